Background: an optimization exercise with open tools, aiming at small area, a short achievable clock period and few clock cycles. Do not read the settings as production practice. At most, simulation tests tie the RTL to the original design; equivalence was not proved. Order is by start time. A run may have started before the one above it ended, and the first run may already hold edits. Not every run is shown, and edits may drop behaviour that the tests do not exercise. The RTL of runs 2 to 7, 9, 11, 12, 17 and 25 was laid out without a check of its function.

--- flow/config.mk ---
export PLATFORM = sky130hd
export DESIGN_NAME = alu_core
export DESIGN_NICKNAME = alu_core
export VERILOG_FILES = /design/flow/design.v
export SDC_FILE = /design/flow/constraint.sdc
export NUM_CORES = 4
export LEC_CHECK = 0
export CAP_MARGIN = 20
export CORE_MARGIN = 2
export CORE_UTILIZATION = 25
export PLACE_DENSITY = 0.5
export SLEW_MARGIN = 20
--- flow/constraint.sdc ---
create_clock -name core_clock -period 10.0 [get_ports {clk}]
set_input_delay 2.0000 -clock core_clock [delete_from_list [all_inputs] [get_ports {clk}]]
set_output_delay 2.0000 -clock core_clock [all_outputs]
set_load 0.01 [all_outputs]
--- flow/design.v ---
module alu_core (
    input  wire        clk,
    input  wire        rst,         
    input  wire        cmd_valid,
    output wire        cmd_ready,
    input  wire [31:0] cmd,
    input  wire [3:0]  rd_idx,
    output wire [15:0] rd_data,
    output wire [3:0]  flags        
);
    localparam OP_ADD = 4'h1, OP_SUB = 4'h2, OP_MUL = 4'h3, OP_DIV = 4'h4,
               OP_INC = 4'h5, OP_DEC = 4'h6, OP_NEG = 4'h7, OP_SHL = 4'h8,
               OP_SHR = 4'h9, OP_SAR = 4'hA, OP_ROL = 4'hB, OP_ROR = 4'hC,
               OP_CMP = 4'hD, OP_MOV = 4'hE, OP_LDI = 4'hF;
    reg [15:0] regs [0:15];
    reg        cf, zf, sf, of;
    assign rd_data = regs[rd_idx];
    assign flags   = {of, sf, zf, cf};
    reg        busy;
    reg        busy_div;      
    reg [3:0]  iter;
    reg [3:0]  dst_a;         
    reg [3:0]  dst_b;         
    reg [3:0]  dst_c;         
    reg [15:0] mul_acc, mul_t, mul_q;
    reg        mul_m0;
    reg [15:0] div_rem, div_dq, div_b;
    assign cmd_ready = !busy;
    wire [3:0]  op = cmd[31:28];
    wire [3:0]  fa = cmd[27:24];
    wire [3:0]  fb = cmd[23:20];
    wire [3:0]  fc = cmd[19:16];
    wire [3:0]  fd = cmd[15:12];
    wire [3:0]  fe = cmd[11:8];
    wire [15:0] imm = cmd[15:0];
    reg word_ok;
    always @(*) begin
        case (op)
            OP_ADD, OP_SUB, OP_MOV: word_ok = (cmd[19:0] == 20'd0);
            OP_MUL:                 word_ok = (cmd[11:0] == 12'd0);
            OP_DIV:                 word_ok = (cmd[7:0] == 8'd0);
            OP_INC, OP_DEC:         word_ok = (cmd[23:0] == 24'd0);
            OP_NEG, OP_CMP:         word_ok = (cmd[15:0] == 16'd0);
            OP_SHL, OP_SHR, OP_SAR,
            OP_ROL, OP_ROR:         word_ok = 1'b1;
            OP_LDI:                 word_ok = (cmd[23:16] == 8'd0);
            default:                word_ok = 1'b0;
        endcase
    end
    wire accept = cmd_valid && !busy && word_ok;
    wire [15:0] ra = regs[fa];
    wire [15:0] rb = regs[fb];
    wire [16:0] add_full = {1'b0, ra} + {1'b0, rb};
    wire [15:0] add_s    = add_full[15:0];
    wire        add_cf   = add_full[16];
    wire        add_of   = (ra[15] == rb[15]) && (add_s[15] != ra[15]);
    wire [15:0] sub_s    = ra - rb;
    wire        sub_cf   = (ra < rb);
    wire        sub_of   = (ra[15] != rb[15]) && (sub_s[15] != ra[15]);
    wire [15:0] inc_s    = ra + 16'd1;
    wire        inc_of   = !ra[15] && inc_s[15];
    wire [15:0] dec_s    = ra - 16'd1;
    wire        dec_of   = ra[15] && !dec_s[15];
    wire [15:0] neg_s    = 16'd0 - ra;
    wire        neg_of   = ra[15] && neg_s[15];
    wire [4:0]  sh_n     = (imm >= 16'd16) ? 5'd16 : imm[4:0];
    wire [31:0] shl_ext  = {16'd0, ra} << sh_n;
    wire [15:0] shl_s    = shl_ext[15:0];
    wire        shl_cf   = shl_ext[16];
    wire [31:0] shr_ext  = {ra, 16'd0} >> sh_n;
    wire [15:0] shr_s    = shr_ext[31:16];
    wire        shr_cf   = shr_ext[15];
    wire [31:0] sar_ext  = $signed({ra, 16'd0}) >>> sh_n;
    wire [15:0] sar_s    = sar_ext[31:16];
    wire        sar_cf   = sar_ext[15];
    wire [3:0]  rot_k    = imm[3:0];
    wire [31:0] rol_ext  = {ra, ra} << rot_k;
    wire [15:0] rol_s    = rol_ext[31:16];
    wire        rol_cf   = (rot_k != 4'd0) && rol_s[0];
    wire [31:0] ror_ext  = {ra, ra} >> rot_k;
    wire [15:0] ror_s    = ror_ext[15:0];
    wire        ror_cf   = (rot_k != 4'd0) && ror_s[15];
    wire [15:0] mul_acc_nx = mul_q[0] ? (mul_acc + mul_t) : mul_acc;
    wire [15:0] mul_t_nx   = {mul_t[14:0], 1'b0};
    wire [15:0] mul_q_nx   = {1'b0, mul_q[15:1]};
    wire [16:0] div_r17    = {div_rem, div_dq[15]};
    wire [16:0] div_diff   = div_r17 - {1'b0, div_b};
    wire        div_ge     = !div_diff[16];
    wire [15:0] div_rem_nx = div_ge ? div_diff[15:0] : div_r17[15:0];
    wire [15:0] div_dq_nx  = {div_dq[14:0], div_ge};
    wire last_iter = busy && (iter == 4'd15);
    reg        we_a, we_b, we_c;
    reg [3:0]  wa_a, wa_b, wa_c;
    reg [15:0] wd_a, wd_b, wd_c;
    reg        fl_we, cf_we;
    reg        cf_nx, zf_nx, sf_nx, of_nx;
    reg        start_mul, start_div;
    always @(*) begin
        we_a = 1'b0; we_b = 1'b0; we_c = 1'b0;
        wa_a = fa;   wa_b = fb;   wa_c = fc;
        wd_a = 16'd0; wd_b = 16'd0; wd_c = 16'd0;
        fl_we = 1'b0; cf_we = 1'b0;
        cf_nx = 1'b0; zf_nx = 1'b0; sf_nx = 1'b0; of_nx = 1'b0;
        start_mul = 1'b0; start_div = 1'b0;
        if (busy) begin
            if (last_iter) begin
                fl_we = 1'b1; cf_we = 1'b1;
                if (busy_div) begin
                    we_a = 1'b1; wa_a = dst_a; wd_a = div_dq_nx;
                    we_b = 1'b1; wa_b = dst_b; wd_b = div_dq_nx;
                    we_c = 1'b1; wa_c = dst_c; wd_c = div_rem_nx;
                    cf_nx = 1'b0;
                    zf_nx = (div_dq_nx == 16'd0);
                    sf_nx = div_dq_nx[15];
                    of_nx = 1'b0;
                end else begin
                    we_a = 1'b1; wa_a = dst_a; wd_a = mul_acc_nx;
                    we_b = 1'b1; wa_b = dst_b; wd_b = mul_t_nx;
                    cf_nx = mul_m0;
                    zf_nx = 1'b1;
                    sf_nx = 1'b0;
                    of_nx = mul_m0;
                end
            end
        end else if (accept) begin
            case (op)
                OP_ADD: begin
                    we_a = 1'b1; wd_a = add_s;
                    fl_we = 1'b1; cf_we = 1'b1;
                    cf_nx = add_cf; zf_nx = (add_s == 16'd0);
                    sf_nx = add_s[15]; of_nx = add_of;
                end
                OP_SUB: begin
                    we_a = 1'b1; wd_a = sub_s;
                    fl_we = 1'b1; cf_we = 1'b1;
                    cf_nx = sub_cf; zf_nx = (sub_s == 16'd0);
                    sf_nx = sub_s[15]; of_nx = sub_of;
                end
                OP_MUL: begin
                    start_mul = 1'b1;
                end
                OP_DIV: begin
                    if (rb == 16'd0) begin
                        we_a = 1'b1; wd_a = 16'd0;
                        fl_we = 1'b1; cf_we = 1'b1;
                        cf_nx = 1'b1; zf_nx = 1'b1; sf_nx = 1'b0; of_nx = 1'b1;
                    end else begin
                        start_div = 1'b1;
                    end
                end
                OP_INC: begin
                    we_a = 1'b1; wd_a = inc_s;
                    fl_we = 1'b1;
                    zf_nx = (inc_s == 16'd0); sf_nx = inc_s[15]; of_nx = inc_of;
                end
                OP_DEC: begin
                    we_a = 1'b1; wd_a = dec_s;
                    fl_we = 1'b1;
                    zf_nx = (dec_s == 16'd0); sf_nx = dec_s[15]; of_nx = dec_of;
                end
                OP_NEG: begin
                    we_a = 1'b1; wd_a = neg_s;
                    we_b = 1'b1; wd_b = neg_s;               
                    fl_we = 1'b1; cf_we = 1'b1;
                    zf_nx = (neg_s == 16'd0); cf_nx = !zf_nx;
                    sf_nx = neg_s[15]; of_nx = neg_of;
                end
                OP_SHL: begin
                    we_a = 1'b1; wd_a = shl_s;
                    we_c = 1'b1; wd_c = shl_s;               
                    fl_we = 1'b1; cf_we = 1'b1;
                    cf_nx = shl_cf; zf_nx = (shl_s == 16'd0); sf_nx = shl_s[15];
                    of_nx = (imm == 16'd1) && (shl_s[15] ^ shl_cf);
                end
                OP_SHR: begin
                    we_a = 1'b1; wd_a = shr_s;
                    we_c = 1'b1; wd_c = shr_s;
                    fl_we = 1'b1; cf_we = 1'b1;
                    cf_nx = shr_cf; zf_nx = (shr_s == 16'd0); sf_nx = shr_s[15];
                    of_nx = 1'b0;
                end
                OP_SAR: begin
                    we_a = 1'b1; wd_a = sar_s;
                    we_c = 1'b1; wd_c = sar_s;
                    fl_we = 1'b1; cf_we = 1'b1;
                    cf_nx = sar_cf; zf_nx = (sar_s == 16'd0); sf_nx = sar_s[15];
                    of_nx = 1'b0;
                end
                OP_ROL: begin
                    we_a = 1'b1; wd_a = rol_s;
                    we_c = 1'b1; wd_c = rol_s;
                    fl_we = 1'b1; cf_we = 1'b1;
                    cf_nx = rol_cf; zf_nx = (rol_s == 16'd0); sf_nx = rol_s[15];
                    of_nx = (rot_k == 4'd1) && (rol_s[15] ^ rol_cf);
                end
                OP_ROR: begin
                    we_a = 1'b1; wd_a = ror_s;
                    we_c = 1'b1; wd_c = ror_s;
                    fl_we = 1'b1; cf_we = 1'b1;
                    cf_nx = ror_cf; zf_nx = (ror_s == 16'd0); sf_nx = ror_s[15];
                    of_nx = (rot_k == 4'd1) && (ror_s[15] ^ ror_s[14]);
                end
                OP_CMP: begin
                    we_c = 1'b1; wd_c = sub_s;               
                    fl_we = 1'b1; cf_we = 1'b1;
                    cf_nx = sub_cf; zf_nx = (sub_s == 16'd0);
                    sf_nx = sub_s[15]; of_nx = sub_of;
                end
                OP_MOV: begin
                    we_a = 1'b1; wd_a = rb;
                end
                OP_LDI: begin
                    we_a = 1'b1; wd_a = imm;
                end
                default: ;
            endcase
        end
    end
    integer i;
    always @(posedge clk) begin
        if (rst) begin
            for (i = 0; i < 16; i = i + 1)
                regs[i] <= 16'd0;
            cf <= 1'b0; zf <= 1'b0; sf <= 1'b0; of <= 1'b0;
        end else begin
            for (i = 0; i < 16; i = i + 1) begin
                if (we_a && wa_a == i)
                    regs[i] <= wd_a;
                else if (we_b && wa_b == i)
                    regs[i] <= wd_b;
                else if (we_c && wa_c == i)
                    regs[i] <= wd_c;
            end
            if (fl_we) begin
                zf <= zf_nx; sf <= sf_nx; of <= of_nx;
                if (cf_we)
                    cf <= cf_nx;
            end
        end
    end
    always @(posedge clk) begin
        if (rst) begin
            busy     <= 1'b0;
            busy_div <= 1'b0;
            iter     <= 4'd0;
        end else if (busy) begin
            iter <= iter + 4'd1;
            if (last_iter)
                busy <= 1'b0;
        end else if (start_mul || start_div) begin
            busy     <= 1'b1;
            busy_div <= start_div;
            iter     <= 4'd0;
        end
    end
    always @(posedge clk) begin
        if (start_mul) begin
            dst_a   <= fa;
            dst_b   <= fc;           
            mul_acc <= 16'd0;
            mul_t   <= ra;
            mul_q   <= rb;
            mul_m0  <= ra[0];
        end else if (start_div) begin
            dst_a   <= fa;
            dst_b   <= fc;           
            dst_c   <= fd;           
            div_rem <= 16'd0;
            div_dq  <= ra;
            div_b   <= rb;
        end else if (busy) begin
            if (busy_div) begin
                div_rem <= div_rem_nx;
                div_dq  <= div_dq_nx;
            end else begin
                mul_acc <= mul_acc_nx;
                mul_t   <= mul_t_nx;
                mul_q   <= mul_q_nx;
            end
        end
    end
endmodule
--- flow/run.sh ---
#!/bin/bash
# synth_recipe.tcl (not shown) runs the flow's synth.tcl, then flattens the netlist and writes it again
# the make line also repeats each setting of config.mk as NAME=value (left out here)
make -C /OpenROAD-flow-scripts/flow DESIGN_CONFIG=/design/flow/config.mk WORK_HOME=/design/flow/orfs CLKGATE_MAP_FILE= SYNTH_SCRIPT=/design/flow/synth_recipe.tcl finish
==> flow_summary.yaml, run 1 <==
run_status:
  status: "timing/DRC/antenna clean"
timing:
  rsz0062_at_grt: "false"
  hold_viol: 0
  timing.final.crit_share_pct: 84.77
  slew_headroom_pct: 17.17
  worstMarginPinSlew_ns: 1.241
  max_freq_mhz: 118.0
  finalSetupTns_ns: 0
  period_needed_ns: 8.477
  finalSetupViolCount: 0
  drv_slew: 0
  fin_skew_ns: 0.04412
floorplan:
  start_util_pct: 25.15
  die_x_um: 383.9
  core_area_um2: 143500
  die_h_um: 383.9
  dieArea_um2: 147400
  num_rows: 139
  io_pins: 60
setup_path:
  reg2reg_to: "regs[5][15]"
  rr_worst_depth: 21
  cp_max_fo: 29
  crit_type: "in2reg"
  worstPathRequired_ns: 10.58
  reg2reg_from: "regs[15][5]"
  cp_common_cell: "buf_4"
  ff2ff_setup_slack_ns: 3.38
  path_cells: "buf_2 -> buf_4 -> nor2_2 -> a22o_1 -> a221oi_1 -> a21o_2 -> inv_2 -> ha_1 -> o21ai_0 -> nand2_1 -> and3_1 -> a2111oi_0 -> buf_4 -> o311ai_0 -> a21o_1 -> xnor2_1 -> nor2_1 -> nor3_1 -> a21oi_1 -> buf_4 -> nor2_1 -> or3_1 -> a21oi_1"
  worstSetupEndpointType: "register"
  cp_slowest_cell: "a221oi_1"
  cp_slowest_stage_delay_ns: 0.62
  setup.worst_path.start_class: "input pin"
  arrival_ns: 9.05
finish:
  multi_input_area_um2: 25710
  syn2layout_area_growth_pct: 15.40
  drive_gt1_share_pct: 12.89
  mostFrequentLayoutCell: "nor2_1"
  final_nets: 5000
  final_cell_mix: "494 x nor2_1, 454 x nand2_1, 371 x a21oi_1"
  regArea_um2: 8438
  nFillCells: 15780
drt:
  drc_errors: 0
  drt_iter0_markers: 8662
  vias: 47830
  avgViaCountPerCell: 6.994
  dr.pass1.iters: 9
  wl_per_cell_um: 44.46
  postRouteWirelength_um: 304000
  ant_nets: 0
synthesis:
  syn_area_per_cell_um2: 7.372
  synth_seq_area_share_pct: 23.38
  synth_fp_nets: 5009
  synth_area_leaders: "dfxtp_1 16%, edfxtp_1 7.7%, nor2_1 5.4%"
  netlist_instances: 4895
  yosysUniqueCellTypes: 114
  syn_area_um2: 36080
  synthArstFlopShare_pct: 0
  synth.top_cell.area_share_pct: 15.64
  ys.flop_type: "dfxtp_1"
  yosysWarnings: 2
  ys_ff_latch: 375
  synth_edf_count: 93
  post-synth-top-area-cell: "dfxtp_1"
placement:
  io_buffers: 59
  gp_congestion: 1.094
  post-dp-hpwl_um: 228300
global_routing:
  antenna_found_initial: 25
  overflow: 0
  track_usage_pct: 39.48
  grt_max_degree: 78
  grt_first_pass_wirelength_um: 400800
  grt_pass1_vias: 43720
cts:
  holdBufCountCts: 0
  clk_path_buf_depth: 3
  post_cts_resized: 0
  post-cts-setup-buffers: 0
  insertion_delay_ns: 0.67
  clock_sinks: 375
  path_clk_slew_ns: 0.06
  cts_tree: "built"
  root_buffer: "clkbuf_16"
  htreeDepth: 2
  numCtsBuffers: 48
min_path:
  hp-class: "reg2reg"
  worstHoldStart: "mul_acc[11]"
  hold_end: "mul_acc[11]"
  holdPathStages: 2
job:
  drv_cap: 0
==> Yosys cell counts, types with 17 or more instances <==
master and count:
nor4_1 51, o21ai_0 262, a2111oi_0 20, nor3_1 139, dfxtp_1 282, mux2_2 38, nand3b_1 31, nor2_1 520
o21ai_1 34, a21oi_1 373, and2_1 33, nor3b_1 17, ha_1 71, a32oi_1 34, o22ai_1 173, and3_1 39
mux2i_1 131, o31ai_1 32, a22o_1 46, edfxtp_1 93, a311oi_1 22, o21a_1 17, clkbuf_1 306, o22a_1 27
a211oi_1 149, o221ai_1 93, buf_1 32, a31oi_1 39, nand4_1 46, buf_2 76, inv_1 89, a21o_1 31
nor2b_1 47, or3_1 29, a221oi_1 103, xnor2_1 66, nand3_1 163, nand2b_1 46, nand2_1 455, a22oi_1 159
o211ai_1 54, o32ai_1 17
==> flip-flops by register name, indices dropped and copies added, names as in the netlist, 4 cells and up <==
| name | count |
|---|---|
| div_rem | 16 |
| mul_t | 16 |
| dst_a | 4 |
| regs | 256 |
| div_dq | 16 |
| mul_q | 16 |
| mul_acc | 16 |
| dst_b | 4 |
| iter | 4 |
| dst_c | 4 |
| div_b | 16 |
==> cells by family (layout without fill, tap and decap cells) <==
group                      count (synthesis)  count (layout)  share of synthesized area (%)
AOI/OAI and AO/OA                       1910            1910                          36.89
xor gates and xnor gates                  83              83                          2.067
adders and majority gates                 75              75                          2.684
buffers and inverters                    553             583                          6.474
DFF                                      375             375                          23.38
muxes                                    187             187                          5.829
other                                      0              11                              0
and+or+nand+nor                         1712            1712                          22.67
==> routing by layer <==
metal / track usage, % / share of wire (%)
met1: 48.76 / 38
met3: 12.91 / 12
met2: 57.13 / 41
met5: 0 / 0.026
met4: 28.75 / 9.0
==> through the flow <==
stage                     setup slack (ns)  utilization [%]  instance area [µm²]  instances  hold slack, ns
after floorplan                      3.091                -                36080       4895          0.4530
after global placement              0.7163            27.88                40000       6739          0.4697
after detailed placement             1.156            27.89                40020       6739          0.4835
after CTS                            1.823            28.99                41600       6828          0.4921
after global routing                 1.446            29.00                41610       6829          0.5233
final                                1.523            29.02                41640       6839          0.4899
==> worst max-delay path, delay by kind of cell <==
family,cells,cell delay [ns]
AO/OA/AOI/OAI,9,3.30
XOR/XNOR,1,0.23
adder cells (fa/ha/maj),1,0.38
buffers and inverters,5,1.53
AND/OR/NAND/NOR,7,1.54
==> how the worst max path moves through the flow <==
stage	cells past startpoint	startpoint	end	slack, ns
after floorplan	26	cmd[24]	regs[5][15]	3.09
after global placement	22	cmd[26]	regs[5][15]	0.72
after detailed placement	23	cmd[25]	regs[5][15]	1.16
after CTS	23	cmd[25]	regs[5][15]	1.82
after global routing	23	cmd[25]	regs[5][15]	1.45
final	23	cmd[25]	regs[5][15]	1.52
==> area by class of cell <==
| type | count | share of cell area, % |
|---|---|---|
| clock inverters | 25 | 0.6460 |
| clock buffers | 64 | 3.149 |
| diodes | 11 | 0.06611 |
| flip-flops and latches | 375 | 20.26 |
| inverters | 109 | 0.9826 |
| repair buffers | 385 | 7.437 |
| multi-input cells | 3967 | 61.74 |
| well taps | 1903 | 5.718 |
Testbench counts, summed over its fixed seeds: cycles 15,488.
Power of run 1 is not shown: the default activity estimate is doubtful for this run.
==> run 2: changes to the inputs <==
==> flow/design.v (replaced) <==
module alu_core (
    input  wire        clk,
    input  wire        rst,         
    input  wire        cmd_valid,
    output wire        cmd_ready,
    input  wire [31:0] cmd,
    input  wire [3:0]  rd_idx,
    output wire [15:0] rd_data,
    output wire [3:0]  flags        
);
    reg [255:0] rf;                 
    reg         cf, zf, sf, of;
    assign rd_data = rf[16*rd_idx +: 16];
    assign flags   = {of, sf, zf, cf};
    reg        busy;
    reg        mode_div;            
    reg [2:0]  cnt;                 
    reg [3:0]  da, dc, dd;          
    reg [15:0] opa;                 
    reg [15:0] opb;                 
    reg [15:0] rem;                 
    assign cmd_ready = !busy;
    wire [3:0]  op  = cmd[31:28];
    wire [3:0]  fa  = cmd[27:24];
    wire [3:0]  fb  = cmd[23:20];
    wire [3:0]  fc  = cmd[19:16];
    wire [3:0]  fd  = cmd[15:12];
    wire [15:0] imm = cmd[15:0];
    reg word_ok;
    always @(*) begin
        case (op)
            4'h1, 4'h2, 4'hE: word_ok = (cmd[19:0] == 20'd0);
            4'h3:             word_ok = (cmd[11:0] == 12'd0);
            4'h4:             word_ok = (cmd[7:0] == 8'd0);
            4'h5, 4'h6:       word_ok = (cmd[23:0] == 24'd0);
            4'h7, 4'hD:       word_ok = (cmd[15:0] == 16'd0);
            4'h8, 4'h9, 4'hA, 4'hB, 4'hC: word_ok = 1'b1;
            4'hF:             word_ok = (cmd[23:16] == 8'd0);
            default:          word_ok = 1'b0;
        endcase
    end
    wire acc = cmd_valid && !busy && word_ok && !rst;
    wire isADD = (op == 4'h1), isSUB = (op == 4'h2), isMUL = (op == 4'h3),
         isDIV = (op == 4'h4), isINC = (op == 4'h5), isDEC = (op == 4'h6),
         isNEG = (op == 4'h7), isSHL = (op == 4'h8), isSHR = (op == 4'h9),
         isSAR = (op == 4'hA), isROL = (op == 4'hB), isROR = (op == 4'hC),
         isCMP = (op == 4'hD), isMOV = (op == 4'hE), isLDI = (op == 4'hF);
    wire isSH  = isSHL | isSHR | isSAR;
    wire isROT = isROL | isROR;
    wire [15:0] A = rf[16*fa +: 16];
    wire [15:0] B = rf[16*fb +: 16];
    wire a_z = (A == 16'd0), a_1 = (A == 16'd1);
    wire b_z = (B == 16'd0), b_1 = (B == 16'd1);
    wire use_xa = isADD | isSUB | isCMP | isINC | isDEC | isDIV;
    wire use_yb = isADD | isSUB | isCMP | isDIV | isMUL | isMOV;
    wire inv_y  = isSUB | isCMP | isDIV | isDEC | isNEG;
    wire cin    = isSUB | isCMP | isDIV | isINC | isNEG;
    wire [15:0] X = use_xa ? A : 16'd0;
    wire [15:0] Y = (({16{use_yb}} & B) | ({16{isNEG}} & A) | ({16{isLDI}} & imm))
                    ^ {16{inv_y}};
    wire [16:0] sum = {1'b0, X} + {1'b0, Y} + {16'd0, cin};
    wire [15:0] s   = sum[15:0];
    wire        c16 = sum[16];
    wire        add_of = (X[15] ~^ Y[15]) & (s[15] ^ X[15]);
    wire        a_lt_b = !c16;                        
    wire        n16   = |imm[15:4];                   
    wire [3:0]  amt   = isSH  ? (n16 ? 4'd0 : imm[3:0]) :
                        isROT ? imm[3:0] : 4'd0;
    wire        left  = isSHL | isROL;
    wire [3:0]  r     = left ? (4'd0 - amt) : amt;
    wire [31:0] rr    = {A, A} >> r;
    wire [15:0] rot   = rr[15:0];
    reg  [15:0] thr;                                  
    integer m;
    always @(*)
        for (m = 0; m < 16; m = m + 1)
            thr[m] = n16 | (m < imm[3:0]);
    wire [15:0] thr_rev;
    genvar g;
    generate for (g = 0; g < 16; g = g + 1) begin : g_rev
        assign thr_rev[g] = thr[15-g];
    end endgenerate
    wire [15:0] fillm = ({16{isSHL}} & thr) | ({16{isSHR | isSAR}} & thr_rev);
    wire        fillv = isSAR & A[15];
    wire [15:0] sh    = (rot & ~fillm) | ({16{fillv}} & fillm);
    wire        sh_nz = isSH ? (n16 | (imm[3:0] != 4'd0)) : (imm[3:0] != 4'd0);
    wire        sh_cf = sh_nz & (left ? rot[0] : rot[15]);
    wire        k1    = (imm[3:0] == 4'd1);
    wire        sh_of = isSHL ? ((imm == 16'd1) & (sh[15] ^ sh_cf)) :
                        isROL ? (k1 & (sh[15] ^ sh_cf)) :
                        isROR ? (k1 & (sh[15] ^ sh[14])) : 1'b0;
    wire mul_triv = a_z | b_z | a_1 | b_1;
    wire div_triv = b_z | b_1 | a_lt_b;
    wire div_skip = ({4'd0, A[15:4]} < B);            
    wire sel_sum = isADD | isSUB | isCMP | isINC | isDEC | isNEG | isMOV | isLDI
                 | (isMUL & a_1 & !b_1);
    wire sel_sh  = isSH | isROT | ((isMUL | isDIV) & b_1);
    wire [15:0] w1_acc = ({16{sel_sum}} & s) | ({16{sel_sh}} & sh);
    wire [15:0] w2_acc = {16{isDIV & !b_1}} & A;
    wire        div_nt = isDIV & !div_triv;
    wire [15:0] prod = opa * opb;
    wire [16:0] r1   = {rem, opa[15]};
    wire [16:0] d1   = r1 - {1'b0, opb};
    wire        ge1  = !d1[16];
    wire [15:0] rem1 = ge1 ? d1[15:0] : r1[15:0];
    wire [15:0] dq1  = {opa[14:0], ge1};
    wire [16:0] r2   = {rem1, dq1[15]};
    wire [16:0] d2   = r2 - {1'b0, opb};
    wire        ge2  = !d2[16];
    wire [15:0] rem2 = ge2 ? d2[15:0] : r2[15:0];
    wire [15:0] dq2  = {dq1[14:0], ge2};
    wire fin = busy && (cnt == 3'd0);
    wire [15:0] w1 = busy ? (mode_div ? dq2 : prod) : w1_acc;
    wire [15:0] w2 = busy ? rem2 : w2_acc;
    wire wa = acc & (isADD | isSUB | isINC | isDEC | isNEG | isSH | isROT | isMOV | isLDI
                     | (isMUL & mul_triv) | (isDIV & div_triv));
    wire wb = acc & isNEG;
    wire wc = acc & (isCMP | isSH | isROT | (isDIV & (b_1 | a_lt_b)));
    wire wd = acc & isDIV & (b_1 | a_lt_b);
    wire wz = acc & isMUL;                            
    reg [15:0] e1, e2;
    integer i;
    always @(*) begin
        for (i = 0; i < 16; i = i + 1) begin
            e1[i] = (wa & (fa == i)) | (wb & (fb == i)) | (wc & (fc == i))
                  | (fin & ((da == i) | (mode_div & (dc == i))));
            e2[i] = (wd & (fd == i)) | (wz & (fc == i))
                  | (fin & mode_div & (dd == i));
        end
    end
    wire fl_we = acc & !isMOV & !isLDI;
    wire cf_we = fl_we & !isINC & !isDEC;
    wire w1_z  = (w1_acc == 16'd0);
    wire zf_nx = isMUL | (w1_z & !div_nt);
    wire sf_nx = w1_acc[15] & !isMUL & !div_nt;
    wire cf_nx = (isADD & c16) | ((isSUB | isCMP) & !c16) | (isNEG & !w1_z)
               | ((isSH | isROT) & sh_cf) | (isMUL & A[0]) | (isDIV & b_z);
    wire of_nx = ((isADD | isSUB | isCMP | isINC | isDEC | isNEG) & add_of)
               | ((isSH | isROT) & sh_of) | (isMUL & A[0]) | (isDIV & b_z);
    always @(posedge clk) begin
        for (i = 0; i < 16; i = i + 1)
            rf[16*i +: 16] <= ({16{e1[i] & !rst}} & w1)
                            | ({16{e2[i] & !rst}} & w2)
                            | ({16{!(e1[i] | e2[i] | rst)}} & rf[16*i +: 16]);
        if (rst) begin
            cf <= 1'b0; zf <= 1'b0; sf <= 1'b0; of <= 1'b0;
        end else if (fl_we) begin
            zf <= zf_nx; sf <= sf_nx; of <= of_nx;
            if (cf_we) cf <= cf_nx;
        end
    end
    always @(posedge clk) begin
        if (rst) begin
            busy <= 1'b0;
        end else if (busy) begin
            if (cnt == 3'd0) busy <= 1'b0;
        end else if (acc & ((isMUL & !mul_triv) | div_nt)) begin
            busy <= 1'b1;
        end
    end
    always @(posedge clk) begin
        if (!busy) begin
            mode_div <= isDIV;
            cnt      <= isDIV ? (div_skip ? 3'd1 : 3'd7) : 3'd0;
            da       <= fa;
            dc       <= fc;
            dd       <= fd;
            opa      <= (isDIV & div_skip) ? {A[3:0], 12'd0} : A;
            opb      <= B;
            rem      <= (isDIV & div_skip) ? {4'd0, A[15:4]} : 16'd0;
        end else begin
            cnt <= cnt - 3'd1;
            if (mode_div) begin
                opa <= dq2;
                rem <= rem2;
            end
        end
    end
endmodule
==> flow_summary.yaml, run 2 <==
run_status:
  status: "timing/DRC/antenna clean"
cts:
  cts_tree: "built"
  clk_path_buf_depth: 3
  post_cts_resized: 0
  insertion_delay_ns: 0.63
  holdBufCountCts: 0
  path_clk_slew_ns: 0.06
  htreeDepth: 2
  numCtsBuffers: 42
  clock_sinks: 325
  post-cts-setup-buffers: 0
  root_buffer: "clkbuf_16"
floorplan:
  start_util_pct: 25.16
  die_x_um: 345.5
  dieArea_um2: 119400
  num_rows: 125
  core_area_um2: 115900
  io_pins: 60
  die_h_um: 345.5
synthesis:
  syn_area_per_cell_um2: 9.269
  synth_fp_nets: 3381
  netlist_top_cells_count: "431 x nand2_1, 264 x dfxtp_1, 219 x nor2_1"
  synth_seq_area_share_pct: 24.41
  synthArstFlopShare_pct: 0
  yosysUniqueCellTypes: 98
  muxShareOfSynthArea_pct: 18.76
  synthSimpleGateAreaFrac_pct: 16.31
  syn_area_um2: 29160
  synth_edf_count: 61
  synth.top_cell.area_share_pct: 18.12
  yosysWarnings: 1
  synth_adder_area_share_pct: 10.57
  synth-xor-area-share_pct: 2.819
  netlist_instances: 3146
  yosysMostFrequentCell: "nand2_1"
  synth_area_leaders: "dfxtp_1 18%, mux4_2 16%, edfxtp_1 6.3%"
  post-synth-top-area-cell: "dfxtp_1"
  ys_ff_latch: 325
  synth_compound_area_share_pct: 21.11
  synth_comb_area_leader: "compound AO/OA/AOI/OAI gates"
  ys.flop_type: "dfxtp_1"
global_routing:
  grt_pass1_vias: 26120
  grt_first_pass_wirelength_um: 183400
  track_usage_pct: 20.46
  antenna_found_initial: 2
  grt_max_degree: 65
  overflow: 0
timing:
  rsz0062_at_grt: "false"
  period_needed_ns: 8.628
  max_freq_mhz: 115.9
  finalSetupViolCount: 0
  fin_skew_ns: 0.03930
  setup_ws_ns: 1.372
  slew_headroom_pct: 19.86
  drv_slew: 0
  timing.final.crit_share_pct: 86.28
  finalSetupTns_ns: 0
  worstMarginPinSlew_ns: 1.195
  hold_viol: 0
placement:
  pre_cts_slack_ns: 0.9587
  gp_congestion: 0.9248
  io_buffers: 59
  dp.cells: 4596
  post-dp-hpwl_um: 89730
setup_path:
  setup.worst_path.start_class: "input pin"
  arrival_ns: 9.16
  worstSetupEndpointType: "register"
  worstPathRequired_ns: 10.54
  cp_max_fo: 20
  crit_type: "in2reg"
min_path:
  hp-class: "reg2reg"
finish:
  multi_input_area_um2: 20430
  drive_gt1_share_pct: 15.78
  mostFrequentLayoutCell: "nand2_1"
  utilization_pct: 28.56
  largest_register_ffs: 256
  largest-register: "rf"
  final_cell_mix: "431 x nand2_1, 263 x dfxtp_1, 217 x nor2_1"
  n_antenna_cell: 0
  final_nets: 3351
  syn2layout_area_growth_pct: 13.52
  regArea_um2: 7118
  nFillCells: 12150
  final_cells: 4673
job:
  drv_cap: 0
drt:
  vias: 27490
  wl_per_cell_um: 27.14
  dr.pass1.iters: 7
  drt_iter0_markers: 3844
  postRouteWirelength_um: 126800
  avgViaCountPerCell: 5.882
  ant_nets: 0
  drc_errors: 0
==> run 2: critical path, stage by stage <==
cell and delay (ns):
clkdlybuf4s50_1 0.93, nand2_1 0.33, nor2_1 0.17, o21ai_0 0.09, o21ai_1 0.12, buf_4 0.25, a221oi_1 0.13, xor2_1 0.18
fa_1 0.46, fa_1 0.47, nor2b_1 0.13, o21ai_0 0.10, a21boi_0 0.35, o221a_2 0.28, o21ai_0 0.23, a21o_1 0.35
o21ai_1 0.61, nor3b_1 0.22, a221o_1 0.57, nor3_2 0.92, a221o_1 0.27
==> run 2: path summary, 6_finish.rpt <==
path                            slack [ns]  cells after the start     from  endpoint
worst min-delay path                  0.51                      2  rf[110]   rf[110]
worst max-delay path                  1.37                     21  cmd[31]    rf[19]
worst min register to register        0.51                      2  rf[110]   rf[110]
worst max register to register        1.83                     25   opb[1]    rf[68]
==> run 2: kinds of logic after synthesis <==
kind of cell | after synthesis
buffers and inverters | 426
DFF | 325
adders and majority gates | 196
AOI/OAI and AO/OA | 807
muxes | 284
and+or+nand+nor | 1015
xor gates and xnor gates | 93
==> run 2: cell type report <==
type	count	area share, %
flip-flops and latches	325	21.50
clock inverters	14	0.8882
clock buffers	63	3.874
multi-input cells	2395	61.71
repair buffers	168	4.180
well taps	1524	5.760
inverters	184	2.086
==> run 2: layer usage <==
layer / vias to the layer above / routed length (µm) / global-route usage (%)
li1: 11780 / - / -
met1: 13740 / 52770 / 27.64
met2: 1648 / 56000 / 31.90
met3: 314 / 12540 / 4.217
met4: 4 / 5502 / 8.047
met5: - / 24 / 0
==> run 2: stage by stage <==
step                area [µm²]  hold slack (ns)
floorplan                29160           0.4550
global placement         31510           0.4813
detailed placement       31520           0.4860
CTS                      33090           0.5040
global route             33100           0.5301
finish                   33100           0.5081
Power of run 2 is not shown: the default activity estimate is doubtful for this run.
==> run 3: changes to the inputs <==
--- a/flow/design.v
+++ b/flow/design.v
@@ -11,8 +11,39 @@
     reg [255:0] rf;                 
     reg         cf, zf, sf, of;
+    function [16:0] add16(input [15:0] x, input [15:0] y, input ci);
+        reg [15:0] p, g, P, G;
+        integer l, k;
+        begin
+            p = x ^ y; g = x & y;
+            G = g; P = p;
+            G[0] = g[0] | (p[0] & ci);
+            for (l = 1; l < 16; l = l * 2)
+                for (k = 15; k >= l; k = k - 1) begin
+                    G[k] = G[k] | (P[k] & G[k-l]);
+                    P[k] = P[k] & P[k-l];
+                end
+            add16 = {G[15], p ^ {G[14:0], ci}};
+        end
+    endfunction
+    function [17:0] add17(input [16:0] x, input [16:0] y, input ci);
+        reg [16:0] p, g, P, G;
+        integer l, k;
+        begin
+            p = x ^ y; g = x & y;
+            G = g; P = p;
+            G[0] = g[0] | (p[0] & ci);
+            for (l = 1; l < 17; l = l * 2)
+                for (k = 16; k >= l; k = k - 1) begin
+                    G[k] = G[k] | (P[k] & G[k-l]);
+                    P[k] = P[k] & P[k-l];
+                end
+            add17 = {G[16], p ^ {G[15:0], ci}};
+        end
+    endfunction
     assign rd_data = rf[16*rd_idx +: 16];
     assign flags   = {of, sf, zf, cf};
     reg        busy;
     reg        mode_div;            
+    reg        wr_rem;              
     reg [2:0]  cnt;                 
     reg [3:0]  da, dc, dd;          
@@ -59,5 +90,5 @@
     wire [15:0] Y = (({16{use_yb}} & B) | ({16{isNEG}} & A) | ({16{isLDI}} & imm))
                     ^ {16{inv_y}};
-    wire [16:0] sum = {1'b0, X} + {1'b0, Y} + {16'd0, cin};
+    wire [16:0] sum = add16(X, Y, cin);
     wire [15:0] s   = sum[15:0];
     wire        c16 = sum[16];
@@ -92,39 +123,40 @@
     wire mul_triv = a_z | b_z | a_1 | b_1;
     wire div_triv = b_z | b_1 | a_lt_b;
-    wire div_skip = ({4'd0, A[15:4]} < B);            
+    wire div_skip = ({2'd0, A[15:2]} < B);            
+    wire div_nt   = isDIV & !div_triv;
     wire sel_sum = isADD | isSUB | isCMP | isINC | isDEC | isNEG | isMOV | isLDI
                  | (isMUL & a_1 & !b_1);
-    wire sel_sh  = isSH | isROT | ((isMUL | isDIV) & b_1);
+    wire sel_sh  = isSH | isROT | isDIV | (isMUL & b_1);
     wire [15:0] w1_acc = ({16{sel_sum}} & s) | ({16{sel_sh}} & sh);
-    wire [15:0] w2_acc = {16{isDIV & !b_1}} & A;
-    wire        div_nt = isDIV & !div_triv;
     wire [15:0] prod = opa * opb;
     wire [16:0] r1   = {rem, opa[15]};
-    wire [16:0] d1   = r1 - {1'b0, opb};
-    wire        ge1  = !d1[16];
+    wire [17:0] d1   = add17(r1, {1'b1, ~opb}, 1'b1);
+    wire        ge1  = d1[17];
     wire [15:0] rem1 = ge1 ? d1[15:0] : r1[15:0];
     wire [15:0] dq1  = {opa[14:0], ge1};
     wire [16:0] r2   = {rem1, dq1[15]};
-    wire [16:0] d2   = r2 - {1'b0, opb};
-    wire        ge2  = !d2[16];
-    wire [15:0] rem2 = ge2 ? d2[15:0] : r2[15:0];
-    wire [15:0] dq2  = {dq1[14:0], ge2};
-    wire fin = busy && (cnt == 3'd0);
-    wire [15:0] w1 = busy ? (mode_div ? dq2 : prod) : w1_acc;
-    wire [15:0] w2 = busy ? rem2 : w2_acc;
-    wire wa = acc & (isADD | isSUB | isINC | isDEC | isNEG | isSH | isROT | isMOV | isLDI
-                     | (isMUL & mul_triv) | (isDIV & div_triv));
-    wire wb = acc & isNEG;
-    wire wc = acc & (isCMP | isSH | isROT | (isDIV & (b_1 | a_lt_b)));
-    wire wd = acc & isDIV & (b_1 | a_lt_b);
-    wire wz = acc & isMUL;                            
-    reg [15:0] e1, e2;
+    wire [17:0] d2   = add17(r2, {1'b1, ~opb}, 1'b1);
+    wire        ge2  = d2[17];
+    wire [15:0] remN = ge2 ? d2[15:0] : r2[15:0];
+    wire [15:0] dqN  = {dq1[14:0], ge2};
+    wire fin_q = busy && !wr_rem && (cnt == 3'd0);    
+    wire fin_r = busy && wr_rem;                      
+    wire [15:0] w1 = !busy ? w1_acc : wr_rem ? rem : mode_div ? dqN : prod;
+    wire wa  = acc & (isADD | isSUB | isINC | isDEC | isNEG | isSH | isROT | isMOV | isLDI
+                      | (isMUL & mul_triv) | (isDIV & !b_z & b_1));
+    wire wb  = acc & isNEG;
+    wire wc  = acc & (isCMP | isSH | isROT | (isDIV & !b_z & b_1));
+    wire wd  = acc & isDIV & !b_z & !b_1 & a_lt_b;
+    wire za  = acc & isDIV & (b_z | (!b_1 & a_lt_b));
+    wire zc  = acc & ((isDIV & !b_z & !b_1 & a_lt_b) | isMUL);
+    wire zd  = acc & isDIV & !b_z & b_1;
+    reg [15:0] e1, z;
     integer i;
     always @(*) begin
         for (i = 0; i < 16; i = i + 1) begin
-            e1[i] = (wa & (fa == i)) | (wb & (fb == i)) | (wc & (fc == i))
-                  | (fin & ((da == i) | (mode_div & (dc == i))));
-            e2[i] = (wd & (fd == i)) | (wz & (fc == i))
-                  | (fin & mode_div & (dd == i));
+            e1[i] = (wa & (fa == i)) | (wb & (fb == i)) | (wc & (fc == i)) | (wd & (fd == i))
+                  | (fin_q & ((da == i) | (mode_div & (dc == i))))
+                  | (fin_r & (dd == i));
+            z[i]  = rst | (za & (fa == i)) | (zc & (fc == i)) | (zd & (fd == i));
         end
     end
@@ -132,6 +164,6 @@
     wire cf_we = fl_we & !isINC & !isDEC;
     wire w1_z  = (w1_acc == 16'd0);
-    wire zf_nx = isMUL | (w1_z & !div_nt);
-    wire sf_nx = w1_acc[15] & !isMUL & !div_nt;
+    wire zf_nx = isMUL | (isDIV ? (b_z | (b_1 ? a_z : a_lt_b)) : w1_z);
+    wire sf_nx = (isDIV ? (!b_z & b_1 & A[15]) : w1_acc[15]) & !isMUL;
     wire cf_nx = (isADD & c16) | ((isSUB | isCMP) & !c16) | (isNEG & !w1_z)
                | ((isSH | isROT) & sh_cf) | (isMUL & A[0]) | (isDIV & b_z);
@@ -140,7 +172,6 @@
     always @(posedge clk) begin
         for (i = 0; i < 16; i = i + 1)
-            rf[16*i +: 16] <= ({16{e1[i] & !rst}} & w1)
-                            | ({16{e2[i] & !rst}} & w2)
-                            | ({16{!(e1[i] | e2[i] | rst)}} & rf[16*i +: 16]);
+            rf[16*i +: 16] <= ({16{e1[i] & !z[i]}} & w1)
+                            | ({16{!(e1[i] | z[i])}} & rf[16*i +: 16]);
         if (rst) begin
             cf <= 1'b0; zf <= 1'b0; sf <= 1'b0; of <= 1'b0;
@@ -154,5 +185,5 @@
             busy <= 1'b0;
         end else if (busy) begin
-            if (cnt == 3'd0) busy <= 1'b0;
+            if (fin_r || (fin_q && !mode_div)) busy <= 1'b0;
         end else if (acc & ((isMUL & !mul_triv) | div_nt)) begin
             busy <= 1'b1;
@@ -162,16 +193,18 @@
         if (!busy) begin
             mode_div <= isDIV;
-            cnt      <= isDIV ? (div_skip ? 3'd1 : 3'd7) : 3'd0;
+            wr_rem   <= 1'b0;
+            cnt      <= (isDIV & !div_skip) ? 3'd7 : 3'd0;
             da       <= fa;
             dc       <= fc;
             dd       <= fd;
-            opa      <= (isDIV & div_skip) ? {A[3:0], 12'd0} : A;
+            opa      <= (isDIV & div_skip) ? {A[1:0], 14'd0} : A;
             opb      <= B;
-            rem      <= (isDIV & div_skip) ? {4'd0, A[15:4]} : 16'd0;
+            rem      <= (isDIV & div_skip) ? {2'd0, A[15:2]} : 16'd0;
         end else begin
             cnt <= cnt - 3'd1;
-            if (mode_div) begin
-                opa <= dq2;
-                rem <= rem2;
+            if (fin_q) wr_rem <= 1'b1;
+            if (!wr_rem) begin
+                opa <= dqN;
+                rem <= remN;
             end
         end
--- a/flow/config.mk
+++ b/flow/config.mk
@@ -8,5 +8,6 @@
 export CAP_MARGIN = 20
 export CORE_MARGIN = 2
-export CORE_UTILIZATION = 25
-export PLACE_DENSITY = 0.5
+export CORE_UTILIZATION = 45
+export PLACE_DENSITY = 0.6
+export SETUP_SLACK_MARGIN = 3
 export SLEW_MARGIN = 20
==> flow_summary.yaml, run 3 <==
setup_path:
  ff2ff_setup_slack_ns: 3.40
  cp_common_cell: "buf_4"
  setup.worst_path.start_class: "input pin"
  worstPathRequired_ns: 10.50
  reg2reg_from: "opb[4]"
  cp_num_cells: 15
  arrival_ns: 7.45
  cp.buffers_inverters: 3
  critPathTopFamily: "simple AND/OR/NAND/NOR gates"
  crit_type: "in2reg"
  cp_max_fo: 16
  cp_slowest_cell: "a2111oi_2"
  critical_path.startpoint: "cmd[22]"
  worstSetupEndpointType: "register"
  crit_end: "rf[145]"
  cp_slowest_stage_delay_ns: 0.70
  reg2reg_to: "rf[14]"
  rr_worst_depth: 20
  path_cells: "clkdlybuf4s15_2 -> nor2_4 -> buf_4 -> a22oi_1 -> nand2_1 -> or4_1 -> nor4_4 -> a31oi_1 -> a2111oi_2 -> a221oi_1 -> o21ai_0 -> a31oi_2 -> buf_4 -> nor2_1 -> a22o_1"
synthesis:
  syn_area_um2: 28390
  synth_edf_count: 61
  yosysWarnings: 1
  synth_fp_nets: 3194
  synth_comb_area_leader: "multiplexers"
  netlist_top_cells_count: "348 x nor2_1, 265 x dfxtp_1, 247 x mux2i_1"
  synth_adder_area_share_pct: 10.95
  ys.flop_type: "dfxtp_1"
  synthArstFlopShare_pct: 0
  synth.top_cell.area_share_pct: 18.69
  syn_area_per_cell_um2: 9.600
  yosysUniqueCellTypes: 81
  synth_compound_area_share_pct: 14.41
  post-synth-top-area-cell: "dfxtp_1"
  muxShareOfSynthArea_pct: 26.60
  netlist_instances: 2957
  synthSimpleGateAreaFrac_pct: 14.26
  synth_area_leaders: "dfxtp_1 19%, mux4_2 17%, mux2i_1 8.7%"
  synth_seq_area_share_pct: 25.14
  ys_ff_latch: 326
  yosysMostFrequentCell: "nor2_1"
  synth-xor-area-share_pct: 2.900
finish:
  drive_gt1_share_pct: 19.32
  final_cell_mix: "345 x nor2_1, 264 x dfxtp_1, 245 x mux2i_1"
  nFillCells: 5610
  multi_input_area_um2: 20380
  syn2layout_area_growth_pct: 14.81
  largest-register: "rf"
  n_antenna_cell: 0
  largest_register_ffs: 256
  mostFrequentLayoutCell: "nor2_1"
  final_nets: 3220
  regArea_um2: 7138
floorplan:
  die_h_um: 255.2
  start_util_pct: 45.25
  io_pins: 60
  core_area_um2: 62740
  dieArea_um2: 65100
  num_rows: 92
  die_x_um: 255.2
cts:
  clock_sinks: 326
  numCtsBuffers: 39
  htreeDepth: 2
  cts_tree: "built"
  insertion_delay_ns: 0.58
  path_clk_slew_ns: 0.05
  root_buffer: "clkbuf_16"
  clk_path_buf_depth: 3
timing:
  period_needed_ns: 6.949
  rsz0062_at_grt: "true"
  finalSetupViolCount: 0
  finalSetupTns_ns: 0
  worstMarginPinSlew_ns: 1.133
  slew_headroom_pct: 24.22
  fin_skew_ns: 0.02950
  hold_viol: 0
  max_freq_mhz: 143.9
  timing.final.crit_share_pct: 69.49
  drv_slew: 0
global_routing:
  grt_pass1_vias: 24340
  overflow: 0
  grt_max_degree: 66
  antenna_found_initial: 1
  grt_first_pass_wirelength_um: 154200
  track_usage_pct: 31.71
placement:
  gp_congestion: 0.9861
  io_buffers: 59
  post-dp-hpwl_um: 75540
drt:
  drt_iter0_markers: 2610
  vias: 25170
  postRouteWirelength_um: 104700
  wl_per_cell_um: 27.12
  drc_errors: 0
  dr.pass1.iters: 6
  avgViaCountPerCell: 6.522
  ant_nets: 0
run_status:
  status: "timing/DRC/antenna clean"
min_path:
  hp-class: "reg2reg"
job:
  drv_cap: 0
## run 3: cell types whose count changed in the layout (fill, tap and decap cells not counted), sizes merged, moves of 39 or more
cell	change
a21oi	+39
a221o	-67
a22o	+62
mux2i	+191
nand2	-250
nor2	+116
o21ai	-51
o221ai	-136
## run 3: area by class of cell
class	count	share of cell area, %
Sequential cell	326	21.90
Tap cell	846	3.248
Timing Repair Buffer	199	6.127
Clock inverter	13	0.4300
Clock buffer	58	3.524
Multi-Input combinational cell	2225	62.54
Inverter	192	2.223
## run 3: stage by stage
stage | area, µm² | instances | worst slack, ns | utilization, % | hold slack, ns
global placement | 30070 | 3738 | 1.153 | 47.94 | 0.4249
detailed placement | 30100 | 3738 | 1.136 | 47.97 | 0.4524
finish | 32590 | 3859 | 3.051 | 51.95 | 0.4547
global route | 32590 | 3859 | 2.871 | 51.95 | 0.4783
floorplan | 28720 | 2957 | 2.924 | - | 0.4115
CTS | 31960 | 3827 | 2.992 | 50.95 | 0.4620
## run 3: worst min path at each step
stage,startpoint,endpoint,slack (ns),cells past startpoint
detailed placement,cnt[0],cnt[0],0.45,1
global placement,cnt[0],cnt[0],0.42,1
global route,cnt[0],cnt[0],0.48,1
CTS,cnt[0],cnt[0],0.46,1
finish,cnt[0],cnt[0],0.45,1
floorplan,cnt[0],cnt[0],0.41,1
## run 3: timing repair
| action | 4_1_cts | 5_1_grt |
|---|---|---|
| setup buffers | 18 | 30 |
| endpoints found under the setup margin | 277 | 270 |
| pin swaps | 7 | 19 |
| gates resized for setup | 83 | 72 |
| gates cloned | 0 | 2 |
| hold buffers | 0 | 0 |
## run 3: metal layers
metal  vias to the layer above  global-route usage [%]  part of all wire (%)
met5                         -                       0                     0
met4                         0                   11.58                   3.9
met3                       247                   5.634                   9.6
met2                      1345                   50.75                    46
met1                     12660                   43.02                    40
li1                      10920                       -                     -
## run 3: kinds of logic after synthesis
kind of cell,count (synthesis)
XOR/XNOR,94
AND/OR/NAND/NOR,867
adder cells (fa/ha/maj),198
flip-flops,326
multiplexers,488
AO/OA/AOI/OAI,578
buffers and inverters,406
Power of run 3 is not shown: the default activity estimate is doubtful for this run.
==> run 4: changes to the inputs <==
--- a/flow/config.mk
+++ b/flow/config.mk
@@ -10,4 +10,4 @@
 export CORE_UTILIZATION = 45
 export PLACE_DENSITY = 0.6
-export SETUP_SLACK_MARGIN = 3
+export SETUP_SLACK_MARGIN = 0
 export SLEW_MARGIN = 20
==> flow_summary.yaml, run 4 <==
run_status:
  status: "timing/DRC/antenna clean"
finish:
  syn2layout_area_growth_pct: 10.87
  drive_gt1_share_pct: 16.49
  nFillCells: 5764
  largest_register_ffs: 256
  regArea_um2: 7138
  mostFrequentLayoutCell: "nor2_1"
  final_nets: 3197
  final_cell_mix: "347 x nor2_1, 264 x dfxtp_1, 245 x mux2i_1"
  multi_input_area_um2: 19820
  largest-register: "rf"
synthesis:
  synth_edf_count: 61
  yosysWarnings: 1
  netlist_instances: 2957
  post-synth-top-area-cell: "dfxtp_1"
  yosysUniqueCellTypes: 81
  synthArstFlopShare_pct: 0
  ys_ff_latch: 326
  syn_area_per_cell_um2: 9.600
  synth.top_cell.area_share_pct: 18.69
  synth_fp_nets: 3194
  synth_area_leaders: "dfxtp_1 19%, mux4_2 17%, mux2i_1 8.7%"
  syn_area_um2: 28390
  netlist_top_cells_count: "348 x nor2_1, 265 x dfxtp_1, 247 x mux2i_1"
  ys.flop_type: "dfxtp_1"
  synth_seq_area_share_pct: 25.14
  yosysMostFrequentCell: "nor2_1"
drt:
  wl_per_cell_um: 27.28
  routed.top_layer: "met4"
  drt_iter0_markers: 2607
  avgViaCountPerCell: 6.526
  drc_errors: 0
  postRouteWirelength_um: 104700
  wl_met3_um: 9439
  ant_nets: 0
  wl_met1_um: 42090
  dr.pass1.iters: 8
  vias: 25050
  routed-wl-met2_um: 48790
timing:
  worstMarginPinSlew_ns: 1.299
  hold_viol: 0
  max_freq_mhz: 112.0
  finalSetupViolCount: 0
  timing.final.crit_share_pct: 89.31
  rsz0062_at_grt: "false"
  fin_skew_ns: 0.02912
  slew_headroom_pct: 13.05
  setup_ws_ns: 1.069
  period_needed_ns: 8.931
  finalSetupTns_ns: 0
  drv_slew: 0
floorplan:
  die_x_um: 255.2
  io_pins: 60
  core_area_um2: 62740
  dieArea_um2: 65100
  num_rows: 92
  die_h_um: 255.2
  start_util_pct: 45.25
cts:
  insertion_delay_ns: 0.60
  cts_tree: "built"
  post-cts-setup-buffers: 0
  post_cts_resized: 0
  holdBufCountCts: 0
  clk_path_buf_depth: 3
  path_clk_slew_ns: 0.06
  root_buffer: "clkbuf_16"
  htreeDepth: 2
  clock_sinks: 326
  numCtsBuffers: 40
global_routing:
  grt_pass1_vias: 24270
  track_usage_pct: 31.93
  overflow: 0
  grt_first_pass_wirelength_um: 154800
  antenna_found_initial: 5
  grt_max_degree: 68
setup_path:
  arrival_ns: 9.40
  worstPathRequired_ns: 10.47
  setup.worst_path.start_class: "input pin"
  cp_max_fo: 18
  crit_type: "in2reg"
  worstSetupEndpointType: "register"
placement:
  pre_cts_slack_ns: 0.6365
  post-dp-hpwl_um: 76240
  gp_congestion: 0.9670
  io_buffers: 59
job:
  drv_cap: 0
min_path:
  hp-class: "reg2reg"
-- run 4: area by class of cell --
class | instances | area share (%)
Antenna cell | 2 | 0.01590
Sequential cell | 326 | 22.68
Tap cell | 846 | 3.363
Timing Repair Buffer | 175 | 4.592
Multi-Input combinational cell | 2225 | 62.97
Clock inverter | 16 | 0.4652
Clock buffer | 56 | 3.626
Inverter | 192 | 2.290
-- run 4: cell families (layout without fill, tap and decap cells) --
| group | after synthesis | count (layout) | share of synthesized area, % |
|---|---|---|---|
| muxes | 488 | 488 | 26.60 |
| adders and majority gates | 198 | 198 | 10.95 |
| AOI/OAI and AO/OA | 578 | 578 | 14.41 |
| other | 0 | 2 | 0 |
| and+or+nand+nor | 867 | 867 | 14.26 |
| xor gates and xnor gates | 94 | 94 | 2.900 |
| DFF | 326 | 326 | 25.14 |
| buffers and inverters | 406 | 439 | 5.735 |
-- run 4: final timing paths --
kind	end	depth (start not counted)	startpoint	slack (ns)
max	rf[129]	21	cmd[28]	1.07
min	cnt[0]	1	cnt[0]	0.45
max reg2reg	rf[208]	27	opb[1]	2.24
min reg2reg	cnt[0]	1	cnt[0]	0.45
-- run 4: worst max-delay path: stages --
cell             delay (ns)
clkdlybuf4s50_1        0.84
nor2b_1                0.35
nor4_1                 0.08
a21oi_1                0.91
inv_1                  0.20
a222oi_1               0.38
xnor2_1                0.14
fa_1                   0.46
fa_1                   0.47
a21o_1                 0.19
a21oi_1                0.23
nor2b_1                0.11
o211ai_1               0.24
a311oi_1               0.17
o211ai_1               0.27
nand2_1                0.32
nor2_1                 0.84
nand3_1                0.14
o211a_1                0.50
nor2b_1                0.33
a22o_1                 0.20
-- run 4: through the flow --
stage / util (%) / cells / hold slack, ns / area, µm²
after floorplan: - / 2957 / 0.4115 / 28390
after global placement: 48.06 / 3763 / 0.4250 / 30150
after detailed placement: 48.07 / 3763 / 0.4422 / 30150
after CTS: 50.12 / 3835 / 0.4512 / 31440
after global routing: 50.16 / 3836 / 0.4696 / 31470
final: 50.17 / 3838 / 0.4480 / 31470
-- run 4: layer usage --
metal	up-vias	GRT usage, %
met5	-	0
met2	1314	51.95
li1	10860	-
met4	0	13.50
met1	12610	42.43
met3	260	4.861
Power of run 4 is not shown: the default activity estimate is doubtful for this run.
==> run 5: changes to the inputs <==
==> flow/flow/run.sh (new file) <==
#!/bin/bash
# Standard ORFS layout, with the port buffers made from plain buffers (buf_4)
# instead of the delay cells buffer_ports picks by default, and with timing
# repair free to resize cells across footprints.
set -euo pipefail
export BUFFER_PORTS_ARGS="-buffer_cell sky130_fd_sc_hd__buf_4"
bash standard.sh MATCH_CELL_FOOTPRINT=0 "BUFFER_PORTS_ARGS=-buffer_cell sky130_fd_sc_hd__buf_4" finish > make_finish.log 2>&1
==> flow/standard.sh (new file) <==
#!/bin/bash
# synth_recipe.tcl (not shown) runs the flow's synth.tcl, then flattens the netlist and writes it again
# the make line also repeats each setting of config.mk as NAME=value (left out here)
make -C /OpenROAD-flow-scripts/flow DESIGN_CONFIG=/design/flow/config.mk WORK_HOME=/design/flow/orfs CLKGATE_MAP_FILE= SYNTH_SCRIPT=/design/flow/synth_recipe.tcl "${@:-finish}"
--- a/flow/config.mk
+++ b/flow/config.mk
@@ -10,4 +10,4 @@
 export CORE_UTILIZATION = 45
 export PLACE_DENSITY = 0.6
-export SETUP_SLACK_MARGIN = 0
+export SETUP_SLACK_MARGIN = 3
 export SLEW_MARGIN = 20
removed: flow/run.sh
==> flow_summary.yaml, run 5 <==
run_status:
  status: "timing/DRC/antenna clean"
cts:
  insertion_delay_ns: 0.59
  clk_path_buf_depth: 3
  clock_sinks: 326
  numCtsBuffers: 39
  cts_tree: "built"
  path_clk_slew_ns: 0.06
  htreeDepth: 2
  root_buffer: "clkbuf_16"
synthesis:
  ys.flop_type: "dfxtp_1"
  synthArstFlopShare_pct: 0
  synth-xor-area-share_pct: 2.900
  synth_adder_area_share_pct: 10.95
  ys_ff_latch: 326
  yosysWarnings: 1
  netlist_instances: 2957
  synth_area_leaders: "dfxtp_1 19%, mux4_2 17%, mux2i_1 8.7%"
  synth.top_cell.area_share_pct: 18.69
  yosysUniqueCellTypes: 81
  synth_compound_area_share_pct: 14.41
  yosysMostFrequentCell: "nor2_1"
  netlist_top_cells_count: "348 x nor2_1, 265 x dfxtp_1, 247 x mux2i_1"
  muxShareOfSynthArea_pct: 26.60
  synth_fp_nets: 3194
  syn_area_um2: 28390
  synth_comb_area_leader: "multiplexers"
  synthSimpleGateAreaFrac_pct: 14.26
  syn_area_per_cell_um2: 9.600
  synth_seq_area_share_pct: 25.14
  synth_edf_count: 61
  post-synth-top-area-cell: "dfxtp_1"
min_path:
  hp-class: "reg2reg"
placement:
  gp_congestion: 0.9568
  io_buffers: 59
  post-dp-hpwl_um: 76510
  pre_cts_slack_ns: 1.301
setup_path:
  worstSetupEndpointType: "register"
  arrival_ns: 7.40
  crit_type: "in2reg"
  worstPathRequired_ns: 10.47
  setup.worst_path.start_class: "input pin"
  cp_max_fo: 16
timing:
  max_freq_mhz: 144.2
  period_needed_ns: 6.933
  worstMarginPinSlew_ns: 1.187
  drv_slew: 0
  timing.final.crit_share_pct: 69.33
  rsz0062_at_grt: "true"
  finalSetupViolCount: 0
  hold_viol: 0
  finalSetupTns_ns: 0
  fin_skew_ns: 0.02254
  setup_ws_ns: 3.067
  slew_headroom_pct: 20.88
drt:
  dr.pass1.iters: 5
  vias: 25420
  ant_nets: 0
  avgViaCountPerCell: 6.507
  postRouteWirelength_um: 110000
  drc_errors: 0
  wl_per_cell_um: 28.15
  drt_iter0_markers: 2630
floorplan:
  start_util_pct: 45.25
  num_rows: 92
  dieArea_um2: 65100
  die_x_um: 255.2
  io_pins: 60
  core_area_um2: 62740
  die_h_um: 255.2
finish:
  syn2layout_area_growth_pct: 15.79
  largest-register: "rf"
  final_nets: 3265
  drive_gt1_share_pct: 21.84
  mostFrequentLayoutCell: "nor2_1"
  largest_register_ffs: 256
  final_cell_mix: "345 x nor2_1, 264 x dfxtp_1, 245 x mux2i_1"
global_routing:
  track_usage_pct: 32.75
  grt_first_pass_wirelength_um: 158500
  grt_max_degree: 68
  antenna_found_initial: 3
  grt_pass1_vias: 24980
  overflow: 0
job:
  drv_cap: 0
run 5: cell count changes in the layout (fill, tap and decap cells not counted), sizes merged:
cell / before / now
bufinv: 1 / 5
buf: 123 / 236
clkinv: 11 / 15
clkdlybuf4s50: 52 / 0
run 5: critical path: stages:
cell      delay, ns
buf_4          0.27
nor2b_2        0.40
buf_4          0.34
a22oi_1        0.17
nand2_1        0.31
inv_1          0.12
o22ai_1        0.29
a21oi_1        0.12
xnor2_2        0.20
fa_2           0.37
a21o_1         0.18
a21oi_2        0.19
nor2b_2        0.08
o211ai_1       0.26
a311oi_2       0.19
o211ai_1       0.30
nand2_2        0.18
buf_12         0.17
nor2_4         0.17
nand4_1        0.10
and3_2         0.48
nor2b_1        0.27
a22o_1         0.23
run 5: path summary, 6_finish.rpt:
check / start / to / slack (ns) / depth (start not counted)
setup / recovery: cmd[23] / rf[250] / 3.07 / 23
hold / removal: cnt[0] / cnt[0] / 0.46 / 1
setup reg to reg: opb[4] / rf[222] / 3.23 / 20
hold reg to reg: cnt[0] / cnt[0] / 0.46 / 1
run 5: what timing repair did:
action | in CTS | in global routing
setup buffers | 22 | 59
endpoints found under the setup margin | 274 | 266
pin swaps | 12 | 19
cloned | 0 | 7
gates resized for setup | 55 | 42
hold buffers | 0 | 0
run 5: metal layers:
layer | GRT usage [%] | part of all wire [%] | wire length (µm) | vias up
li1 | - | - | - | 11010
met1 | 41.54 | 39 | 42490 | 12590
met3 | 6.295 | 9.0 | 9847 | 349
met2 | 53.41 | 47 | 51350 | 1462
met5 | 0 | 0.012 | 13 | -
met4 | 16.54 | 5.7 | 6280 | 2
run 5: logic make-up (layout without fill, tap and decap cells):
group | Yosys count | in the layout
flops | 326 | 326
simple gates | 867 | 867
compound gates | 578 | 578
xor+xnor | 94 | 94
fa+ha+maj | 198 | 198
other cells | 0 | 2
mux | 488 | 488
buf+inv | 406 | 508
run 5: per-stage QoR:
step                      cell area (µm²)  std cells  hold WS (ns)  util, %
after floorplan                     28720       2957        0.4115        -
after global placement              29990       3743        0.4273    47.81
after detailed placement            30040       3745        0.4330    47.88
after CTS                           31970       3839        0.4600    50.96
after global routing                32860       3905        0.4723    52.39
final                               32870       3907        0.4571    52.39
run 5: area by class of cell:
| cell class | instances | area, µm² |
|---|---|---|
| fill | 5719 | 29870 |
| multi-input combinational | 2225 | 20330 |
| sequential | 326 | 7138 |
| timing repair buffer | 244 | 2226 |
| clock buffer | 48 | 1081 |
| tap | 846 | 1059 |
| inverter | 192 | 720.7 |
| clock inverter | 24 | 305.3 |
| antenna | 2 | 5.005 |
Power of run 5 is not shown: the default activity estimate is doubtful for this run.
==> run 6: changes to the inputs <==
--- a/flow/design.v
+++ b/flow/design.v
@@ -9,6 +9,4 @@
     output wire [3:0]  flags        
 );
-    reg [255:0] rf;                 
-    reg         cf, zf, sf, of;
     function [16:0] add16(input [15:0] x, input [15:0] y, input ci);
         reg [15:0] p, g, P, G;
@@ -41,4 +39,6 @@
         end
     endfunction
+    reg [255:0] rf;                 
+    reg         cf, zf, sf, of;
     assign rd_data = rf[16*rd_idx +: 16];
     assign flags   = {of, sf, zf, cf};
@@ -81,8 +81,8 @@
     wire [15:0] A = rf[16*fa +: 16];
     wire [15:0] B = rf[16*fb +: 16];
-    wire a_z = (A == 16'd0), a_1 = (A == 16'd1);
+    wire a_z = (A == 16'd0);
     wire b_z = (B == 16'd0), b_1 = (B == 16'd1);
     wire use_xa = isADD | isSUB | isCMP | isINC | isDEC | isDIV;
-    wire use_yb = isADD | isSUB | isCMP | isDIV | isMUL | isMOV;
+    wire use_yb = isADD | isSUB | isCMP | isDIV | isMOV;
     wire inv_y  = isSUB | isCMP | isDIV | isDEC | isNEG;
     wire cin    = isSUB | isCMP | isDIV | isINC | isNEG;
@@ -121,12 +121,12 @@
                         isROL ? (k1 & (sh[15] ^ sh_cf)) :
                         isROR ? (k1 & (sh[15] ^ sh[14])) : 1'b0;
-    wire mul_triv = a_z | b_z | a_1 | b_1;
-    wire div_triv = b_z | b_1 | a_lt_b;
+    wire mul_z    = a_z | b_z;                        
+    wire div_now  = b_z | a_z;                        
+    wire div_one  = !b_z & !a_z & (b_1 | a_lt_b);     
     wire div_skip = ({2'd0, A[15:2]} < B);            
-    wire div_nt   = isDIV & !div_triv;
-    wire sel_sum = isADD | isSUB | isCMP | isINC | isDEC | isNEG | isMOV | isLDI
-                 | (isMUL & a_1 & !b_1);
-    wire sel_sh  = isSH | isROT | isDIV | (isMUL & b_1);
-    wire [15:0] w1_acc = ({16{sel_sum}} & s) | ({16{sel_sh}} & sh);
+    wire div_run  = !b_z & !a_z & !b_1 & !a_lt_b;     
+    wire sel_sum = isADD | isSUB | isCMP | isINC | isDEC | isNEG | isMOV | isLDI;
+    wire sel_sh  = isSH | isROT | (isDIV & b_1);
+    wire [15:0] w_acc = ({16{sel_sum}} & s) | ({16{sel_sh}} & sh);
     wire [15:0] prod = opa * opb;
     wire [16:0] r1   = {rem, opa[15]};
@@ -142,29 +142,26 @@
     wire fin_q = busy && !wr_rem && (cnt == 3'd0);    
     wire fin_r = busy && wr_rem;                      
-    wire [15:0] w1 = !busy ? w1_acc : wr_rem ? rem : mode_div ? dqN : prod;
-    wire wa  = acc & (isADD | isSUB | isINC | isDEC | isNEG | isSH | isROT | isMOV | isLDI
-                      | (isMUL & mul_triv) | (isDIV & !b_z & b_1));
-    wire wb  = acc & isNEG;
-    wire wc  = acc & (isCMP | isSH | isROT | (isDIV & !b_z & b_1));
-    wire wd  = acc & isDIV & !b_z & !b_1 & a_lt_b;
-    wire za  = acc & isDIV & (b_z | (!b_1 & a_lt_b));
-    wire zc  = acc & ((isDIV & !b_z & !b_1 & a_lt_b) | isMUL);
-    wire zd  = acc & isDIV & !b_z & b_1;
-    reg [15:0] e1, z;
+    wire [15:0] w = !busy ? w_acc : wr_rem ? rem : mode_div ? dqN : prod;
+    wire wa = acc & (isADD | isSUB | isINC | isDEC | isNEG | isSH | isROT | isMOV | isLDI
+                     | (isMUL & mul_z) | (isDIV & (div_now | div_one)));
+    wire wb = acc & isNEG;
+    wire wc = acc & (isCMP | isSH | isROT | isMUL | (isDIV & !b_z));
+    wire wd = acc & isDIV & !b_z & a_z;
+    reg [15:0] we;
     integer i;
     always @(*) begin
-        for (i = 0; i < 16; i = i + 1) begin
-            e1[i] = (wa & (fa == i)) | (wb & (fb == i)) | (wc & (fc == i)) | (wd & (fd == i))
+        for (i = 0; i < 16; i = i + 1)
+            we[i] = rst
+                  | (wa & (fa == i)) | (wb & (fb == i)) | (wc & (fc == i)) | (wd & (fd == i))
                   | (fin_q & ((da == i) | (mode_div & (dc == i))))
                   | (fin_r & (dd == i));
-            z[i]  = rst | (za & (fa == i)) | (zc & (fc == i)) | (zd & (fd == i));
-        end
-    end
+    end
+    wire [15:0] wdat = rst ? 16'd0 : w;
     wire fl_we = acc & !isMOV & !isLDI;
     wire cf_we = fl_we & !isINC & !isDEC;
-    wire w1_z  = (w1_acc == 16'd0);
-    wire zf_nx = isMUL | (isDIV ? (b_z | (b_1 ? a_z : a_lt_b)) : w1_z);
-    wire sf_nx = (isDIV ? (!b_z & b_1 & A[15]) : w1_acc[15]) & !isMUL;
-    wire cf_nx = (isADD & c16) | ((isSUB | isCMP) & !c16) | (isNEG & !w1_z)
+    wire w_z   = (w_acc == 16'd0);
+    wire zf_nx = isMUL | (isDIV ? (b_z | a_z | (!b_1 & a_lt_b)) : w_z);
+    wire sf_nx = (isDIV ? (b_1 & A[15]) : w_acc[15]) & !isMUL;
+    wire cf_nx = (isADD & c16) | ((isSUB | isCMP) & !c16) | (isNEG & !a_z)
                | ((isSH | isROT) & sh_cf) | (isMUL & A[0]) | (isDIV & b_z);
     wire of_nx = ((isADD | isSUB | isCMP | isINC | isDEC | isNEG) & add_of)
@@ -172,6 +169,5 @@
     always @(posedge clk) begin
         for (i = 0; i < 16; i = i + 1)
-            rf[16*i +: 16] <= ({16{e1[i] & !z[i]}} & w1)
-                            | ({16{!(e1[i] | z[i])}} & rf[16*i +: 16]);
+            if (we[i]) rf[16*i +: 16] <= wdat;
         if (rst) begin
             cf <= 1'b0; zf <= 1'b0; sf <= 1'b0; of <= 1'b0;
@@ -186,5 +182,5 @@
         end else if (busy) begin
             if (fin_r || (fin_q && !mode_div)) busy <= 1'b0;
-        end else if (acc & ((isMUL & !mul_triv) | div_nt)) begin
+        end else if (acc & ((isMUL & !mul_z) | (isDIV & (div_one | div_run)))) begin
             busy <= 1'b1;
         end
@@ -193,5 +189,5 @@
         if (!busy) begin
             mode_div <= isDIV;
-            wr_rem   <= 1'b0;
+            wr_rem   <= isDIV & !div_run;
             cnt      <= (isDIV & !div_skip) ? 3'd7 : 3'd0;
             da       <= fa;
@@ -200,5 +196,6 @@
             opa      <= (isDIV & div_skip) ? {A[1:0], 14'd0} : A;
             opb      <= B;
-            rem      <= (isDIV & div_skip) ? {2'd0, A[15:2]} : 16'd0;
+            rem      <= b_1 ? 16'd0 : a_lt_b ? A :
+                        (isDIV & div_skip) ? {2'd0, A[15:2]} : 16'd0;
         end else begin
             cnt <= cnt - 3'd1;
--- a/flow/config.mk
+++ b/flow/config.mk
@@ -10,4 +10,4 @@
 export CORE_UTILIZATION = 45
 export PLACE_DENSITY = 0.6
-export SETUP_SLACK_MARGIN = 3
+export SETUP_SLACK_MARGIN = 4
 export SLEW_MARGIN = 20
==> flow_summary.yaml, run 6 <==
cts:
  path_clk_slew_ns: 0.07
  clk_path_buf_depth: 3
  insertion_delay_ns: 0.58
  clock_sinks: 326
  root_buffer: "clkbuf_16"
  numCtsBuffers: 39
  htreeDepth: 2
  holdBufCountCts: 0
  cts_tree: "built"
finish:
  final_nets: 2753
  mostFrequentLayoutCell: "edfxtp_1"
  final_cell_mix: "318 x edfxtp_1, 198 x mux4_2, 189 x nand2_1"
  n_antenna_cell: 0
  fin_area_um2: 32840
  syn2layout_area_growth_pct: 20.53
  utilization_pct: 54.62
  drive_gt1_share_pct: 28.90
  nFillCells: 5027
  largest_register_ffs: 256
  largest-register: "rf"
synthesis:
  synth_edf_count: 318
  netlist_top_cells_count: "318 x edfxtp_1, 198 x mux4_2, 196 x nand2_1"
  synth_fp_nets: 2608
  syn_area_um2: 27250
  yosysMostFrequentCell: "edfxtp_1"
  synth_seq_area_share_pct: 35.63
  synth.top_cell.area_share_pct: 35.04
  yosysWarnings: 1
  ys.flop_type: "edfxtp_1"
  post-synth-top-area-cell: "edfxtp_1"
  netlist_instances: 2371
  synth_area_leaders: "edfxtp_1 35%, mux4_2 16%, fa_1 6.2%"
  yosysUniqueCellTypes: 92
  syn_area_per_cell_um2: 11.49
  ys_ff_latch: 326
  synthArstFlopShare_pct: 0
timing:
  hold_viol: 0
  timing.final.crit_share_pct: 64.19
  finalSetupViolCount: 0
  rsz0062_at_grt: "true"
  worstMarginPinSlew_ns: 1.024
  whs_ns: 0.4436
  drv_slew: 0
  max_freq_mhz: 155.8
  period_needed_ns: 6.419
  slew_headroom_pct: 31.76
  fin_skew_ns: 0.02028
  finalSetupTns_ns: 0
floorplan:
  num_rows: 90
  start_util_pct: 45.32
  dieArea_um2: 62540
  die_x_um: 250.1
  die_h_um: 250.1
  io_pins: 60
  core_area_um2: 60130
drt:
  wl_per_cell_um: 29.77
  drc_errors: 0
  drt_iter0_markers: 2902
  dr.pass1.iters: 5
  avgViaCountPerCell: 6.670
  postRouteWirelength_um: 98880
  ant_nets: 0
  vias: 22160
setup_path:
  critPathTopFamily: "compound AO/OA/AOI/OAI gates"
  path_cells: "buf_16 -> mux4_2 -> a22oi_2 -> a21oi_2 -> a221oi_2 -> xor2_1 -> fa_2 -> fa_2 -> nor2b_1 -> o21a_1 -> o21a_1 -> o22a_1 -> o2111ai_2 -> a21oi_2 -> o211ai_1 -> a211o_1 -> a211oi_2 -> a211o_4 -> buf_6 -> nor3_4 -> a211o_4 -> clkbuf_16"
  reg2reg_from: "opb[1]"
  setup.worst_path.start_class: "input pin"
  worstPathRequired_ns: 10.32
  crit_type: "in2reg"
  reg2reg_to: "rf[255]"
  ff2ff_setup_slack_ns: 3.89
  arrival_ns: 6.74
  cp_slowest_cell: "mux4_2"
  cp.buffers_inverters: 3
  rr_worst_depth: 23
  worstSetupEndpointType: "register"
  cp_slowest_stage_delay_ns: 0.54
  cp_max_fo: 6
global_routing:
  grt_max_degree: 69
  track_usage_pct: 31.04
  grt_pass1_vias: 21560
  grt_first_pass_wirelength_um: 143500
  overflow: 0
  antenna_found_initial: 3
min_path:
  hp-class: "reg2reg"
  worstHoldStart: "cnt[0]"
  holdPathStages: 1
  hold_end: "cnt[0]"
run_status:
  status: "timing/DRC/antenna clean"
job:
  drv_cap: 0
placement:
  place_area_um2: 28390
  io_buffers: 59
  gp_congestion: 0.9776
  post-dp-hpwl_um: 64460
-- run 6: cell count changes in the layout (fill, tap and decap cells not counted), sizes merged, moves of 20 or more --
cell	delta
edfxtp	+257
nand2	+20
nor2b	-52
nor2	-232
a22oi	+49
dfxtp	-257
a22o	-90
mux2i	-169
-- run 6: logic make-up (layout without fill, tap and decap cells) --
logic type	count (synthesis)	in the layout	share of synthesized area, %
flip-flops	326	326	35.63
buffers and inverters	361	526	5.739
AO/OA/AOI/OAI	515	517	12.97
multiplexers	302	302	20.85
XOR/XNOR	88	88	2.828
adder cells (fa/ha/maj)	198	198	11.41
AND/OR/NAND/NOR	581	583	10.57
-- run 6: cell type report --
cell class,count,area [µm²],area share [%]
timing repair buffer,262,3043,9.265
sequential,326,9711,29.57
multi-input combinational,1688,17140,52.18
clock inverter,24,240.2,0.7314
tap,782,978.4,2.979
clock buffer,41,983.4,2.994
inverter,199,752.0,2.290
-- run 6: worst max path at each step --
stage / slack [ns] / start / endpoint / cells after the start
global route: 3.40 / cmd[30] / rf[241] / 23
detailed placement: 1.61 / cmd[20] / rf[90] / 17
finish: 3.58 / cmd[24] / rf[243] / 22
floorplan: 3.24 / cmd[20] / rf[144] / 22
global placement: 1.72 / cmd[20] / rf[87] / 17
CTS: 3.70 / cmd[20] / rf[6] / 22
-- run 6: per-layer routing --
metal  up-vias  wire (µm)  global-route usage [%]  share of wire [%]
li1       9323          -                       -                  -
met1     11190      37480                   41.61                 38
met2      1373      46180                   49.99                 47
met3       276      10040                   5.061                 10
met4         0       5179                   13.70                5.2
met5         -          0                       0                  0
-- run 6: stage by stage --
stage | instances | setup slack, ns
3_5_place_dp | 3088 | 1.608
2_1_floorplan | 2371 | 3.241
6_report | 3322 | 3.581
3_3_place_gp | 3088 | 1.716
4_1_cts | 3289 | 3.696
5_1_grt | 3322 | 3.405
-- run 6: timing repair --
action / 4_1_cts / 5_1_grt
cloned: 15 / 4
pin swaps: 67 / 57
gates resized for setup: 188 / 64
endpoints found under the setup margin: 564 / 518
setup buffers: 121 / 29
Power of run 6 is not shown: the default activity estimate is doubtful for this run.
==> run 7: changes to the inputs <==
==> flow/run.sh (new file) <==
#!/bin/bash
# synth_recipe.tcl (not shown) runs the flow's synth.tcl, then flattens the netlist and writes it again
# the make line also repeats each setting of config.mk as NAME=value (left out here)
make -C /OpenROAD-flow-scripts/flow DESIGN_CONFIG=/design/flow/config.mk WORK_HOME=/design/flow/orfs CLKGATE_MAP_FILE= SYNTH_SCRIPT=/design/flow/synth_recipe.tcl finish
removed: flow/flow/run.sh
removed: flow/standard.sh
==> flow_summary.yaml, run 7 <==
setup_path:
  cp.buffers_inverters: 6
  crit_type: "in2reg"
  worstPathRequired_ns: 10.32
  rr_worst_depth: 22
  cp_max_fo: 8
  reg2reg_to: "rf[111]"
  worstSetupEndpointType: "register"
  ff2ff_setup_slack_ns: 3.94
  cp_slowest_cell: "a221o_4"
  setup.worst_path.start_class: "input pin"
  critPathTopFamily: "compound AO/OA/AOI/OAI gates"
  cp_slowest_stage_delay_ns: 0.49
  reg2reg_from: "opb[1]"
  arrival_ns: 7.01
global_routing:
  track_usage_pct: 31.90
  grt_first_pass_wirelength_um: 147200
  antenna_found_initial: 4
  grt_max_degree: 66
  overflow: 0
  grt_pass1_vias: 21930
timing:
  finalSetupViolCount: 0
  max_freq_mhz: 149.5
  drv_slew: 0
  rsz0062_at_grt: "true"
  worstMarginPinSlew_ns: 1.138
  period_needed_ns: 6.690
  fin_skew_ns: 0.03890
  whs_ns: 0.4413
  hold_viol: 0
  slew_headroom_pct: 24.10
  timing.final.crit_share_pct: 66.90
  finalSetupTns_ns: 0
cts:
  cts_tree: "built"
  htreeDepth: 2
  numCtsBuffers: 39
  root_buffer: "clkbuf_16"
  path_clk_slew_ns: 0.06
  clock_sinks: 326
  holdBufCountCts: 0
  insertion_delay_ns: 0.59
  clk_path_buf_depth: 3
job:
  drv_cap: 0
synthesis:
  synth_seq_area_share_pct: 35.63
  syn_area_per_cell_um2: 11.49
  yosysUniqueCellTypes: 92
  syn_area_um2: 27250
  synth_edf_count: 318
  netlist_top_cells_count: "318 x edfxtp_1, 198 x mux4_2, 196 x nand2_1"
  ys.flop_type: "edfxtp_1"
  yosysMostFrequentCell: "edfxtp_1"
  synth_fp_nets: 2608
  post-synth-top-area-cell: "edfxtp_1"
  synth_area_leaders: "edfxtp_1 35%, mux4_2 16%, fa_1 6.2%"
  synth.top_cell.area_share_pct: 35.04
  netlist_instances: 2371
  yosysWarnings: 1
  ys_ff_latch: 326
  synthArstFlopShare_pct: 0
floorplan:
  io_pins: 60
  core_area_um2: 60130
  die_x_um: 250.1
  start_util_pct: 45.32
  num_rows: 90
  die_h_um: 250.1
  dieArea_um2: 62540
finish:
  n_antenna_cell: 0
  syn2layout_area_growth_pct: 22.71
  final_nets: 2785
  drive_gt1_share_pct: 29.01
  final_cell_mix: "318 x edfxtp_1, 198 x mux4_2, 186 x nand2_1"
  largest_register_ffs: 256
  largest-register: "rf"
  utilization_pct: 55.61
  mostFrequentLayoutCell: "edfxtp_1"
  fin_area_um2: 33440
placement:
  gp_congestion: 0.9483
  place_area_um2: 28590
  io_buffers: 59
  post-dp-hpwl_um: 66830
drt:
  wl_per_cell_um: 30.23
  vias: 22490
  avgViaCountPerCell: 6.699
  drc_errors: 0
  dr.pass1.iters: 6
  postRouteWirelength_um: 101500
  ant_nets: 0
  drt_iter0_markers: 2938
min_path:
  hp-class: "reg2reg"
  worstHoldStart: "cnt[0]"
  hold_end: "cnt[0]"
  holdPathStages: 1
run_status:
  status: "timing/DRC/antenna clean"
run 7: worst max path at each step:
| stage | startpoint | endpoint | slack, ns | cells after the start |
|---|---|---|---|---|
| final | cmd[26] | rf[94] | 3.31 | 25 |
| after global routing | cmd[20] | rf[145] | 3.14 | 25 |
| after CTS | cmd[20] | rf[94] | 3.44 | 24 |
| after detailed placement | cmd[20] | rf[98] | 1.71 | 22 |
| after global placement | cmd[24] | rf[198] | 1.81 | 19 |
| after floorplan | cmd[20] | rf[100] | 3.24 | 22 |
run 7: metal layers:
metal	share of wire (%)	GRT usage [%]	vias to the layer above	routed length, µm
li1	-	-	9404	-
met1	39	43.12	11310	39280
met2	45	49.64	1455	45710
met3	11	6.672	315	10850
met4	5.5	14.47	8	5615
met5	0.043	0	-	44
run 7: cell type report:
| type | count | area [µm²] |
|---|---|---|
| flip-flops and latches | 326 | 9711 |
| fillers | 4962 | 26700 |
| well taps | 782 | 978.4 |
| inverters | 199 | 752.0 |
| repair buffers | 289 | 3461 |
| clock buffers | 44 | 994.7 |
| multi-input cells | 1693 | 17340 |
| clock inverters | 24 | 202.7 |
run 7: cells by family (layout without fill, tap and decap cells):
group,after synthesis,after routing,share of synthesized area [%]
xor+xnor,88,88,2.828
mux,302,302,20.85
buf+inv,361,556,5.739
fa+ha+maj,198,198,11.41
compound gates,515,523,12.97
simple gates,581,582,10.57
flops,326,326,35.63
run 7: worst reg2reg max path: stages (launching register included):
cell	delay, ns
edfxtp_1	0.38
buf_12	0.17
buf_12	0.13
nand2_1	0.08
fa_1	0.55
inv_1	0.06
fa_1	0.54
inv_1	0.05
fa_1	0.50
inv_1	0.05
fa_1	0.53
inv_1	0.05
fa_1	0.50
inv_1	0.06
fa_1	0.45
ha_1	0.33
or3_1	0.36
o21ai_0	0.12
a21oi_2	0.08
xnor2_1	0.20
nor3_2	0.09
a2111oi_4	0.40
buf_12	0.20
run 7: per-stage QoR:
| stage | setup WS, ns | cells |
|---|---|---|
| after floorplan | 3.241 | 2371 |
| after global placement | 1.811 | 3097 |
| after detailed placement | 1.707 | 3097 |
| after CTS | 3.436 | 3318 |
| after global routing | 3.143 | 3357 |
| final | 3.310 | 3357 |
run 7: repair_timing:
item	in CTS	in global routing
resized for setup	245	131
pin swaps	65	38
gates cloned	24	2
setup buffers	129	37
setup endpoints to repair	565	533
Power of run 7 is not shown: the default activity estimate is doubtful for this run.
==> run 8: changes to the inputs <==
--- a/flow/design.v
+++ b/flow/design.v
@@ -15,11 +15,16 @@
             p = x ^ y; g = x & y;
             G = g; P = p;
-            G[0] = g[0] | (p[0] & ci);
-            for (l = 1; l < 16; l = l * 2)
+            G[1] = g[1] | ((p[1] & x[0]) & y[0]);
+            P[1] = p[1] & p[0];
+            for (k = 15; k >= 2; k = k - 1) begin
+                G[k] = G[k] | (P[k] & G[k-1]);
+                P[k] = P[k] & P[k-1];
+            end
+            for (l = 2; l < 16; l = l * 2)
                 for (k = 15; k >= l; k = k - 1) begin
                     G[k] = G[k] | (P[k] & G[k-l]);
                     P[k] = P[k] & P[k-l];
                 end
-            add16 = {G[15], p ^ {G[14:0], ci}};
+            add16 = {G[15], p ^ {G[14:0], 1'b0}};
         end
     endfunction
@@ -83,16 +88,22 @@
     wire a_z = (A == 16'd0);
     wire b_z = (B == 16'd0), b_1 = (B == 16'd1);
-    wire use_xa = isADD | isSUB | isCMP | isINC | isDEC | isDIV;
-    wire use_yb = isADD | isSUB | isCMP | isDIV | isMOV;
-    wire inv_y  = isSUB | isCMP | isDIV | isDEC | isNEG;
-    wire cin    = isSUB | isCMP | isDIV | isINC | isNEG;
-    wire [15:0] X = use_xa ? A : 16'd0;
-    wire [15:0] Y = (({16{use_yb}} & B) | ({16{isNEG}} & A) | ({16{isLDI}} & imm))
-                    ^ {16{inv_y}};
-    wire [16:0] sum = add16(X, Y, cin);
-    wire [15:0] s   = sum[15:0];
-    wire        c16 = sum[16];
-    wire        add_of = (X[15] ~^ Y[15]) & (s[15] ^ X[15]);
-    wire        a_lt_b = !c16;                        
+    wire x_inv  = isSUB | isCMP | isDIV | isINC;
+    wire y_b    = isADD | isSUB | isCMP | isDIV;
+    wire y_ones = isINC | isDEC | isNEG;
+    wire r_inv  = isSUB | isCMP | isINC | isNEG;
+    wire [15:0] X = A ^ {16{x_inv}};
+    wire [15:0] Y = ({16{y_b}} & B) | {16{y_ones}};
+    wire [16:0] t = add16(X, Y, 1'b0);
+    wire [15:0] R = t[15:0] ^ {16{r_inv}};
+    wire        c16 = t[16];
+    wire        a_lt_b = c16;                         
+    wire [15:0] pxy = X ^ Y;
+    wire        t_z = (pxy == {(X[14:0] | Y[14:0]), 1'b0});
+    wire        t_f = &pxy;
+    wire        r_z = r_inv ? t_f : t_z;
+    wire        add_of = isADD ? ((A[15] ~^ B[15]) & (R[15] ^ A[15])) :
+                         (isSUB | isCMP) ? ((A[15] ^ B[15]) & (R[15] ^ A[15])) :
+                         isINC ? (!A[15] & R[15]) :
+                         (A[15] & (isDEC ^ R[15]));    
     wire        n16   = |imm[15:4];                   
     wire [3:0]  amt   = isSH  ? (n16 ? 4'd0 : imm[3:0]) :
@@ -126,7 +137,8 @@
     wire div_skip = ({2'd0, A[15:2]} < B);            
     wire div_run  = !b_z & !a_z & !b_1 & !a_lt_b;     
-    wire sel_sum = isADD | isSUB | isCMP | isINC | isDEC | isNEG | isMOV | isLDI;
+    wire sel_r   = isADD | isSUB | isCMP | isINC | isDEC | isNEG;
     wire sel_sh  = isSH | isROT | (isDIV & b_1);
-    wire [15:0] w_acc = ({16{sel_sum}} & s) | ({16{sel_sh}} & sh);
+    wire [15:0] w_acc = ({16{sel_r}} & R) | ({16{sel_sh}} & sh)
+                      | ({16{isMOV}} & B) | ({16{isLDI}} & imm);
     wire [15:0] prod = opa * opb;
     wire [16:0] r1   = {rem, opa[15]};
@@ -144,8 +156,8 @@
     wire [15:0] w = !busy ? w_acc : wr_rem ? rem : mode_div ? dqN : prod;
     wire wa = acc & (isADD | isSUB | isINC | isDEC | isNEG | isSH | isROT | isMOV | isLDI
-                     | (isMUL & mul_z) | (isDIV & (div_now | div_one)));
+                     | isMUL | isDIV);
     wire wb = acc & isNEG;
     wire wc = acc & (isCMP | isSH | isROT | isMUL | (isDIV & !b_z));
-    wire wd = acc & isDIV & !b_z & a_z;
+    wire wd = acc & isDIV & !b_z;
     reg [15:0] we;
     integer i;
@@ -160,8 +172,9 @@
     wire fl_we = acc & !isMOV & !isLDI;
     wire cf_we = fl_we & !isINC & !isDEC;
-    wire w_z   = (w_acc == 16'd0);
-    wire zf_nx = isMUL | (isDIV ? (b_z | a_z | (!b_1 & a_lt_b)) : w_z);
-    wire sf_nx = (isDIV ? (b_1 & A[15]) : w_acc[15]) & !isMUL;
-    wire cf_nx = (isADD & c16) | ((isSUB | isCMP) & !c16) | (isNEG & !a_z)
+    wire sh_z  = (sh == 16'd0);
+    wire zf_nx = isMUL | (isDIV ? (b_z | a_z | (!b_1 & a_lt_b)) :
+                          (isSH | isROT) ? sh_z : r_z);
+    wire sf_nx = isDIV ? (b_1 & A[15]) : (isSH | isROT) ? sh[15] : (R[15] & !isMUL);
+    wire cf_nx = ((isADD | isSUB | isCMP) & c16) | (isNEG & !a_z)
                | ((isSH | isROT) & sh_cf) | (isMUL & A[0]) | (isDIV & b_z);
     wire of_nx = ((isADD | isSUB | isCMP | isINC | isDEC | isNEG) & add_of)
==> flow/flow/run.sh (new file) <==
#!/bin/bash
# Standard ORFS layout, with the port buffers made from plain buffers (buf_4)
# instead of the delay cells buffer_ports picks by default, and with timing
# repair free to resize cells across footprints.
set -euo pipefail
export BUFFER_PORTS_ARGS="-buffer_cell sky130_fd_sc_hd__buf_4"
bash standard.sh MATCH_CELL_FOOTPRINT=0 "BUFFER_PORTS_ARGS=-buffer_cell sky130_fd_sc_hd__buf_4" finish > make_finish.log 2>&1
==> flow/standard.sh (new file) <==
#!/bin/bash
# synth_recipe.tcl (not shown) runs the flow's synth.tcl, then flattens the netlist and writes it again
# the make line also repeats each setting of config.mk as NAME=value (left out here)
make -C /OpenROAD-flow-scripts/flow DESIGN_CONFIG=/design/flow/config.mk WORK_HOME=/design/flow/orfs CLKGATE_MAP_FILE= SYNTH_SCRIPT=/design/flow/synth_recipe.tcl "${@:-finish}"
--- a/flow/config.mk
+++ b/flow/config.mk
@@ -10,4 +10,4 @@
 export CORE_UTILIZATION = 45
 export PLACE_DENSITY = 0.6
-export SETUP_SLACK_MARGIN = 4
+export SETUP_SLACK_MARGIN = 5
 export SLEW_MARGIN = 20
removed: flow/run.sh
==> flow_summary.yaml, run 8 <==
timing:
  period_needed_ns: 5.956
  finalSetupViolCount: 0
  drv_slew: 0
  max_freq_mhz: 167.9
  rsz0062_at_grt: "true"
  slew_headroom_pct: 27.60
  hold_viol: 0
  finalSetupTns_ns: 0
  fin_skew_ns: 0.02452
  worstMarginPinSlew_ns: 1.086
  timing.final.crit_share_pct: 59.56
floorplan:
  num_rows: 90
  die_h_um: 251.8
  die_x_um: 251.8
  core_area_um2: 60580
  start_util_pct: 45.63
  dieArea_um2: 63430
  io_pins: 60
global_routing:
  grt_pass1_vias: 23560
  overflow: 0
  grt_max_degree: 46
  grt.busiest_layer: "met2"
  gr-usage-met1_pct: 42.34
  track_usage_pct: 33.43
  antenna_found_initial: 0
  use_met3_pct: 6.541
  grt_use_met2_pct: 54.42
  grt_first_pass_wirelength_um: 155400
setup_path:
  setup.worst_path.start_class: "register"
  critPathTopFamily: "adder cells"
  worstSetupEndpointType: "register"
  cp_slowest_stage_delay_ns: 0.53
  cp_common_cell: "fa_1"
  cp_max_fo: 11
  cp.buffers_inverters: 7
  path_cells: "buf_12 -> and2_1 -> fa_1 -> inv_1 -> fa_1 -> fa_2 -> fa_1 -> inv_1 -> fa_1 -> inv_2 -> fa_1 -> inv_2 -> ha_4 -> nand2_4 -> a21oi_4 -> a211oi_4 -> o31a_1 -> o311a_4 -> nor4_4 -> buf_4 -> clkbuf_16"
  crit_type: "reg2reg"
  ff2ff_setup_slack_ns: 4.04
  worstPathRequired_ns: 10.46
  arrival_ns: 6.41
  cp_slowest_cell: "fa_1"
synthesis:
  synth-xor-area-share_pct: 4.024
  yosysWarnings: 1
  yosysUniqueCellTypes: 77
  netlist_instances: 2414
  muxShareOfSynthArea_pct: 20.96
  synth.top_cell.area_share_pct: 34.54
  post-synth-top-area-cell: "edfxtp_1"
  synth_edf_count: 318
  synth_comb_area_leader: "multiplexers"
  synth_seq_area_share_pct: 35.12
  yosysMostFrequentCell: "edfxtp_1"
  synth_compound_area_share_pct: 12.59
  synth_adder_area_share_pct: 11.99
  netlist_top_cells_count: "318 x edfxtp_1, 227 x mux4_2, 221 x nand2_1"
  synthSimpleGateAreaFrac_pct: 10.18
  synthArstFlopShare_pct: 0
  synth_area_leaders: "edfxtp_1 35%, mux4_2 18%, fa_1 6.0%"
  syn_area_um2: 27640
  syn_area_per_cell_um2: 11.45
  ys_ff_latch: 326
  ys.flop_type: "edfxtp_1"
  synth_fp_nets: 2668
cts:
  htreeDepth: 2
  path_clk_slew_ns: 0.07
  root_buffer: "clkbuf_16"
  clock_sinks: 326
  clk_path_buf_depth: 3
  holdBufCountCts: 0
  numCtsBuffers: 39
  insertion_delay_ns: 0.60
  cts_tree: "built"
placement:
  io_buffers: 59
  post-dp-hpwl_um: 65780
  gp_congestion: 0.9946
run_status:
  status: "timing/DRC/antenna clean"
drt:
  ant_nets: 0
  avgViaCountPerCell: 6.764
  drt_iter0_markers: 3030
  drc_errors: 0
  postRouteWirelength_um: 108700
  dr.pass1.iters: 6
  vias: 23840
  wl_per_cell_um: 30.84
finish:
  nFillCells: 4696
  largest-register: "rf"
  mostFrequentLayoutCell: "edfxtp_1"
  syn2layout_area_growth_pct: 30.85
  final_nets: 2974
  n_antenna_cell: 0
  final_cell_mix: "318 x edfxtp_1, 239 x buf_4, 227 x mux4_2"
  largest_register_ffs: 256
  drive_gt1_share_pct: 38.33
job:
  drv_cap: 0
min_path:
  hp-class: "reg2reg"
==> run 8: cell count changes in the layout (fill, tap and decap cells not counted), sizes merged, moves of 21 or more <==
cell / before / now
a22oi: 68 / 47
buf: 232 / 389
clkbuf: 49 / 74
clkdlybuf4s50: 29 / 0
mux2i: 78 / 38
nand2: 200 / 222
nor2: 116 / 92
o21ai: 97 / 128
xnor2: 63 / 92
==> run 8: layer usage <==
layer / routed length, µm / part of all wire [%]
met2: 51480 / 47
met3: 11310 / 10
met1: 38730 / 36
met4: 7151 / 6.6
met5: 0 / 0
==> run 8: logic make-up after synthesis <==
| family | count (synthesis) |
|---|---|
| and+or+nand+nor | 580 |
| AOI/OAI and AO/OA | 511 |
| buffers and inverters | 364 |
| DFF | 326 |
| muxes | 291 |
| adders and majority gates | 215 |
| xor gates and xnor gates | 127 |
==> run 8: area by class of cell <==
| class | count | area (µm²) | area share [%] |
|---|---|---|---|
| inverter | 207 | 812.0 | 2.245 |
| tap | 782 | 978.4 | 2.705 |
| timing repair buffer | 416 | 4803 | 13.28 |
| sequential | 326 | 9711 | 26.85 |
| multi-input combinational | 1730 | 18720 | 51.75 |
| clock buffer | 47 | 1006 | 2.781 |
| clock inverter | 16 | 140.1 | 0.3874 |
==> run 8: worst paths after layout <==
check / startpoint / endpoint / depth (start not counted)
worst max-delay path: opb[5] / rf[95] / 21
worst min-delay path: cnt[0] / cnt[0] / 1
worst max register to register: opb[5] / rf[95] / 21
worst min register to register: cnt[0] / cnt[0] / 1
==> run 8: what timing repair did <==
item                                    4_1_cts  5_1_grt
pin swaps                                   146       86
gates resized for setup                     374      166
endpoints found under the setup margin      569      568
setup buffers                               202       82
cloned                                       37        4
==> run 8: per-stage QoR <==
step | instance area, µm² | setup slack (ns) | instances | util [%] | hold WS (ns)
global placement | 29260 | 2.141 | 3135 | 48.30 | 0.4265
global route | 36170 | 3.880 | 3524 | 59.70 | 0.4734
finish | 36170 | 4.044 | 3524 | 59.70 | 0.4339
CTS | 34740 | 4.006 | 3438 | 57.35 | 0.4393
detailed placement | 29270 | 2.154 | 3136 | 48.31 | 0.4324
floorplan | 28530 | 3.707 | 2414 | - | 0.4115
Testbench counts for the RTL of run 8, summed over its fixed seeds: cycles 5,283.
Power of run 8 is not shown: the default activity estimate is doubtful for this run.
==> run 9: changes to the inputs <==
--- a/flow/design.v
+++ b/flow/design.v
@@ -31,13 +31,18 @@
     function [17:0] add17(input [16:0] x, input [16:0] y, input ci);
         reg [16:0] p, g, P, G;
-        integer l, k;
+        integer d, k;
         begin
             p = x ^ y; g = x & y;
             G = g; P = p;
             G[0] = g[0] | (p[0] & ci);
-            for (l = 1; l < 17; l = l * 2)
-                for (k = 16; k >= l; k = k - 1) begin
-                    G[k] = G[k] | (P[k] & G[k-l]);
-                    P[k] = P[k] & P[k-l];
+            for (d = 1; d < 17; d = d * 2)
+                for (k = 2 * d - 1; k < 17; k = k + 2 * d) begin
+                    G[k] = G[k] | (P[k] & G[k-d]);
+                    P[k] = P[k] & P[k-d];
+                end
+            for (d = 8; d >= 1; d = d / 2)
+                for (k = 3 * d - 1; k < 17; k = k + 2 * d) begin
+                    G[k] = G[k] | (P[k] & G[k-d]);
+                    P[k] = P[k] & P[k-d];
                 end
             add17 = {G[16], p ^ {G[15:0], ci}};
@@ -141,5 +146,118 @@
     wire [15:0] w_acc = ({16{sel_r}} & R) | ({16{sel_sh}} & sh)
                       | ({16{isMOV}} & B) | ({16{isLDI}} & imm);
-    wire [15:0] prod = opa * opb;
+    wire [15:0] mpp [0:15];
+    genvar gm;
+    generate for (gm = 0; gm < 16; gm = gm + 1) begin : g_mpp
+        assign mpp[gm] = {16{opa[gm]}} & opb;
+    end endgenerate
+    wire mt1, mt2, mt3, mt4, mt5, mt6, mt7, mt8, mt9, mt10, mt11, mt12, mt13, mt14, mt15, mt16, mt17, mt18, mt19, mt20, mt21, mt22, mt23, mt24, mt25, mt26, mt27, mt28, mt29, mt30, mt31, mt32, mt33, mt34, mt35, mt36, mt37, mt38, mt39, mt40, mt41, mt42, mt43, mt44, mt45, mt46, mt47, mt48, mt49, mt50, mt51, mt52, mt53, mt54, mt55, mt56, mt57, mt58, mt59, mt60, mt61, mt62, mt63, mt64, mt65, mt66, mt67, mt68, mt69, mt70, mt71, mt72, mt73, mt74, mt75, mt76, mt77, mt78, mt79, mt80, mt81, mt82, mt83, mt84, mt85, mt86, mt87, mt88, mt89, mt90, mt91, mt92, mt93, mt94, mt95, mt96, mt97, mt98, mt99, mt100, mt101, mt102, mt103, mt104, mt105, mt106, mt107, mt108, mt109, mt110, mt111, mt112, mt113, mt114, mt115, mt116, mt117, mt118, mt119, mt120, mt121, mt122, mt123, mt124, mt125, mt126, mt127, mt128, mt129, mt130, mt131, mt132, mt133, mt134, mt135, mt136, mt137, mt138, mt139, mt140, mt141, mt142, mt143, mt144, mt145, mt146, mt147, mt148, mt149, mt150, mt151, mt152, mt153, mt154, mt155, mt156, mt157, mt158, mt159, mt160, mt161, mt162, mt163, mt164, mt165, mt166, mt167, mt168, mt169, mt170, mt171, mt172, mt173, mt174, mt175, mt176, mt177, mt178, mt179, mt180, mt181, mt182, mt183, mt184, mt185, mt186, mt187, mt188, mt189, mt190, mt191, mt192, mt193, mt194, mt195, mt196;
+    assign {mt2, mt1} = mpp[0][13] + mpp[1][12];
+    assign {mt4, mt3} = mpp[0][14] + mpp[1][13] + mpp[2][12];
+    assign {mt6, mt5} = mpp[3][11] + mpp[4][10];
+    assign mt7 = mpp[0][15] ^ mpp[1][14] ^ mpp[2][13];
+    assign mt8 = mpp[3][12] ^ mpp[4][11] ^ mpp[5][10];
+    assign mt9 = mpp[6][9] ^ mpp[7][8];
+    assign {mt11, mt10} = mpp[0][9] + mpp[1][8];
+    assign {mt13, mt12} = mpp[0][10] + mpp[1][9] + mpp[2][8];
+    assign {mt15, mt14} = mpp[3][7] + mpp[4][6];
+    assign {mt17, mt16} = mpp[0][11] + mpp[1][10] + mpp[2][9];
+    assign {mt19, mt18} = mpp[3][8] + mpp[4][7] + mpp[5][6];
+    assign {mt21, mt20} = mpp[6][5] + mpp[7][4];
+    assign {mt23, mt22} = mpp[0][12] + mpp[1][11] + mpp[2][10];
+    assign {mt25, mt24} = mpp[3][9] + mpp[4][8] + mpp[5][7];
+    assign {mt27, mt26} = mpp[6][6] + mpp[7][5] + mpp[8][4];
+    assign {mt29, mt28} = mpp[9][3] + mpp[10][2];
+    assign {mt31, mt30} = mt1 + mpp[2][11] + mpp[3][10];
+    assign {mt33, mt32} = mpp[4][9] + mpp[5][8] + mpp[6][7];
+    assign {mt35, mt34} = mpp[7][6] + mpp[8][5] + mpp[9][4];
+    assign {mt37, mt36} = mpp[10][3] + mpp[11][2] + mpp[12][1];
+    assign {mt39, mt38} = mt3 + mt5 + mpp[5][9];
+    assign {mt41, mt40} = mpp[6][8] + mpp[7][7] + mpp[8][6];
+    assign {mt43, mt42} = mpp[9][5] + mpp[10][4] + mpp[11][3];
+    assign {mt45, mt44} = mpp[12][2] + mpp[13][1] + mpp[14][0];
+    assign mt46 = mt7 ^ mt8 ^ mt9;
+    assign mt47 = mpp[8][7] ^ mpp[9][6] ^ mpp[10][5];
+    assign mt48 = mpp[11][4] ^ mpp[12][3] ^ mpp[13][2];
+    assign mt49 = mpp[14][1] ^ mpp[15][0] ^ mt4;
+    assign {mt51, mt50} = mpp[0][6] + mpp[1][5];
+    assign {mt53, mt52} = mpp[0][7] + mpp[1][6] + mpp[2][5];
+    assign {mt55, mt54} = mpp[3][4] + mpp[4][3];
+    assign {mt57, mt56} = mpp[0][8] + mpp[1][7] + mpp[2][6];
+    assign {mt59, mt58} = mpp[3][5] + mpp[4][4] + mpp[5][3];
+    assign {mt61, mt60} = mpp[6][2] + mpp[7][1];
+    assign {mt63, mt62} = mt10 + mpp[2][7] + mpp[3][6];
+    assign {mt65, mt64} = mpp[4][5] + mpp[5][4] + mpp[6][3];
+    assign {mt67, mt66} = mpp[7][2] + mpp[8][1] + mpp[9][0];
+    assign {mt69, mt68} = mt12 + mt14 + mpp[5][5];
+    assign {mt71, mt70} = mpp[6][4] + mpp[7][3] + mpp[8][2];
+    assign {mt73, mt72} = mpp[9][1] + mpp[10][0] + mt11;
+    assign {mt75, mt74} = mt16 + mt18 + mt20;
+    assign {mt77, mt76} = mpp[8][3] + mpp[9][2] + mpp[10][1];
+    assign {mt79, mt78} = mpp[11][0] + mt13 + mt15;
+    assign {mt81, mt80} = mt22 + mt24 + mt26;
+    assign {mt83, mt82} = mt28 + mpp[11][1] + mpp[12][0];
+    assign {mt85, mt84} = mt17 + mt19 + mt21;
+    assign {mt87, mt86} = mt30 + mt32 + mt34;
+    assign {mt89, mt88} = mt36 + mpp[13][0] + mt23;
+    assign {mt91, mt90} = mt25 + mt27 + mt29;
+    assign {mt93, mt92} = mt38 + mt40 + mt42;
+    assign {mt95, mt94} = mt44 + mt2 + mt31;
+    assign {mt97, mt96} = mt33 + mt35 + mt37;
+    assign mt98 = mt46 ^ mt47 ^ mt48;
+    assign mt99 = mt49 ^ mt6 ^ mt39;
+    assign mt100 = mt41 ^ mt43 ^ mt45;
+    assign {mt102, mt101} = mpp[0][4] + mpp[1][3];
+    assign {mt104, mt103} = mpp[0][5] + mpp[1][4] + mpp[2][3];
+    assign {mt106, mt105} = mpp[3][2] + mpp[4][1];
+    assign {mt108, mt107} = mt50 + mpp[2][4] + mpp[3][3];
+    assign {mt110, mt109} = mpp[4][2] + mpp[5][1] + mpp[6][0];
+    assign {mt112, mt111} = mt52 + mt54 + mpp[5][2];
+    assign {mt114, mt113} = mpp[6][1] + mpp[7][0] + mt51;
+    assign {mt116, mt115} = mt56 + mt58 + mt60;
+    assign {mt118, mt117} = mpp[8][0] + mt53 + mt55;
+    assign {mt120, mt119} = mt62 + mt64 + mt66;
+    assign {mt122, mt121} = mt57 + mt59 + mt61;
+    assign {mt124, mt123} = mt68 + mt70 + mt72;
+    assign {mt126, mt125} = mt63 + mt65 + mt67;
+    assign {mt128, mt127} = mt74 + mt76 + mt78;
+    assign {mt130, mt129} = mt69 + mt71 + mt73;
+    assign {mt132, mt131} = mt80 + mt82 + mt84;
+    assign {mt134, mt133} = mt75 + mt77 + mt79;
+    assign {mt136, mt135} = mt86 + mt88 + mt90;
+    assign {mt138, mt137} = mt81 + mt83 + mt85;
+    assign {mt140, mt139} = mt92 + mt94 + mt96;
+    assign {mt142, mt141} = mt87 + mt89 + mt91;
+    assign mt143 = mt98 ^ mt99 ^ mt100;
+    assign mt144 = mt93 ^ mt95 ^ mt97;
+    assign {mt146, mt145} = mpp[0][3] + mpp[1][2];
+    assign {mt148, mt147} = mt101 + mpp[2][2] + mpp[3][1];
+    assign {mt150, mt149} = mt103 + mt105 + mpp[5][0];
+    assign {mt152, mt151} = mt107 + mt109 + mt104;
+    assign {mt154, mt153} = mt111 + mt113 + mt108;
+    assign {mt156, mt155} = mt115 + mt117 + mt112;
+    assign {mt158, mt157} = mt119 + mt121 + mt116;
+    assign {mt160, mt159} = mt123 + mt125 + mt120;
+    assign {mt162, mt161} = mt127 + mt129 + mt124;
+    assign {mt164, mt163} = mt131 + mt133 + mt128;
+    assign {mt166, mt165} = mt135 + mt137 + mt132;
+    assign {mt168, mt167} = mt139 + mt141 + mt136;
+    assign mt169 = mt143 ^ mt144 ^ mt140;
+    assign {mt171, mt170} = mpp[0][2] + mpp[1][1];
+    assign {mt173, mt172} = mt145 + mpp[2][1] + mpp[3][0];
+    assign {mt175, mt174} = mt147 + mpp[4][0] + mt146;
+    assign {mt177, mt176} = mt149 + mt102 + mt148;
+    assign {mt179, mt178} = mt151 + mt106 + mt150;
+    assign {mt181, mt180} = mt153 + mt110 + mt152;
+    assign {mt183, mt182} = mt155 + mt114 + mt154;
+    assign {mt185, mt184} = mt157 + mt118 + mt156;
+    assign {mt187, mt186} = mt159 + mt122 + mt158;
+    assign {mt189, mt188} = mt161 + mt126 + mt160;
+    assign {mt191, mt190} = mt163 + mt130 + mt162;
+    assign {mt193, mt192} = mt165 + mt134 + mt164;
+    assign {mt195, mt194} = mt167 + mt138 + mt166;
+    assign mt196 = mt169 ^ mt142 ^ mt168;
+    wire [15:0] mr0 = {mt196, mt194, mt192, mt190, mt188, mt186, mt184, mt182, mt180, mt178, mt176, mt174, mt172, mt170, mpp[0][1], mpp[0][0]};
+    wire [15:0] mr1 = {mt195, mt193, mt191, mt189, mt187, mt185, mt183, mt181, mt179, mt177, mt175, mt173, mt171, mpp[2][0], mpp[1][0], 1'b0};
+    wire [15:0] prod = mr0 + mr1;
     wire [16:0] r1   = {rem, opa[15]};
     wire [17:0] d1   = add17(r1, {1'b1, ~opb}, 1'b1);
--- a/flow/config.mk
+++ b/flow/config.mk
@@ -8,6 +8,6 @@
 export CAP_MARGIN = 20
 export CORE_MARGIN = 2
-export CORE_UTILIZATION = 45
-export PLACE_DENSITY = 0.6
-export SETUP_SLACK_MARGIN = 5
+export CORE_UTILIZATION = 60
+export PLACE_DENSITY = 0.72
+export SETUP_SLACK_MARGIN = 4
 export SLEW_MARGIN = 20
==> flow_summary.yaml, run 9 <==
synthesis:
  yosysWarnings: 1
  synth.top_cell.area_share_pct: 35.02
  syn_area_per_cell_um2: 11.75
  post-synth-top-area-cell: "edfxtp_1"
  ys_ff_latch: 326
  yosysMostFrequentCell: "edfxtp_1"
  synth_area_leaders: "edfxtp_1 35%, mux4_2 18%, fa_1 7.0%"
  yosysUniqueCellTypes: 72
  synthArstFlopShare_pct: 0
  syn_area_um2: 27270
  synth_seq_area_share_pct: 35.60
  synth_fp_nets: 2563
  ys.flop_type: "edfxtp_1"
  synth_edf_count: 318
  netlist_instances: 2320
  netlist_top_cells_count: "318 x edfxtp_1, 224 x mux4_2, 177 x nand2_1"
timing:
  max_freq_mhz: 161.6
  worstMarginPinSlew_ns: 1.153
  fin_skew_ns: 0.02768
  drv_slew: 0
  rsz0062_at_grt: "true"
  timing.final.crit_share_pct: 61.88
  setup_ws_ns: 3.812
  finalSetupTns_ns: 0
  period_needed_ns: 6.188
  finalSetupViolCount: 0
  slew_headroom_pct: 22.82
  hold_viol: 0
finish:
  drive_gt1_share_pct: 25.27
  utilization_pct: 69.31
  mostFrequentLayoutCell: "edfxtp_1"
  largest_register_ffs: 256
  final_cell_mix: "318 x edfxtp_1, 224 x mux4_2, 171 x inv_1"
  n_antenna_cell: 0
  final_nets: 2635
  largest-register: "rf"
  syn2layout_area_growth_pct: 14.60
  nFillCells: 3183
  fin_area_um2: 31250
run_status:
  status: "timing/DRC/antenna clean"
setup_path:
  cp_max_fo: 6
  worstSetupEndpointType: "register"
  crit_type: "in2reg"
  cp_slowest_cell: "mux4_2"
  critPathTopFamily: "compound AO/OA/AOI/OAI gates"
  critical_path.startpoint: "cmd[20]"
  cp_slowest_stage_delay_ns: 0.53
  cp.buffers_inverters: 2
  arrival_ns: 6.63
  worstPathRequired_ns: 10.44
  path_cells: "buf_16 -> mux4_2 -> mux4_2 -> a21o_1 -> ha_4 -> a31oi_4 -> fa_2 -> nor3b_4 -> a2111oi_4 -> nor2_2 -> a2111oi_4 -> nor2_1 -> a21oi_2 -> xnor2_2 -> inv_2 -> ha_4 -> nor3b_2 -> a311oi_2 -> o2111ai_1 -> and3_1"
  reg2reg_from: "opa[7]"
  setup.worst_path.start_class: "input pin"
drt:
  dr.pass1.iters: 7
  postRouteWirelength_um: 93670
  drt_iter0_markers: 3339
  drc_errors: 0
  ant_nets: 0
  avgViaCountPerCell: 7.217
  vias: 21780
  wl_per_cell_um: 31.04
cts:
  path_clk_slew_ns: 0.05
  cts_tree: "built"
  clk_path_buf_depth: 3
  root_buffer: "clkbuf_16"
  insertion_delay_ns: 0.56
  clock_sinks: 326
  numCtsBuffers: 36
  holdBufCountCts: 0
  htreeDepth: 2
floorplan:
  start_util_pct: 60.48
  io_pins: 60
  core_area_um2: 45090
  die_x_um: 217.2
  die_h_um: 217.2
  num_rows: 78
  dieArea_um2: 47170
global_routing:
  overflow: 0
  grt_pass1_vias: 21430
  grt_max_degree: 72
  antenna_found_initial: 0
  track_usage_pct: 39.57
  grt_first_pass_wirelength_um: 137100
placement:
  post-dp-hpwl_um: 61890
  gp_congestion: 0.9905
  pre_cts_slack_ns: 2.082
  place_area_um2: 28350
  io_buffers: 59
min_path:
  hp-class: "reg2reg"
  worstHoldStart: "cnt[0]"
job:
  drv_cap: 0
==> run 9: routing by layer <==
layer	track usage, %	up-vias	part of all wire, %	wire, µm
met5	0	-	0	0
met1	50.57	10720	34	31850
met3	6.904	439	11	10250
li1	-	8970	-	-
met2	64.50	1657	47	44490
met4	22.05	0	7.5	7071
==> run 9: final timing paths <==
| path | end | slack (ns) | depth (start not counted) |
|---|---|---|---|
| worst max-delay path | of | 3.81 | 20 |
| worst min register to register | cnt[0] | 0.46 | 1 |
| worst max register to register | rf[63] | 4.01 | 16 |
| worst min-delay path | cnt[0] | 0.46 | 1 |
==> run 9: metrics by stage <==
| step | std cells | hold WS [ns] |
|---|---|---|
| floorplan | 2320 | 0.4266 |
| global placement | 2859 | 0.4407 |
| detailed placement | 2859 | 0.4562 |
| CTS | 2975 | 0.4645 |
| global route | 3018 | 0.5018 |
| finish | 3018 | 0.4623 |
==> run 9: final cells by class <==
cell class,instances,area (µm²),area share [%]
flip-flops and latches,326,9711,31.07
clock buffers,43,927.1,2.967
inverters,177,668.1,2.138
clock inverters,21,222.7,0.7126
well taps,600,750.7,2.402
repair buffers,188,1886,6.033
multi-input cells,1663,17090,54.68
==> run 9: cell families after synthesis <==
| kind of cell | share of synthesized area (%) |
|---|---|
| AND/OR/NAND/NOR | 10.53 |
| XOR/XNOR | 3.886 |
| flip-flops | 35.60 |
| multiplexers | 22.15 |
| adder cells (fa/ha/maj) | 12.00 |
| buffers and inverters | 4.795 |
| AO/OA/AOI/OAI | 11.03 |
==> run 9: worst reg2reg max path, stage by stage, from the launching register on <==
cell and delay, ns:
edfxtp_1 0.65, and2_1 0.29, fa_1 0.48, inv_1 0.05
fa_1 0.48, fa_1 0.62, fa_1 0.46, fa_1 0.52
inv_1 0.05, ha_1 0.20, or3_1 0.38, a2111oi_1 0.45
o31ai_1 0.23, xnor2_1 0.19, mux2i_2 0.37, a211oi_4 0.12
buf_12 0.18
==> run 9: timing repair <==
item	4_1_cts	5_1_grt
setup buffers	46	42
gates cloned	6	1
resized for setup	84	60
endpoints found under the setup margin	558	462
pin swaps	19	45
Power of run 9 is not shown: the default activity estimate is doubtful for this run.
==> run 10: changes to the inputs <==
==> flow/design.v: back to that of run 8 <==
--- a/flow/config.mk
+++ b/flow/config.mk
@@ -8,6 +8,6 @@
 export CAP_MARGIN = 20
 export CORE_MARGIN = 2
-export CORE_UTILIZATION = 60
-export PLACE_DENSITY = 0.72
+export CORE_UTILIZATION = 45
+export PLACE_DENSITY = 0.6
 export SETUP_SLACK_MARGIN = 4
 export SLEW_MARGIN = 20
==> flow_summary.yaml, run 10 <==
run_status:
  status: "timing/DRC/antenna clean"
cts:
  insertion_delay_ns: 0.57
  clk_path_buf_depth: 3
  cts_tree: "built"
  clock_sinks: 326
  path_clk_slew_ns: 0.06
  holdBufCountCts: 0
  htreeDepth: 2
  root_buffer: "clkbuf_16"
  numCtsBuffers: 38
setup_path:
  setup.worst_path.start_class: "input pin"
  reg2reg_from: "opb[5]"
  cp_max_fo: 4
  critical_path.startpoint: "cmd[4]"
  worstSetupEndpointType: "register"
  crit_type: "in2reg"
  arrival_ns: 6.49
  rr_worst_depth: 20
  worstPathRequired_ns: 10.52
  ff2ff_setup_slack_ns: 4.06
  reg2reg_to: "rf[78]"
floorplan:
  core_area_um2: 60580
  die_h_um: 251.8
  dieArea_um2: 63430
  start_util_pct: 45.63
  io_pins: 60
  num_rows: 90
  die_x_um: 251.8
timing:
  period_needed_ns: 5.979
  setup_ws_ns: 4.021
  hold_viol: 0
  finalSetupViolCount: 0
  rsz0062_at_grt: "true"
  slew_headroom_pct: 27.55
  finalSetupTns_ns: 0
  fin_skew_ns: 0.02002
  max_freq_mhz: 167.3
  timing.final.crit_share_pct: 59.79
  worstMarginPinSlew_ns: 1.087
  drv_slew: 0
drt:
  wl_per_cell_um: 29.71
  postRouteWirelength_um: 99280
  drt_iter0_markers: 2551
  avgViaCountPerCell: 6.721
  drc_errors: 0
  vias: 22460
  ant_nets: 0
  dr.pass1.iters: 6
synthesis:
  synth_edf_count: 318
  synth.top_cell.area_share_pct: 34.54
  yosysUniqueCellTypes: 77
  ys_ff_latch: 326
  synth_fp_nets: 2668
  synth_area_leaders: "edfxtp_1 35%, mux4_2 18%, fa_1 6.0%"
  syn_area_um2: 27640
  synth_seq_area_share_pct: 35.12
  ys.flop_type: "edfxtp_1"
  netlist_instances: 2414
  synthArstFlopShare_pct: 0
  post-synth-top-area-cell: "edfxtp_1"
  yosysMostFrequentCell: "edfxtp_1"
  syn_area_per_cell_um2: 11.45
  netlist_top_cells_count: "318 x edfxtp_1, 227 x mux4_2, 221 x nand2_1"
  yosysWarnings: 1
global_routing:
  overflow: 0
  antenna_found_initial: 2
  grt_pass1_vias: 22190
  grt_first_pass_wirelength_um: 144000
  track_usage_pct: 30.81
  grt_max_degree: 69
min_path:
  hold_end: "cnt[0]"
  holdPathStages: 1
  worstHoldStart: "cnt[0]"
  hp-class: "reg2reg"
finish:
  mostFrequentLayoutCell: "edfxtp_1"
  final_nets: 2787
  largest-register: "rf"
  multi_input_area_um2: 17460
  largest_register_ffs: 256
  nFillCells: 5095
  syn2layout_area_growth_pct: 17.71
  regArea_um2: 9711
  drive_gt1_share_pct: 27.98
  final_cell_mix: "318 x edfxtp_1, 227 x mux4_2, 206 x nand2_1"
job:
  drv_cap: 0
placement:
  io_buffers: 59
  post-dp-hpwl_um: 65690
  pre_cts_slack_ns: 2.143
  gp_congestion: 0.9651
## run 10: cell types whose count changed in the layout (fill, tap and decap cells not counted), sizes merged, moves of 15 or more
cell / before / now
buf: 183 / 227
nand2: 177 / 221
nand3: 58 / 24
mux2i: 69 / 38
and2: 102 / 72
inv: 178 / 208
ha: 108 / 132
o21ai: 106 / 125
a21oi: 68 / 83
o221ai: 3 / 18
## run 10: worst max path at each step
stage               to  slack (ns)  depth (start not counted)
6_report            zf        4.02                         19
5_1_grt        rf[126]        3.85                         20
4_1_cts         rf[22]        3.86                         14
3_5_place_dp   rf[167]        2.14                         12
3_3_place_gp    rem[3]        2.29                         16
2_1_floorplan       of        3.71                         23
## run 10: timing repair
action,in CTS,in global routing
setup endpoints to repair,559,525
gates resized for setup,125,74
pin swaps,45,48
setup buffers,83,40
cloned,5,4
## run 10: cell families (layout without fill, tap and decap cells)
kind of cell               count (synthesis)  after routing  share of synthesized area [%]
muxes                                    291            291                          20.96
other                                      0              1                              0
DFF                                      326            326                          35.12
AOI/OAI and AO/OA                        511            512                          12.59
and+or+nand+nor                          580            580                          10.18
buffers and inverters                    364            508                          5.137
xor gates and xnor gates                 127            127                          4.024
adders and majority gates                215            215                          11.99
## run 10: layer usage
layer	global-route usage (%)	share of wire (%)	wire length (µm)
met2	49.33	47	46230
met3	5.798	11	10450
met4	14.45	5.2	5117
met5	0	0.013	13
met1	40.69	38	37470
## run 10: area by class of cell
type                            count  area share, %
Multi-Input combinational cell   1725          53.66
Sequential cell                   326          29.84
Clock buffer                       42          2.969
Clock inverter                     24         0.8268
Tap cell                          782          3.007
Antenna cell                        1       0.007691
Timing Repair Buffer              235          7.268
Inverter                          207          2.419
## run 10: stage by stage
stage	std cells	cell area, µm²	util (%)	hold slack, ns
6_report	3342	32540	53.71	0.4580
3_3_place_gp	3143	29050	47.96	0.4255
3_5_place_dp	3143	29070	47.98	0.4492
5_1_grt	3341	32540	53.70	0.4886
4_1_cts	3297	31690	52.31	0.4597
2_1_floorplan	2414	27990	-	0.4115
## run 10: critical path: stages
cell and delay, ns:
buf_4 0.13, or4_1 0.67, o311ai_4 0.41, buf_6 0.18
nand3_1 0.18, ha_4 0.26, o2111a_1 0.28, nor2_4 0.17
buf_4 0.14, mux4_2 0.52, nor2_1 0.11, a21oi_1 0.07
mux2i_2 0.24, ha_1 0.19, nand2_1 0.05, a21oi_1 0.13
nand4_1 0.16, nor4_4 0.42, a21bo_1 0.16
Testbench counts for the RTL of run 10, summed over its fixed seeds: cycles 5,283.
Power of run 10 is not shown: the default activity estimate is doubtful for this run.
==> run 11: changes to the inputs <==
--- a/flow/design.v
+++ b/flow/design.v
@@ -31,13 +31,18 @@
     function [17:0] add17(input [16:0] x, input [16:0] y, input ci);
         reg [16:0] p, g, P, G;
-        integer l, k;
+        integer d, k;
         begin
             p = x ^ y; g = x & y;
             G = g; P = p;
             G[0] = g[0] | (p[0] & ci);
-            for (l = 1; l < 17; l = l * 2)
-                for (k = 16; k >= l; k = k - 1) begin
-                    G[k] = G[k] | (P[k] & G[k-l]);
-                    P[k] = P[k] & P[k-l];
+            for (d = 1; d < 17; d = d * 2)
+                for (k = 2 * d - 1; k < 17; k = k + 2 * d) begin
+                    G[k] = G[k] | (P[k] & G[k-d]);
+                    P[k] = P[k] & P[k-d];
+                end
+            for (d = 8; d >= 1; d = d / 2)
+                for (k = 3 * d - 1; k < 17; k = k + 2 * d) begin
+                    G[k] = G[k] | (P[k] & G[k-d]);
+                    P[k] = P[k] & P[k-d];
                 end
             add17 = {G[16], p ^ {G[15:0], ci}};
@@ -46,5 +51,14 @@
     reg [255:0] rf;                 
     reg         cf, zf, sf, of;
-    assign rd_data = rf[16*rd_idx +: 16];
+    function [15:0] rdport(input [255:0] v, input [15:0] sel);
+        integer j;
+        begin
+            rdport = 16'd0;
+            for (j = 0; j < 16; j = j + 1)
+                rdport = rdport | ({16{sel[j]}} & v[16*j +: 16]);
+        end
+    endfunction
+    wire [15:0] rd_sel = 16'd1 << rd_idx;
+    assign rd_data = rdport(rf, rd_sel);
     assign flags   = {of, sf, zf, cf};
     reg        busy;
@@ -141,5 +155,118 @@
     wire [15:0] w_acc = ({16{sel_r}} & R) | ({16{sel_sh}} & sh)
                       | ({16{isMOV}} & B) | ({16{isLDI}} & imm);
-    wire [15:0] prod = opa * opb;
+    wire [15:0] mpp [0:15];
+    genvar gm;
+    generate for (gm = 0; gm < 16; gm = gm + 1) begin : g_mpp
+        assign mpp[gm] = {16{opa[gm]}} & opb;
+    end endgenerate
+    wire mt1, mt2, mt3, mt4, mt5, mt6, mt7, mt8, mt9, mt10, mt11, mt12, mt13, mt14, mt15, mt16, mt17, mt18, mt19, mt20, mt21, mt22, mt23, mt24, mt25, mt26, mt27, mt28, mt29, mt30, mt31, mt32, mt33, mt34, mt35, mt36, mt37, mt38, mt39, mt40, mt41, mt42, mt43, mt44, mt45, mt46, mt47, mt48, mt49, mt50, mt51, mt52, mt53, mt54, mt55, mt56, mt57, mt58, mt59, mt60, mt61, mt62, mt63, mt64, mt65, mt66, mt67, mt68, mt69, mt70, mt71, mt72, mt73, mt74, mt75, mt76, mt77, mt78, mt79, mt80, mt81, mt82, mt83, mt84, mt85, mt86, mt87, mt88, mt89, mt90, mt91, mt92, mt93, mt94, mt95, mt96, mt97, mt98, mt99, mt100, mt101, mt102, mt103, mt104, mt105, mt106, mt107, mt108, mt109, mt110, mt111, mt112, mt113, mt114, mt115, mt116, mt117, mt118, mt119, mt120, mt121, mt122, mt123, mt124, mt125, mt126, mt127, mt128, mt129, mt130, mt131, mt132, mt133, mt134, mt135, mt136, mt137, mt138, mt139, mt140, mt141, mt142, mt143, mt144, mt145, mt146, mt147, mt148, mt149, mt150, mt151, mt152, mt153, mt154, mt155, mt156, mt157, mt158, mt159, mt160, mt161, mt162, mt163, mt164, mt165, mt166, mt167, mt168, mt169, mt170, mt171, mt172, mt173, mt174, mt175, mt176, mt177, mt178, mt179, mt180, mt181, mt182, mt183, mt184, mt185, mt186, mt187, mt188, mt189, mt190, mt191, mt192, mt193, mt194, mt195, mt196;
+    assign {mt2, mt1} = mpp[0][13] + mpp[1][12];
+    assign {mt4, mt3} = mpp[0][14] + mpp[1][13] + mpp[2][12];
+    assign {mt6, mt5} = mpp[3][11] + mpp[4][10];
+    assign mt7 = mpp[0][15] ^ mpp[1][14] ^ mpp[2][13];
+    assign mt8 = mpp[3][12] ^ mpp[4][11] ^ mpp[5][10];
+    assign mt9 = mpp[6][9] ^ mpp[7][8];
+    assign {mt11, mt10} = mpp[0][9] + mpp[1][8];
+    assign {mt13, mt12} = mpp[0][10] + mpp[1][9] + mpp[2][8];
+    assign {mt15, mt14} = mpp[3][7] + mpp[4][6];
+    assign {mt17, mt16} = mpp[0][11] + mpp[1][10] + mpp[2][9];
+    assign {mt19, mt18} = mpp[3][8] + mpp[4][7] + mpp[5][6];
+    assign {mt21, mt20} = mpp[6][5] + mpp[7][4];
+    assign {mt23, mt22} = mpp[0][12] + mpp[1][11] + mpp[2][10];
+    assign {mt25, mt24} = mpp[3][9] + mpp[4][8] + mpp[5][7];
+    assign {mt27, mt26} = mpp[6][6] + mpp[7][5] + mpp[8][4];
+    assign {mt29, mt28} = mpp[9][3] + mpp[10][2];
+    assign {mt31, mt30} = mt1 + mpp[2][11] + mpp[3][10];
+    assign {mt33, mt32} = mpp[4][9] + mpp[5][8] + mpp[6][7];
+    assign {mt35, mt34} = mpp[7][6] + mpp[8][5] + mpp[9][4];
+    assign {mt37, mt36} = mpp[10][3] + mpp[11][2] + mpp[12][1];
+    assign {mt39, mt38} = mt3 + mt5 + mpp[5][9];
+    assign {mt41, mt40} = mpp[6][8] + mpp[7][7] + mpp[8][6];
+    assign {mt43, mt42} = mpp[9][5] + mpp[10][4] + mpp[11][3];
+    assign {mt45, mt44} = mpp[12][2] + mpp[13][1] + mpp[14][0];
+    assign mt46 = mt7 ^ mt8 ^ mt9;
+    assign mt47 = mpp[8][7] ^ mpp[9][6] ^ mpp[10][5];
+    assign mt48 = mpp[11][4] ^ mpp[12][3] ^ mpp[13][2];
+    assign mt49 = mpp[14][1] ^ mpp[15][0] ^ mt4;
+    assign {mt51, mt50} = mpp[0][6] + mpp[1][5];
+    assign {mt53, mt52} = mpp[0][7] + mpp[1][6] + mpp[2][5];
+    assign {mt55, mt54} = mpp[3][4] + mpp[4][3];
+    assign {mt57, mt56} = mpp[0][8] + mpp[1][7] + mpp[2][6];
+    assign {mt59, mt58} = mpp[3][5] + mpp[4][4] + mpp[5][3];
+    assign {mt61, mt60} = mpp[6][2] + mpp[7][1];
+    assign {mt63, mt62} = mt10 + mpp[2][7] + mpp[3][6];
+    assign {mt65, mt64} = mpp[4][5] + mpp[5][4] + mpp[6][3];
+    assign {mt67, mt66} = mpp[7][2] + mpp[8][1] + mpp[9][0];
+    assign {mt69, mt68} = mt12 + mt14 + mpp[5][5];
+    assign {mt71, mt70} = mpp[6][4] + mpp[7][3] + mpp[8][2];
+    assign {mt73, mt72} = mpp[9][1] + mpp[10][0] + mt11;
+    assign {mt75, mt74} = mt16 + mt18 + mt20;
+    assign {mt77, mt76} = mpp[8][3] + mpp[9][2] + mpp[10][1];
+    assign {mt79, mt78} = mpp[11][0] + mt13 + mt15;
+    assign {mt81, mt80} = mt22 + mt24 + mt26;
+    assign {mt83, mt82} = mt28 + mpp[11][1] + mpp[12][0];
+    assign {mt85, mt84} = mt17 + mt19 + mt21;
+    assign {mt87, mt86} = mt30 + mt32 + mt34;
+    assign {mt89, mt88} = mt36 + mpp[13][0] + mt23;
+    assign {mt91, mt90} = mt25 + mt27 + mt29;
+    assign {mt93, mt92} = mt38 + mt40 + mt42;
+    assign {mt95, mt94} = mt44 + mt2 + mt31;
+    assign {mt97, mt96} = mt33 + mt35 + mt37;
+    assign mt98 = mt46 ^ mt47 ^ mt48;
+    assign mt99 = mt49 ^ mt6 ^ mt39;
+    assign mt100 = mt41 ^ mt43 ^ mt45;
+    assign {mt102, mt101} = mpp[0][4] + mpp[1][3];
+    assign {mt104, mt103} = mpp[0][5] + mpp[1][4] + mpp[2][3];
+    assign {mt106, mt105} = mpp[3][2] + mpp[4][1];
+    assign {mt108, mt107} = mt50 + mpp[2][4] + mpp[3][3];
+    assign {mt110, mt109} = mpp[4][2] + mpp[5][1] + mpp[6][0];
+    assign {mt112, mt111} = mt52 + mt54 + mpp[5][2];
+    assign {mt114, mt113} = mpp[6][1] + mpp[7][0] + mt51;
+    assign {mt116, mt115} = mt56 + mt58 + mt60;
+    assign {mt118, mt117} = mpp[8][0] + mt53 + mt55;
+    assign {mt120, mt119} = mt62 + mt64 + mt66;
+    assign {mt122, mt121} = mt57 + mt59 + mt61;
+    assign {mt124, mt123} = mt68 + mt70 + mt72;
+    assign {mt126, mt125} = mt63 + mt65 + mt67;
+    assign {mt128, mt127} = mt74 + mt76 + mt78;
+    assign {mt130, mt129} = mt69 + mt71 + mt73;
+    assign {mt132, mt131} = mt80 + mt82 + mt84;
+    assign {mt134, mt133} = mt75 + mt77 + mt79;
+    assign {mt136, mt135} = mt86 + mt88 + mt90;
+    assign {mt138, mt137} = mt81 + mt83 + mt85;
+    assign {mt140, mt139} = mt92 + mt94 + mt96;
+    assign {mt142, mt141} = mt87 + mt89 + mt91;
+    assign mt143 = mt98 ^ mt99 ^ mt100;
+    assign mt144 = mt93 ^ mt95 ^ mt97;
+    assign {mt146, mt145} = mpp[0][3] + mpp[1][2];
+    assign {mt148, mt147} = mt101 + mpp[2][2] + mpp[3][1];
+    assign {mt150, mt149} = mt103 + mt105 + mpp[5][0];
+    assign {mt152, mt151} = mt107 + mt109 + mt104;
+    assign {mt154, mt153} = mt111 + mt113 + mt108;
+    assign {mt156, mt155} = mt115 + mt117 + mt112;
+    assign {mt158, mt157} = mt119 + mt121 + mt116;
+    assign {mt160, mt159} = mt123 + mt125 + mt120;
+    assign {mt162, mt161} = mt127 + mt129 + mt124;
+    assign {mt164, mt163} = mt131 + mt133 + mt128;
+    assign {mt166, mt165} = mt135 + mt137 + mt132;
+    assign {mt168, mt167} = mt139 + mt141 + mt136;
+    assign mt169 = mt143 ^ mt144 ^ mt140;
+    assign {mt171, mt170} = mpp[0][2] + mpp[1][1];
+    assign {mt173, mt172} = mt145 + mpp[2][1] + mpp[3][0];
+    assign {mt175, mt174} = mt147 + mpp[4][0] + mt146;
+    assign {mt177, mt176} = mt149 + mt102 + mt148;
+    assign {mt179, mt178} = mt151 + mt106 + mt150;
+    assign {mt181, mt180} = mt153 + mt110 + mt152;
+    assign {mt183, mt182} = mt155 + mt114 + mt154;
+    assign {mt185, mt184} = mt157 + mt118 + mt156;
+    assign {mt187, mt186} = mt159 + mt122 + mt158;
+    assign {mt189, mt188} = mt161 + mt126 + mt160;
+    assign {mt191, mt190} = mt163 + mt130 + mt162;
+    assign {mt193, mt192} = mt165 + mt134 + mt164;
+    assign {mt195, mt194} = mt167 + mt138 + mt166;
+    assign mt196 = mt169 ^ mt142 ^ mt168;
+    wire [15:0] mr0 = {mt196, mt194, mt192, mt190, mt188, mt186, mt184, mt182, mt180, mt178, mt176, mt174, mt172, mt170, mpp[0][1], mpp[0][0]};
+    wire [15:0] mr1 = {mt195, mt193, mt191, mt189, mt187, mt185, mt183, mt181, mt179, mt177, mt175, mt173, mt171, mpp[2][0], mpp[1][0], 1'b0};
+    wire [15:0] prod = mr0 + mr1;
     wire [16:0] r1   = {rem, opa[15]};
     wire [17:0] d1   = add17(r1, {1'b1, ~opb}, 1'b1);
==> flow_summary.yaml, run 11 <==
global_routing:
  overflow: 0
  antenna_found_initial: 2
  grt_first_pass_wirelength_um: 154300
  grt_pass1_vias: 22900
  grt_max_degree: 49
  track_usage_pct: 33.71
finish:
  largest-register: "rf"
  n_antenna_cell: 0
  drive_gt1_share_pct: 23.86
  final_cell_mix: "318 x edfxtp_1, 184 x buf_4, 173 x nand2_1"
  final_nets: 2796
  utilization_pct: 53.89
  largest_register_ffs: 256
  nFillCells: 5007
  mostFrequentLayoutCell: "edfxtp_1"
  syn2layout_area_growth_pct: 18.27
timing:
  finalSetupTns_ns: 0
  whs_ns: 0.4554
  worstMarginPinSlew_ns: 1.092
  rsz0062_at_grt: "true"
  fin_skew_ns: 0.02463
  hold_viol: 0
  period_needed_ns: 6.195
  max_freq_mhz: 161.4
  slew_headroom_pct: 27.00
  finalSetupViolCount: 0
  setup_ws_ns: 3.805
  timing.final.crit_share_pct: 61.95
  drv_slew: 0
setup_path:
  path_cells: "buf_4 -> and2_2 -> a311o_2 -> and2_4 -> inv_6 -> ha_4 -> and3_4 -> a41o_4 -> a211oi_2 -> a21oi_1 -> mux2_4 -> mux2i_4 -> mux2i_4 -> inv_1 -> ha_2 -> nand2_1 -> or4_1 -> or4b_1 -> or4_1 -> a21oi_1"
  cp_slowest_cell: "or4b_1"
  worstSetupEndpointType: "register"
  setup.worst_path.start_class: "input pin"
  worstPathRequired_ns: 10.51
  crit_type: "in2reg"
  cp_max_fo: 17
  arrival_ns: 6.70
  cp_slowest_stage_delay_ns: 0.50
cts:
  path_clk_slew_ns: 0.06
  htreeDepth: 2
  root_buffer: "clkbuf_16"
  clock_sinks: 326
  cts_tree: "built"
  numCtsBuffers: 37
  insertion_delay_ns: 0.59
  clk_path_buf_depth: 3
drt:
  dr.pass1.iters: 20
  wl_per_cell_um: 32.31
  vias: 23410
  ant_nets: 0
  avgViaCountPerCell: 6.976
  drt_iter0_markers: 3379
  drc_errors: 0
  postRouteWirelength_um: 108400
synthesis:
  yosysWarnings: 1
  netlist_instances: 2441
  synthSimpleGateAreaFrac_pct: 11.36
  synth.top_cell.area_share_pct: 35.44
  ys_ff_latch: 326
  synth_comb_area_leader: "compound AO/OA/AOI/OAI gates"
  ys.flop_type: "edfxtp_1"
  syn_area_per_cell_um2: 11.04
  synth-xor-area-share_pct: 3.771
  netlist_top_cells_count: "318 x edfxtp_1, 188 x nand2_1, 174 x inv_1"
  post-synth-top-area-cell: "edfxtp_1"
  synth_fp_nets: 2684
  syn_area_um2: 26940
  synth_area_leaders: "edfxtp_1 35%, mux4_2 12%, fa_1 7.1%"
  synthArstFlopShare_pct: 0
  yosysMostFrequentCell: "edfxtp_1"
  synth_edf_count: 318
  synth_compound_area_share_pct: 17.10
  muxShareOfSynthArea_pct: 14.56
  synth_adder_area_share_pct: 12.15
  synth_seq_area_share_pct: 36.04
  yosysUniqueCellTypes: 81
floorplan:
  core_area_um2: 59130
  dieArea_um2: 61850
  io_pins: 60
  die_h_um: 248.7
  num_rows: 89
  start_util_pct: 45.57
  die_x_um: 248.7
placement:
  post-dp-hpwl_um: 69460
  pre_cts_slack_ns: 1.958
  io_buffers: 59
  gp_congestion: 0.9530
job:
  drv_cap: 0
run_status:
  status: "timing/DRC/antenna clean"
min_path:
  hp-class: "reg2reg"
-- run 11: cell types whose count changed after synthesis, sizes merged, moves of 13 or more --
cell,change
nor3,+17
and2,+32
nand4,+14
a221oi,+46
fa,+13
nand2,-30
a211oi,+24
a22o,+59
mux4,-82
ha,-24
inv,-31
xor2,-16
-- run 11: cell type report --
type                    instances  area (µm²)  share of cell area [%]
repair buffers                229        2318                   7.276
clock inverters                25       216.5                  0.6793
multi-input cells            1782       17010                   53.38
clock buffers                  43       969.7                   3.043
flip-flops and latches        326        9711                   30.47
inverters                     177       671.9                   2.109
well taps                     773       967.2                   3.035
-- run 11: worst paths after layout --
check | start | endpoint | slack (ns) | depth (start not counted)
max | cmd[29] | zf | 3.80 | 20
min | cnt[0] | cnt[0] | 0.46 | 1
max reg2reg | opa[15] | rem[0] | 3.88 | 25
min reg2reg | cnt[0] | cnt[0] | 0.46 | 1
-- run 11: repair_timing --
| item | CTS | global route |
|---|---|---|
| setup buffers | 46 | 52 |
| hold endpoints to repair | 0 | 0 |
| cloned | 5 | 8 |
| setup endpoints to repair | 552 | 278 |
| resized for setup | 113 | 83 |
| hold buffers | 0 | 0 |
| pin swaps | 28 | 36 |
-- run 11: critical path: cells and delay by family --
kind / cells / cell delay (ns)
multiplexers: 3 / 0.65
adder cells (fa/ha/maj): 2 / 0.38
buffers and inverters: 3 / 0.42
AND/OR/NAND/NOR: 7 / 2.07
AO/OA/AOI/OAI: 5 / 1.15
-- run 11: through the flow --
stage               instance area (µm²)  cells
finish                            31870   3355
global route                      31870   3355
CTS                               30840   3295
detailed placement                28580   3176
global placement                  28560   3176
floorplan                         27380   2441
-- run 11: layer usage --
metal,vias up,global-route usage [%],wire [µm]
met2,1746,52.46,48840
met5,-,0,28
met1,11610,44.15,39270
met3,394,7.827,13570
met4,4,17.49,6685
li1,9651,-,-
-- run 11: cell families (layout without fill, tap and decap cells) --
group	count (synthesis)	count (layout)
flip-flops	326	326
adder cells (fa/ha/maj)	204	204
XOR/XNOR	116	116
buffers and inverters	334	474
AND/OR/NAND/NOR	602	602
multiplexers	207	207
AO/OA/AOI/OAI	652	653
Power of run 11 is not shown: the default activity estimate is doubtful for this run.
==> run 12: changes to the inputs <==
--- a/flow/config.mk
+++ b/flow/config.mk
@@ -9,4 +9,6 @@
 export CORE_MARGIN = 2
 export CORE_UTILIZATION = 45
+export CTS_BUF_LIST = sky130_fd_sc_hd__clkbuf_4 sky130_fd_sc_hd__clkbuf_8
+export CTS_CLUSTER_SIZE = 20
 export PLACE_DENSITY = 0.6
 export SETUP_SLACK_MARGIN = 4
==> flow_summary.yaml, run 12 <==
drt:
  dr.pass1.iters: 16
  ant_nets: 0
  avgViaCountPerCell: 6.975
  drc_errors: 0
  wl_per_cell_um: 31.92
  drt_iter0_markers: 3684
  postRouteWirelength_um: 107800
  vias: 23550
timing:
  finalSetupViolCount: 0
  finalSetupTns_ns: 0
  rsz0062_at_grt: "true"
  worstMarginPinSlew_ns: 1.080
  whs_ns: 0.4549
  fin_skew_ns: 0.04455
  timing.final.crit_share_pct: 60.99
  slew_headroom_pct: 27.85
  period_needed_ns: 6.099
  drv_slew: 0
  max_freq_mhz: 164.0
  hold_viol: 0
  setup_ws_ns: 3.901
min_path:
  hp-class: "reg2reg"
synthesis:
  synth_area_leaders: "edfxtp_1 35%, mux4_2 12%, fa_1 7.1%"
  netlist_top_cells_count: "318 x edfxtp_1, 188 x nand2_1, 174 x inv_1"
  syn_area_um2: 26940
  synth_edf_count: 318
  synth.top_cell.area_share_pct: 35.44
  post-synth-top-area-cell: "edfxtp_1"
  yosysWarnings: 1
  synth_seq_area_share_pct: 36.04
  yosysMostFrequentCell: "edfxtp_1"
  ys.flop_type: "edfxtp_1"
  syn_area_per_cell_um2: 11.04
  yosysUniqueCellTypes: 81
  ys_ff_latch: 326
  synthArstFlopShare_pct: 0
  synth_fp_nets: 2684
  netlist_instances: 2441
run_status:
  status: "timing/DRC/antenna clean"
global_routing:
  overflow: 0
  grt_max_degree: 63
  antenna_found_initial: 0
  track_usage_pct: 33.44
  grt_pass1_vias: 23050
  grt_first_pass_wirelength_um: 153300
cts:
  cts_tree: "built"
  path_clk_slew_ns: 0.07
  insertion_delay_ns: 0.70
  clk_path_buf_depth: 3
  root_buffer: "clkbuf_8"
  numCtsBuffers: 56
  holdBufCountCts: 0
  clock_sinks: 326
  htreeDepth: 2
floorplan:
  dieArea_um2: 61850
  core_area_um2: 59130
  num_rows: 89
  start_util_pct: 45.57
  die_x_um: 248.7
  io_pins: 60
  die_h_um: 248.7
setup_path:
  cp_slowest_cell: "a2111oi_4"
  arrival_ns: 6.50
  cp.buffers_inverters: 5
  cp_max_fo: 6
  worstSetupEndpointType: "register"
  cp_common_cell: "a21o_1"
  crit_type: "reg2reg"
  cp_slowest_stage_delay_ns: 0.45
  worstPathRequired_ns: 10.40
  critPathTopFamily: "compound AO/OA/AOI/OAI gates"
  setup.worst_path.start_class: "register"
finish:
  largest-register: "rf"
  mostFrequentLayoutCell: "edfxtp_1"
  utilization_pct: 53.61
  nFillCells: 5088
  final_cell_mix: "318 x edfxtp_1, 175 x buf_4, 174 x nand2_1"
  syn2layout_area_growth_pct: 17.66
  largest_register_ffs: 256
  final_nets: 2800
  drive_gt1_share_pct: 24.42
  n_antenna_cell: 0
placement:
  post-dp-hpwl_um: 69460
  gp_congestion: 0.9530
  pre_cts_slack_ns: 1.958
  io_buffers: 59
job:
  drv_cap: 0
-- run 12: cell counts after synthesis --
No cell type changed its count.
-- run 12: metal layers --
| layer | GRT usage, % | share of wire [%] | vias up |
|---|---|---|---|
| li1 | - | - | 9667 |
| met1 | 44.08 | 37 | 11690 |
| met2 | 52.16 | 45 | 1789 |
| met3 | 7.659 | 12 | 409 |
| met4 | 16.59 | 6.2 | 0 |
| met5 | 0 | 0 | - |
-- run 12: stage by stage --
step / instance area (µm²) / std cells
after detailed placement: 28580 / 3176
after global placement: 28560 / 3176
final: 31700 / 3377
after CTS: 30710 / 3327
after floorplan: 27380 / 2441
after global routing: 31700 / 3377
-- run 12: cell type report --
type | count | area, µm² | area share (%)
multi-input combinational | 1782 | 16980 | 53.55
tap | 773 | 967.2 | 3.051
inverter | 177 | 674.4 | 2.127
clock inverter | 30 | 334.1 | 1.054
sequential | 326 | 9711 | 30.63
clock buffer | 75 | 913.4 | 2.881
timing repair buffer | 214 | 2127 | 6.710
-- run 12: path summary, 6_finish.rpt --
path	cells after the start	endpoint	start	slack [ns]
max	26	rem[0]	opa[15]	3.90
min	1	cnt[0]	cnt[0]	0.45
min reg2reg	1	cnt[0]	cnt[0]	0.45
max reg2reg	26	rem[0]	opa[15]	3.90
-- run 12: cell families (layout without fill, tap and decap cells) --
kind of cell | Yosys count | in the layout | share of synthesized area, %
AOI/OAI and AO/OA | 652 | 653 | 17.10
and+or+nand+nor | 602 | 602 | 11.36
DFF | 326 | 326 | 36.04
buffers and inverters | 334 | 496 | 5.029
muxes | 207 | 207 | 14.56
xor gates and xnor gates | 116 | 116 | 3.771
adders and majority gates | 204 | 204 | 12.15
-- run 12: timing repair --
item	in CTS	in global routing
pin swaps	28	30
setup buffers	44	42
gates cloned	2	7
setup endpoints to repair	549	394
gates resized for setup	90	97
endpoints found under the hold margin	0	0
Power of run 12 is not shown: the default activity estimate is doubtful for this run.
==> run 13: changes to the inputs <==
--- a/flow/design.v
+++ b/flow/design.v
@@ -31,18 +31,13 @@
     function [17:0] add17(input [16:0] x, input [16:0] y, input ci);
         reg [16:0] p, g, P, G;
-        integer d, k;
+        integer l, k;
         begin
             p = x ^ y; g = x & y;
             G = g; P = p;
             G[0] = g[0] | (p[0] & ci);
-            for (d = 1; d < 17; d = d * 2)
-                for (k = 2 * d - 1; k < 17; k = k + 2 * d) begin
-                    G[k] = G[k] | (P[k] & G[k-d]);
-                    P[k] = P[k] & P[k-d];
-                end
-            for (d = 8; d >= 1; d = d / 2)
-                for (k = 3 * d - 1; k < 17; k = k + 2 * d) begin
-                    G[k] = G[k] | (P[k] & G[k-d]);
-                    P[k] = P[k] & P[k-d];
+            for (l = 1; l < 17; l = l * 2)
+                for (k = 16; k >= l; k = k - 1) begin
+                    G[k] = G[k] | (P[k] & G[k-l]);
+                    P[k] = P[k] & P[k-l];
                 end
             add17 = {G[16], p ^ {G[15:0], ci}};
@@ -299,5 +294,6 @@
     wire fl_we = acc & !isMOV & !isLDI;
     wire cf_we = fl_we & !isINC & !isDEC;
-    wire sh_z  = (sh == 16'd0);
+    wire [15:0] keep_a = isSHL ? ~thr_rev : (isSHR | isSAR) ? ~thr : 16'hFFFF;
+    wire sh_z  = ((A & keep_a) == 16'd0) & !(fillv & (|fillm));
     wire zf_nx = isMUL | (isDIV ? (b_z | a_z | (!b_1 & a_lt_b)) :
                           (isSH | isROT) ? sh_z : r_z);
--- a/flow/config.mk
+++ b/flow/config.mk
@@ -9,6 +9,4 @@
 export CORE_MARGIN = 2
 export CORE_UTILIZATION = 45
-export CTS_BUF_LIST = sky130_fd_sc_hd__clkbuf_4 sky130_fd_sc_hd__clkbuf_8
-export CTS_CLUSTER_SIZE = 20
 export PLACE_DENSITY = 0.6
 export SETUP_SLACK_MARGIN = 4
==> flow_summary.yaml, run 13 <==
synthesis:
  netlist_top_cells_count: "318 x edfxtp_1, 188 x inv_1, 146 x mux4_2"
  synthSimpleGateAreaFrac_pct: 11.61
  yosysUniqueCellTypes: 82
  ys_ff_latch: 326
  syn_area_per_cell_um2: 10.90
  synth_compound_area_share_pct: 17.63
  synth_comb_area_leader: "compound AO/OA/AOI/OAI gates"
  synth-xor-area-share_pct: 3.810
  ys.flop_type: "edfxtp_1"
  yosysWarnings: 1
  post-synth-top-area-cell: "edfxtp_1"
  synth.top_cell.area_share_pct: 34.91
  synth_area_leaders: "edfxtp_1 35%, mux4_2 12%, fa_1 6.0%"
  synth_adder_area_share_pct: 10.99
  yosysMostFrequentCell: "edfxtp_1"
  syn_area_um2: 27350
  synth_edf_count: 318
  netlist_instances: 2510
  synthArstFlopShare_pct: 0
  muxShareOfSynthArea_pct: 15.53
  synth_fp_nets: 2740
  synth_seq_area_share_pct: 35.50
timing:
  fin_skew_ns: 0.02953
  finalSetupTns_ns: 0
  timing.final.crit_share_pct: 59.74
  drv_slew: 0
  max_freq_mhz: 167.4
  hold_viol: 0
  finalSetupViolCount: 0
  worstMarginPinSlew_ns: 0.9860
  rsz0062_at_grt: "true"
  period_needed_ns: 5.974
  slew_headroom_pct: 34.15
floorplan:
  io_pins: 60
  die_h_um: 250.5
  start_util_pct: 45.40
  num_rows: 90
  die_x_um: 250.5
  dieArea_um2: 62770
  core_area_um2: 60250
setup_path:
  cp_common_cell: "buf_16"
  path_cells: "buf_16 -> buf_16 -> mux4_2 -> a22o_1 -> a221oi_2 -> buf_6 -> xor2_1 -> ha_2 -> buf_4 -> a21oi_1 -> o21ai_0 -> a211o_1 -> o21a_1 -> o21ai_1 -> o221ai_1"
  arrival_ns: 6.26
  setup.worst_path.start_class: "input pin"
  reg2reg_to: "rf[250]"
  ff2ff_setup_slack_ns: 4.09
  critPathTopFamily: "compound AO/OA/AOI/OAI gates"
  cp_slowest_cell: "mux4_2"
  rr_worst_depth: 18
  cp_slowest_stage_delay_ns: 0.52
  worstPathRequired_ns: 10.28
  cp_max_fo: 15
  worstSetupEndpointType: "register"
  cp.buffers_inverters: 4
  reg2reg_from: "opb[8]"
  crit_type: "in2reg"
global_routing:
  grt_pass1_vias: 23540
  overflow: 0
  grt_max_degree: 72
  antenna_found_initial: 1
  track_usage_pct: 34.60
  grt_first_pass_wirelength_um: 159500
cts:
  clk_path_buf_depth: 3
  root_buffer: "clkbuf_16"
  path_clk_slew_ns: 0.06
  holdBufCountCts: 0
  cts_tree: "built"
  numCtsBuffers: 37
  insertion_delay_ns: 0.58
  htreeDepth: 2
  clock_sinks: 326
finish:
  nFillCells: 5184
  syn2layout_area_growth_pct: 18.02
  mostFrequentLayoutCell: "edfxtp_1"
  largest_register_ffs: 256
  final_nets: 2856
  largest-register: "rf"
  final_cell_mix: "318 x edfxtp_1, 188 x buf_4, 184 x inv_1"
  drive_gt1_share_pct: 22.79
min_path:
  hold_end: "cnt[0]"
  hp-class: "reg2reg"
  worstHoldStart: "cnt[0]"
  holdPathStages: 1
drt:
  wl_per_cell_um: 32.29
  drt_iter0_markers: 3300
  vias: 24170
  avgViaCountPerCell: 7.031
  dr.pass1.iters: 10
  postRouteWirelength_um: 111000
  drc_errors: 0
  ant_nets: 0
placement:
  post-dp-hpwl_um: 71960
  gp_congestion: 0.9703
  io_buffers: 59
job:
  drv_cap: 0
run_status:
  status: "timing/DRC/antenna clean"
[run 13: changes by cell type after synthesis, moves of 16 or more]
cell	change
nand2_1	-53
nor2_1	+41
mux2i_1	+34
nand3_1	+34
a211oi_1	-27
a22oi_1	-19
a21oi_1	+16
xor2_1	+16
[run 13: logic make-up (layout without fill, tap and decap cells)]
kind of cell    count (synthesis)  after routing
compound gates                675            675
xor+xnor                      119            119
other cells                     0              1
buf+inv                       342            487
simple gates                  617            617
fa+ha+maj                     191            191
flops                         326            326
mux                           240            240
[run 13: cell type report]
class                           count  area, µm²  area share [%]
Multi-Input combinational cell   1842      17300           53.60
Sequential cell                   326       9711           30.08
Timing Repair Buffer              230       2310           7.155
Tap cell                          782      978.4           3.031
Clock buffer                       42      944.7           2.926
Inverter                          189      719.4           2.229
Clock inverter                     26      312.8          0.9690
Antenna cell                        1      2.502        0.007752
[run 13: timing repair]
| item | in CTS | in global routing |
|---|---|---|
| endpoints found under the setup margin | 545 | 443 |
| gates resized for setup | 92 | 69 |
| cloned | 4 | 4 |
| pin swaps | 23 | 24 |
| setup buffers | 52 | 49 |
[run 13: stage by stage]
step,area (µm²),setup WS [ns],hold WS [ns],utilization (%),instances
after floorplan,27770,3.555,0.4115,-,2510
after global placement,29040,1.878,0.4285,48.20,3260
after detailed placement,29040,1.829,0.4305,48.20,3260
after CTS,31420,3.873,0.4419,52.16,3384
after global routing,32280,3.985,0.4991,53.58,3437
final,32280,4.026,0.4354,53.58,3438
[run 13: worst max-delay path by stage]
stage | to | slack, ns | depth (start not counted) | from
after floorplan | of | 3.56 | 18 | cmd[20]
after global placement | rf[93] | 1.88 | 16 | cmd[25]
after detailed placement | rf[239] | 1.83 | 17 | cmd[25]
after CTS | rf[15] | 3.87 | 18 | cmd[20]
after global routing | rf[15] | 3.99 | 17 | opb[12]
final | rem[3] | 4.03 | 15 | cmd[24]
[run 13: routing by layer]
layer / wire length [µm] / vias to the layer above / track usage [%]
li1: - / 9939 / -
met4: 7619 / 0 / 19.78
met1: 41010 / 11950 / 45.11
met3: 12440 / 446 / 6.443
met2: 49930 / 1835 / 54.33
met5: 0 / - / 0
Testbench counts for the RTL of run 13, summed over its fixed seeds: cycles 5,283.
Power of run 13 is not shown: the default activity estimate is doubtful for this run.
==> run 14: changes to the inputs <==
--- a/flow/config.mk
+++ b/flow/config.mk
@@ -9,5 +9,7 @@
 export CORE_MARGIN = 2
 export CORE_UTILIZATION = 45
+export CTS_BUF_LIST = sky130_fd_sc_hd__clkbuf_4 sky130_fd_sc_hd__clkbuf_8
+export CTS_CLUSTER_SIZE = 20
 export PLACE_DENSITY = 0.6
-export SETUP_SLACK_MARGIN = 4
+export SETUP_SLACK_MARGIN = 4.5
 export SLEW_MARGIN = 20
==> flow_summary.yaml, run 14 <==
setup_path:
  cp.buffers_inverters: 3
  crit_end: "rf[239]"
  worstSetupEndpointType: "register"
  cp_max_fo: 8
  cp_common_cell: "mux4_2"
  rr_worst_depth: 18
  critical_path.startpoint: "cmd[20]"
  reg2reg_to: "rf[239]"
  path_cells: "buf_16 -> mux4_2 -> mux4_2 -> a21o_1 -> ha_4 -> a31oi_4 -> fa_2 -> a311oi_4 -> nor3b_4 -> nor2_2 -> a211o_1 -> a211oi_4 -> o21ai_1 -> a21oi_2 -> nor4b_4 -> buf_4 -> clkbuf_16"
  cp_slowest_cell: "mux4_2"
  critPathTopFamily: "compound AO/OA/AOI/OAI gates"
  crit_type: "in2reg"
  ff2ff_setup_slack_ns: 4.28
  cp_slowest_stage_delay_ns: 0.50
  cp_num_cells: 17
  arrival_ns: 6.20
  worstPathRequired_ns: 10.42
  reg2reg_from: "opb[12]"
  setup.worst_path.start_class: "input pin"
timing:
  slew_headroom_pct: 35.79
  worstMarginPinSlew_ns: 0.9497
  period_needed_ns: 5.778
  max_freq_mhz: 173.1
  finalSetupViolCount: 0
  fin_skew_ns: 0.04688
  timing.final.crit_share_pct: 57.78
  rsz0062_at_grt: "true"
  drv_slew: 0
  hold_viol: 0
  finalSetupTns_ns: 0
global_routing:
  track_usage_pct: 35.78
  grt_first_pass_wirelength_um: 164400
  grt_max_degree: 52
  overflow: 0
  grt_pass1_vias: 24410
  antenna_found_initial: 6
min_path:
  worstHoldStart: "cnt[0]"
  hp-class: "reg2reg"
cts:
  clk_path_buf_depth: 3
  path_clk_slew_ns: 0.07
  holdBufCountCts: 0
  numCtsBuffers: 54
  clock_sinks: 326
  root_buffer: "clkbuf_8"
  insertion_delay_ns: 0.70
  cts_tree: "built"
  htreeDepth: 2
synthesis:
  synth_area_leaders: "edfxtp_1 35%, mux4_2 12%, fa_1 6.0%"
  ys_ff_latch: 326
  synthArstFlopShare_pct: 0
  ys.flop_type: "edfxtp_1"
  netlist_instances: 2510
  synth_edf_count: 318
  yosysUniqueCellTypes: 82
  syn_area_um2: 27350
  netlist_top_cells_count: "318 x edfxtp_1, 188 x inv_1, 146 x mux4_2"
  yosysMostFrequentCell: "edfxtp_1"
  syn_area_per_cell_um2: 10.90
  synth.top_cell.area_share_pct: 34.91
  synth_seq_area_share_pct: 35.50
  post-synth-top-area-cell: "edfxtp_1"
  synth_fp_nets: 2740
  yosysWarnings: 1
floorplan:
  num_rows: 90
  io_pins: 60
  start_util_pct: 45.40
  dieArea_um2: 62770
  die_h_um: 250.5
  core_area_um2: 60250
  die_x_um: 250.5
finish:
  final_cell_mix: "318 x edfxtp_1, 237 x buf_4, 183 x inv_1"
  largest_register_ffs: 256
  regArea_um2: 9711
  final_nets: 2988
  nFillCells: 5028
  mostFrequentLayoutCell: "edfxtp_1"
  drive_gt1_share_pct: 31.35
  syn2layout_area_growth_pct: 25.91
  multi_input_area_um2: 18200
  largest-register: "rf"
placement:
  post-dp-hpwl_um: 73930
  io_buffers: 59
  gp_congestion: 0.9997
drt:
  wl_per_cell_um: 32.32
  drc_errors: 0
  postRouteWirelength_um: 116100
  drt_iter0_markers: 3374
  ant_nets: 0
  avgViaCountPerCell: 6.997
  dr.pass1.iters: 7
  vias: 25130
job:
  drv_cap: 0
run_status:
  status: "timing/DRC/antenna clean"
-- run 14: worst min path at each step --
stage / endpoint / depth (start not counted)
3_3_place_gp: cnt[0] / 1
5_1_grt: cnt[0] / 1
2_1_floorplan: cnt[0] / 1
3_5_place_dp: cnt[0] / 1
6_report: cnt[0] / 1
4_1_cts: cnt[0] / 1
-- run 14: cells by family after synthesis --
group,share of synthesized area (%)
and+or+nand+nor,11.61
adders and majority gates,10.99
buffers and inverters,4.931
DFF,35.50
AOI/OAI and AO/OA,17.63
muxes,15.53
xor gates and xnor gates,3.810
-- run 14: per-layer routing --
layer  up-vias  routed length [µm]  global-route usage, %
met5         -                   0                0.07722
met4         0                8885                  24.29
met3       518               13630                  9.072
met2      2054               51460                  54.98
met1     12340               42130                  44.54
li1      10220                   -                      -
-- run 14: through the flow --
| step | cells | hold WS [ns] | worst slack, ns | area, µm² | utilization [%] |
|---|---|---|---|---|---|
| after floorplan | 2510 | 0.4115 | 3.556 | 28050 | - |
| final | 3592 | 0.4439 | 4.222 | 34440 | 57.17 |
| after CTS | 3528 | 0.4444 | 4.278 | 32860 | 54.54 |
| after detailed placement | 3271 | 0.4364 | 2.019 | 29260 | 48.57 |
| after global placement | 3271 | 0.4255 | 2.140 | 29260 | 48.56 |
| after global routing | 3587 | 0.4562 | 4.139 | 34430 | 57.15 |
-- run 14: cell type report --
cell class              count  share of cell area [%]
clock buffers              65                   2.416
clock inverters            37                   1.152
repair buffers            343                   10.45
diodes                      6                 0.04360
inverters                 189                   2.071
flip-flops and latches    326                   28.20
multi-input cells        1844                   52.83
well taps                 782                   2.841
-- run 14: worst register-to-register path, delay by kind of cell (launching register included) --
| kind | cells | cell delay (ns) |
|---|---|---|
| adder cells (fa/ha/maj) | 6 | 2.84 |
| XOR/XNOR | 5 | 0.86 |
| flip-flops | 1 | 0.51 |
| AND/OR/NAND/NOR | 2 | 0.48 |
| AO/OA/AOI/OAI | 2 | 0.47 |
| buffers and inverters | 3 | 0.41 |
-- run 14: timing repair --
item / CTS / global route
setup buffers: 145 / 48
pin swaps: 76 / 82
setup endpoints to repair: 568 / 471
gates resized for setup: 179 / 193
gates cloned: 10 / 10
Power of run 14 is not shown: the default activity estimate is doubtful for this run.
==> run 15: changes to the inputs <==
--- a/flow/config.mk
+++ b/flow/config.mk
@@ -8,8 +8,8 @@
 export CAP_MARGIN = 20
 export CORE_MARGIN = 2
-export CORE_UTILIZATION = 45
+export CORE_UTILIZATION = 55
 export CTS_BUF_LIST = sky130_fd_sc_hd__clkbuf_4 sky130_fd_sc_hd__clkbuf_8
 export CTS_CLUSTER_SIZE = 20
-export PLACE_DENSITY = 0.6
-export SETUP_SLACK_MARGIN = 4.5
+export PLACE_DENSITY = 0.68
+export SETUP_SLACK_MARGIN = 4
 export SLEW_MARGIN = 20
==> flow_summary.yaml, run 15 <==
synthesis:
  synth_edf_count: 318
  syn_area_um2: 27350
  synth_compound_area_share_pct: 17.63
  synth_seq_area_share_pct: 35.50
  synthSimpleGateAreaFrac_pct: 11.61
  synth_area_leaders: "edfxtp_1 35%, mux4_2 12%, fa_1 6.0%"
  ys.flop_type: "edfxtp_1"
  synth.top_cell.area_share_pct: 34.91
  synth_comb_area_leader: "compound AO/OA/AOI/OAI gates"
  netlist_instances: 2510
  yosysUniqueCellTypes: 82
  synth_adder_area_share_pct: 10.99
  synthArstFlopShare_pct: 0
  syn_area_per_cell_um2: 10.90
  yosysMostFrequentCell: "edfxtp_1"
  yosysWarnings: 1
  muxShareOfSynthArea_pct: 15.53
  synth-xor-area-share_pct: 3.810
  ys_ff_latch: 326
  synth_fp_nets: 2740
  post-synth-top-area-cell: "edfxtp_1"
  netlist_top_cells_count: "318 x edfxtp_1, 188 x inv_1, 146 x mux4_2"
global_routing:
  grt_pass1_vias: 23450
  track_usage_pct: 40.85
  grt_max_degree: 59
  grt_first_pass_wirelength_um: 152800
  antenna_found_initial: 2
  overflow: 0
cts:
  holdBufCountCts: 0
  clock_sinks: 326
  clk_path_buf_depth: 3
  cts_tree: "built"
  path_clk_slew_ns: 0.06
  htreeDepth: 2
  root_buffer: "clkbuf_8"
  insertion_delay_ns: 0.70
  numCtsBuffers: 57
finish:
  drive_gt1_share_pct: 21.67
  final_cell_mix: "318 x edfxtp_1, 184 x inv_1, 163 x buf_4"
  syn2layout_area_growth_pct: 15.05
  final_nets: 2843
  largest_register_ffs: 256
  fin_area_um2: 31470
  largest-register: "rf"
  mostFrequentLayoutCell: "edfxtp_1"
floorplan:
  die_h_um: 227.0
  num_rows: 81
  core_area_um2: 49050
  dieArea_um2: 51530
  start_util_pct: 55.76
  die_x_um: 227.0
  io_pins: 60
run_status:
  status: "timing/DRC/antenna clean"
drt:
  wl_per_cell_um: 31.78
  drt_iter0_markers: 3782
  dr.pass1.iters: 6
  avgViaCountPerCell: 7.310
  vias: 24250
  ant_nets: 0
  drc_errors: 0
  postRouteWirelength_um: 105400
timing:
  timing.final.crit_share_pct: 59.63
  hold_viol: 0
  rsz0062_at_grt: "false"
  fin_skew_ns: 0.04906
  slew_headroom_pct: 31.73
  worstMarginPinSlew_ns: 1.020
  drv_slew: 0
  finalSetupTns_ns: 0
  max_freq_mhz: 167.7
  finalSetupViolCount: 0
  period_needed_ns: 5.963
setup_path:
  worstPathRequired_ns: 10.43
  worstSetupEndpointType: "register"
  arrival_ns: 6.40
  cp_max_fo: 20
  crit_type: "in2reg"
  setup.worst_path.start_class: "input pin"
placement:
  post-dp-hpwl_um: 70310
  gp_congestion: 1.010
  place_area_um2: 28880
  io_buffers: 59
min_path:
  hp-class: "reg2reg"
job:
  drv_cap: 0
[run 15: cell counts after synthesis]
No cell type changed its count.
[run 15: cells by family after synthesis]
| group | count (synthesis) |
|---|---|
| AO/OA/AOI/OAI | 675 |
| XOR/XNOR | 119 |
| adder cells (fa/ha/maj) | 191 |
| buffers and inverters | 342 |
| flip-flops | 326 |
| multiplexers | 240 |
| AND/OR/NAND/NOR | 617 |
[run 15: layer usage]
| layer | GRT usage [%] | vias to the layer above | wire (µm) | share of wire, % |
|---|---|---|---|---|
| li1 | - | 9898 | - | - |
| met1 | 53.55 | 11780 | 37260 | 35 |
| met2 | 62.51 | 2092 | 46470 | 44 |
| met3 | 10.57 | 481 | 14470 | 14 |
| met4 | 22.24 | 0 | 7241 | 6.9 |
| met5 | 0 | - | 0 | 0 |
[run 15: path summary, 6_finish.rpt]
check | slack [ns] | to | cells past startpoint | from
worst max-delay path | 4.04 | rf[135] | 17 | cmd[24]
worst min-delay path | 0.45 | cnt[0] | 1 | cnt[0]
worst max register to register | 4.14 | rem[10] | 19 | opb[9]
worst min register to register | 0.45 | cnt[0] | 1 | cnt[0]
[run 15: layout make-up]
type	count	area (µm²)
Multi-Input combinational cell	1842	17060
Timing Repair Buffer	197	1979
Clock inverter	31	306.5
Tap cell	664	830.8
Inverter	189	713.2
Fill cell	3918	17580
Antenna cell	1	2.502
Clock buffer	68	867.1
Sequential cell	326	9711
[run 15: what timing repair did]
item	CTS	global route
resized for setup	76	42
setup buffers	39	27
setup endpoints to repair	550	344
cloned	2	6
pin swaps	19	6
[run 15: critical path, cell delays in order]
cell and delay [ns]:
buf_16 0.20, mux4_2 0.53, a22o_1 0.28, a221oi_4 0.41
inv_2 0.15, xnor2_1 0.25, ha_2 0.35, nor3_1 0.32
a311oi_4 0.08, buf_4 0.16, a21o_1 0.16, a21oi_1 0.17
xnor2_1 0.13, o21ai_0 0.10, a21oi_1 0.80, a211oi_4 0.05
buf_12 0.20
[run 15: stage by stage]
| stage | hold WS [ns] | worst slack, ns | util [%] | cells |
|---|---|---|---|---|
| final | 0.4452 | 4.037 | 64.16 | 3318 |
| after global routing | 0.4808 | 3.974 | 64.15 | 3317 |
| after CTS | 0.4519 | 3.738 | 63.01 | 3284 |
| after detailed placement | 0.4409 | 1.854 | 58.88 | 3144 |
| after global placement | 0.4232 | 1.988 | 58.87 | 3144 |
| after floorplan | 0.4115 | 3.555 | - | 2510 |
Power of run 15 is not shown: the default activity estimate is doubtful for this run.
==> run 16: changes to the inputs <==
--- a/flow/config.mk
+++ b/flow/config.mk
@@ -8,8 +8,8 @@
 export CAP_MARGIN = 20
 export CORE_MARGIN = 2
-export CORE_UTILIZATION = 55
+export CORE_UTILIZATION = 45
 export CTS_BUF_LIST = sky130_fd_sc_hd__clkbuf_4 sky130_fd_sc_hd__clkbuf_8
 export CTS_CLUSTER_SIZE = 20
-export PLACE_DENSITY = 0.68
+export PLACE_DENSITY = 0.6
 export SETUP_SLACK_MARGIN = 4
 export SLEW_MARGIN = 20
==> flow_summary.yaml, run 16 <==
placement:
  io_buffers: 59
  post-dp-hpwl_um: 71960
  gp_congestion: 0.9703
drt:
  postRouteWirelength_um: 110800
  drt_iter0_markers: 3267
  ant_nets: 0
  dr.pass1.iters: 7
  wl_per_cell_um: 31.97
  drc_errors: 0
  vias: 24280
  avgViaCountPerCell: 7.009
synthesis:
  synth_fp_nets: 2740
  synth_seq_area_share_pct: 35.50
  ys.flop_type: "edfxtp_1"
  synth.top_cell.area_share_pct: 34.91
  yosysWarnings: 1
  post-synth-top-area-cell: "edfxtp_1"
  synthArstFlopShare_pct: 0
  netlist_instances: 2510
  netlist_top_cells_count: "318 x edfxtp_1, 188 x inv_1, 146 x mux4_2"
  synth_area_leaders: "edfxtp_1 35%, mux4_2 12%, fa_1 6.0%"
  syn_area_um2: 27350
  syn_area_per_cell_um2: 10.90
  ys_ff_latch: 326
  yosysUniqueCellTypes: 82
  synth_edf_count: 318
  yosysMostFrequentCell: "edfxtp_1"
timing:
  worstMarginPinSlew_ns: 0.9963
  period_needed_ns: 5.969
  drv_slew: 0
  fin_skew_ns: 0.04546
  finalSetupViolCount: 0
  rsz0062_at_grt: "true"
  max_freq_mhz: 167.5
  slew_headroom_pct: 33.46
  finalSetupTns_ns: 0
  timing.final.crit_share_pct: 59.69
  hold_viol: 0
setup_path:
  setup.worst_path.start_class: "input pin"
  cp_max_fo: 16
  crit_type: "in2reg"
  rr_worst_depth: 17
  worstSetupEndpointType: "register"
  cp_slowest_stage_delay_ns: 0.55
  cp_common_cell: "mux4_2"
  path_cells: "buf_16 -> mux4_2 -> mux4_2 -> a21o_1 -> ha_4 -> a31oi_4 -> fa_2 -> a311oi_4 -> nor3b_4 -> nor2_1 -> a211o_1 -> a211oi_4 -> o21ai_1 -> a21oi_2 -> nor4b_4 -> buf_12"
  cp_slowest_cell: "mux4_2"
  arrival_ns: 6.37
  worstPathRequired_ns: 10.40
global_routing:
  grt_pass1_vias: 23620
  track_usage_pct: 34.46
  overflow: 0
  grt_max_degree: 72
  antenna_found_initial: 2
  grt_first_pass_wirelength_um: 159300
floorplan:
  num_rows: 90
  die_x_um: 250.5
  io_pins: 60
  core_area_um2: 60250
  start_util_pct: 45.40
  die_h_um: 250.5
  dieArea_um2: 62770
finish:
  n_antenna_cell: 0
  nFillCells: 5236
  syn2layout_area_growth_pct: 17.49
  largest_register_ffs: 256
  final_nets: 2869
  largest-register: "rf"
  final_cell_mix: "318 x edfxtp_1, 188 x buf_4, 184 x inv_1"
  drive_gt1_share_pct: 23.08
  mostFrequentLayoutCell: "edfxtp_1"
run_status:
  status: "timing/DRC/antenna clean"
cts:
  cts_tree: "built"
  numCtsBuffers: 54
  clock_sinks: 326
  clk_path_buf_depth: 3
  insertion_delay_ns: 0.68
  root_buffer: "clkbuf_8"
  htreeDepth: 2
  path_clk_slew_ns: 0.05
min_path:
  holdPathStages: 1
  hp-class: "reg2reg"
job:
  drv_cap: 0
[run 16: worst paths after layout]
kind            from  endpoint  slack (ns)
min           cnt[0]    cnt[0]        0.44
max reg2reg  opb[12]    rf[31]        4.17
min reg2reg   cnt[0]    cnt[0]        0.44
max          cmd[20]    rf[31]        4.03
[run 16: layer usage]
metal | wire length, µm | track usage [%] | vias to the layer above
li1 | - | - | 9965
met1 | 40900 | 44.50 | 12000
met2 | 50200 | 54.75 | 1874
met3 | 12340 | 6.640 | 445
met4 | 7315 | 19.02 | 0
met5 | 0 | 0 | -
[run 16: critical path: cells and delay by family]
kind / cells / cell delay, ns
compound gates: 7 / 1.87
mux: 2 / 1.06
fa+ha+maj: 2 / 0.70
simple gates: 3 / 0.40
buf+inv: 2 / 0.31
[run 16: metrics by stage]
step	hold WS, ns	instance area [µm²]	instances	setup slack (ns)	util (%)
finish	0.4406	32140	3464	4.031	53.34
detailed placement	0.4305	29040	3260	1.829	48.20
floorplan	0.4115	27770	2510	3.555	-
CTS	0.4422	31280	3402	4.002	51.92
global placement	0.4285	29040	3260	1.878	48.20
global route	0.4995	32140	3464	3.972	53.34
[run 16: layout make-up]
cell class | count | area, µm² | area share [%]
inverter | 189 | 716.9 | 2.231
clock buffer | 66 | 839.6 | 2.612
sequential | 326 | 9711 | 30.22
multi-input combinational | 1842 | 17250 | 53.68
clock inverter | 33 | 399.1 | 1.242
tap | 782 | 978.4 | 3.045
timing repair buffer | 226 | 2242 | 6.977
[run 16: cell families after synthesis]
family                   count (synthesis)  share of synthesized area [%]
AO/OA/AOI/OAI                          675                          17.63
XOR/XNOR                               119                          3.810
adder cells (fa/ha/maj)                191                          10.99
buffers and inverters                  342                          4.931
flip-flops                             326                          35.50
multiplexers                           240                          15.53
AND/OR/NAND/NOR                        617                          11.61
[run 16: what timing repair did]
item,in CTS,in global routing
pin swaps,19,21
resized for setup,87,58
setup buffers,39,59
gates cloned,4,3
setup endpoints to repair,545,350
hold buffers,0,0
Power of run 16 is not shown: the default activity estimate is doubtful for this run.
==> run 17: changes to the inputs <==
--- a/flow/design.v
+++ b/flow/design.v
@@ -282,12 +282,15 @@
     wire wc = acc & (isCMP | isSH | isROT | isMUL | (isDIV & !b_z));
     wire wd = acc & isDIV & !b_z;
+    wire [3:0] ia = busy ? da : fa;
+    wire [3:0] ic = busy ? dc : fc;
+    wire [3:0] id = busy ? dd : fd;
+    wire       ea = busy ? fin_q : wa;
+    wire       ec = busy ? (fin_q & mode_div) : wc;
+    wire       ed = busy ? fin_r : wd;
     reg [15:0] we;
     integer i;
     always @(*) begin
         for (i = 0; i < 16; i = i + 1)
-            we[i] = rst
-                  | (wa & (fa == i)) | (wb & (fb == i)) | (wc & (fc == i)) | (wd & (fd == i))
-                  | (fin_q & ((da == i) | (mode_div & (dc == i))))
-                  | (fin_r & (dd == i));
+            we[i] = rst | (ea & (ia == i)) | (wb & (fb == i)) | (ec & (ic == i)) | (ed & (id == i));
     end
     wire [15:0] wdat = rst ? 16'd0 : w;
@@ -337,8 +340,6 @@
             cnt <= cnt - 3'd1;
             if (fin_q) wr_rem <= 1'b1;
-            if (!wr_rem) begin
-                opa <= dqN;
-                rem <= remN;
-            end
+            opa <= dqN;
+            rem <= remN;
         end
     end
--- a/flow/config.mk
+++ b/flow/config.mk
@@ -8,8 +8,8 @@
 export CAP_MARGIN = 20
 export CORE_MARGIN = 2
-export CORE_UTILIZATION = 45
+export CORE_UTILIZATION = 55
 export CTS_BUF_LIST = sky130_fd_sc_hd__clkbuf_4 sky130_fd_sc_hd__clkbuf_8
 export CTS_CLUSTER_SIZE = 20
-export PLACE_DENSITY = 0.6
+export PLACE_DENSITY = 0.68
 export SETUP_SLACK_MARGIN = 4
 export SLEW_MARGIN = 20
==> flow_summary.yaml, run 17 <==
global_routing:
  grt_max_degree: 62
  overflow: 0
  grt_pass1_vias: 22160
  antenna_found_initial: 0
  grt_first_pass_wirelength_um: 140400
  track_usage_pct: 38.03
setup_path:
  worstPathRequired_ns: 10.57
  reg2reg_to: "rf[47]"
  crit_type: "in2reg"
  worstSetupEndpointType: "register"
  ff2ff_setup_slack_ns: 3.91
  arrival_ns: 7.07
  critical_path.startpoint: "cmd[24]"
  rr_worst_depth: 18
  reg2reg_from: "opb[5]"
  setup.worst_path.start_class: "input pin"
  cp_max_fo: 12
timing:
  finalSetupTns_ns: 0
  period_needed_ns: 6.507
  timing.final.crit_share_pct: 65.07
  hold_viol: 0
  worstMarginPinSlew_ns: 1.055
  rsz0062_at_grt: "true"
  drv_slew: 0
  finalSetupViolCount: 0
  max_freq_mhz: 153.7
  fin_skew_ns: 0.02628
  slew_headroom_pct: 29.41
synthesis:
  netlist_instances: 2413
  syn_area_um2: 26470
  yosysUniqueCellTypes: 87
  synth_fp_nets: 2643
  synth_edf_count: 274
  yosysMostFrequentCell: "edfxtp_1"
  post-synth-top-area-cell: "edfxtp_1"
  yosysWarnings: 1
  syn_area_per_cell_um2: 10.97
  ys.flop_type: "edfxtp_1"
  synth_seq_area_share_pct: 35.01
  synth_area_leaders: "edfxtp_1 31%, mux4_2 11%, fa_1 6.2%"
  netlist_top_cells_count: "274 x edfxtp_1, 187 x inv_1, 149 x nand2_1"
  synth.top_cell.area_share_pct: 31.08
  ys_ff_latch: 326
  synthArstFlopShare_pct: 0
cts:
  htreeDepth: 2
  cts_tree: "built"
  path_clk_slew_ns: 0.07
  root_buffer: "clkbuf_8"
  insertion_delay_ns: 0.68
  clk_path_buf_depth: 3
  clock_sinks: 326
  numCtsBuffers: 57
finish:
  mostFrequentLayoutCell: "edfxtp_1"
  drive_gt1_share_pct: 23.38
  final_nets: 2752
  final_cell_mix: "274 x edfxtp_1, 184 x inv_1, 161 x buf_4"
  largest_register_ffs: 256
  nFillCells: 3745
  largest-register: "rf"
  syn2layout_area_growth_pct: 16.12
run_status:
  status: "timing/DRC/antenna clean"
drt:
  dr.pass1.iters: 6
  drt_iter0_markers: 3319
  drc_errors: 0
  vias: 22790
  avgViaCountPerCell: 7.150
  postRouteWirelength_um: 96670
  ant_nets: 0
  wl_per_cell_um: 30.33
placement:
  io_buffers: 59
  gp_congestion: 0.9686
  post-dp-hpwl_um: 63590
floorplan:
  num_rows: 80
  die_h_um: 223.4
  core_area_um2: 47650
  io_pins: 60
  start_util_pct: 55.56
  die_x_um: 223.4
  dieArea_um2: 49910
min_path:
  worstHoldStart: "dd[2]"
  hp-class: "reg2reg"
  holdPathStages: 1
  hold_end: "dd[2]"
job:
  drv_cap: 0
-- run 17: cell types whose count changed after synthesis, moves of 19 or more --
cell / before / now
dfxtp_1: 8 / 52
edfxtp_1: 318 / 274
o21ai_0: 127 / 104
nand3_1: 51 / 30
clkbuf_1: 114 / 94
a21oi_1: 105 / 86
-- run 17: area by class of cell --
type	count	area, µm²	share of cell area [%]
Clock buffer	67	890.9	2.898
Tap cell	615	769.5	2.503
Clock inverter	41	629.4	2.047
Multi-Input combinational cell	1754	16630	54.09
Sequential cell	326	9273	30.16
Inverter	189	711.9	2.316
Antenna cell	1	2.502	0.008140
Timing Repair Buffer	194	1837	5.975
-- run 17: stage by stage --
stage                     hold WS [ns]  util (%)  cells  worst slack (ns)  instance area [µm²]
final                           0.5218     64.52   3187             3.493                30740
after global routing            0.5408     64.52   3186             3.247                30740
after CTS                       0.5187     63.21   3142             3.591                30120
after detailed placement        0.5070     58.73   3003             1.924                27980
after global placement          0.4830     58.73   3003             1.913                27980
after floorplan                 0.4712         -   2413             2.727                27040
-- run 17: per-layer routing --
metal / GRT usage, % / routed length, µm / up-vias / part of all wire, %
met5: 0 / 0 / - / 0
met4: 23.10 / 7160 / 0 / 7.4
met3: 8.719 / 11760 / 430 / 12
met2: 59.21 / 43510 / 1814 / 45
met1: 48.69 / 34240 / 11110 / 35
li1: - / - / 9430 / -
-- run 17: how the worst max path moves through the flow --
stage          to  cells past startpoint  slack [ns]
6_report       of                     23        3.49
5_1_grt        of                     24        3.25
4_1_cts        of                     23        3.59
3_5_place_dp   of                     23        1.92
3_3_place_gp   of                     23        1.91
2_1_floorplan  of                     27        2.73
-- run 17: worst max-delay path, stage by stage --
cell and delay (ns):
buf_8 0.20, mux4_1 0.60, mux4_2 0.53, xnor2_2 0.18, inv_1 0.11, nor4_4 0.32
nor2_2 0.07, fa_2 0.34, a311o_1 0.42, nor3_2 0.24, nor3_2 0.10, o41ai_2 0.39
a21oi_2 0.11, xnor2_2 0.31, inv_2 0.09, ha_4 0.23, nor2_4 0.08, nor2_1 0.04
o21ai_1 0.12, o211ai_1 0.10, a21oi_1 0.12, nand3_1 0.08, a311oi_1 0.26
-- run 17: what timing repair did --
action | CTS | global route
gates resized for setup | 57 | 41
hold buffers | 0 | 0
gates cloned | 4 | 6
setup endpoints to repair | 545 | 288
setup buffers | 27 | 37
pin swaps | 19 | 27
endpoints found under the hold margin | 0 | 0
-- run 17: kinds of logic (layout without fill, tap and decap cells) --
group,Yosys count,in the layout,synth area share [%]
buf+inv,338,491,5.355
other cells,0,1,0
simple gates,598,601,11.25
xor+xnor,132,132,4.395
compound gates,570,570,15.53
mux,258,260,17.10
flops,326,326,35.01
fa+ha+maj,191,191,11.35
Power of run 17 is not shown: the default activity estimate is doubtful for this run.
==> run 18: changes to the inputs <==
--- a/flow/design.v
+++ b/flow/design.v
@@ -9,5 +9,5 @@
     output wire [3:0]  flags        
 );
-    function [16:0] add16(input [15:0] x, input [15:0] y, input ci);
+    function [17:0] add16(input [15:0] x, input [15:0] y, input ci);
         reg [15:0] p, g, P, G;
         integer l, k;
@@ -26,5 +26,5 @@
                     P[k] = P[k] & P[k-l];
                 end
-            add16 = {G[15], p ^ {G[14:0], 1'b0}};
+            add16 = {G[15], G[14], p ^ {G[14:0], 1'b0}};
         end
     endfunction
@@ -103,7 +103,8 @@
     wire [15:0] X = A ^ {16{x_inv}};
     wire [15:0] Y = ({16{y_b}} & B) | {16{y_ones}};
-    wire [16:0] t = add16(X, Y, 1'b0);
+    wire [17:0] t = add16(X, Y, 1'b0);
     wire [15:0] R = t[15:0] ^ {16{r_inv}};
-    wire        c16 = t[16];
+    wire        c16 = t[17];
+    wire        c15 = t[16];
     wire        a_lt_b = c16;                         
     wire [15:0] pxy = X ^ Y;
@@ -111,8 +112,5 @@
     wire        t_f = &pxy;
     wire        r_z = r_inv ? t_f : t_z;
-    wire        add_of = isADD ? ((A[15] ~^ B[15]) & (R[15] ^ A[15])) :
-                         (isSUB | isCMP) ? ((A[15] ^ B[15]) & (R[15] ^ A[15])) :
-                         isINC ? (!A[15] & R[15]) :
-                         (A[15] & (isDEC ^ R[15]));    
+    wire        add_of = c15 ^ c16;
     wire        n16   = |imm[15:4];                   
     wire [3:0]  amt   = isSH  ? (n16 ? 4'd0 : imm[3:0]) :
==> flow_summary.yaml, run 18 <==
finish:
  syn2layout_area_growth_pct: 14.39
  utilization_pct: 63.59
  final_nets: 2771
  nFillCells: 3757
  largest-register: "rf"
  multi_input_area_um2: 16470
  regArea_um2: 9275
  final_cells: 3202
  drive_gt1_share_pct: 22.39
  mostFrequentLayoutCell: "edfxtp_1"
  final_cell_mix: "274 x edfxtp_1, 196 x nand2_1, 177 x inv_1"
  largest_register_ffs: 256
setup_path:
  worstSetupEndpointType: "register"
  path_cells: "buf_12 -> nor2b_4 -> a221oi_2 -> a22oi_2 -> nand2_2 -> xnor2_2 -> ha_1 -> nand4_1 -> a21boi_2 -> o21a_1 -> o21ai_2 -> a21oi_2 -> o41a_1 -> a221o_1 -> a21oi_2 -> xnor2_2 -> a221oi_4 -> nor4_4 -> buf_12"
  arrival_ns: 6.44
  cp_slowest_stage_delay_ns: 0.42
  reg2reg_from: "opb[9]"
  worstPathRequired_ns: 10.42
  crit_type: "in2reg"
  cp_max_fo: 43
  cp_slowest_cell: "o41a_1"
  ff2ff_setup_slack_ns: 4.22
  setup.worst_path.start_class: "input pin"
  critical_path.startpoint: "cmd[25]"
drt:
  vias: 22940
  wl_per_cell_um: 30.55
  ant_nets: 0
  dr.pass1.iters: 7
  avgViaCountPerCell: 7.163
  drc_errors: 0
  drt_iter0_markers: 3233
  postRouteWirelength_um: 97820
cts:
  cts_tree: "built"
  clock_sinks: 326
  holdBufCountCts: 0
  path_clk_slew_ns: 0.06
  numCtsBuffers: 54
  insertion_delay_ns: 0.69
  clk_path_buf_depth: 3
  root_buffer: "clkbuf_8"
  htreeDepth: 2
timing:
  timing.final.crit_share_pct: 60.19
  whs_ns: 0.4643
  finalSetupTns_ns: 0
  max_freq_mhz: 166.2
  finalSetupViolCount: 0
  rsz0062_at_grt: "true"
  slew_headroom_pct: 27.33
  period_needed_ns: 6.019
  worstMarginPinSlew_ns: 1.080
  fin_skew_ns: 0.03520
  drv_slew: 0
  hold_viol: 0
placement:
  gp_congestion: 0.9728
  post-dp-hpwl_um: 63570
  io_buffers: 59
  dp.cells: 3029
global_routing:
  track_usage_pct: 39.08
  grt_pass1_vias: 22610
  grt_max_degree: 58
  grt_first_pass_wirelength_um: 143500
  antenna_found_initial: 0
  overflow: 0
synthesis:
  yosysWarnings: 1
  ys.flop_type: "edfxtp_1"
  synth.top_cell.area_share_pct: 31.13
  yosysMostFrequentCell: "edfxtp_1"
  netlist_instances: 2451
  synth_seq_area_share_pct: 35.07
  synth_fp_nets: 2680
  synthArstFlopShare_pct: 0
  yosysUniqueCellTypes: 88
  netlist_top_cells_count: "274 x edfxtp_1, 200 x nand2_1, 178 x inv_1"
  syn_area_um2: 26430
  syn_area_per_cell_um2: 10.78
  post-synth-top-area-cell: "edfxtp_1"
  synth_edf_count: 274
  ys_ff_latch: 326
  synth_area_leaders: "edfxtp_1 31%, mux4_2 12%, fa_1 6.2%"
floorplan:
  start_util_pct: 55.59
  die_h_um: 223.2
  core_area_um2: 47550
  dieArea_um2: 49820
  io_pins: 60
  num_rows: 80
  die_x_um: 223.2
min_path:
  hp-class: "reg2reg"
  worstHoldStart: "cnt[0]"
job:
  drv_cap: 0
run_status:
  status: "timing/DRC/antenna clean"
-- run 18: cell types whose count changed in the layout (fill, tap and decap cells not counted), sizes merged, moves of 11 or more --
cell    delta
nand2     +50
a221oi    +14
mux4      -12
a211o     +13
and2      -33
nor4      +11
a22oi     -11
mux2      -19
o21ai     -13
nor2      +16
a21oi     +39
-- run 18: final cells by class --
class	count	area share [%]
repair buffers	186	6.017
diodes	1	0.008277
flip-flops and latches	326	30.68
clock buffers	69	2.831
inverters	184	2.297
well taps	615	2.545
multi-input cells	1790	54.47
clock inverters	31	1.159
-- run 18: cell families (layout without fill, tap and decap cells) --
logic type,after synthesis,after routing,share of synthesized area [%]
AO/OA/AOI/OAI,628,630,17.54
XOR/XNOR,131,131,4.341
adder cells (fa/ha/maj),190,190,11.32
buffers and inverters,337,470,5.558
flip-flops,326,326,35.07
multiplexers,231,231,15.26
other,0,1,0
AND/OR/NAND/NOR,608,608,10.91
-- run 18: final timing paths --
path              to  cells after the start
max          rf[109]                     19
min reg2reg   cnt[0]                      1
max reg2reg  rf[154]                     18
min           cnt[0]                      1
-- run 18: stage by stage --
| step | cell area (µm²) | worst slack [ns] |
|---|---|---|
| floorplan | 26740 | 3.578 |
| global placement | 27650 | 1.799 |
| detailed placement | 27650 | 1.855 |
| CTS | 29780 | 4.009 |
| global route | 30230 | 3.879 |
| finish | 30230 | 3.981 |
-- run 18: timing repair --
action	in CTS	in global routing
pin swaps	25	10
cloned	6	1
resized for setup	83	35
setup buffers	37	28
endpoints found under the setup margin	536	256
-- run 18: critical path: cells and delay by family --
family | cells | cell delay [ns]
AO/OA/AOI/OAI | 10 | 2.36
XOR/XNOR | 2 | 0.34
adder cells (fa/ha/maj) | 1 | 0.40
buffers and inverters | 2 | 0.45
AND/OR/NAND/NOR | 4 | 0.82
-- run 18: metal layers --
metal | up-vias | track usage (%) | share of wire, %
met1 | 11090 | 49.12 | 35
met4 | 0 | 25.85 | 7.7
met5 | - | 0 | 0
met2 | 1820 | 59.85 | 45
li1 | 9530 | - | -
met3 | 496 | 10.30 | 12
Testbench counts for the RTL of run 18, summed over its fixed seeds: cycles 5,283.
Power of run 18 is not shown: the default activity estimate is doubtful for this run.
==> run 19: changes to the inputs <==
--- a/flow/config.mk
+++ b/flow/config.mk
@@ -6,5 +6,5 @@
 export NUM_CORES = 4
 export LEC_CHECK = 0
-export CAP_MARGIN = 20
+export CAP_MARGIN = 5
 export CORE_MARGIN = 2
 export CORE_UTILIZATION = 55
@@ -13,3 +13,3 @@
 export PLACE_DENSITY = 0.68
 export SETUP_SLACK_MARGIN = 4
-export SLEW_MARGIN = 20
+export SLEW_MARGIN = 5
==> flow_summary.yaml, run 19 <==
timing:
  rsz0062_at_grt: "true"
  finalSetupViolCount: 0
  period_needed_ns: 6.007
  timing.final.crit_share_pct: 60.07
  setup_ws_ns: 3.993
  drv_slew: 0
  hold_viol: 0
  slew_headroom_pct: 19.28
  max_freq_mhz: 166.5
  worstMarginPinSlew_ns: 1.204
  finalSetupTns_ns: 0
  whs_ns: 0.4641
  fin_skew_ns: 0.02399
finish:
  utilization_pct: 63.58
  largest-register: "rf"
  drive_gt1_share_pct: 22.39
  mostFrequentLayoutCell: "edfxtp_1"
  largest_register_ffs: 256
  final_nets: 2771
  final_cell_mix: "274 x edfxtp_1, 196 x nand2_1, 177 x inv_1"
  nFillCells: 3759
  syn2layout_area_growth_pct: 14.37
global_routing:
  grt_pass1_vias: 22610
  antenna_found_initial: 0
  overflow: 0
  grt_first_pass_wirelength_um: 143500
  track_usage_pct: 39.08
  grt_max_degree: 58
cts:
  path_clk_slew_ns: 0.06
  htreeDepth: 2
  root_buffer: "clkbuf_8"
  cts_tree: "built"
  clk_path_buf_depth: 3
  holdBufCountCts: 0
  clock_sinks: 326
  insertion_delay_ns: 0.68
  numCtsBuffers: 54
setup_path:
  crit_type: "in2reg"
  setup.worst_path.start_class: "input pin"
  cp_max_fo: 43
  worstPathRequired_ns: 10.42
  worstSetupEndpointType: "register"
  arrival_ns: 6.43
  ff2ff_setup_slack_ns: 4.22
run_status:
  status: "timing/DRC/antenna clean"
synthesis:
  netlist_instances: 2451
  netlist_top_cells_count: "274 x edfxtp_1, 200 x nand2_1, 178 x inv_1"
  synthSimpleGateAreaFrac_pct: 10.91
  yosysMostFrequentCell: "edfxtp_1"
  synthArstFlopShare_pct: 0
  synth_fp_nets: 2680
  synth-xor-area-share_pct: 4.341
  yosysWarnings: 1
  synth_seq_area_share_pct: 35.07
  post-synth-top-area-cell: "edfxtp_1"
  synth.top_cell.area_share_pct: 31.13
  synth_adder_area_share_pct: 11.32
  muxShareOfSynthArea_pct: 15.26
  syn_area_um2: 26430
  yosysUniqueCellTypes: 88
  synth_comb_area_leader: "compound AO/OA/AOI/OAI gates"
  synth_compound_area_share_pct: 17.54
  syn_area_per_cell_um2: 10.78
  ys.flop_type: "edfxtp_1"
  ys_ff_latch: 326
  synth_area_leaders: "edfxtp_1 31%, mux4_2 12%, fa_1 6.2%"
  synth_edf_count: 274
floorplan:
  io_pins: 60
  die_x_um: 223.2
  die_h_um: 223.2
  start_util_pct: 55.59
  dieArea_um2: 49820
  core_area_um2: 47550
  num_rows: 80
drt:
  avgViaCountPerCell: 7.161
  drc_errors: 0
  dr.pass1.iters: 8
  wl_per_cell_um: 30.57
  drt_iter0_markers: 3328
  vias: 22930
  ant_nets: 0
  postRouteWirelength_um: 97900
placement:
  pre_cts_slack_ns: 1.855
  post-dp-hpwl_um: 63570
  io_buffers: 59
  gp_congestion: 0.9728
min_path:
  hp-class: "reg2reg"
job:
  drv_cap: 0
-- run 19: cell types whose count changed in the layout (fill, tap and decap cells not counted) --
cell and delta:
nor3_2 +1, nor3_4 -1
-- run 19: logic make-up after synthesis --
| group | count (synthesis) |
|---|---|
| muxes | 231 |
| buffers and inverters | 337 |
| and+or+nand+nor | 608 |
| DFF | 326 |
| AOI/OAI and AO/OA | 628 |
| adders and majority gates | 190 |
| xor gates and xnor gates | 131 |
-- run 19: cell type report --
class                           count  area (µm²)  share of cell area (%)
Multi-Input combinational cell   1790       16460                   54.46
Clock buffer                       69       855.8                   2.831
Clock inverter                     31       350.3                   1.159
Tap cell                          615       769.5                   2.546
Sequential cell                   326        9275                   30.68
Inverter                          184       694.4                   2.297
Timing Repair Buffer              186        1819                   6.018
Antenna cell                        1       2.502                0.008278
-- run 19: through the flow --
step / cells / area [µm²]
2_1_floorplan: 2451 / 26740
3_3_place_gp: 3029 / 27650
3_5_place_dp: 3029 / 27650
4_1_cts: 3172 / 29780
5_1_grt: 3201 / 30230
6_report: 3202 / 30230
-- run 19: path summary, 6_finish.rpt --
| path | startpoint | endpoint | cells past startpoint |
|---|---|---|---|
| max | cmd[25] | rf[109] | 19 |
| min | cnt[0] | cnt[0] | 1 |
| max reg2reg | opb[9] | rf[154] | 18 |
| min reg2reg | cnt[0] | cnt[0] | 1 |
-- run 19: critical path, stage by stage --
cell	delay [ns]
buf_12	0.26
nor2b_4	0.32
a221oi_2	0.11
a22oi_2	0.38
nand2_2	0.26
xnor2_2	0.21
ha_1	0.40
nand4_1	0.14
a21boi_2	0.08
o21a_1	0.20
o21ai_2	0.15
a21oi_2	0.09
o41a_1	0.42
a221o_1	0.34
a21oi_2	0.19
xnor2_2	0.13
a221oi_4	0.39
nor4_4	0.10
buf_12	0.19
-- run 19: per-layer routing --
| metal | global-route usage [%] | wire length [µm] |
|---|---|---|
| met5 | 0 | 0 |
| met2 | 59.85 | 43450 |
| met4 | 25.85 | 7533 |
| met3 | 10.30 | 12160 |
| met1 | 49.12 | 34750 |
-- run 19: repair_timing --
item | 4_1_cts | 5_1_grt
setup buffers | 37 | 28
setup endpoints to repair | 536 | 256
resized for setup | 83 | 36
gates cloned | 6 | 1
pin swaps | 25 | 10
Power of run 19 is not shown: the default activity estimate is doubtful for this run.
==> run 20: changes to the inputs <==
==> flow/flow/run.sh (replaced) <==
#!/bin/bash
# Standard ORFS layout, with the port buffers made from plain buffers (buf_4)
# instead of the delay cells buffer_ports picks by default, timing repair
# free to resize cells across footprints, and a clock tree of clkbuf_4/8
# without dummy balancing loads.
set -euo pipefail
export BUFFER_PORTS_ARGS="-buffer_cell sky130_fd_sc_hd__buf_4"
export CTS_ARGS="-sink_clustering_enable -repair_clock_nets -sink_clustering_size 20 -buf_list {sky130_fd_sc_hd__clkbuf_4 sky130_fd_sc_hd__clkbuf_8} -dont_use_dummy_load"
bash standard.sh MATCH_CELL_FOOTPRINT=0 "BUFFER_PORTS_ARGS=$BUFFER_PORTS_ARGS" "CTS_ARGS=$CTS_ARGS" finish > make_finish.log 2>&1
--- a/flow/config.mk
+++ b/flow/config.mk
@@ -6,5 +6,5 @@
 export NUM_CORES = 4
 export LEC_CHECK = 0
-export CAP_MARGIN = 5
+export CAP_MARGIN = 20
 export CORE_MARGIN = 2
 export CORE_UTILIZATION = 55
@@ -13,3 +13,3 @@
 export PLACE_DENSITY = 0.68
 export SETUP_SLACK_MARGIN = 4
-export SLEW_MARGIN = 5
+export SLEW_MARGIN = 20
==> flow_summary.yaml, run 20 <==
timing:
  timing.final.crit_share_pct: 60.20
  rsz0062_at_grt: "true"
  max_freq_mhz: 166.1
  slew_headroom_pct: 23.05
  hold_viol: 0
  period_needed_ns: 6.020
  whs_ns: 0.4629
  worstMarginPinSlew_ns: 1.144
  fin_skew_ns: 0.09785
  finalSetupTns_ns: 0
  drv_slew: 0
  finalSetupViolCount: 0
finish:
  final_cell_mix: "274 x edfxtp_1, 195 x nand2_1, 177 x inv_1"
  fin_area_um2: 29920
  nFillCells: 3742
  largest-register: "rf"
  final_nets: 2775
  drive_gt1_share_pct: 21.58
  mostFrequentLayoutCell: "edfxtp_1"
  largest_register_ffs: 256
  utilization_pct: 62.93
  syn2layout_area_growth_pct: 13.20
  multi_input_area_um2: 16530
  regArea_um2: 9275
job:
  drv_cap: 0
drt:
  drc_errors: 0
  dr.pass1.iters: 5
  wl_per_cell_um: 31.22
  vias: 22990
  postRouteWirelength_um: 98660
  avgViaCountPerCell: 7.276
  drt_iter0_markers: 3376
  ant_nets: 0
synthesis:
  ys_ff_latch: 326
  synth.top_cell.area_share_pct: 31.13
  synth_edf_count: 274
  ys.flop_type: "edfxtp_1"
  post-synth-top-area-cell: "edfxtp_1"
  yosysUniqueCellTypes: 88
  netlist_top_cells_count: "274 x edfxtp_1, 200 x nand2_1, 178 x inv_1"
  synth_seq_area_share_pct: 35.07
  synthArstFlopShare_pct: 0
  yosysMostFrequentCell: "edfxtp_1"
  netlist_instances: 2451
  synth_fp_nets: 2680
  syn_area_um2: 26430
  syn_area_per_cell_um2: 10.78
  yosysWarnings: 1
  synth_area_leaders: "edfxtp_1 31%, mux4_2 12%, fa_1 6.2%"
cts:
  insertion_delay_ns: 0.68
  path_clk_slew_ns: 0.06
  cts_tree: "built"
  clk_path_buf_depth: 3
  holdBufCountCts: 0
  root_buffer: "clkbuf_8"
  htreeDepth: 2
  numCtsBuffers: 54
  clock_sinks: 326
setup_path:
  worstSetupEndpointType: "register"
  critical_path.startpoint: "cmd[20]"
  arrival_ns: 6.40
  crit_type: "in2reg"
  setup.worst_path.start_class: "input pin"
  cp_max_fo: 8
  reg2reg_from: "opb[9]"
  worstPathRequired_ns: 10.38
global_routing:
  antenna_found_initial: 0
  grt_first_pass_wirelength_um: 143900
  grt_max_degree: 58
  grt_pass1_vias: 22580
  overflow: 0
  track_usage_pct: 39.29
floorplan:
  core_area_um2: 47550
  start_util_pct: 55.59
  io_pins: 60
  die_x_um: 223.2
  die_h_um: 223.2
  dieArea_um2: 49820
  num_rows: 80
min_path:
  hp-class: "reg2reg"
  worstHoldStart: "cnt[0]"
placement:
  gp_congestion: 0.9728
  io_buffers: 59
  post-dp-hpwl_um: 63570
  place_area_um2: 27650
run_status:
  status: "timing/DRC/antenna clean"
run 20: worst max-delay path, cell delays in order:
cell and delay, ns:
buf_16 0.14, mux4_2 0.51, mux4_2 0.54, a21o_1 0.25
ha_4 0.23, a21oi_4 0.14, fa_2 0.23, a21boi_2 0.07
o21a_1 0.21, o21ai_2 0.18, a21oi_2 0.09, o41a_1 0.34
a221o_1 0.36, a21oi_2 0.18, xnor2_2 0.12, a221oi_4 0.40
nor4_4 0.07, buf_6 0.18, buf_12 0.14
run 20: repair_timing:
item                                    4_1_cts  5_1_grt
endpoints found under the setup margin      537      269
gates cloned                                  9        2
setup buffers                                41       24
pin swaps                                    25       18
gates resized for setup                      90       42
run 20: routing by layer:
layer	track usage [%]	vias up	routed length, µm
met5	0	-	0
met4	26.50	0	7304
met3	9.917	475	12910
met2	60.11	1858	44040
met1	49.54	11160	34410
li1	-	9494	-
run 20: cells by family (layout without fill, tap and decap cells):
family / Yosys count / after routing / share of synthesized area (%)
xor+xnor: 131 / 131 / 4.341
fa+ha+maj: 190 / 190 / 11.32
buf+inv: 337 / 427 / 5.558
simple gates: 608 / 608 / 10.91
compound gates: 628 / 631 / 17.54
other cells: 0 / 1 / 0
flops: 326 / 326 / 35.07
mux: 231 / 231 / 15.26
run 20: cell type report:
class | instances | share of cell area (%)
Sequential cell | 326 | 31.00
Antenna cell | 1 | 0.008364
Inverter | 184 | 2.329
Timing Repair Buffer | 189 | 6.352
Clock buffer | 54 | 2.484
Multi-Input combinational cell | 1791 | 55.25
Tap cell | 615 | 2.572
run 20: metrics by stage:
step,setup slack (ns),std cells
after global routing,3.834,3159
after global placement,1.799,3029
after floorplan,3.578,2451
after CTS,4.005,3133
final,3.980,3160
after detailed placement,1.855,3029
run 20: final timing paths:
path | end | slack, ns | depth (start not counted)
worst max-delay path | rf[125] | 3.98 | 19
worst min-delay path | cnt[0] | 0.46 | 1
worst max register to register | rf[138] | 4.26 | 18
worst min register to register | cnt[0] | 0.46 | 1
Power of run 20 is not shown: the default activity estimate is doubtful for this run.
==> run 21: changes to the inputs <==
--- a/flow/config.mk
+++ b/flow/config.mk
@@ -12,4 +12,4 @@
 export CTS_CLUSTER_SIZE = 20
 export PLACE_DENSITY = 0.68
-export SETUP_SLACK_MARGIN = 4
+export SETUP_SLACK_MARGIN = 4.25
 export SLEW_MARGIN = 20
==> flow_summary.yaml, run 21 <==
run_status:
  status: "timing/DRC/antenna clean"
cts:
  htreeDepth: 2
  cts_tree: "built"
  root_buffer: "clkbuf_8"
  clock_sinks: 326
  clk_path_buf_depth: 3
  insertion_delay_ns: 0.67
  numCtsBuffers: 52
  holdBufCountCts: 0
  path_clk_slew_ns: 0.06
drt:
  routed-wl-met2_um: 45240
  vias: 23110
  drc_errors: 0
  routed.top_layer: "met4"
  avgViaCountPerCell: 7.271
  wl_met3_um: 12410
  postRouteWirelength_um: 100300
  wl_per_cell_um: 31.56
  wl_met1_um: 34640
  drt_iter0_markers: 3394
  ant_nets: 0
  dr.pass1.iters: 6
timing:
  drv_slew: 0
  whs_ns: 0.4457
  finalSetupTns_ns: 0
  worstMarginPinSlew_ns: 0.9018
  fin_skew_ns: 0.08765
  max_freq_mhz: 164.0
  timing.final.crit_share_pct: 60.99
  hold_viol: 0
  slew_headroom_pct: 38.16
  finalSetupViolCount: 0
  period_needed_ns: 6.099
  rsz0062_at_grt: "true"
setup_path:
  reg2reg_from: "opb[9]"
  setup.worst_path.start_class: "input pin"
  critical_path.startpoint: "cmd[25]"
  arrival_ns: 6.49
  crit_type: "in2reg"
  worstSetupEndpointType: "register"
  cp_max_fo: 43
  worstPathRequired_ns: 10.39
synthesis:
  synth_comb_area_leader: "compound AO/OA/AOI/OAI gates"
  synth_edf_count: 274
  netlist_instances: 2451
  netlist_top_cells_count: "274 x edfxtp_1, 200 x nand2_1, 178 x inv_1"
  synthSimpleGateAreaFrac_pct: 10.91
  yosysUniqueCellTypes: 88
  yosysWarnings: 1
  syn_area_per_cell_um2: 10.78
  synth.top_cell.area_share_pct: 31.13
  synth_adder_area_share_pct: 11.32
  post-synth-top-area-cell: "edfxtp_1"
  synth_compound_area_share_pct: 17.54
  synth_area_leaders: "edfxtp_1 31%, mux4_2 12%, fa_1 6.2%"
  synth_seq_area_share_pct: 35.07
  ys.flop_type: "edfxtp_1"
  muxShareOfSynthArea_pct: 15.26
  synthArstFlopShare_pct: 0
  ys_ff_latch: 326
  synth_fp_nets: 2680
  yosysMostFrequentCell: "edfxtp_1"
  synth-xor-area-share_pct: 4.341
  syn_area_um2: 26430
floorplan:
  dieArea_um2: 49820
  start_util_pct: 55.59
  core_area_um2: 47550
  io_pins: 60
  num_rows: 80
  die_h_um: 223.2
  die_x_um: 223.2
placement:
  io_buffers: 59
  gp_congestion: 0.9920
  post-dp-hpwl_um: 64860
  dp.cells: 3039
finish:
  final_cells: 3178
  utilization_pct: 63.71
  syn2layout_area_growth_pct: 14.61
  largest-register: "rf"
  largest_register_ffs: 256
  drive_gt1_share_pct: 23.27
  mostFrequentLayoutCell: "edfxtp_1"
  final_nets: 2792
  final_cell_mix: "274 x edfxtp_1, 196 x nand2_1, 177 x inv_1"
global_routing:
  grt_pass1_vias: 22660
  grt_first_pass_wirelength_um: 145400
  antenna_found_initial: 2
  grt_max_degree: 50
  track_usage_pct: 39.87
  overflow: 0
min_path:
  hp-class: "reg2reg"
  worstHoldStart: "cnt[0]"
job:
  drv_cap: 0
==> run 21: cells by family after synthesis <==
logic type                 Yosys count
adders and majority gates          190
muxes                              231
DFF                                326
buffers and inverters              337
AOI/OAI and AO/OA                  628
and+or+nand+nor                    608
xor gates and xnor gates           131
==> run 21: timing repair <==
item	CTS	global route
pin swaps	24	29
gates cloned	7	2
setup buffers	50	26
setup endpoints to repair	535	398
resized for setup	104	68
==> run 21: layout make-up <==
cell class	count	area [µm²]
Fill cell	3669	17250
Multi-Input combinational cell	1789	16690
Sequential cell	326	9278
Timing Repair Buffer	210	2142
Tap cell	615	769.5
Clock buffer	52	715.7
Inverter	184	696.9
Antenna cell	2	5.005
==> run 21: path summary, 6_finish.rpt <==
check                           cells past startpoint  slack, ns      end
worst max-delay path                               18       3.90  rf[253]
worst min-delay path                                1       0.45   cnt[0]
worst max register to register                     17       4.24  rf[253]
worst min register to register                      1       0.45   cnt[0]
==> run 21: stage by stage <==
stage | area (µm²) | worst slack, ns
global route | 30290 | 3.880
detailed placement | 27770 | 2.086
floorplan | 26810 | 3.578
global placement | 27770 | 2.191
finish | 30290 | 3.901
CTS | 29660 | 4.031
==> run 21: critical path: stages <==
cell,delay [ns]
buf_12,0.28
nor2b_4,0.32
a221oi_2,0.12
a22oi_2,0.34
nand2_2,0.31
xnor2_1,0.25
ha_1,0.40
a21boi_2,0.20
o21a_1,0.20
o21ai_2,0.17
a21oi_2,0.09
o41a_1,0.35
a221o_1,0.34
a21oi_2,0.18
xnor2_2,0.11
a221oi_4,0.46
nor4_4,0.12
clkbuf_16,0.21
==> run 21: routing by layer <==
metal / vias to the layer above / track usage (%)
met1: 11290 / 49.88
met3: 510 / 9.008
met5: - / 0
met4: 0 / 26.93
met2: 1798 / 62.21
li1: 9505 / -
Power of run 21 is not shown: the default activity estimate is doubtful for this run.
==> run 22: changes to the inputs <==
--- a/flow/config.mk
+++ b/flow/config.mk
@@ -12,4 +12,4 @@
 export CTS_CLUSTER_SIZE = 20
 export PLACE_DENSITY = 0.68
-export SETUP_SLACK_MARGIN = 4.25
+export SETUP_SLACK_MARGIN = 3.75
 export SLEW_MARGIN = 20
==> flow_summary.yaml, run 22 <==
floorplan:
  num_rows: 80
  start_util_pct: 55.59
  dieArea_um2: 49820
  core_area_um2: 47550
  io_pins: 60
  die_x_um: 223.2
  die_h_um: 223.2
placement:
  post-dp-hpwl_um: 64750
  io_buffers: 59
  gp_congestion: 0.9716
cts:
  htreeDepth: 2
  clock_sinks: 326
  path_clk_slew_ns: 0.05
  cts_tree: "built"
  root_buffer: "clkbuf_8"
  numCtsBuffers: 54
  clk_path_buf_depth: 3
  insertion_delay_ns: 0.70
job:
  drv_cap: 0
min_path:
  hp-class: "reg2reg"
synthesis:
  syn_area_per_cell_um2: 10.78
  yosysWarnings: 1
  yosysUniqueCellTypes: 88
  ys_ff_latch: 326
  synth.top_cell.area_share_pct: 31.13
  syn_area_um2: 26430
  ys.flop_type: "edfxtp_1"
  post-synth-top-area-cell: "edfxtp_1"
  yosysMostFrequentCell: "edfxtp_1"
  synthArstFlopShare_pct: 0
  netlist_top_cells_count: "274 x edfxtp_1, 200 x nand2_1, 178 x inv_1"
  synth_seq_area_share_pct: 35.07
  netlist_instances: 2451
  synth_fp_nets: 2680
  synth_edf_count: 274
  synth_area_leaders: "edfxtp_1 31%, mux4_2 12%, fa_1 6.2%"
finish:
  final_cell_mix: "274 x edfxtp_1, 197 x nand2_1, 178 x inv_1"
  largest_register_ffs: 256
  largest-register: "rf"
  final_nets: 2746
  drive_gt1_share_pct: 19.80
  syn2layout_area_growth_pct: 10.66
  n_antenna_cell: 0
  mostFrequentLayoutCell: "edfxtp_1"
drt:
  dr.pass1.iters: 6
  avgViaCountPerCell: 7.264
  drc_errors: 0
  vias: 22740
  postRouteWirelength_um: 97150
  ant_nets: 0
  wl_per_cell_um: 31.04
  drt_iter0_markers: 3645
timing:
  max_freq_mhz: 161.7
  drv_slew: 0
  finalSetupTns_ns: 0
  rsz0062_at_grt: "false"
  period_needed_ns: 6.184
  fin_skew_ns: 0.1247
  timing.final.crit_share_pct: 61.84
  slew_headroom_pct: 28.25
  hold_viol: 0
  finalSetupViolCount: 0
  whs_ns: 0.4323
  worstMarginPinSlew_ns: 1.068
global_routing:
  grt_max_degree: 53
  grt_first_pass_wirelength_um: 140300
  track_usage_pct: 38.39
  grt_pass1_vias: 22100
  antenna_found_initial: 3
  overflow: 0
setup_path:
  arrival_ns: 6.56
  setup.worst_path.start_class: "input pin"
  cp_max_fo: 16
  crit_type: "in2reg"
  worstPathRequired_ns: 10.38
  worstSetupEndpointType: "register"
run_status:
  status: "timing/DRC/antenna clean"
## run 22: critical path, stage by stage
cell	delay, ns
buf_4	0.12
nor4_2	0.45
a311o_2	0.30
and3_2	0.37
clkinv_1	0.15
ha_1	0.29
and3_1	0.31
a41oi_4	0.13
and3_1	0.37
o31a_1	0.35
a21oi_1	0.31
nand2_1	0.10
a311oi_1	0.63
a211o_1	0.25
and3_2	0.42
## run 22: worst paths after layout
kind                                to  cells after the start  slack, ns  startpoint
worst max-delay path            rf[14]                     15       3.82     cmd[12]
worst min-delay path            cnt[0]                      1       0.43      cnt[0]
worst max register to register  rf[79]                     15       3.95      opa[1]
worst min register to register  cnt[0]                      1       0.43      cnt[0]
## run 22: timing repair
item / in CTS / in global routing
setup buffers: 17 / 16
endpoints found under the setup margin: 308 / 258
gates resized for setup: 53 / 35
pin swaps: 10 / 12
hold buffers: 0 / 0
cloned: 2 / 3
## run 22: cells by family (layout without fill, tap and decap cells)
| group | count (synthesis) | in the layout | synth area share (%) |
|---|---|---|---|
| compound gates | 628 | 629 | 17.54 |
| xor+xnor | 131 | 131 | 4.341 |
| fa+ha+maj | 190 | 190 | 11.32 |
| buf+inv | 337 | 400 | 5.558 |
| flops | 326 | 326 | 35.07 |
| mux | 231 | 231 | 15.26 |
| simple gates | 608 | 608 | 10.91 |
## run 22: per-layer routing
| metal | wire length [µm] | global-route usage, % | part of all wire [%] | up-vias |
|---|---|---|---|---|
| met5 | 0 | 0 | 0 | - |
| met4 | 8002 | 27.28 | 8.2 | 0 |
| met3 | 12300 | 9.351 | 13 | 517 |
| met2 | 43360 | 59.42 | 45 | 1842 |
| met1 | 33480 | 47.43 | 34 | 10980 |
| li1 | - | - | - | 9400 |
## run 22: through the flow
stage	cells	instance area [µm²]	setup slack, ns	util, %
floorplan	2451	26690	3.534	-
global placement	3038	27660	1.902	58.18
detailed placement	3038	27660	1.797	58.18
CTS	3111	28850	3.773	60.68
global route	3130	29250	3.743	61.52
finish	3130	29250	3.816	61.52
## run 22: final cells by class
| cell class | instances | area, µm² |
|---|---|---|
| fill | 3831 | 18300 |
| multi-input combinational | 1789 | 16270 |
| sequential | 326 | 9274 |
| inverter | 184 | 694.4 |
| timing repair buffer | 162 | 1494 |
| tap | 615 | 769.5 |
| clock buffer | 54 | 743.2 |
Power of run 22 is not shown: the default activity estimate is doubtful for this run.
==> run 23: changes to the inputs <==
--- a/flow/config.mk
+++ b/flow/config.mk
@@ -12,4 +12,4 @@
 export CTS_CLUSTER_SIZE = 20
 export PLACE_DENSITY = 0.68
-export SETUP_SLACK_MARGIN = 3.75
+export SETUP_SLACK_MARGIN = 3.5
 export SLEW_MARGIN = 20
==> flow_summary.yaml, run 23 <==
run_status:
  status: "timing/DRC/antenna clean"
finish:
  drive_gt1_share_pct: 19.03
  n_antenna_cell: 0
  syn2layout_area_growth_pct: 9.563
  final_nets: 2737
  largest_register_ffs: 256
  mostFrequentLayoutCell: "edfxtp_1"
  multi_input_area_um2: 16150
  nFillCells: 3862
  regArea_um2: 9274
  final_cell_mix: "274 x edfxtp_1, 196 x nand2_1, 178 x inv_1"
  largest-register: "rf"
  final_cells: 3121
synthesis:
  syn_area_um2: 26430
  synth_adder_area_share_pct: 11.32
  synth-xor-area-share_pct: 4.341
  muxShareOfSynthArea_pct: 15.26
  ys_ff_latch: 326
  yosysUniqueCellTypes: 88
  synthSimpleGateAreaFrac_pct: 10.91
  synth.top_cell.area_share_pct: 31.13
  synth_area_leaders: "edfxtp_1 31%, mux4_2 12%, fa_1 6.2%"
  synth_seq_area_share_pct: 35.07
  yosysWarnings: 1
  netlist_instances: 2451
  synth_fp_nets: 2680
  yosysMostFrequentCell: "edfxtp_1"
  synth_edf_count: 274
  ys.flop_type: "edfxtp_1"
  post-synth-top-area-cell: "edfxtp_1"
  synth_compound_area_share_pct: 17.54
  netlist_top_cells_count: "274 x edfxtp_1, 200 x nand2_1, 178 x inv_1"
  synth_comb_area_leader: "compound AO/OA/AOI/OAI gates"
  syn_area_per_cell_um2: 10.78
  synthArstFlopShare_pct: 0
timing:
  period_needed_ns: 6.362
  worstMarginPinSlew_ns: 1.227
  timing.final.crit_share_pct: 63.62
  slew_headroom_pct: 18.21
  finalSetupTns_ns: 0
  max_freq_mhz: 157.2
  hold_viol: 0
  drv_slew: 0
  finalSetupViolCount: 0
  fin_skew_ns: 0.1088
  rsz0062_at_grt: "false"
drt:
  avgViaCountPerCell: 7.248
  vias: 22620
  drc_errors: 0
  postRouteWirelength_um: 95520
  wl_per_cell_um: 30.60
  ant_nets: 0
  dr.pass1.iters: 6
  drt_iter0_markers: 3292
global_routing:
  grt_pass1_vias: 22390
  grt_first_pass_wirelength_um: 140100
  overflow: 0
  grt_max_degree: 54
  track_usage_pct: 38.02
  antenna_found_initial: 2
floorplan:
  die_x_um: 223.2
  core_area_um2: 47550
  num_rows: 80
  start_util_pct: 55.59
  die_h_um: 223.2
  io_pins: 60
  dieArea_um2: 49820
setup_path:
  crit_type: "in2reg"
  worstPathRequired_ns: 10.48
  worstSetupEndpointType: "register"
  arrival_ns: 6.85
  cp_max_fo: 17
  setup.worst_path.start_class: "input pin"
placement:
  gp_congestion: 0.9940
  post-dp-hpwl_um: 64700
  io_buffers: 59
  dp.cells: 3042
cts:
  insertion_delay_ns: 0.67
  clock_sinks: 326
  cts_tree: "built"
  path_clk_slew_ns: 0.05
  holdBufCountCts: 0
  numCtsBuffers: 53
  clk_path_buf_depth: 3
  htreeDepth: 2
  root_buffer: "clkbuf_8"
min_path:
  hp-class: "reg2reg"
job:
  drv_cap: 0
==> run 23: cell counts after synthesis <==
No cell type changed its count.
==> run 23: final timing paths <==
path                            startpoint      end  slack (ns)  depth (start not counted)
worst max register to register      opa[1]  rf[207]        3.80                         16
worst min register to register      cnt[0]   cnt[0]        0.44                          1
worst max-delay path               cmd[28]  rf[214]        3.64                         18
worst min-delay path                cnt[0]   cnt[0]        0.44                          1
==> run 23: final cells by class <==
cell class | instances | share of cell area [%]
Tap cell | 615 | 2.657
Timing Repair Buffer | 154 | 4.653
Multi-Input combinational cell | 1789 | 55.76
Clock buffer | 53 | 2.519
Inverter | 184 | 2.385
Sequential cell | 326 | 32.03
==> run 23: kinds of logic (layout without fill, tap and decap cells) <==
family | Yosys count | count (layout)
AOI/OAI and AO/OA | 628 | 629
and+or+nand+nor | 608 | 608
buffers and inverters | 337 | 391
DFF | 326 | 326
muxes | 231 | 231
adders and majority gates | 190 | 190
xor gates and xnor gates | 131 | 131
==> run 23: through the flow <==
step                      utilization (%)  hold WS [ns]  cell area [µm²]  setup WS, ns
final                               60.91        0.4413            28960         3.638
after CTS                           60.19        0.4399            28620         3.512
after detailed placement            58.08        0.4327            27610         1.716
after global placement              58.08        0.4262            27610         1.791
after global routing                60.91        0.4795            28960         3.487
after floorplan                         -        0.4115            26560         3.510
==> run 23: critical path: stages <==
cell and delay [ns]:
buf_4 0.17, or2_1 0.32, a21oi_4 0.45, and3_4 0.40
clkinv_1 0.08, buf_4 0.21, ha_1 0.29, and3_1 0.33
a41oi_4 0.07, buf_12 0.19, and3_1 0.30, o31a_1 0.35
o21ai_0 0.38, nor2_1 0.09, o21ai_1 0.32, a311oi_2 0.24
nor4_2 0.33, buf_4 0.28
==> run 23: timing repair <==
item	in CTS	in global routing
resized for setup	31	42
gates cloned	1	2
setup endpoints to repair	276	196
setup buffers	12	11
pin swaps	4	5
==> run 23: layer usage <==
metal	global-route usage, %	vias up	part of all wire [%]
met2	59.32	1701	45
li1	-	9390	-
met4	26.04	0	7.9
met1	47.29	11030	36
met5	0	-	0
met3	8.732	505	12
Power of run 23 is not shown: the default activity estimate is doubtful for this run.
==> run 24: changes to the inputs <==
--- a/flow/config.mk
+++ b/flow/config.mk
@@ -12,4 +12,5 @@
 export CTS_CLUSTER_SIZE = 20
 export PLACE_DENSITY = 0.68
-export SETUP_SLACK_MARGIN = 3.5
+export SETUP_SLACK_MARGIN = 4
 export SLEW_MARGIN = 20
+export TNS_END_PERCENT = 10
==> flow_summary.yaml, run 24 <==
timing:
  finalSetupViolCount: 0
  hold_viol: 0
  worstMarginPinSlew_ns: 1.311
  rsz0062_at_grt: "true"
  slew_headroom_pct: 12.60
  max_freq_mhz: 158.7
  finalSetupTns_ns: 0
  timing.final.crit_share_pct: 63.03
  whs_ns: 0.4360
  drv_slew: 0
  period_needed_ns: 6.303
  fin_skew_ns: 0.1014
cts:
  numCtsBuffers: 53
  insertion_delay_ns: 0.68
  path_clk_slew_ns: 0.06
  root_buffer: "clkbuf_8"
  holdBufCountCts: 0
  htreeDepth: 2
  clock_sinks: 326
  clk_path_buf_depth: 3
  cts_tree: "built"
finish:
  mostFrequentLayoutCell: "edfxtp_1"
  largest-register: "rf"
  final_nets: 2750
  syn2layout_area_growth_pct: 10.51
  drive_gt1_share_pct: 19.89
  n_antenna_cell: 0
  final_cell_mix: "274 x edfxtp_1, 196 x nand2_1, 178 x inv_1"
  nFillCells: 3847
  largest_register_ffs: 256
  utilization_pct: 61.43
  fin_area_um2: 29210
drt:
  wl_per_cell_um: 31.21
  dr.pass1.iters: 6
  vias: 22730
  ant_nets: 0
  postRouteWirelength_um: 97810
  drc_errors: 0
  drt_iter0_markers: 3553
  avgViaCountPerCell: 7.251
synthesis:
  syn_area_um2: 26430
  yosysWarnings: 1
  synth_seq_area_share_pct: 35.07
  synth_area_leaders: "edfxtp_1 31%, mux4_2 12%, fa_1 6.2%"
  yosysUniqueCellTypes: 88
  syn_area_per_cell_um2: 10.78
  synth.top_cell.area_share_pct: 31.13
  ys.flop_type: "edfxtp_1"
  netlist_instances: 2451
  synth_fp_nets: 2680
  netlist_top_cells_count: "274 x edfxtp_1, 200 x nand2_1, 178 x inv_1"
  synthArstFlopShare_pct: 0
  synth_edf_count: 274
  post-synth-top-area-cell: "edfxtp_1"
  yosysMostFrequentCell: "edfxtp_1"
  ys_ff_latch: 326
setup_path:
  cp_common_cell: "a21oi_1"
  crit_type: "in2reg"
  cp_slowest_stage_delay_ns: 0.99
  critPathTopFamily: "compound AO/OA/AOI/OAI gates"
  arrival_ns: 6.50
  cp_slowest_cell: "a211o_1"
  cp_max_fo: 16
  cp.buffers_inverters: 1
  setup.worst_path.start_class: "input pin"
  reg2reg_from: "opa[3]"
  worstPathRequired_ns: 10.20
  worstSetupEndpointType: "register"
  ff2ff_setup_slack_ns: 3.96
  rr_worst_depth: 15
  path_cells: "buf_4 -> nor4_1 -> nand2_1 -> o32ai_1 -> a21oi_1 -> o21ai_1 -> nand3_1 -> a221oi_4 -> a21oi_1 -> nor3_1 -> a221o_1 -> a211o_1"
  reg2reg_to: "rf[236]"
floorplan:
  core_area_um2: 47550
  dieArea_um2: 49820
  io_pins: 60
  num_rows: 80
  start_util_pct: 55.59
  die_h_um: 223.2
  die_x_um: 223.2
global_routing:
  grt_pass1_vias: 22420
  grt_max_degree: 54
  grt_first_pass_wirelength_um: 143000
  overflow: 0
  track_usage_pct: 39.07
  antenna_found_initial: 0
min_path:
  holdPathStages: 1
  hold_end: "cnt[0]"
  hp-class: "reg2reg"
  worstHoldStart: "cnt[0]"
job:
  drv_cap: 0
placement:
  gp_congestion: 0.9854
  io_buffers: 59
  place_area_um2: 27640
  post-dp-hpwl_um: 65680
run_status:
  status: "timing/DRC/antenna clean"
==> run 24: worst max-delay path by stage <==
stage               cells past startpoint       to  slack, ns  startpoint
floorplan                              20  rf[109]       3.58     cmd[20]
global placement                       16    rf[6]       1.90     cmd[12]
detailed placement                     16  rf[236]       1.91     cmd[12]
CTS                                    18  rf[125]       3.93     cmd[20]
global route                           21   rf[93]       3.69     cmd[24]
finish                                 12  rf[254]       3.70     cmd[18]
==> run 24: cell type report <==
type,instances,area (µm²),share of cell area [%]
Clock buffer,53,729.5,2.497
Inverter,184,694.4,2.377
Multi-Input combinational cell,1789,16230,55.56
Sequential cell,326,9276,31.76
Tap cell,615,769.5,2.634
Timing Repair Buffer,167,1511,5.175
==> run 24: logic make-up after synthesis <==
kind of cell | synth area share [%]
compound gates | 17.54
xor+xnor | 4.341
fa+ha+maj | 11.32
buf+inv | 5.558
flops | 35.07
mux | 15.26
simple gates | 10.91
==> run 24: metrics by stage <==
| step | cells | setup slack (ns) |
|---|---|---|
| after floorplan | 2451 | 3.578 |
| after global placement | 3045 | 1.899 |
| after detailed placement | 3045 | 1.914 |
| after CTS | 3124 | 3.927 |
| after global routing | 3134 | 3.686 |
| final | 3134 | 3.697 |
==> run 24: metal layers <==
layer | GRT usage [%] | up-vias | wire (µm)
met5 | 0 | - | 0
li1 | - | 9419 | -
met3 | 9.575 | 481 | 12070
met4 | 24.79 | 0 | 7517
met1 | 49.03 | 11090 | 34400
met2 | 60.95 | 1735 | 43820
==> run 24: timing repair <==
action	4_1_cts	5_1_grt
cloned	4	0
setup buffers	22	10
gates resized for setup	78	18
endpoints found under the setup margin	395	293
endpoints found under the hold margin	0	0
pin swaps	10	4
Power of run 24 is not shown: the default activity estimate is doubtful for this run.
==> run 25: changes to the inputs <==
--- a/flow/design.v
+++ b/flow/design.v
@@ -93,6 +93,8 @@
     wire isSH  = isSHL | isSHR | isSAR;
     wire isROT = isROL | isROR;
-    wire [15:0] A = rf[16*fa +: 16];
-    wire [15:0] B = rf[16*fb +: 16];
+    wire [15:0] fa_sel = 16'd1 << fa;
+    wire [15:0] A = rdport(rf, fa_sel);
+    wire [15:0] fb_sel = 16'd1 << fb;
+    wire [15:0] B = rdport(rf, fb_sel);
     wire a_z = (A == 16'd0);
     wire b_z = (B == 16'd0), b_1 = (B == 16'd1);
--- a/flow/config.mk
+++ b/flow/config.mk
@@ -14,3 +14,2 @@
 export SETUP_SLACK_MARGIN = 4
 export SLEW_MARGIN = 20
-export TNS_END_PERCENT = 10
==> flow_summary.yaml, run 25 <==
synthesis:
  synth_edf_count: 274
  syn_area_um2: 27600
  netlist_top_cells_count: "274 x edfxtp_1, 210 x nand2_1, 195 x inv_1"
  synthArstFlopShare_pct: 0
  syn_area_per_cell_um2: 9.577
  synth_seq_area_share_pct: 33.58
  synth.top_cell.area_share_pct: 29.81
  netlist_instances: 2882
  yosysWarnings: 1
  post-synth-top-area-cell: "edfxtp_1"
  synth_fp_nets: 3111
  ys_ff_latch: 326
  ys.flop_type: "edfxtp_1"
  synth_area_leaders: "edfxtp_1 30%, fa_1 5.9%, ha_1 4.9%"
  yosysUniqueCellTypes: 99
  yosysMostFrequentCell: "edfxtp_1"
floorplan:
  dieArea_um2: 51990
  die_h_um: 228.0
  start_util_pct: 55.35
  die_x_um: 228.0
  io_pins: 60
  core_area_um2: 49860
  num_rows: 82
timing:
  hold_viol: 0
  slew_headroom_pct: 22.60
  period_needed_ns: 6.169
  max_freq_mhz: 162.1
  timing.final.crit_share_pct: 61.69
  rsz0062_at_grt: "true"
  drv_slew: 0
  fin_skew_ns: 0.04754
  worstMarginPinSlew_ns: 1.157
  finalSetupViolCount: 0
  finalSetupTns_ns: 0
min_path:
  holdPathStages: 1
  hp-class: "reg2reg"
setup_path:
  cp_max_fo: 29
  worstSetupEndpointType: "register"
  worstPathRequired_ns: 10.40
  setup.worst_path.start_class: "input pin"
  arrival_ns: 6.57
  rr_worst_depth: 17
  crit_type: "in2reg"
global_routing:
  grt_pass1_vias: 27140
  antenna_found_initial: 5
  grt_max_degree: 47
  grt_first_pass_wirelength_um: 188200
  track_usage_pct: 49.72
  overflow: 0
finish:
  syn2layout_area_growth_pct: 18.65
  multi_input_area_um2: 17910
  regArea_um2: 9276
  drive_gt1_share_pct: 21.24
  utilization_pct: 65.68
  mostFrequentLayoutCell: "edfxtp_1"
  nFillCells: 3989
  final_cells: 3720
  final_nets: 3273
  fin_area_um2: 32750
  largest_register_ffs: 256
  final_cell_mix: "274 x edfxtp_1, 232 x buf_4, 205 x nand2_1"
  largest-register: "rf"
drt:
  avgViaCountPerCell: 7.586
  postRouteWirelength_um: 133400
  ant_nets: 0
  drc_errors: 0
  dr.pass1.iters: 12
  wl_per_cell_um: 35.86
  vias: 28220
  drt_iter0_markers: 4926
placement:
  dp.cells: 3498
  post-dp-hpwl_um: 86950
  place_area_um2: 28980
  io_buffers: 59
  gp_congestion: 1.113
cts:
  cts_tree: "built"
  insertion_delay_ns: 0.67
  htreeDepth: 2
  path_clk_slew_ns: 0.06
  numCtsBuffers: 54
  holdBufCountCts: 0
  root_buffer: "clkbuf_8"
  clock_sinks: 326
  clk_path_buf_depth: 3
run_status:
  status: "timing/DRC/antenna clean"
job:
  drv_cap: 0
[run 25: layer usage]
metal / global-route usage (%) / wire [µm]
met1: 58.86 / 44760
met2: 74.66 / 56990
met3: 16.95 / 18580
met4: 37.85 / 13090
met5: 0.5515 / 0
[run 25: cell type report]
cell class              instances  area share [%]
diodes                          6         0.04585
clock buffers                  54           2.270
inverters                     205           2.453
multi-input cells            2161           54.68
flip-flops and latches        326           28.33
well taps                     672           2.568
repair buffers                296           9.655
[run 25: repair_timing]
item | CTS | global route
gates cloned | 16 | 9
setup buffers | 66 | 69
setup endpoints to repair | 550 | 240
pin swaps | 40 | 36
resized for setup | 176 | 94
[run 25: critical path, stage by stage]
cell	delay (ns)
buf_16	0.20
nand2b_1	0.54
o31ai_1	0.18
nor3_1	0.18
nor3b_4	0.37
o21ai_0	0.17
ha_2	0.35
nor2_1	0.21
a311oi_4	0.06
a221o_1	0.32
a21o_1	0.17
a2111o_1	0.45
a31oi_4	0.22
o21bai_1	0.09
a21oi_2	0.20
xnor2_2	0.11
a221oi_2	0.38
nor4_4	0.11
clkbuf_16	0.21
[run 25: path summary, 6_finish.rpt]
kind                            endpoint  slack (ns)     from
worst max-delay path              rf[63]        3.83  cmd[21]
worst min register to register    cnt[0]        0.46   cnt[0]
worst min-delay path              cnt[0]        0.46   cnt[0]
worst max register to register    rf[63]        3.99  opb[10]
[run 25: cells by family after synthesis]
logic type	after synthesis	share of synthesized area, %
simple gates	824	15.55
compound gates	835	22.33
flops	326	33.58
buf+inv	397	6.093
fa+ha+maj	190	10.84
mux	183	7.566
xor+xnor	127	4.030
[run 25: stage by stage]
step / setup slack, ns / hold slack (ns)
floorplan: 3.396 / 0.4115
global placement: 1.883 / 0.4233
detailed placement: 1.660 / 0.4612
CTS: 3.909 / 0.4696
global route: 3.791 / 0.4971
finish: 3.831 / 0.4619
Power of run 25 is not shown: the default activity estimate is doubtful for this run.
==> run 26: changes to the inputs <==
--- a/flow/design.v
+++ b/flow/design.v
@@ -93,8 +93,6 @@
     wire isSH  = isSHL | isSHR | isSAR;
     wire isROT = isROL | isROR;
-    wire [15:0] fa_sel = 16'd1 << fa;
-    wire [15:0] A = rdport(rf, fa_sel);
-    wire [15:0] fb_sel = 16'd1 << fb;
-    wire [15:0] B = rdport(rf, fb_sel);
+    wire [15:0] A = rf[16*fa +: 16];
+    wire [15:0] B = rf[16*fb +: 16];
     wire a_z = (A == 16'd0);
     wire b_z = (B == 16'd0), b_1 = (B == 16'd1);
--- a/flow/config.mk
+++ b/flow/config.mk
@@ -8,8 +8,8 @@
 export CAP_MARGIN = 20
 export CORE_MARGIN = 2
-export CORE_UTILIZATION = 55
+export CORE_UTILIZATION = 65
 export CTS_BUF_LIST = sky130_fd_sc_hd__clkbuf_4 sky130_fd_sc_hd__clkbuf_8
 export CTS_CLUSTER_SIZE = 20
-export PLACE_DENSITY = 0.68
+export PLACE_DENSITY = 0.76
 export SETUP_SLACK_MARGIN = 4
 export SLEW_MARGIN = 20
==> flow_summary.yaml, run 26 <==
run_status:
  status: "timing/DRC/antenna clean"
cts:
  cts_tree: "built"
  path_clk_slew_ns: 0.05
  holdBufCountCts: 0
  clk_path_buf_depth: 3
  numCtsBuffers: 54
  root_buffer: "clkbuf_8"
  insertion_delay_ns: 0.68
  clock_sinks: 326
  htreeDepth: 2
drt:
  avgViaCountPerCell: 7.604
  drc_errors: 0
  ant_nets: 0
  vias: 23350
  dr.pass1.iters: 7
  postRouteWirelength_um: 97980
  wl_per_cell_um: 31.90
  drt_iter0_markers: 3796
timing:
  worstMarginPinSlew_ns: 1.091
  finalSetupTns_ns: 0
  slew_headroom_pct: 26.86
  timing.final.crit_share_pct: 60.52
  rsz0062_at_grt: "true"
  fin_skew_ns: 0.09110
  drv_slew: 0
  max_freq_mhz: 165.2
  period_needed_ns: 6.052
  finalSetupViolCount: 0
  hold_viol: 0
job:
  drv_cap: 0
finish:
  syn2layout_area_growth_pct: 12.56
  drive_gt1_share_pct: 21.31
  largest-register: "rf"
  utilization_pct: 74.53
  final_cell_mix: "274 x edfxtp_1, 195 x nand2_1, 178 x inv_1"
  nFillCells: 2621
  final_nets: 2775
  mostFrequentLayoutCell: "edfxtp_1"
  largest_register_ffs: 256
setup_path:
  reg2reg_to: "rf[11]"
  worstPathRequired_ns: 10.42
  cp_max_fo: 11
  arrival_ns: 6.47
  rr_worst_depth: 17
  cp_slowest_stage_delay_ns: 0.41
  reg2reg_from: "opb[9]"
  critPathTopFamily: "compound AO/OA/AOI/OAI gates"
  worstSetupEndpointType: "register"
  cp_slowest_cell: "a221o_1"
  path_cells: "buf_16 -> mux2_4 -> a221o_1 -> o21ai_4 -> nand2_4 -> xnor2_4 -> ha_4 -> a21oi_4 -> fa_2 -> a21boi_2 -> o21a_1 -> o21ai_2 -> a21oi_2 -> o41a_1 -> buf_4 -> a31oi_4 -> xnor2_4 -> xor2_1 -> o211ai_1 -> buf_4 -> o211a_4"
  ff2ff_setup_slack_ns: 4.09
  cp.buffers_inverters: 3
  crit_type: "in2reg"
  setup.worst_path.start_class: "input pin"
floorplan:
  die_x_um: 205.7
  start_util_pct: 66.22
  die_h_um: 205.7
  num_rows: 73
  dieArea_um2: 42290
  io_pins: 60
  core_area_um2: 39910
placement:
  gp_congestion: 1.024
  post-dp-hpwl_um: 62680
  io_buffers: 59
synthesis:
  synth.top_cell.area_share_pct: 31.13
  ys.flop_type: "edfxtp_1"
  synth_seq_area_share_pct: 35.07
  yosysWarnings: 1
  syn_area_per_cell_um2: 10.78
  netlist_top_cells_count: "274 x edfxtp_1, 200 x nand2_1, 178 x inv_1"
  ys_ff_latch: 326
  synth_edf_count: 274
  yosysMostFrequentCell: "edfxtp_1"
  post-synth-top-area-cell: "edfxtp_1"
  syn_area_um2: 26430
  synthArstFlopShare_pct: 0
  synth_fp_nets: 2680
  synth_area_leaders: "edfxtp_1 31%, mux4_2 12%, fa_1 6.2%"
  yosysUniqueCellTypes: 88
  netlist_instances: 2451
global_routing:
  grt_first_pass_wirelength_um: 140400
  track_usage_pct: 45.89
  grt_pass1_vias: 22410
  overflow: 0
  antenna_found_initial: 3
  grt_max_degree: 58
min_path:
  hold_end: "cnt[0]"
  holdPathStages: 1
  hp-class: "reg2reg"
  worstHoldStart: "cnt[0]"
run 26: metal layers:
metal	wire [µm]	part of all wire, %	vias up	GRT usage [%]
met2	42630	44	2224	69.16
met5	0	0	-	0
met4	8383	8.6	0	32.55
li1	-	-	9485	-
met3	14820	15	585	14.25
met1	32140	33	11060	56.28
run 26: cells by family after synthesis:
| kind of cell | Yosys count | synth area share (%) |
|---|---|---|
| mux | 231 | 15.26 |
| fa+ha+maj | 190 | 11.32 |
| buf+inv | 337 | 5.558 |
| simple gates | 608 | 10.91 |
| xor+xnor | 131 | 4.341 |
| compound gates | 628 | 17.54 |
| flops | 326 | 35.07 |
run 26: per-stage QoR:
stage | setup WS, ns | instances | area (µm²) | hold slack (ns)
floorplan | 3.578 | 2451 | 26740 | 0.4115
global placement | 1.760 | 2940 | 27550 | 0.4232
detailed placement | 1.822 | 2940 | 27550 | 0.4340
CTS | 3.961 | 3037 | 29280 | 0.4437
global route | 3.877 | 3070 | 29750 | 0.4789
finish | 3.948 | 3071 | 29750 | 0.4442
run 26: worst max-delay path by stage:
stage / start / cells past startpoint / endpoint
global placement: cmd[25] / 17 / rf[143]
finish: cmd[24] / 21 / rf[79]
floorplan: cmd[20] / 20 / rf[109]
CTS: cmd[20] / 19 / rf[157]
global route: cmd[20] / 19 / rf[79]
detailed placement: cmd[24] / 19 / rf[191]
run 26: final cells by class:
cell class,instances,area (µm²),share of cell area (%)
Tap cell,525,656.9,2.208
Timing Repair Buffer,190,1872,6.292
Clock buffer,54,743.2,2.498
Multi-Input combinational cell,1790,16500,55.46
Inverter,184,696.9,2.343
Sequential cell,326,9276,31.18
Antenna cell,2,5.005,0.01682
run 26: timing repair:
action | in CTS | in global routing
setup buffers | 35 | 30
gates cloned | 8 | 1
endpoints found under the setup margin | 534 | 281
gates resized for setup | 93 | 33
pin swaps | 26 | 27
Testbench counts for the RTL of run 26, summed over its fixed seeds: cycles 5,283.
Power of run 26 is not shown: the default activity estimate is doubtful for this run.

-- separate check: timing with driven ports --
No port has a modelled driver above. Below, the same layouts with a new extraction and two added sets of constraints. Step 1 assumes that a clkbuf_16 drives the clock port and a buf_2 every other input. Step 2 moves the port delays by t, midway between the first and last clock arrival at a register: inputs arrive t later, outputs are due t later. That takes back most of the time a late clock gives input paths. a / b / c = ideal ports / drivers / drivers and shift; a / b = the first two.
run	t (ns)	setup slack, ns	clock arrival spread, ns
run 1	0.731	1.523 / 1.528 / 0.797	0.044 / 0.044
run 2	0.674	1.372 / 1.411 / 0.736	0.039 / 0.039
run 3	0.628	3.051 / 2.931 / 2.303	0.030 / 0.030
run 4	0.643	1.069 / 1.097 / 0.455	0.029 / 0.029
run 5	0.641	3.067 / 2.880 / 2.239	0.022 / 0.022
run 6	0.627	3.581 / 3.335 / 2.708	0.020 / 0.021
run 7	0.629	3.310 / 3.100 / 2.472	0.039 / 0.039
run 8	0.647	4.044 / 3.795 / 3.147	0.024 / 0.025
run 9	0.599	3.812 / 3.590 / 2.991	0.027 / 0.028
run 10	0.617	4.021 / 3.871 / 3.254	0.020 / 0.020
run 11	0.633	3.805 / 3.746 / 3.113	0.025 / 0.024
run 12	0.730	3.901 / 3.826 / 3.095	0.044 / 0.045
run 13	0.622	4.026 / 3.801 / 3.179	0.030 / 0.030
run 14	0.728	4.222 / 3.982 / 3.253	0.047 / 0.047
run 15	0.726	4.037 / 3.849 / 3.122	0.049 / 0.049
run 16	0.714	4.031 / 3.838 / 3.124	0.046 / 0.045
run 17	0.721	3.493 / 3.309 / 2.588	0.026 / 0.026
run 18	0.725	3.981 / 3.844 / 3.119	0.035 / 0.036
run 19	0.719	3.993 / 3.862 / 3.143	0.024 / 0.024
run 20	0.690	3.980 / 3.803 / 3.113	0.098 / 0.098
run 21	0.672	3.901 / 3.693 / 3.021	0.088 / 0.088
run 22	0.692	3.816 / 3.635 / 2.944	0.125 / 0.125
run 23	0.678	3.638 / 3.578 / 2.899	0.109 / 0.109
run 24	0.683	3.697 / 3.634 / 2.951	0.101 / 0.102
run 25	0.709	3.831 / 3.678 / 2.969	0.047 / 0.047
run 26	0.686	3.948 / 3.724 / 3.038	0.091 / 0.091
After both steps setup and hold are still met in every run listed. For run 14, which loses most, drivers alone change the setup slack by -0.240 ns; drivers and shift together by -0.969 ns.
